Source: an optimization exercise on an open RTL-to-GDS flow (aim: small area, a short achievable clock period and few clock cycles). Production flows keep margins and buffers that such runs may drop. RTL that was checked went through simulation tests only; none was proved equivalent to the original. Runs are listed by start time; runs that overlapped did not see each other's results, and the first one shown may already differ from the original design. Not every run is shown, and edits may drop behaviour that the tests do not exercise. For runs 1 to 6, only the layout was checked, not whether the RTL still works. No activity file was given, so power comes from the tool's default toggle rates.

### config.mk
export PLATFORM = sky130hd
export DESIGN_NAME = crpe
export DESIGN_NICKNAME = crpe
export VERILOG_FILES = /design/flow/design.v
export SDC_FILE = /design/flow/constraint.sdc
export NUM_CORES = 4
export LEC_CHECK = 0
export CAP_MARGIN = 20
export CELL_PAD_IN_SITES_DETAIL_PLACEMENT = 4
export CELL_PAD_IN_SITES_GLOBAL_PLACEMENT = 4
export CORE_MARGIN = 2
export CORE_UTILIZATION = 20
export GPL_ROUTABILITY_DRIVEN = 1
export PLACE_DENSITY = 0.35
export SLEW_MARGIN = 20
### constraint.sdc
create_clock -name core_clock -period 12.0 [get_ports {clk}]
set_input_delay 2.4000 -clock core_clock [delete_from_list [all_inputs] [get_ports {clk}]]
set_output_delay 2.4000 -clock core_clock [all_outputs]
set_load 0.01 [all_outputs]
### design.v
module crpe (
    input  wire         clk,
    input  wire         rst_n,
    input  wire         wr_en,
    input  wire [1:0]   wr_sel,
    input  wire [4:0]   wr_addr,
    input  wire [7:0]   wr_data,
    input  wire         cmd_valid,
    input  wire [3:0]   cmd_op,
    input  wire         cfg_ns3,
    input  wire [1:0]   cfg_porder,
    input  wire [7:0]   cfg_rounds,
    input  wire [5:0]   cfg_len,
    input  wire [4:0]   cfg_klen,
    input  wire [4:0]   cfg_slen,
    input  wire [4:0]   cfg_s2len,
    output reg          busy,
    output reg          done,
    output reg          err,
    output reg  [2:0]   ecode,
    output reg  [3:0]   kpos,
    output reg  [3:0]   spos,
    output reg  [3:0]   s2pos,
    output reg          swdir,
    output reg          cdir,
    output wire [255:0] data_out
);
    localparam OP_NOP     = 4'd0;
    localparam OP_ENC     = 4'd1;
    localparam OP_DEC     = 4'd2;
    localparam OP_PBYTEF  = 4'd3;
    localparam OP_PBYTEB  = 4'd4;
    localparam OP_PBITF   = 4'd5;
    localparam OP_PBITB   = 4'd6;
    localparam OP_RECBYTE = 4'd7;
    localparam OP_RECBIT  = 4'd8;
    localparam ST_IDLE  = 3'd0;
    localparam ST_PREP  = 3'd1;    
    localparam ST_START = 3'd2;    
    localparam ST_RUN   = 3'd3;    
    localparam ST_DRAIN = 3'd4;    
    reg [255:0] data_r;
    reg [7:0]   key_r   [0:15];
    reg [7:0]   salt_r  [0:15];
    reg [7:0]   salt2_r [0:15];
    assign data_out = data_r;
    wire in_multi = (cmd_op == OP_ENC) || (cmd_op == OP_DEC);
    wire e_ill    = (cmd_op > OP_RECBIT);
    wire e_key    = (cfg_klen == 5'd0) || (cfg_slen == 5'd0) ||
                    (cfg_ns3 && cfg_s2len == 5'd0);
    wire e_neg    = in_multi && cfg_rounds[7];
    wire e_por    = in_multi && (cfg_porder == 2'd3);
    wire e_len    = (cfg_len > 6'd32) || (cfg_klen > 5'd16) ||
                    (cfg_slen > 5'd16) || (cfg_ns3 && cfg_s2len > 5'd16);
    reg [2:0] in_ecode;
    always @(*) begin
        if (e_ill)      in_ecode = 3'd1;
        else if (e_key) in_ecode = 3'd2;
        else if (e_neg) in_ecode = 3'd3;
        else if (e_por) in_ecode = 3'd4;
        else if (e_len) in_ecode = 3'd5;
        else            in_ecode = 3'd0;
    end
    wire in_back = (cmd_op == OP_DEC)   || (cmd_op == OP_PBYTEB) ||
                   (cmd_op == OP_PBITB) || (cmd_op == OP_RECBYTE) ||
                   (cmd_op == OP_RECBIT);
    wire in_rec  = (cmd_op == OP_RECBYTE) || (cmd_op == OP_RECBIT);
    wire in_bit  = (cmd_op == OP_PBITF) || (cmd_op == OP_PBITB) ||
                   (cmd_op == OP_RECBIT);
    reg [2:0]   st;
    reg         back_r;
    reg         multi_r;
    reg         rec_r;
    reg         onebit_r;
    reg         ns3_r;
    reg [1:0]   porder_r;
    reg [6:0]   rounds_left;
    reg [5:0]   len_r;
    reg [4:0]   klen_r;
    reg [4:0]   slen_r;
    reg [4:0]   s2len_r;
    reg [1:0]   pidx;
    reg [7:0]   ai;           
    reg [1:0]   pc;           
    reg [3:0]   kst_byte, sst_byte, s2st_byte;
    reg [3:0]   kst_bit,  sst_bit,  s2st_bit;
    reg [3:0]   rk, rs, rs2;
    wire [1:0] npass_m1 = (porder_r == 2'd2) ? 2'd2 : 2'd1;
    function seq_layer(input [1:0] porder, input [1:0] p);
        seq_layer = (porder == 2'd1) ? (p == 2'd0) : (p == 2'd1);
    endfunction
    wire       cur_bit   = multi_r ? seq_layer(porder_r, pidx) : onebit_r;
    wire [4:0] lm1       = len_r[4:0] - 5'd1;           
    wire [7:0] nm1       = cur_bit ? {lm1, 3'b111} : {3'b000, lm1};
    wire       last_el   = back_r ? (ai == 8'd0) : (ai == nm1);
    wire       last_pass = back_r ? (pidx == 2'd0) : (pidx == npass_m1);
    wire       cmd_last  = last_el && (!multi_r || (last_pass && rounds_left == 7'd0));
    wire [1:0] nx_pidx   = !last_pass ? (back_r ? pidx - 2'd1 : pidx + 2'd1)
                                      : (back_r ? npass_m1 : 2'd0);
    wire       nx_bit    = seq_layer(porder_r, nx_pidx);
    wire [1:0] first_pidx = back_r ? npass_m1 : 2'd0;
    wire       first_bit  = multi_r ? seq_layer(porder_r, first_pidx) : onebit_r;
    wire [3:0] kpos_nx  = back_r ? ((kpos == 4'd0) ? klen_r[3:0] - 4'd1 : kpos - 4'd1)
                                 : ((kpos == klen_r[3:0] - 4'd1) ? 4'd0 : kpos + 4'd1);
    wire [3:0] spos_nx  = back_r ? ((spos == 4'd0) ? slen_r[3:0] - 4'd1 : spos - 4'd1)
                                 : ((spos == slen_r[3:0] - 4'd1) ? 4'd0 : spos + 4'd1);
    wire [3:0] s2pos_nx = back_r ? ((s2pos == 4'd0) ? s2len_r[3:0] - 4'd1 : s2pos - 4'd1)
                                 : ((s2pos == s2len_r[3:0] - 4'd1) ? 4'd0 : s2pos + 4'd1);
    function [3:0] cstep(input [3:0] r, input b, input [4:0] len);
        reg [4:0] x;
        begin
            x = {r, b};
            cstep = (x >= len) ? (x - len) : x[3:0];
        end
    endfunction
    reg b_hi, b_lo;
    always @(*) begin
        case (pc)
            2'd0:    begin b_hi = lm1[4]; b_lo = lm1[3]; end
            2'd1:    begin b_hi = lm1[2]; b_lo = lm1[1]; end
            2'd2:    begin b_hi = lm1[0]; b_lo = 1'b1;   end
            default: begin b_hi = 1'b1;   b_lo = 1'b1;   end
        endcase
    end
    wire [3:0] rk_h  = cstep(rk,  b_hi, klen_r);
    wire [3:0] rs_h  = cstep(rs,  b_hi, slen_r);
    wire [3:0] rs2_h = cstep(rs2, b_hi, s2len_r);
    wire [3:0] rk_n  = cstep(rk_h,  b_lo, klen_r);
    wire [3:0] rs_n  = cstep(rs_h,  b_lo, slen_r);
    wire [3:0] rs2_n = cstep(rs2_h, b_lo, s2len_r);
    reg         dv, dlast, dbit, deq;
    reg [7:0]   di_r, dt_r;      
    wire host_ok = !busy;
    always @(posedge clk) begin
        if (host_ok && wr_en && wr_sel == 2'd1 && !wr_addr[4]) key_r[wr_addr[3:0]]   <= wr_data;
        if (host_ok && wr_en && wr_sel == 2'd2 && !wr_addr[4]) salt_r[wr_addr[3:0]]  <= wr_data;
        if (host_ok && wr_en && wr_sel == 2'd3 && !wr_addr[4]) salt2_r[wr_addr[3:0]] <= wr_data;
    end
    wire       pi_bit = (st == ST_START) ? first_bit : nx_bit;
    wire [3:0] pi_k   = !back_r ? 4'd0 : (pi_bit ? kst_bit  : kst_byte);
    wire [3:0] pi_s   = !back_r ? 4'd0 : (pi_bit ? sst_bit  : sst_byte);
    wire [3:0] pi_s2  = !back_r ? 4'd0 : (pi_bit ? s2st_bit : s2st_byte);
    wire [7:0] pi_i   = !back_r ? 8'd0 : (pi_bit ? {lm1, 3'b111} : {3'b000, lm1});
    wire       pi_sw  = back_r && (pi_bit || ~len_r[0]);
    always @(posedge clk) begin
        if (!rst_n) begin
            st     <= ST_IDLE;
            busy   <= 1'b0;
            done   <= 1'b0;
            err    <= 1'b0;
            ecode  <= 3'd0;
            kpos   <= 4'd0;
            spos   <= 4'd0;
            s2pos  <= 4'd0;
            swdir  <= 1'b0;
            cdir   <= 1'b0;
        end else begin
            done <= 1'b0;
            case (st)
            ST_IDLE: begin
                if (cmd_valid) begin
                    if (cmd_op == OP_NOP) begin
                        done <= 1'b1;
                    end else if (in_ecode != 3'd0) begin
                        done  <= 1'b1;
                        err   <= 1'b1;
                        ecode <= in_ecode;
                    end else begin
                        err      <= 1'b0;
                        ecode    <= 3'd0;
                        cdir     <= in_back;
                        ns3_r    <= cfg_ns3;
                        porder_r <= cfg_porder;
                        len_r    <= cfg_len;
                        klen_r   <= cfg_klen;
                        slen_r   <= cfg_slen;
                        s2len_r  <= cfg_s2len;
                        multi_r  <= in_multi;
                        back_r   <= in_back;
                        rec_r    <= in_rec;
                        onebit_r <= in_bit;
                        rounds_left <= cfg_rounds[6:0];
                        pidx     <= (cmd_op == OP_DEC) ? ((cfg_porder == 2'd2) ? 2'd2 : 2'd1) : 2'd0;
                        pc       <= 2'd0;
                        rk       <= 4'd0;
                        rs       <= 4'd0;
                        rs2      <= 4'd0;
                        if (cfg_len == 6'd0) begin
                            done <= 1'b1;
                            if (!in_back) begin
                                kpos  <= 4'd0;
                                spos  <= 4'd0;
                                if (cfg_ns3) s2pos <= 4'd0;
                                swdir <= 1'b0;
                            end else begin
                                kpos  <= cfg_klen[3:0] - 4'd1;
                                spos  <= cfg_slen[3:0] - 4'd1;
                                if (cfg_ns3) s2pos <= cfg_s2len[3:0] - 4'd1;
                                swdir <= 1'b1;
                            end
                        end else if (in_back) begin
                            busy <= 1'b1;
                            st   <= ST_PREP;
                        end else begin
                            busy  <= 1'b1;
                            st    <= ST_RUN;
                            kpos  <= 4'd0;
                            spos  <= 4'd0;
                            if (cfg_ns3) s2pos <= 4'd0;
                            ai    <= 8'd0;
                            swdir <= 1'b0;
                        end
                    end
                end
            end
            ST_PREP: begin
                pc  <= pc + 2'd1;
                rk  <= rk_n;
                rs  <= rs_n;
                rs2 <= rs2_n;
                if (pc == 2'd2) begin
                    kst_byte  <= rk_h;
                    sst_byte  <= rs_h;
                    s2st_byte <= rs2_h;
                end
                if (pc == 2'd3) begin
                    kst_bit  <= rk_n;
                    sst_bit  <= rs_n;
                    s2st_bit <= rs2_n;
                    st <= ST_START;
                end
            end
            ST_START: begin
                if (rec_r) begin
                    kpos  <= pi_k;
                    spos  <= pi_s;
                    if (ns3_r) s2pos <= pi_s2;
                    swdir <= pi_sw;
                    busy  <= 1'b0;
                    done  <= 1'b1;
                    st    <= ST_IDLE;
                end else begin
                    kpos  <= pi_k;
                    spos  <= pi_s;
                    if (ns3_r) s2pos <= pi_s2;
                    ai    <= pi_i;
                    swdir <= pi_sw;
                    st    <= ST_RUN;
                end
            end
            ST_RUN: begin
                if (last_el && cmd_last) begin
                    kpos  <= kpos_nx;
                    spos  <= spos_nx;
                    if (ns3_r) s2pos <= s2pos_nx;
                    swdir <= ~swdir;
                    st    <= ST_DRAIN;
                end else if (last_el) begin
                    pidx <= nx_pidx;
                    if (last_pass) rounds_left <= rounds_left - 7'd1;
                    kpos  <= pi_k;
                    spos  <= pi_s;
                    if (ns3_r) s2pos <= pi_s2;
                    ai    <= pi_i;
                    swdir <= pi_sw;
                end else begin
                    kpos  <= kpos_nx;
                    spos  <= spos_nx;
                    if (ns3_r) s2pos <= s2pos_nx;
                    swdir <= ~swdir;
                    ai    <= back_r ? ai - 8'd1 : ai + 8'd1;
                end
            end
            ST_DRAIN: begin
                if (dv && dlast) begin
                    busy <= 1'b0;
                    done <= 1'b1;
                    st   <= ST_IDLE;
                end
            end
            default: st <= ST_IDLE;
            endcase
        end
    end
    wire issue = (st == ST_RUN);
    reg        v1, last1, bit1;
    reg [7:0]  i1, kb1, sb1, s2b1;
    always @(posedge clk) begin
        if (!rst_n) v1 <= 1'b0;
        else        v1 <= issue;
        last1 <= cmd_last;
        bit1  <= cur_bit;
        i1    <= ai;
        kb1   <= key_r[kpos];
        sb1   <= salt_r[spos];
        s2b1  <= ns3_r ? salt2_r[s2pos] : 8'd1;
    end
    function [4:0] hstep(input [4:0] r, input b, input [5:0] len);
        reg [5:0] x;
        begin
            x = {r, b};
            hstep = (x >= len) ? (x - len) : x[4:0];
        end
    endfunction
    reg        v2, last2, bit2;
    reg [7:0]  i2, s2b2;
    reg [15:0] p2;
    always @(posedge clk) begin
        if (!rst_n) v2 <= 1'b0;
        else        v2 <= v1;
        last2 <= last1;
        bit2  <= bit1;
        i2    <= i1;
        s2b2  <= s2b1;
        p2    <= kb1 * sb1;
    end
    wire [23:0] off_c = p2 * s2b2;
    wire [23:0] hx_c = bit2 ? {3'b000, off_c[23:3]} : off_c;
    reg        v3, last3, bit3;
    reg [7:0]  i3;
    reg [2:0]  lo3;
    reg [4:0]  r3;
    reg [17:0] x3;
    reg [4:0] hr3_c;
    integer hk3;
    always @(*) begin
        hr3_c = 5'd0;
        for (hk3 = 23; hk3 >= 18; hk3 = hk3 - 1)
            hr3_c = hstep(hr3_c, hx_c[hk3], len_r);
    end
    always @(posedge clk) begin
        if (!rst_n) v3 <= 1'b0;
        else        v3 <= v2;
        last3 <= last2;
        bit3  <= bit2;
        i3    <= i2;
        lo3   <= off_c[2:0];
        r3    <= hr3_c;
        x3    <= hx_c[17:0];
    end
    reg        v4, last4, bit4;
    reg [7:0]  i4;
    reg [2:0]  lo4;
    reg [4:0]  r4;
    reg [11:0] x4;
    reg [4:0] hr4_c;
    integer hk4;
    always @(*) begin
        hr4_c = r3;
        for (hk4 = 17; hk4 >= 12; hk4 = hk4 - 1)
            hr4_c = hstep(hr4_c, x3[hk4], len_r);
    end
    always @(posedge clk) begin
        if (!rst_n) v4 <= 1'b0;
        else        v4 <= v3;
        last4 <= last3;
        bit4  <= bit3;
        i4    <= i3;
        lo4   <= lo3;
        r4    <= hr4_c;
        x4    <= x3[11:0];
    end
    reg        v5, last5, bit5;
    reg [7:0]  i5;
    reg [2:0]  lo5;
    reg [4:0]  r5;
    reg [5:0] x5;
    reg [4:0] hr5_c;
    integer hk5;
    always @(*) begin
        hr5_c = r4;
        for (hk5 = 11; hk5 >= 6; hk5 = hk5 - 1)
            hr5_c = hstep(hr5_c, x4[hk5], len_r);
    end
    always @(posedge clk) begin
        if (!rst_n) v5 <= 1'b0;
        else        v5 <= v4;
        last5 <= last4;
        bit5  <= bit4;
        i5    <= i4;
        lo5   <= lo4;
        r5    <= hr5_c;
        x5    <= x4[5:0];
    end
    reg        v6, last6, bit6;
    reg [7:0]  i6;
    reg [2:0]  lo6;
    reg [4:0]  r6;
    reg [4:0] hr6_c;
    integer hk6;
    always @(*) begin
        hr6_c = r5;
        for (hk6 = 5; hk6 >= 0; hk6 = hk6 - 1)
            hr6_c = hstep(hr6_c, x5[hk6], len_r);
    end
    always @(posedge clk) begin
        if (!rst_n) v6 <= 1'b0;
        else        v6 <= v5;
        last6 <= last5;
        bit6  <= bit5;
        i6    <= i5;
        lo6   <= lo5;
        r6    <= hr6_c;
    end
    wire [7:0] m_c   = bit6 ? {r6, lo6} : {3'b000, r6};
    wire [8:0] n_c   = bit6 ? {len_r, 3'b000} : {3'b000, len_r};
    wire [8:0] up_s  = {1'b0, i6} + {1'b0, m_c};
    wire [8:0] up_t  = (up_s >= n_c) ? up_s - n_c : up_s;
    wire [8:0] dn_t  = (i6 >= m_c) ? {1'b0, i6} - {1'b0, m_c}
                                    : {1'b0, i6} + n_c - {1'b0, m_c};
    wire [7:0] t_c   = i6[0] ? up_t[7:0] : dn_t[7:0];
    wire       eq_c  = (m_c == 8'd0);
    always @(posedge clk) begin
        if (!rst_n) dv <= 1'b0;
        else        dv <= v6;
        dlast <= last6;
        dbit  <= bit6;
        deq   <= eq_c;
        di_r  <= bit6 ? i6 : {i6[4:0], 3'b000};
        dt_r  <= bit6 ? t_c  : {t_c[4:0], 3'b000};
    end
    wire [7:0] bi_byte = data_r[{di_r[7:3], 3'b000} +: 8];
    wire [7:0] bt_byte = data_r[{dt_r[7:3], 3'b000} +: 8];
    wire       xi = bi_byte[di_r[2:0]];
    wire       xt = bt_byte[dt_r[2:0]];
    wire       vt_bit = !back_r ? ~xi : (deq ? ~xt : xi);
    wire       vi_bit =  back_r ? ~xt : (deq ? ~xi : xt);
    wire [7:0] vt = dbit ? {8{vt_bit}} : bi_byte;
    wire [7:0] vi = dbit ? {8{vi_bit}} : bt_byte;
    wire host_data = host_ok && wr_en && (wr_sel == 2'd0);
    genvar gq, gb;
    generate
        for (gq = 0; gq < 32; gq = gq + 1) begin : g_byte
            wire hsel = host_data && (wr_addr == gq);
            wire tq   = dv && (dt_r[7:3] == gq);
            wire iq   = dv && (di_r[7:3] == gq);
            for (gb = 0; gb < 8; gb = gb + 1) begin : g_bit
                wire ts = tq && (!dbit || dt_r[2:0] == gb);
                wire is = iq && (!dbit || di_r[2:0] == gb);
                always @(posedge clk) begin
                    if (hsel)
                        data_r[gq*8+gb] <= wr_data[gb];
                    else if (ts)
                        data_r[gq*8+gb] <= vt[gb];
                    else if (is)
                        data_r[gq*8+gb] <= vi[gb];
                end
            end
        end
    endgenerate
endmodule
### run.sh
#!/bin/bash
# synth_recipe.tcl (not shown) runs the flow's synth.tcl, then flattens the netlist and writes it again
# the make line also repeats each setting of config.mk as NAME=value (left out here)
make -C /OpenROAD-flow-scripts/flow DESIGN_CONFIG=/design/flow/config.mk WORK_HOME=/design/flow/orfs CLKGATE_MAP_FILE= SYNTH_SCRIPT=/design/flow/synth_recipe.tcl finish
==> results of run 1 <==
[synth_stat cells (all sizes together) (46+ instances only)]
library cell  instances
nand2               602
a21oi               204
dfxtp               225
inv                 346
fa                  160
mux2i               217
nor2                658
a22oi                46
o21ai               620
buf                 103
mux4                164
ha                  311
mux2                361
nand2b               49
nor2b                47
nand3                64
a21o                 90
edfxtp              723
and2                183
o221ai               48
xor2                 60
clkbuf              234
xnor2               113
[layout make-up]
cell class                      instances  area (um^2)
Timing Repair Buffer                  690         6110
Fill cell                           32300       234000
Clock inverter                         68          683
Clock buffer                          181         3820
Sequential cell                       948        26300
Multi-Input combinational cell       4381        34800
Tap cell                             4140         5180
Inverter                              348         1310
Antenna cell                           15         37.5
[metrics by stage]
stage               setup TNS, ns  utilization (%)  instances  total power, mW
floorplan                  -0.200                -       6014             14.3
global placement            -3.52             23.4      10500             19.5
detailed placement          -5.75             23.4      10500             19.9
CTS                         -4.55             25.0      10700             24.6
global route                -7.29             25.1      10800             26.2
finish                      -4.01             25.1      10800             24.2
[worst min path at each step]
stage and end:
6_report x5[3], 5_1_grt x5[3], 4_1_cts x5[3], 3_5_place_dp x5[3]
3_3_place_gp x5[3], 2_1_floorplan s2b2[2]
[metal layers]
layer | vias to the layer above | share of wire (%) | track usage (%)
met5 | - | 0.012 | 0
met4 | 8 | 3.0 | 6.42
met3 | 408 | 3.0 | 2.15
met2 | 1069 | 48 | 40.3
met1 | 28700 | 46 | 31.5
li1 | 22600 | - | -
[logic make-up (layout without fill, tap and decap cells)]
| family | after synthesis | after routing | synth area share [%] |
|---|---|---|---|
| DFF | 948 | 948 | 41.8 |
| AOI/OAI and AO/OA | 1210 | 1210 | 11.5 |
| other | 0 | 15 | 0 |
| and+or+nand+nor | 1784 | 1784 | 12.7 |
| xor gates and xnor gates | 173 | 173 | 2.42 |
| buffers and inverters | 685 | 1287 | 4.38 |
| adders and majority gates | 472 | 472 | 11.3 |
| muxes | 742 | 742 | 15.8 |
[sequential cells by signal, indices dropped and copies added (netlist names), 12 cells and up]
register	count
data_r	256
key_r	128
p2	16
salt2_r	128
salt_r	128
x3	18
x4	12
[timing repair]
item | CTS | global route
hold buffers | 0 | 0
gates resized for setup | 56 | 47
pin swaps | 51 | 48
cloned | 1 | 0
endpoints found under the setup margin | 5 | 20
setup buffers | 25 | 18
[where the power goes]
group          leakage [nW]  switching [mW]  internal (mW)
sequential             8.39           0.332           4.11
clock                  2.20            1.79           2.48
combinational          18.3            8.65           6.80
==> impl_metrics.ini, run 1 <==
[synthesis]
synthCells = 6014
synthTopCellsByArea = edfxtp_1, dfxtp_1, mux2_2
synthesis.area_um2 = 62700
synth_area_per_cell_um2 = 10.4
async_reset_ff_share_pct = 0
synth_top_cell_area_share_pct = 34.6
ys_seq_elements = 948
ys_types = 88
seq_area_frac_synth_pct = 41.8
ys_warn_count = 1
yosys.area.top_type = edfxtp_1
synth_edf_count = 723
synth-main-ff-cell = edfxtp_1

[die]
std_cell_rows = 205
die_h_um = 564
core_area_um2 = 312000
fp.dieW_um = 564
design.die.area_um2 = 318000
io-pin-count = 331
initial_core_util_pct = 20.1

[sta]
worst_hold_slack_ns = 0.307
rsz0062_at_grt = yes
post-route-period-util_pct = 107
finalWorstSetupSlack_ns = -0.850
finalSetupViolCount = 5
final_hold_viol_count = 0
fin_worst_skew_ns = 0.0765
max-slew-margin-rel_pct = 15.4
worstMarginPinSlew_ns = 1.26
fin_crit_ns = 12.85
final-max-slew-violation-count = 0
max_freq_mhz = 77.8

[cts]
ctsRootBufferMaster = clkbuf_16
clockBufferDepth = 4
htree_levels = 4
clock-sinks = 948
cts_tree = done
clock_latency_ns = 0.85
cts-buffers-inserted = 141
path_clk_slew_ns = 0.06

[drt]
finalWirelength_um = 381000
vias = 52800
drc = 0
dr.pass1.iters = 5
ant_nets = 0
vias_per_cell = 4.90
first_iter_violations = 2957
wire_per_inst_um = 35.3

[worst_hold_path]
hold_depth = 0
hold_path.startpoint = x4[3]
min_path_type = flop to flop

[worst_setup_path]
critPathCapture = r3[3]
cp_slowest_cell = fa_1
crit_buf_inv = 9
path_max_fanout = 8
critPathMaxStageDelay_ns = 0.59
rrSetupSlack_ns = -0.85
cp_top_family = adder cells
crit_cells = 65
crit_type = flop to flop
crit_start = s2b2[2]
r2r-end = r3[3]
r2r_start = s2b2[2]
required_ns = 12.67
startpoint_type = flop
ff2ff_path_depth = 65
crit_arrival_ns = 13.52
cp-end-kind = flop

[placement]
port_buffers = 330
place_ws_ns = -1.19
place_area_um2 = 72900
dp_hpwl_um = 277000
gp_congestion = 0.843

[outcome]
status = failed layout checks
violatedChecks = setup timing

[flow_run]
maxCapViolCount = 0

[grt]
grt_max_degree = 88
grt_antenna_before_repair = 51
overflow = 0
grt_pass1_wl_um = 520000
track_usage_pct = 23.5
grt_pass1_vias = 59300

[power]
vdd_ir_drop_max_uv = 371
leakagePower_nw = 28.9
powerDensity_nw_per_um2 = 309

[final_layout]
nNetsFinal = 7036
final_common_cell = edfxtp_1
drive_gt1_share_pct = 20.2
final_cell_mix = edfxtp_1, nor2_1, nand2_1
finalInstanceArea_um2 = 78300
area_growth_pct = 24.9
==> inputs of run 2 (changes only) <==
==> design.v (replaced) <==
module crpe (
    input  wire         clk,
    input  wire         rst_n,
    input  wire         wr_en,
    input  wire [1:0]   wr_sel,
    input  wire [4:0]   wr_addr,
    input  wire [7:0]   wr_data,
    input  wire         cmd_valid,
    input  wire [3:0]   cmd_op,
    input  wire         cfg_ns3,
    input  wire [1:0]   cfg_porder,
    input  wire [7:0]   cfg_rounds,
    input  wire [5:0]   cfg_len,
    input  wire [4:0]   cfg_klen,
    input  wire [4:0]   cfg_slen,
    input  wire [4:0]   cfg_s2len,
    output reg          busy,
    output reg          done,
    output reg          err,
    output reg  [2:0]   ecode,
    output reg  [3:0]   kpos,
    output reg  [3:0]   spos,
    output reg  [3:0]   s2pos,
    output reg          swdir,
    output reg          cdir,
    output wire [255:0] data_out
);
    localparam OP_NOP     = 4'd0;
    localparam OP_ENC     = 4'd1;
    localparam OP_DEC     = 4'd2;
    localparam OP_PBYTEF  = 4'd3;
    localparam OP_PBYTEB  = 4'd4;
    localparam OP_PBITF   = 4'd5;
    localparam OP_PBITB   = 4'd6;
    localparam OP_RECBYTE = 4'd7;
    localparam OP_RECBIT  = 4'd8;
    localparam ST_IDLE  = 3'd0;
    localparam ST_DEC   = 3'd1;    
    localparam ST_PREP  = 3'd2;    
    localparam ST_START = 3'd3;    
    localparam ST_RUN   = 3'd4;    
    localparam ST_DRAIN = 3'd5;    
    reg [255:0] data_r;
    reg [7:0]   key_r   [0:15];
    reg [7:0]   salt_r  [0:15];
    reg [7:0]   salt2_r [0:15];
    assign data_out = data_r;
    reg [2:0]   st;
    reg [3:0]   op_r;
    reg         ns3_r;
    reg [1:0]   porder_r;
    reg [7:0]   rounds_r;     
    reg [5:0]   len_r;
    reg [4:0]   klen_r;
    reg [4:0]   slen_r;
    reg [4:0]   s2len_r;
    wire multi_r  = (op_r == OP_ENC) || (op_r == OP_DEC);
    wire back_r   = (op_r == OP_DEC)   || (op_r == OP_PBYTEB) ||
                    (op_r == OP_PBITB) || (op_r == OP_RECBYTE) ||
                    (op_r == OP_RECBIT);
    wire rec_r    = (op_r == OP_RECBYTE) || (op_r == OP_RECBIT);
    wire onebit_r = (op_r == OP_PBITF) || (op_r == OP_PBITB) ||
                    (op_r == OP_RECBIT);
    wire e_ill    = (op_r > OP_RECBIT);
    wire e_key    = (klen_r == 5'd0) || (slen_r == 5'd0) ||
                    (ns3_r && s2len_r == 5'd0);
    wire e_neg    = multi_r && rounds_r[7];
    wire e_por    = multi_r && (porder_r == 2'd3);
    wire e_len    = (len_r > 6'd32) || (klen_r > 5'd16) ||
                    (slen_r > 5'd16) || (ns3_r && s2len_r > 5'd16);
    reg [2:0] dec_ecode;
    always @(*) begin
        if (e_ill)      dec_ecode = 3'd1;
        else if (e_key) dec_ecode = 3'd2;
        else if (e_neg) dec_ecode = 3'd3;
        else if (e_por) dec_ecode = 3'd4;
        else if (e_len) dec_ecode = 3'd5;
        else            dec_ecode = 3'd0;
    end
    reg [1:0]   pidx;
    reg [7:0]   ai;           
    reg         pfirst;       
    reg [2:0]   pc;           
    reg [3:0]   kst_byte, sst_byte, s2st_byte;
    reg [3:0]   kst_bit,  sst_bit,  s2st_bit;
    reg [3:0]   rk, rs, rs2;
    wire [1:0] npass_m1 = (porder_r == 2'd2) ? 2'd2 : 2'd1;
    function seq_layer(input [1:0] porder, input [1:0] p);
        seq_layer = (porder == 2'd1) ? (p == 2'd0) : (p == 2'd1);
    endfunction
    wire       cur_bit   = multi_r ? seq_layer(porder_r, pidx) : onebit_r;
    wire [4:0] lm1       = len_r[4:0] - 5'd1;           
    wire [7:0] nm1       = cur_bit ? {lm1, 3'b111} : {3'b000, lm1};
    wire       last_el   = back_r ? (ai == 8'd0) : (ai == nm1);
    wire       last_pass = back_r ? (pidx == 2'd0) : (pidx == npass_m1);
    wire       cmd_last  = last_el && (!multi_r || (last_pass && rounds_r == 8'd0));
    wire [1:0] nx_pidx   = !last_pass ? (back_r ? pidx - 2'd1 : pidx + 2'd1)
                                      : (back_r ? npass_m1 : 2'd0);
    wire [3:0] kpos_nx  = back_r ? ((kpos == 4'd0) ? klen_r[3:0] - 4'd1 : kpos - 4'd1)
                                 : ((kpos == klen_r[3:0] - 4'd1) ? 4'd0 : kpos + 4'd1);
    wire [3:0] spos_nx  = back_r ? ((spos == 4'd0) ? slen_r[3:0] - 4'd1 : spos - 4'd1)
                                 : ((spos == slen_r[3:0] - 4'd1) ? 4'd0 : spos + 4'd1);
    wire [3:0] s2pos_nx = back_r ? ((s2pos == 4'd0) ? s2len_r[3:0] - 4'd1 : s2pos - 4'd1)
                                 : ((s2pos == s2len_r[3:0] - 4'd1) ? 4'd0 : s2pos + 4'd1);
    function [3:0] cstep(input [3:0] r, input b, input [4:0] len);
        reg [4:0] x;
        begin
            x = {r, b};
            cstep = (x >= len) ? (x - len) : x[3:0];
        end
    endfunction
    wire [7:0] nm1_bit = {lm1, 3'b111};
    wire       pb      = nm1_bit[~pc];
    wire [3:0] rk_n  = cstep(rk,  pb, klen_r);
    wire [3:0] rs_n  = cstep(rs,  pb, slen_r);
    wire [3:0] rs2_n = cstep(rs2, pb, s2len_r);
    wire       pi_bit = (st == ST_RUN) ? seq_layer(porder_r, nx_pidx) : cur_bit;
    wire [3:0] pi_k   = !back_r ? 4'd0 : (pi_bit ? kst_bit  : kst_byte);
    wire [3:0] pi_s   = !back_r ? 4'd0 : (pi_bit ? sst_bit  : sst_byte);
    wire [3:0] pi_s2  = !back_r ? 4'd0 : (pi_bit ? s2st_bit : s2st_byte);
    wire [7:0] pi_i   = !back_r ? 8'd0 : (pi_bit ? {lm1, 3'b111} : {3'b000, lm1});
    wire       pi_sw  = back_r && (pi_bit || ~len_r[0]);
    always @(posedge clk) begin
        if (!busy) begin
            op_r     <= cmd_op;
            ns3_r    <= cfg_ns3;
            porder_r <= cfg_porder;
            rounds_r <= cfg_rounds;
            len_r    <= cfg_len;
            klen_r   <= cfg_klen;
            slen_r   <= cfg_slen;
            s2len_r  <= cfg_s2len;
        end else if (st == ST_RUN && last_el && last_pass) begin
            rounds_r <= rounds_r - 8'd1;
        end
    end
    wire       pipe_busy;
    wire       dv;
    reg        wq_en;
    reg [1:0]  wq_sel;
    reg [3:0]  wq_addr;
    reg [7:0]  wq_data;
    always @(posedge clk) begin
        wq_en   <= rst_n && !busy && wr_en && (wr_sel != 2'd0) && !wr_addr[4];
        wq_sel  <= wr_sel;
        wq_addr <= wr_addr[3:0];
        wq_data <= wr_data;
        if (wq_en && wq_sel == 2'd1) key_r[wq_addr]   <= wq_data;
        if (wq_en && wq_sel == 2'd2) salt_r[wq_addr]  <= wq_data;
        if (wq_en && wq_sel == 2'd3) salt2_r[wq_addr] <= wq_data;
    end
    always @(posedge clk) begin
        if (!rst_n) begin
            st     <= ST_IDLE;
            busy   <= 1'b0;
            done   <= 1'b0;
            err    <= 1'b0;
            ecode  <= 3'd0;
            kpos   <= 4'd0;
            spos   <= 4'd0;
            s2pos  <= 4'd0;
            swdir  <= 1'b0;
            cdir   <= 1'b0;
        end else begin
            done <= 1'b0;
            case (st)
            ST_IDLE: begin
                if (cmd_valid) begin
                    busy <= 1'b1;
                    st   <= ST_DEC;
                end
            end
            ST_DEC: begin
                pidx <= (op_r == OP_DEC) ? npass_m1 : 2'd0;
                pc   <= 3'd0;
                rk   <= 4'd0;
                rs   <= 4'd0;
                rs2  <= 4'd0;
                if (op_r == OP_NOP) begin
                    busy <= 1'b0;
                    done <= 1'b1;
                    st   <= ST_IDLE;
                end else if (dec_ecode != 3'd0) begin
                    busy  <= 1'b0;
                    done  <= 1'b1;
                    err   <= 1'b1;
                    ecode <= dec_ecode;
                    st    <= ST_IDLE;
                end else begin
                    err   <= 1'b0;
                    ecode <= 3'd0;
                    cdir  <= back_r;
                    if (len_r == 6'd0) begin
                        busy <= 1'b0;
                        done <= 1'b1;
                        st   <= ST_IDLE;
                        if (!back_r) begin
                            kpos  <= 4'd0;
                            spos  <= 4'd0;
                            if (ns3_r) s2pos <= 4'd0;
                            swdir <= 1'b0;
                        end else begin
                            kpos  <= klen_r[3:0] - 4'd1;
                            spos  <= slen_r[3:0] - 4'd1;
                            if (ns3_r) s2pos <= s2len_r[3:0] - 4'd1;
                            swdir <= 1'b1;
                        end
                    end else if (back_r) begin
                        st <= ST_PREP;
                    end else begin
                        st     <= ST_RUN;
                        kpos   <= 4'd0;
                        spos   <= 4'd0;
                        if (ns3_r) s2pos <= 4'd0;
                        ai     <= 8'd0;
                        swdir  <= 1'b0;
                        pfirst <= 1'b1;
                    end
                end
            end
            ST_PREP: begin
                pc  <= pc + 3'd1;
                rk  <= rk_n;
                rs  <= rs_n;
                rs2 <= rs2_n;
                if (pc == 3'd4) begin
                    kst_byte  <= rk_n;
                    sst_byte  <= rs_n;
                    s2st_byte <= rs2_n;
                end
                if (pc == 3'd7) begin
                    kst_bit  <= rk_n;
                    sst_bit  <= rs_n;
                    s2st_bit <= rs2_n;
                    st <= ST_START;
                end
            end
            ST_START: begin
                kpos  <= pi_k;
                spos  <= pi_s;
                if (ns3_r) s2pos <= pi_s2;
                swdir <= pi_sw;
                ai    <= pi_i;
                pfirst <= 1'b1;
                if (rec_r) begin
                    busy  <= 1'b0;
                    done  <= 1'b1;
                    st    <= ST_IDLE;
                end else begin
                    st    <= ST_RUN;
                end
            end
            ST_RUN: begin
                pfirst <= 1'b0;
                if (cmd_last) begin
                    kpos  <= kpos_nx;
                    spos  <= spos_nx;
                    if (ns3_r) s2pos <= s2pos_nx;
                    swdir <= ~swdir;
                    st    <= ST_DRAIN;
                end else if (last_el) begin
                    pidx   <= nx_pidx;
                    kpos   <= pi_k;
                    spos   <= pi_s;
                    if (ns3_r) s2pos <= pi_s2;
                    ai     <= pi_i;
                    swdir  <= pi_sw;
                    pfirst <= 1'b1;
                end else begin
                    kpos  <= kpos_nx;
                    spos  <= spos_nx;
                    if (ns3_r) s2pos <= s2pos_nx;
                    swdir <= ~swdir;
                    ai    <= back_r ? ai - 8'd1 : ai + 8'd1;
                end
            end
            ST_DRAIN: begin
                if (dv && !pipe_busy) begin
                    busy <= 1'b0;
                    done <= 1'b1;
                    st   <= ST_IDLE;
                end
            end
            default: st <= ST_IDLE;
            endcase
        end
    end
    function [4:0] hstep(input [4:0] r, input b, input [5:0] len);
        reg [5:0] x;
        begin
            x = {r, b};
            hstep = (x >= len) ? (x - len) : x[4:0];
        end
    endfunction
    function [4:0] h4step(input [4:0] r, input [1:0] b, input [5:0] len, input [6:0] len3);
        reg [6:0] x;
        reg [7:0] d1, d2, d3;
        begin
            x  = {r, b};
            d1 = {1'b0, x} - {2'b00, len};
            d2 = {1'b0, x} - {1'b0, len, 1'b0};
            d3 = {1'b0, x} - {1'b0, len3};
            if (!d3[7])      h4step = d3[4:0];
            else if (!d2[7]) h4step = d2[4:0];
            else if (!d1[7]) h4step = d1[4:0];
            else             h4step = x[4:0];
        end
    endfunction
    reg [6:0] len3_r;
    always @(posedge clk)
        if (st == ST_DEC) len3_r <= {1'b0, len_r} + {len_r, 1'b0};
    reg        v1, bit1, first1;
    reg [7:0]  kb1, sb1, s2b1;
    always @(posedge clk) begin
        if (!rst_n) v1 <= 1'b0;
        else        v1 <= (st == ST_RUN);
        bit1   <= cur_bit;
        first1 <= pfirst;
        kb1    <= key_r[kpos];
        sb1    <= salt_r[spos];
        s2b1   <= ns3_r ? salt2_r[s2pos] : 8'd1;
    end
    reg        v2, bit2, first2;
    reg [7:0]  s2b2;
    reg [15:0] p2;
    always @(posedge clk) begin
        if (!rst_n) v2 <= 1'b0;
        else        v2 <= v1;
        bit2   <= bit1;
        first2 <= first1;
        s2b2   <= s2b1;
        p2     <= kb1 * sb1;
    end
    reg        v3, bit3, first3;
    reg [19:0] pl3, ph3;
    always @(posedge clk) begin
        if (!rst_n) v3 <= 1'b0;
        else        v3 <= v2;
        bit3   <= bit2;
        first3 <= first2;
        pl3    <= p2 * s2b2[3:0];
        ph3    <= p2 * s2b2[7:4];
    end
    wire [23:0] off_c = {4'd0, pl3} + {ph3, 4'd0};
    reg        v4, bit4, first4;
    reg [4:0]  r4;
    reg [22:0] x4;
    reg [7:0] hr4_c;
    always @(*) begin
        hr4_c = 8'd0;
        hr4_c = {3'd0, hstep(hr4_c[4:0], off_c[23], len_r)};
    end
    always @(posedge clk) begin
        if (!rst_n) v4 <= 1'b0;
        else        v4 <= v3;
        bit4   <= bit3;
        first4 <= first3;
        r4     <= hr4_c[4:0];
        x4     <= off_c[22:0];
    end
    reg        v5, bit5, first5;
    reg [4:0]  r5;
    reg [18:0] x5;
    reg [7:0] hr5_c;
    always @(*) begin
        hr5_c = {3'd0, r4};
        hr5_c = {3'd0, h4step(hr5_c[4:0], x4[22:21], len_r, len3_r)};
        hr5_c = {3'd0, h4step(hr5_c[4:0], x4[20:19], len_r, len3_r)};
    end
    always @(posedge clk) begin
        if (!rst_n) v5 <= 1'b0;
        else        v5 <= v4;
        bit5   <= bit4;
        first5 <= first4;
        r5     <= hr5_c[4:0];
        x5     <= x4[18:0];
    end
    reg        v6, bit6, first6;
    reg [4:0]  r6;
    reg [14:0] x6;
    reg [7:0] hr6_c;
    always @(*) begin
        hr6_c = {3'd0, r5};
        hr6_c = {3'd0, h4step(hr6_c[4:0], x5[18:17], len_r, len3_r)};
        hr6_c = {3'd0, h4step(hr6_c[4:0], x5[16:15], len_r, len3_r)};
    end
    always @(posedge clk) begin
        if (!rst_n) v6 <= 1'b0;
        else        v6 <= v5;
        bit6   <= bit5;
        first6 <= first5;
        r6     <= hr6_c[4:0];
        x6     <= x5[14:0];
    end
    reg        v7, bit7, first7;
    reg [4:0]  r7;
    reg [10:0] x7;
    reg [7:0] hr7_c;
    always @(*) begin
        hr7_c = {3'd0, r6};
        hr7_c = {3'd0, h4step(hr7_c[4:0], x6[14:13], len_r, len3_r)};
        hr7_c = {3'd0, h4step(hr7_c[4:0], x6[12:11], len_r, len3_r)};
    end
    always @(posedge clk) begin
        if (!rst_n) v7 <= 1'b0;
        else        v7 <= v6;
        bit7   <= bit6;
        first7 <= first6;
        r7     <= hr7_c[4:0];
        x7     <= x6[10:0];
    end
    reg        v8, bit8, first8;
    reg [4:0]  r8;
    reg [6:0] x8;
    reg [7:0] hr8_c;
    always @(*) begin
        hr8_c = {3'd0, r7};
        hr8_c = {3'd0, h4step(hr8_c[4:0], x7[10:9], len_r, len3_r)};
        hr8_c = {3'd0, h4step(hr8_c[4:0], x7[8:7], len_r, len3_r)};
    end
    always @(posedge clk) begin
        if (!rst_n) v8 <= 1'b0;
        else        v8 <= v7;
        bit8   <= bit7;
        first8 <= first7;
        r8     <= hr8_c[4:0];
        x8     <= x7[6:0];
    end
    reg        v9, bit9, first9;
    reg [4:0]  r9;
    reg [2:0] x9;
    reg [7:0] hr9_c;
    always @(*) begin
        hr9_c = {3'd0, r8};
        hr9_c = {3'd0, h4step(hr9_c[4:0], x8[6:5], len_r, len3_r)};
        hr9_c = {3'd0, h4step(hr9_c[4:0], x8[4:3], len_r, len3_r)};
    end
    always @(posedge clk) begin
        if (!rst_n) v9 <= 1'b0;
        else        v9 <= v8;
        bit9   <= bit8;
        first9 <= first8;
        r9     <= hr9_c[4:0];
        x9     <= x8[2:0];
    end
    reg        v10, bit10, first10;
    reg [7:0]  r10;
    reg [7:0] hr10_c;
    always @(*) begin
        hr10_c = {3'd0, r9};
        hr10_c = bit9 ? {hr10_c[5:0], x9[2:1]} : {3'd0, h4step(hr10_c[4:0], x9[2:1], len_r, len3_r)};
        hr10_c = bit9 ? {hr10_c[6:0], x9[0]} : {3'd0, hstep(hr10_c[4:0], x9[0], len_r)};
    end
    always @(posedge clk) begin
        if (!rst_n) v10 <= 1'b0;
        else        v10 <= v9;
        bit10   <= bit9;
        first10 <= first9;
        r10     <= hr10_c[7:0];
    end
    reg [7:0] ic;
    wire [7:0] ic_start = !back_r ? 8'd0 : (bit9 ? {lm1, 3'b111} : {3'b000, lm1});
    always @(posedge clk) begin
        if (v9)
            ic <= first9 ? ic_start : (back_r ? ic - 8'd1 : ic + 8'd1);
    end
    wire [7:0] m_c   = r10;
    wire [8:0] n_c   = bit10 ? {len_r, 3'b000} : {3'b000, len_r};
    wire [8:0] up_s  = {1'b0, ic} + {1'b0, m_c};
    wire [8:0] up_t  = (up_s >= n_c) ? up_s - n_c : up_s;
    wire [8:0] dn_t  = (ic >= m_c) ? {1'b0, ic} - {1'b0, m_c}
                                   : {1'b0, ic} + n_c - {1'b0, m_c};
    wire [7:0] t_c   = ic[0] ? up_t[7:0] : dn_t[7:0];
    wire       eq_c  = (m_c == 8'd0);
    reg         dv_r, dbit, deq;
    reg [7:0]   di_r, dt_r;      
    assign dv = dv_r;
    always @(posedge clk) begin
        if (!rst_n) dv_r <= 1'b0;
        else        dv_r <= v10;
        dbit  <= bit10;
        deq   <= eq_c;
        di_r  <= bit10 ? ic  : {ic[4:0], 3'b000};
        dt_r  <= bit10 ? t_c : {t_c[4:0], 3'b000};
    end
    assign pipe_busy = v1 || v2 || v3 || v4 || v5 || v6 || v7 || v8 || v9 || v10 || v10 || (st == ST_RUN);
    wire [7:0] bi_byte = data_r[{di_r[7:3], 3'b000} +: 8];
    wire [7:0] bt_byte = data_r[{dt_r[7:3], 3'b000} +: 8];
    wire       xi = bi_byte[di_r[2:0]];
    wire       xt = bt_byte[dt_r[2:0]];
    wire       vt_bit = !back_r ? ~xi : (deq ? ~xt : xi);
    wire       vi_bit =  back_r ? ~xt : (deq ? ~xi : xt);
    wire [7:0] vt = dbit ? {8{vt_bit}} : bi_byte;
    wire [7:0] vi = dbit ? {8{vi_bit}} : bt_byte;
    wire host_data = !busy && wr_en && (wr_sel == 2'd0);
    genvar gq, gb;
    generate
        for (gq = 0; gq < 32; gq = gq + 1) begin : g_byte
            wire hsel = host_data && (wr_addr == gq);
            wire tq   = dv_r && (dt_r[7:3] == gq);
            wire iq   = dv_r && (di_r[7:3] == gq);
            for (gb = 0; gb < 8; gb = gb + 1) begin : g_bit
                wire ts = tq && (!dbit || dt_r[2:0] == gb);
                wire is = iq && (!dbit || di_r[2:0] == gb);
                always @(posedge clk) begin
                    if (hsel)
                        data_r[gq*8+gb] <= wr_data[gb];
                    else if (ts)
                        data_r[gq*8+gb] <= vt[gb];
                    else if (is)
                        data_r[gq*8+gb] <= vi[gb];
                end
            end
        end
    endgenerate
endmodule
==> impl_metrics.ini, run 2 <==
[worst_setup_path]
path_max_fanout = 92
r2r_start = dt_r[6]
cp-end-kind = flop
crit_chain = buf_4 -> buf_4 -> and2_1 -> a22o_1 -> nor3_1 -> a221oi_1 -> a31oi_1 -> o2111a_1 -> o31ai_2 -> nand2_8 -> buf_4 -> buf_4 -> a32oi_1 -> o31ai_1
cp_slowest_cell = a221oi_1
cp_common_cell = buf_4
crit_type = flop to flop
crit_arrival_ns = 7.18
r2r-end = data_r[168]
ff2ff_path_depth = 14
critPathMaxStageDelay_ns = 0.73
required_ns = 12.54
rrSetupSlack_ns = 5.36
crit_start = dt_r[6]
startpoint_type = flop

[cts]
clock-sinks = 1031
path_clk_slew_ns = 0.06
cts_tree = done
htree_levels = 4
holdBufCountCts = 0
cts_resized = 0
cts-buffers-inserted = 156
clockBufferDepth = 4
ctsRootBufferMaster = clkbuf_16
post_cts_buffers = 0
clock_latency_ns = 0.92

[outcome]
status = complete, no violations

[drt]
drc = 0
finalWirelength_um = 400000
wl_met1_um = 186000
dr.pass1.iters = 6
vias_per_cell = 5.06
wire_per_inst_um = 36.1
first_iter_violations = 3150
top_layer_used = met5
wl_met3_um = 13300
ant_nets = 0
vias = 56100
wl_met2_um = 190000

[final_layout]
nFillCells = 34400
nNetsFinal = 7153
drive_gt1_share_pct = 12.4
area_growth_pct = 20.7
final_cell_mix = edfxtp_1, nand2_1, ha_1
final_common_cell = edfxtp_1
finalInstanceArea_um2 = 80900
largest_reg_flops = 256
largest_register = data_r
utilization_pct = 24.3

[die]
io-pin-count = 331
core_area_um2 = 333000
fp.dieW_um = 583
die_h_um = 583
initial_core_util_pct = 20.1
design.die.area_um2 = 340000
std_cell_rows = 212

[synthesis]
synth_common_cells = edfxtp_1, nand2_1, ha_1, a21oi_1, inv_1
synth_top_cell_area_share_pct = 33.2
synthCells = 6326
synthSimpleGateAreaFrac_pct = 11.3
synth_comb_area_leader = compound AO/OA/AOI/OAI gates
yosys.area.top_type = edfxtp_1
synth_fa_ha_area_share_pct = 11.7
synthTopCellsByArea = edfxtp_1, dfxtp_1, ha_1
synth-main-ff-cell = edfxtp_1
async_reset_ff_share_pct = 0
synth_edf_count = 741
synth_xor_xnor_area_share_pct = 2.84
synth_compound_area_share_pct = 16.8
synth_area_per_cell_um2 = 10.6
synth_mux_area_share_pct = 10.9
seq_area_frac_synth_pct = 41.9
synthesis.area_um2 = 67000
yosysMostFrequentCell = edfxtp_1
ys_warn_count = 1
ys_types = 84
ys_seq_elements = 1031

[placement]
port_buffers = 330
place_area_um2 = 75700
gp_congestion = 0.823
dp_hpwl_um = 299000

[grt]
track_usage_pct = 23.1
overflow = 0
grt_max_degree = 93
grt_pass1_wl_um = 549000
grt_pass1_vias = 63300
grt_antenna_before_repair = 63

[power]
powerDensity_nw_per_um2 = 234
combinationalPowerShare_pct = 49.0
power_switching_mw = 8.08
vdd_ir_drop_max_uv = 125
p_sw_share_pct = 42.7
pwr-share-seq_pct = 26.1
p_clk_share_pct = 24.9
leakagePower_nw = 28.9
intPower_mw = 10.8

[sta]
max_freq_mhz = 151
fin_crit_ns = 6.64
worstMarginPinSlew_ns = 1.18
fin_worst_skew_ns = 0.121
tns_ns = 0
worst_hold_slack_ns = 0.320
final_hold_viol_count = 0
final-max-slew-violation-count = 0
post-route-period-util_pct = 55.3
finalSetupViolCount = 0
rsz0062_at_grt = no
max-slew-margin-rel_pct = 19.3

[worst_hold_path]
min_to = x6[11]
min_path_type = flop to flop
hold_path.startpoint = x5[11]
hold_depth = 0

[flow_run]
maxCapViolCount = 0
## run 2: cell types whose count changed after synthesis, moves of 65 or more
cell,before,now
a21oi_1,204,384
a32oi_1,1,169
clkbuf_1,229,338
dfxtp_1,225,290
ha_1,311,401
mux2_2,361,59
nand2_1,600,667
nor2_1,657,313
nor3_1,40,120
o211ai_1,17,270
o21ai_0,374,220
o21ai_1,246,24
o31ai_1,6,172
## run 2: area by class of cell
class / count / area [um^2] / share of cell area [%]
Timing Repair Buffer: 504 / 4600 / 5.69
Clock buffer: 215 / 4400 / 5.45
Antenna cell: 18 / 45.0 / 0.0557
Sequential cell: 1031 / 28100 / 34.8
Clock inverter: 66 / 639 / 0.791
Inverter: 345 / 1290 / 1.60
Tap cell: 4387 / 5490 / 6.79
Multi-Input combinational cell: 4517 / 36300 / 44.9
## run 2: kinds of logic (layout without fill, tap and decap cells)
group                      after synthesis  after routing
muxes                                  469            469
other                                    0             18
AOI/OAI and AO/OA                     1659           1659
and+or+nand+nor                       1628           1628
xor gates and xnor gates               217            217
adders and majority gates              544            544
buffers and inverters                  778           1130
DFF                                   1031           1031
## run 2: power by group through the flow
stage / Clock [mW] / Combinational, mW / Sequential [mW]
3_3_place_gp: 0 / 9.01 / 5.03
3_5_place_dp: 0 / 9.34 / 5.03
2_1_floorplan: 0 / 6.20 / 4.70
4_1_cts: 4.89 / 9.42 / 4.96
5_1_grt: 5.01 / 10.2 / 4.98
6_report: 4.70 / 9.27 / 4.93
## run 2: worst max-delay path: cells and delay by family, from the launching register on
family | cells | cell delay (ns)
buf+inv | 4 | 1.92
flops | 1 | 0.32
simple gates | 3 | 1.20
compound gates | 7 | 2.63
## run 2: how the worst max path moves through the flow
stage                   to  slack (ns)  cells after the start
3_3_place_gp   data_r[176]        5.54                     13
2_1_floorplan        r7[3]        5.61                     19
5_1_grt        data_r[168]        5.01                     13
6_report       data_r[168]        5.36                     14
3_5_place_dp   data_r[234]        5.41                     13
4_1_cts        data_r[168]        5.42                     13
## run 2: routing by layer
metal	vias to the layer above	track usage (%)
met5	-	0
met4	2	5.76
met3	387	2.40
met2	1122	38.8
met1	30400	31.5
li1	24100	-
## run 2: stage by stage
step | power (mW) | setup slack (ns) | instances
3_3_place_gp | 14.0 | 5.54 | 10800
6_report | 18.9 | 5.36 | 11100
3_5_place_dp | 14.4 | 5.41 | 10800
2_1_floorplan | 10.9 | 5.61 | 6326
5_1_grt | 20.2 | 5.01 | 11100
4_1_cts | 19.3 | 5.42 | 11100
==> inputs of run 3 (changes only) <==
--- a/design.v
+++ b/design.v
@@ -360,12 +360,11 @@
     end
     reg        v5, bit5, first5;
     reg [4:0]  r5;
-    reg [18:0] x5;
+    reg [20:0] x5;
     reg [7:0] hr5_c;
     always @(*) begin
         hr5_c = {3'd0, r4};
         hr5_c = {3'd0, h4step(hr5_c[4:0], x4[22:21], len_r, len3_r)};
-        hr5_c = {3'd0, h4step(hr5_c[4:0], x4[20:19], len_r, len3_r)};
     end
     always @(posedge clk) begin
         if (!rst_n) v5 <= 1'b0;
@@ -373,16 +372,15 @@
         bit5   <= bit4;
         first5 <= first4;
         r5     <= hr5_c[4:0];
-        x5     <= x4[18:0];
+        x5     <= x4[20:0];
     end
     reg        v6, bit6, first6;
     reg [4:0]  r6;
-    reg [14:0] x6;
+    reg [18:0] x6;
     reg [7:0] hr6_c;
     always @(*) begin
         hr6_c = {3'd0, r5};
-        hr6_c = {3'd0, h4step(hr6_c[4:0], x5[18:17], len_r, len3_r)};
-        hr6_c = {3'd0, h4step(hr6_c[4:0], x5[16:15], len_r, len3_r)};
+        hr6_c = {3'd0, h4step(hr6_c[4:0], x5[20:19], len_r, len3_r)};
     end
     always @(posedge clk) begin
         if (!rst_n) v6 <= 1'b0;
@@ -390,16 +388,15 @@
         bit6   <= bit5;
         first6 <= first5;
         r6     <= hr6_c[4:0];
-        x6     <= x5[14:0];
+        x6     <= x5[18:0];
     end
     reg        v7, bit7, first7;
     reg [4:0]  r7;
-    reg [10:0] x7;
+    reg [16:0] x7;
     reg [7:0] hr7_c;
     always @(*) begin
         hr7_c = {3'd0, r6};
-        hr7_c = {3'd0, h4step(hr7_c[4:0], x6[14:13], len_r, len3_r)};
-        hr7_c = {3'd0, h4step(hr7_c[4:0], x6[12:11], len_r, len3_r)};
+        hr7_c = {3'd0, h4step(hr7_c[4:0], x6[18:17], len_r, len3_r)};
     end
     always @(posedge clk) begin
         if (!rst_n) v7 <= 1'b0;
@@ -407,16 +404,15 @@
         bit7   <= bit6;
         first7 <= first6;
         r7     <= hr7_c[4:0];
-        x7     <= x6[10:0];
+        x7     <= x6[16:0];
     end
     reg        v8, bit8, first8;
     reg [4:0]  r8;
-    reg [6:0] x8;
+    reg [14:0] x8;
     reg [7:0] hr8_c;
     always @(*) begin
         hr8_c = {3'd0, r7};
-        hr8_c = {3'd0, h4step(hr8_c[4:0], x7[10:9], len_r, len3_r)};
-        hr8_c = {3'd0, h4step(hr8_c[4:0], x7[8:7], len_r, len3_r)};
+        hr8_c = {3'd0, h4step(hr8_c[4:0], x7[16:15], len_r, len3_r)};
     end
     always @(posedge clk) begin
         if (!rst_n) v8 <= 1'b0;
@@ -424,16 +420,15 @@
         bit8   <= bit7;
         first8 <= first7;
         r8     <= hr8_c[4:0];
-        x8     <= x7[6:0];
+        x8     <= x7[14:0];
     end
     reg        v9, bit9, first9;
     reg [4:0]  r9;
-    reg [2:0] x9;
+    reg [12:0] x9;
     reg [7:0] hr9_c;
     always @(*) begin
         hr9_c = {3'd0, r8};
-        hr9_c = {3'd0, h4step(hr9_c[4:0], x8[6:5], len_r, len3_r)};
-        hr9_c = {3'd0, h4step(hr9_c[4:0], x8[4:3], len_r, len3_r)};
+        hr9_c = {3'd0, h4step(hr9_c[4:0], x8[14:13], len_r, len3_r)};
     end
     always @(posedge clk) begin
         if (!rst_n) v9 <= 1'b0;
@@ -441,31 +436,111 @@
         bit9   <= bit8;
         first9 <= first8;
         r9     <= hr9_c[4:0];
-        x9     <= x8[2:0];
+        x9     <= x8[12:0];
     end
     reg        v10, bit10, first10;
-    reg [7:0]  r10;
+    reg [4:0]  r10;
+    reg [10:0] x10;
     reg [7:0] hr10_c;
     always @(*) begin
         hr10_c = {3'd0, r9};
-        hr10_c = bit9 ? {hr10_c[5:0], x9[2:1]} : {3'd0, h4step(hr10_c[4:0], x9[2:1], len_r, len3_r)};
-        hr10_c = bit9 ? {hr10_c[6:0], x9[0]} : {3'd0, hstep(hr10_c[4:0], x9[0], len_r)};
+        hr10_c = {3'd0, h4step(hr10_c[4:0], x9[12:11], len_r, len3_r)};
     end
     always @(posedge clk) begin
         if (!rst_n) v10 <= 1'b0;
         else        v10 <= v9;
         bit10   <= bit9;
         first10 <= first9;
-        r10     <= hr10_c[7:0];
+        r10     <= hr10_c[4:0];
+        x10     <= x9[10:0];
+    end
+    reg        v11, bit11, first11;
+    reg [4:0]  r11;
+    reg [8:0] x11;
+    reg [7:0] hr11_c;
+    always @(*) begin
+        hr11_c = {3'd0, r10};
+        hr11_c = {3'd0, h4step(hr11_c[4:0], x10[10:9], len_r, len3_r)};
+    end
+    always @(posedge clk) begin
+        if (!rst_n) v11 <= 1'b0;
+        else        v11 <= v10;
+        bit11   <= bit10;
+        first11 <= first10;
+        r11     <= hr11_c[4:0];
+        x11     <= x10[8:0];
+    end
+    reg        v12, bit12, first12;
+    reg [4:0]  r12;
+    reg [6:0] x12;
+    reg [7:0] hr12_c;
+    always @(*) begin
+        hr12_c = {3'd0, r11};
+        hr12_c = {3'd0, h4step(hr12_c[4:0], x11[8:7], len_r, len3_r)};
+    end
+    always @(posedge clk) begin
+        if (!rst_n) v12 <= 1'b0;
+        else        v12 <= v11;
+        bit12   <= bit11;
+        first12 <= first11;
+        r12     <= hr12_c[4:0];
+        x12     <= x11[6:0];
+    end
+    reg        v13, bit13, first13;
+    reg [4:0]  r13;
+    reg [4:0] x13;
+    reg [7:0] hr13_c;
+    always @(*) begin
+        hr13_c = {3'd0, r12};
+        hr13_c = {3'd0, h4step(hr13_c[4:0], x12[6:5], len_r, len3_r)};
+    end
+    always @(posedge clk) begin
+        if (!rst_n) v13 <= 1'b0;
+        else        v13 <= v12;
+        bit13   <= bit12;
+        first13 <= first12;
+        r13     <= hr13_c[4:0];
+        x13     <= x12[4:0];
+    end
+    reg        v14, bit14, first14;
+    reg [4:0]  r14;
+    reg [2:0] x14;
+    reg [7:0] hr14_c;
+    always @(*) begin
+        hr14_c = {3'd0, r13};
+        hr14_c = {3'd0, h4step(hr14_c[4:0], x13[4:3], len_r, len3_r)};
+    end
+    always @(posedge clk) begin
+        if (!rst_n) v14 <= 1'b0;
+        else        v14 <= v13;
+        bit14   <= bit13;
+        first14 <= first13;
+        r14     <= hr14_c[4:0];
+        x14     <= x13[2:0];
+    end
+    reg        v15, bit15, first15;
+    reg [7:0]  r15;
+    reg [7:0] hr15_c;
+    always @(*) begin
+        hr15_c = {3'd0, r14};
+        hr15_c = bit14 ? {hr15_c[5:0], x14[2:1]} : {3'd0, h4step(hr15_c[4:0], x14[2:1], len_r, len3_r)};
+        hr15_c = bit14 ? {hr15_c[6:0], x14[0]} : {3'd0, hstep(hr15_c[4:0], x14[0], len_r)};
+    end
+    always @(posedge clk) begin
+        if (!rst_n) v15 <= 1'b0;
+        else        v15 <= v14;
+        bit15   <= bit14;
+        first15 <= first14;
+        r15     <= hr15_c[7:0];
     end
     reg [7:0] ic;
-    wire [7:0] ic_start = !back_r ? 8'd0 : (bit9 ? {lm1, 3'b111} : {3'b000, lm1});
+    wire [7:0] ic_start = !back_r ? 8'd0 : (bit14 ? {lm1, 3'b111} : {3'b000, lm1});
     always @(posedge clk) begin
-        if (v9)
-            ic <= first9 ? ic_start : (back_r ? ic - 8'd1 : ic + 8'd1);
+        if (v14)
+            ic <= first14 ? ic_start : (back_r ? ic - 8'd1 : ic + 8'd1);
     end
-    wire [7:0] m_c   = r10;
-    wire [8:0] n_c   = bit10 ? {len_r, 3'b000} : {3'b000, len_r};
+    wire [7:0] m_c   = r15;
+    wire [8:0] n_c   = bit15 ? {len_r, 3'b000} : {3'b000, len_r};
     wire [8:0] up_s  = {1'b0, ic} + {1'b0, m_c};
     wire [8:0] up_t  = (up_s >= n_c) ? up_s - n_c : up_s;
     wire [8:0] dn_t  = (ic >= m_c) ? {1'b0, ic} - {1'b0, m_c}
@@ -477,13 +552,13 @@
     assign dv = dv_r;
     always @(posedge clk) begin
         if (!rst_n) dv_r <= 1'b0;
-        else        dv_r <= v10;
-        dbit  <= bit10;
+        else        dv_r <= v15;
+        dbit  <= bit15;
         deq   <= eq_c;
-        di_r  <= bit10 ? ic  : {ic[4:0], 3'b000};
-        dt_r  <= bit10 ? t_c : {t_c[4:0], 3'b000};
+        di_r  <= bit15 ? ic  : {ic[4:0], 3'b000};
+        dt_r  <= bit15 ? t_c : {t_c[4:0], 3'b000};
     end
-    assign pipe_busy = v1 || v2 || v3 || v4 || v5 || v6 || v7 || v8 || v9 || v10 || v10 || (st == ST_RUN);
+    assign pipe_busy = v1 || v2 || v3 || v4 || v5 || v6 || v7 || v8 || v9 || v10 || v11 || v12 || v13 || v14 || v15 || v15 || (st == ST_RUN);
     wire [7:0] bi_byte = data_r[{di_r[7:3], 3'b000} +: 8];
     wire [7:0] bt_byte = data_r[{dt_r[7:3], 3'b000} +: 8];
     wire       xi = bi_byte[di_r[2:0]];
==> impl_metrics.ini, run 3 <==
[outcome]
status = complete, no violations

[cts]
clock-sinks = 1136
path_clk_slew_ns = 0.06
clockBufferDepth = 4
clock_latency_ns = 0.90
cts_tree = done
htree_levels = 4
cts-buffers-inserted = 165
ctsRootBufferMaster = clkbuf_16
cts_resized = 0
post_cts_buffers = 0
holdBufCountCts = 0

[placement]
dp_hpwl_um = 280000
place_area_um2 = 77500
gp_congestion = 0.823
port_buffers = 330

[die]
std_cell_rows = 215
core_area_um2 = 343000
fp.dieW_um = 591
initial_core_util_pct = 20.1
design.die.area_um2 = 349000
die_h_um = 591
io-pin-count = 331

[synthesis]
ys_types = 74
synth_edf_count = 741
synth_area_per_cell_um2 = 10.4
ys_seq_elements = 1136
synth_common_cells = a21oi_1, nor2_1, edfxtp_1, ha_1, dfxtp_1
ys_warn_count = 1
seq_area_frac_synth_pct = 43.8
synthesis.area_um2 = 68900
synthCells = 6634
synth-main-ff-cell = edfxtp_1
yosysMostFrequentCell = a21oi_1
yosys.area.top_type = edfxtp_1
synth_top_cell_area_share_pct = 32.3
async_reset_ff_share_pct = 0
synthTopCellsByArea = edfxtp_1, dfxtp_1, ha_1

[grt]
track_usage_pct = 21.7
overflow = 0
grt_antenna_before_repair = 39
grt_pass1_vias = 63900
grt_pass1_wl_um = 535000
grt_max_degree = 114

[final_layout]
final_cell_mix = a21oi_1, nor2_1, edfxtp_1
finalInstanceArea_um2 = 83000
drive_gt1_share_pct = 9.75
area_growth_pct = 20.5
final_common_cell = a21oi_1
nNetsFinal = 7410
nFillCells = 35500
largest_register = data_r
largest_reg_flops = 256

[worst_setup_path]
required_ns = 12.55
critPathCapture = data_r[247]
rrSetupSlack_ns = 5.60
crit_type = flop to flop
r2r-end = data_r[247]
crit_arrival_ns = 6.96
r2r_start = di_r[4]
startpoint_type = flop
crit_start = di_r[4]
cp-end-kind = flop
path_max_fanout = 113
ff2ff_path_depth = 12

[worst_hold_path]
min_path_type = flop to flop

[power]
combinationalPowerShare_pct = 46.6
powerDensity_nw_per_um2 = 240
p_clk_share_pct = 25.3
intPower_mw = 11.4
vdd_ir_drop_max_uv = 166
leakagePower_nw = 31.5
pwr-share-seq_pct = 28.0
p_sw_share_pct = 42.8
power_switching_mw = 8.52

[drt]
drc = 0
vias_per_cell = 4.93
vias = 56700
wire_per_inst_um = 33.6
dr.pass1.iters = 5
finalWirelength_um = 387000
first_iter_violations = 3123
ant_nets = 0

[sta]
rsz0062_at_grt = no
final-max-slew-violation-count = 0
fin_worst_skew_ns = 0.0702
finalSetupViolCount = 0
max_freq_mhz = 156
tns_ns = 0
final_hold_viol_count = 0
max-slew-margin-rel_pct = 20.8
worstMarginPinSlew_ns = 1.19
post-route-period-util_pct = 53.4
fin_crit_ns = 6.40

[flow_run]
maxCapViolCount = 0
[run 3: cell type report]
type                    count  area (um^2)  area share, %
repair buffers            471         4510           5.44
flip-flops and latches   1136        30200           36.4
diodes                     13         32.5         0.0392
clock inverters            88          872           1.05
multi-input cells        4701        35900           43.3
well taps                4557         5700           6.87
inverters                 336         1260           1.52
clock buffers             215         4500           5.43
[run 3: cell families (layout without fill, tap and decap cells)]
logic type	Yosys count	after routing	share of synthesized area (%)
DFF	1136	1136	43.8
muxes	467	467	10.1
buffers and inverters	797	1110	4.56
AOI/OAI and AO/OA	1788	1788	16.0
adders and majority gates	545	545	11.4
other	0	13	0
xor gates and xnor gates	228	228	2.90
and+or+nand+nor	1673	1673	11.2
[run 3: how the worst min path moves through the flow]
stage / depth (start not counted) / to / startpoint / slack, ns
2_1_floorplan: 0 / bit10 / bit9 / 0.31
3_3_place_gp: 0 / bit7 / bit6 / 0.31
3_5_place_dp: 0 / x6[3] / x5[3] / 0.31
4_1_cts: 0 / x7[2] / x6[2] / 0.29
5_1_grt: 0 / x7[2] / x6[2] / 0.30
6_report: 0 / s2b2[3] / s2b1[3] / 0.29
[run 3: stage by stage]
| step | setup WS (ns) | hold slack, ns | util, % | power, mW | instances |
|---|---|---|---|---|---|
| finish | 5.60 | 0.294 | 24.2 | 19.9 | 11500 |
| global route | 5.49 | 0.304 | 24.2 | 21.3 | 11500 |
| CTS | 5.71 | 0.288 | 24.2 | 20.4 | 11500 |
| detailed placement | 5.63 | 0.314 | 22.6 | 15.1 | 11200 |
| global placement | 5.06 | 0.310 | 22.5 | 14.7 | 11200 |
| floorplan | 6.26 | 0.310 | - | 11.3 | 6634 |
[run 3: layer usage]
layer / vias up / part of all wire [%] / global-route usage [%]
li1: 24600 / - / -
met1: 30600 / 45 / 28.4
met2: 1018 / 49 / 37.7
met3: 460 / 3.1 / 2.07
met4: 0 / 3.5 / 6.76
met5: - / 0 / 0
[run 3: power groups by stage]
stage	registers (mW)	logic (mW)	clock network, mW
after floorplan	5.28	6.05	0
after global placement	5.68	8.99	0
after detailed placement	5.70	9.40	0
after CTS	5.62	9.49	5.26
after global routing	5.66	10.2	5.40
final	5.58	9.28	5.04
[run 3: critical path, cell delays in order (launching register included)]
cell      delay [ns]
dfxtp_4         0.82
buf_4           0.72
a211oi_1        0.16
nor4_1          0.83
or4_1           0.36
mux2i_1         0.11
mux4_2          0.59
a221oi_4        0.37
buf_12          0.58
buf_4           0.87
a21oi_1         0.15
a21oi_1         0.21
a21oi_1         0.09
==> inputs of run 4 (changes only) <==
==> design.v: back to that of run 2 <==
==> config.mk (replaced) <==
export PLATFORM = sky130hd
export DESIGN_NAME = crpe
export DESIGN_NICKNAME = crpe
export VERILOG_FILES = /design/flow/design.v
export SDC_FILE = /design/flow/constraint.sdc
export NUM_CORES = 4
export LEC_CHECK = 0
export CAP_MARGIN = 20
export CELL_PAD_IN_SITES_DETAIL_PLACEMENT = 0
export CELL_PAD_IN_SITES_GLOBAL_PLACEMENT = 1
export CORE_MARGIN = 2
export CORE_UTILIZATION = 50
export GPL_ROUTABILITY_DRIVEN = 1
export GPL_TIMING_DRIVEN = 1
export PLACE_DENSITY = 0.62
export SLEW_MARGIN = 20
==> impl_metrics.ini, run 4 <==
[worst_setup_path]
crit_arrival_ns = 6.99
required_ns = 12.44
startpoint_type = flop
path_max_fanout = 140
crit_type = flop to flop
cp-end-kind = flop

[drt]
vias_per_cell = 6.59
dr.pass1.iters = 9
wire_per_inst_um = 30.1
drc = 0
finalWirelength_um = 251000
vias = 55000
ant_nets = 0
first_iter_violations = 7253

[sta]
post-route-period-util_pct = 54.6
worstMarginPinSlew_ns = 1.24
tns_ns = 0
fin_worst_skew_ns = 0.0564
finalSetupViolCount = 0
final-max-slew-violation-count = 0
max-slew-margin-rel_pct = 16.7
fin_crit_ns = 6.55
max_freq_mhz = 153
final_hold_viol_count = 0
rsz0062_at_grt = no

[grt]
grt_max_degree = 141
track_usage_pct = 36.1
grt_pass1_vias = 51900
overflow = 0
grt_pass1_wl_um = 363000
grt_antenna_before_repair = 11

[worst_hold_path]
min_path_type = flop to flop

[die]
design.die.area_um2 = 137000
core_area_um2 = 133000
std_cell_rows = 134
fp.dieW_um = 370
die_h_um = 370
initial_core_util_pct = 50.3
io-pin-count = 331

[power]
vdd_ir_drop_max_uv = 191
leakagePower_nw = 28.2
powerDensity_nw_per_um2 = 218

[synthesis]
ys_seq_elements = 1031
synthesis.area_um2 = 67000
seq_area_frac_synth_pct = 41.9
synth_common_cells = edfxtp_1, nand2_1, ha_1, a21oi_1, inv_1
async_reset_ff_share_pct = 0
ys_types = 84
synthTopCellsByArea = edfxtp_1, dfxtp_1, ha_1
yosys.area.top_type = edfxtp_1
ys_warn_count = 1
synth_top_cell_area_share_pct = 33.2
synth-main-ff-cell = edfxtp_1
synth_area_per_cell_um2 = 10.6
synth_edf_count = 741
yosysMostFrequentCell = edfxtp_1
synthCells = 6326

[final_layout]
nNetsFinal = 7086
nFillCells = 11300
final_common_cell = edfxtp_1
final_cell_mix = edfxtp_1, nand2_1, ha_1
largest_reg_flops = 256
largest_register = data_r
area_growth_pct = 13.4
finalInstanceArea_um2 = 76000
drive_gt1_share_pct = 10.8

[cts]
path_clk_slew_ns = 0.07
holdBufCountCts = 0
clock-sinks = 1031
cts_resized = 0
clock_latency_ns = 0.77
clockBufferDepth = 3
cts_tree = done
htree_levels = 3
ctsRootBufferMaster = clkbuf_16
cts-buffers-inserted = 113
post_cts_buffers = 0

[placement]
dp_hpwl_um = 179000
gp_congestion = 1.01
port_buffers = 330
place_area_um2 = 72100

[outcome]
status = complete, no violations

[flow_run]
maxCapViolCount = 0
==> run 4: kinds of logic after synthesis <==
| group | Yosys count | synth area share (%) |
|---|---|---|
| adders and majority gates | 544 | 11.7 |
| and+or+nand+nor | 1628 | 11.3 |
| muxes | 469 | 10.9 |
| xor gates and xnor gates | 217 | 2.84 |
| buffers and inverters | 778 | 4.52 |
| AOI/OAI and AO/OA | 1659 | 16.8 |
| DFF | 1031 | 41.9 |
==> run 4: where the power goes <==
part | internal (mW) | switching [mW] | total, mW
combinational | 3.52 | 4.66 | 8.18
sequential | 4.47 | 0.362 | 4.83
clock | 1.98 | 1.58 | 3.56
total | 9.97 | 6.60 | 16.6
==> run 4: cell type report <==
cell class / count / area (um^2) / share of cell area, %
timing repair buffer: 480 / 4410 / 5.80
antenna: 5 / 12.5 / 0.0165
tap: 1768 / 2210 / 2.91
clock inverter: 62 / 629 / 0.829
multi-input combinational: 4517 / 36100 / 47.6
inverter: 345 / 1290 / 1.71
clock buffer: 151 / 3170 / 4.18
sequential: 1031 / 28100 / 37.0
==> run 4: metrics by stage <==
step	worst slack, ns	std cells	utilization (%)	hold WS [ns]	power (mW)
5_1_grt	5.61	8354	57.0	0.285	17.6
6_report	5.45	8359	57.0	0.288	16.6
3_5_place_dp	5.90	8141	54.1	0.312	12.9
2_1_floorplan	5.61	6326	-	0.310	10.9
3_3_place_gp	5.97	8141	54.1	0.310	12.8
4_1_cts	5.89	8354	57.0	0.274	16.5
==> run 4: metal layers <==
layer  global-route usage (%)  routed length (um)  vias up
met1                     50.0              103000    26800
met4                     14.1               11000       16
met2                     52.1              105000     3568
met3                     11.8               32500      651
met5                        0                 115        -
li1                         -                   -    24000
==> run 4: final timing paths <==
path,startpoint,end,slack [ns],depth (start not counted)
worst max-delay path,di_r[4],data_r[239],5.45,12
worst min-delay path,x4[2],x5[2],0.29,0
worst max register to register,di_r[4],data_r[239],5.45,12
worst min register to register,x4[2],x5[2],0.29,0
==> run 4: critical path: stages (launching register included) <==
cell     delay (ns)
dfxtp_4        0.79
buf_4          0.86
mux4_2         0.36
o22ai_1        0.08
nor4_1         0.83
nor3b_1        0.16
nor4_1         0.48
a31oi_1        0.19
o31ai_2        0.52
nand2_4        0.55
buf_12         0.41
a32oi_1        0.45
o31ai_1        0.11
==> inputs of run 5 (changes only) <==
--- a/design.v
+++ b/design.v
@@ -109,8 +109,8 @@
             cstep = (x >= len) ? (x - len) : x[3:0];
         end
     endfunction
-    wire [7:0] nm1_bit = {lm1, 3'b111};
-    wire       pb      = nm1_bit[~pc];
+    reg  [7:0] pseq;
+    wire       pb = pseq[7];
     wire [3:0] rk_n  = cstep(rk,  pb, klen_r);
     wire [3:0] rs_n  = cstep(rs,  pb, slen_r);
     wire [3:0] rs2_n = cstep(rs2, pb, s2len_r);
@@ -173,6 +173,7 @@
             ST_DEC: begin
                 pidx <= (op_r == OP_DEC) ? npass_m1 : 2'd0;
                 pc   <= 3'd0;
+                pseq <= {lm1, 3'b111};
                 rk   <= 4'd0;
                 rs   <= 4'd0;
                 rs2  <= 4'd0;
@@ -220,6 +221,7 @@
             end
             ST_PREP: begin
                 pc  <= pc + 3'd1;
+                pseq <= {pseq[6:0], 1'b0};
                 rk  <= rk_n;
                 rs  <= rs_n;
                 rs2 <= rs2_n;
@@ -286,10 +288,10 @@
         end
     end
     function [4:0] hstep(input [4:0] r, input b, input [5:0] len);
-        reg [5:0] x;
+        reg [6:0] d;
         begin
-            x = {r, b};
-            hstep = (x >= len) ? (x - len) : x[4:0];
+            d = {1'b0, r, b} - {1'b0, len};
+            hstep = d[6] ? {r[3:0], b} : d[4:0];
         end
     endfunction
     function [4:0] h4step(input [4:0] r, input [1:0] b, input [5:0] len, input [6:0] len3);
@@ -344,11 +346,12 @@
     wire [23:0] off_c = {4'd0, pl3} + {ph3, 4'd0};
     reg        v4, bit4, first4;
     reg [4:0]  r4;
-    reg [22:0] x4;
+    reg [21:0] x4;
     reg [7:0] hr4_c;
     always @(*) begin
         hr4_c = 8'd0;
         hr4_c = {3'd0, hstep(hr4_c[4:0], off_c[23], len_r)};
+        hr4_c = {3'd0, hstep(hr4_c[4:0], off_c[22], len_r)};
     end
     always @(posedge clk) begin
         if (!rst_n) v4 <= 1'b0;
@@ -356,16 +359,16 @@
         bit4   <= bit3;
         first4 <= first3;
         r4     <= hr4_c[4:0];
-        x4     <= off_c[22:0];
+        x4     <= off_c[21:0];
     end
     reg        v5, bit5, first5;
     reg [4:0]  r5;
-    reg [18:0] x5;
+    reg [19:0] x5;
     reg [7:0] hr5_c;
     always @(*) begin
         hr5_c = {3'd0, r4};
-        hr5_c = {3'd0, h4step(hr5_c[4:0], x4[22:21], len_r, len3_r)};
-        hr5_c = {3'd0, h4step(hr5_c[4:0], x4[20:19], len_r, len3_r)};
+        hr5_c = {3'd0, hstep(hr5_c[4:0], x4[21], len_r)};
+        hr5_c = {3'd0, hstep(hr5_c[4:0], x4[20], len_r)};
     end
     always @(posedge clk) begin
         if (!rst_n) v5 <= 1'b0;
@@ -373,16 +376,16 @@
         bit5   <= bit4;
         first5 <= first4;
         r5     <= hr5_c[4:0];
-        x5     <= x4[18:0];
+        x5     <= x4[19:0];
     end
     reg        v6, bit6, first6;
     reg [4:0]  r6;
-    reg [14:0] x6;
+    reg [17:0] x6;
     reg [7:0] hr6_c;
     always @(*) begin
         hr6_c = {3'd0, r5};
-        hr6_c = {3'd0, h4step(hr6_c[4:0], x5[18:17], len_r, len3_r)};
-        hr6_c = {3'd0, h4step(hr6_c[4:0], x5[16:15], len_r, len3_r)};
+        hr6_c = {3'd0, hstep(hr6_c[4:0], x5[19], len_r)};
+        hr6_c = {3'd0, hstep(hr6_c[4:0], x5[18], len_r)};
     end
     always @(posedge clk) begin
         if (!rst_n) v6 <= 1'b0;
@@ -390,16 +393,16 @@
         bit6   <= bit5;
         first6 <= first5;
         r6     <= hr6_c[4:0];
-        x6     <= x5[14:0];
+        x6     <= x5[17:0];
     end
     reg        v7, bit7, first7;
     reg [4:0]  r7;
-    reg [10:0] x7;
+    reg [15:0] x7;
     reg [7:0] hr7_c;
     always @(*) begin
         hr7_c = {3'd0, r6};
-        hr7_c = {3'd0, h4step(hr7_c[4:0], x6[14:13], len_r, len3_r)};
-        hr7_c = {3'd0, h4step(hr7_c[4:0], x6[12:11], len_r, len3_r)};
+        hr7_c = {3'd0, hstep(hr7_c[4:0], x6[17], len_r)};
+        hr7_c = {3'd0, hstep(hr7_c[4:0], x6[16], len_r)};
     end
     always @(posedge clk) begin
         if (!rst_n) v7 <= 1'b0;
@@ -407,16 +410,16 @@
         bit7   <= bit6;
         first7 <= first6;
         r7     <= hr7_c[4:0];
-        x7     <= x6[10:0];
+        x7     <= x6[15:0];
     end
     reg        v8, bit8, first8;
     reg [4:0]  r8;
-    reg [6:0] x8;
+    reg [13:0] x8;
     reg [7:0] hr8_c;
     always @(*) begin
         hr8_c = {3'd0, r7};
-        hr8_c = {3'd0, h4step(hr8_c[4:0], x7[10:9], len_r, len3_r)};
-        hr8_c = {3'd0, h4step(hr8_c[4:0], x7[8:7], len_r, len3_r)};
+        hr8_c = {3'd0, hstep(hr8_c[4:0], x7[15], len_r)};
+        hr8_c = {3'd0, hstep(hr8_c[4:0], x7[14], len_r)};
     end
     always @(posedge clk) begin
         if (!rst_n) v8 <= 1'b0;
@@ -424,16 +427,16 @@
         bit8   <= bit7;
         first8 <= first7;
         r8     <= hr8_c[4:0];
-        x8     <= x7[6:0];
+        x8     <= x7[13:0];
     end
     reg        v9, bit9, first9;
     reg [4:0]  r9;
-    reg [2:0] x9;
+    reg [11:0] x9;
     reg [7:0] hr9_c;
     always @(*) begin
         hr9_c = {3'd0, r8};
-        hr9_c = {3'd0, h4step(hr9_c[4:0], x8[6:5], len_r, len3_r)};
-        hr9_c = {3'd0, h4step(hr9_c[4:0], x8[4:3], len_r, len3_r)};
+        hr9_c = {3'd0, hstep(hr9_c[4:0], x8[13], len_r)};
+        hr9_c = {3'd0, hstep(hr9_c[4:0], x8[12], len_r)};
     end
     always @(posedge clk) begin
         if (!rst_n) v9 <= 1'b0;
@@ -441,31 +444,116 @@
         bit9   <= bit8;
         first9 <= first8;
         r9     <= hr9_c[4:0];
-        x9     <= x8[2:0];
+        x9     <= x8[11:0];
     end
     reg        v10, bit10, first10;
-    reg [7:0]  r10;
+    reg [4:0]  r10;
+    reg [9:0] x10;
     reg [7:0] hr10_c;
     always @(*) begin
         hr10_c = {3'd0, r9};
-        hr10_c = bit9 ? {hr10_c[5:0], x9[2:1]} : {3'd0, h4step(hr10_c[4:0], x9[2:1], len_r, len3_r)};
-        hr10_c = bit9 ? {hr10_c[6:0], x9[0]} : {3'd0, hstep(hr10_c[4:0], x9[0], len_r)};
+        hr10_c = {3'd0, hstep(hr10_c[4:0], x9[11], len_r)};
+        hr10_c = {3'd0, hstep(hr10_c[4:0], x9[10], len_r)};
     end
     always @(posedge clk) begin
         if (!rst_n) v10 <= 1'b0;
         else        v10 <= v9;
         bit10   <= bit9;
         first10 <= first9;
-        r10     <= hr10_c[7:0];
+        r10     <= hr10_c[4:0];
+        x10     <= x9[9:0];
+    end
+    reg        v11, bit11, first11;
+    reg [4:0]  r11;
+    reg [7:0] x11;
+    reg [7:0] hr11_c;
+    always @(*) begin
+        hr11_c = {3'd0, r10};
+        hr11_c = {3'd0, hstep(hr11_c[4:0], x10[9], len_r)};
+        hr11_c = {3'd0, hstep(hr11_c[4:0], x10[8], len_r)};
+    end
+    always @(posedge clk) begin
+        if (!rst_n) v11 <= 1'b0;
+        else        v11 <= v10;
+        bit11   <= bit10;
+        first11 <= first10;
+        r11     <= hr11_c[4:0];
+        x11     <= x10[7:0];
+    end
+    reg        v12, bit12, first12;
+    reg [4:0]  r12;
+    reg [5:0] x12;
+    reg [7:0] hr12_c;
+    always @(*) begin
+        hr12_c = {3'd0, r11};
+        hr12_c = {3'd0, hstep(hr12_c[4:0], x11[7], len_r)};
+        hr12_c = {3'd0, hstep(hr12_c[4:0], x11[6], len_r)};
+    end
+    always @(posedge clk) begin
+        if (!rst_n) v12 <= 1'b0;
+        else        v12 <= v11;
+        bit12   <= bit11;
+        first12 <= first11;
+        r12     <= hr12_c[4:0];
+        x12     <= x11[5:0];
+    end
+    reg        v13, bit13, first13;
+    reg [4:0]  r13;
+    reg [3:0] x13;
+    reg [7:0] hr13_c;
+    always @(*) begin
+        hr13_c = {3'd0, r12};
+        hr13_c = {3'd0, hstep(hr13_c[4:0], x12[5], len_r)};
+        hr13_c = {3'd0, hstep(hr13_c[4:0], x12[4], len_r)};
+    end
+    always @(posedge clk) begin
+        if (!rst_n) v13 <= 1'b0;
+        else        v13 <= v12;
+        bit13   <= bit12;
+        first13 <= first12;
+        r13     <= hr13_c[4:0];
+        x13     <= x12[3:0];
+    end
+    reg        v14, bit14, first14;
+    reg [5:0]  r14;
+    reg [1:0] x14;
+    reg [7:0] hr14_c;
+    always @(*) begin
+        hr14_c = {3'd0, r13};
+        hr14_c = {3'd0, hstep(hr14_c[4:0], x13[3], len_r)};
+        hr14_c = bit13 ? {hr14_c[6:0], x13[2]} : {3'd0, hstep(hr14_c[4:0], x13[2], len_r)};
+    end
+    always @(posedge clk) begin
+        if (!rst_n) v14 <= 1'b0;
+        else        v14 <= v13;
+        bit14   <= bit13;
+        first14 <= first13;
+        r14     <= hr14_c[5:0];
+        x14     <= x13[1:0];
+    end
+    reg        v15, bit15, first15;
+    reg [7:0]  r15;
+    reg [7:0] hr15_c;
+    always @(*) begin
+        hr15_c = {2'd0, r14};
+        hr15_c = bit14 ? {hr15_c[6:0], x14[1]} : {3'd0, hstep(hr15_c[4:0], x14[1], len_r)};
+        hr15_c = bit14 ? {hr15_c[6:0], x14[0]} : {3'd0, hstep(hr15_c[4:0], x14[0], len_r)};
+    end
+    always @(posedge clk) begin
+        if (!rst_n) v15 <= 1'b0;
+        else        v15 <= v14;
+        bit15   <= bit14;
+        first15 <= first14;
+        r15     <= hr15_c[7:0];
     end
     reg [7:0] ic;
-    wire [7:0] ic_start = !back_r ? 8'd0 : (bit9 ? {lm1, 3'b111} : {3'b000, lm1});
+    wire [7:0] ic_start = !back_r ? 8'd0 : (bit14 ? {lm1, 3'b111} : {3'b000, lm1});
     always @(posedge clk) begin
-        if (v9)
-            ic <= first9 ? ic_start : (back_r ? ic - 8'd1 : ic + 8'd1);
+        if (v14)
+            ic <= first14 ? ic_start : (back_r ? ic - 8'd1 : ic + 8'd1);
     end
-    wire [7:0] m_c   = r10;
-    wire [8:0] n_c   = bit10 ? {len_r, 3'b000} : {3'b000, len_r};
+    wire [7:0] m_c   = r15;
+    wire [8:0] n_c   = bit15 ? {len_r, 3'b000} : {3'b000, len_r};
     wire [8:0] up_s  = {1'b0, ic} + {1'b0, m_c};
     wire [8:0] up_t  = (up_s >= n_c) ? up_s - n_c : up_s;
     wire [8:0] dn_t  = (ic >= m_c) ? {1'b0, ic} - {1'b0, m_c}
@@ -474,41 +562,65 @@
     wire       eq_c  = (m_c == 8'd0);
     reg         dv_r, dbit, deq;
     reg [7:0]   di_r, dt_r;      
-    assign dv = dv_r;
     always @(posedge clk) begin
         if (!rst_n) dv_r <= 1'b0;
-        else        dv_r <= v10;
-        dbit  <= bit10;
+        else        dv_r <= v15;
+        dbit  <= bit15;
         deq   <= eq_c;
-        di_r  <= bit10 ? ic  : {ic[4:0], 3'b000};
-        dt_r  <= bit10 ? t_c : {t_c[4:0], 3'b000};
+        di_r  <= bit15 ? ic  : {ic[4:0], 3'b000};
+        dt_r  <= bit15 ? t_c : {t_c[4:0], 3'b000};
+    end
+    assign pipe_busy = v1 || v2 || v3 || v4 || v5 || v6 || v7 || v8 || v9 || v10 || v11 || v12 || v13 || v14 || v15 || v15 || dv_r;
+    reg         wv, wbit;
+    reg [7:0]   wi, wt, wvt, wvi;
+    assign dv = wv;
+    wire [7:0] mask_t = wbit ? (8'd1 << wt[2:0]) : 8'hff;
+    wire [7:0] mask_i = wbit ? (8'd1 << wi[2:0]) : 8'hff;
+    function [7:0] rdfw(input [255:0] d, input [7:0] adr, input isbit,
+                        input wv, input [7:0] wt, input [7:0] wi,
+                        input [7:0] mt, input [7:0] mi,
+                        input [7:0] vt, input [7:0] vi);
+        reg [7:0] by;
+        integer l;
+        begin
+            by = d[{adr[7:3], 3'b000} +: 8];
+            for (l = 0; l < 8; l = l + 1) begin
+                if (wv && adr[7:3] == wt[7:3] && mt[l])      by[l] = vt[l];
+                else if (wv && adr[7:3] == wi[7:3] && mi[l]) by[l] = vi[l];
+            end
+            rdfw = isbit ? {8{by[adr[2:0]]}} : by;
+        end
+    endfunction
+    wire [7:0] xi = rdfw(data_r, di_r, dbit, wv, wt, wi, mask_t, mask_i, wvt, wvi);
+    wire [7:0] xt = rdfw(data_r, dt_r, dbit, wv, wt, wi, mask_t, mask_i, wvt, wvi);
+    wire [7:0] vt = !dbit ? xi : (!back_r ? ~xi : (deq ? ~xt : xi));
+    wire [7:0] vi = !dbit ? xt : ( back_r ? ~xt : (deq ? ~xi : xt));
+    always @(posedge clk) begin
+        if (!rst_n) wv <= 1'b0;
+        else        wv <= dv_r;
+        wbit <= dbit;
+        wi   <= di_r;
+        wt   <= dt_r;
+        wvt  <= vt;
+        wvi  <= vi;
     end
-    assign pipe_busy = v1 || v2 || v3 || v4 || v5 || v6 || v7 || v8 || v9 || v10 || v10 || (st == ST_RUN);
-    wire [7:0] bi_byte = data_r[{di_r[7:3], 3'b000} +: 8];
-    wire [7:0] bt_byte = data_r[{dt_r[7:3], 3'b000} +: 8];
-    wire       xi = bi_byte[di_r[2:0]];
-    wire       xt = bt_byte[dt_r[2:0]];
-    wire       vt_bit = !back_r ? ~xi : (deq ? ~xt : xi);
-    wire       vi_bit =  back_r ? ~xt : (deq ? ~xi : xt);
-    wire [7:0] vt = dbit ? {8{vt_bit}} : bi_byte;
-    wire [7:0] vi = dbit ? {8{vi_bit}} : bt_byte;
     wire host_data = !busy && wr_en && (wr_sel == 2'd0);
     genvar gq, gb;
     generate
         for (gq = 0; gq < 32; gq = gq + 1) begin : g_byte
             wire hsel = host_data && (wr_addr == gq);
-            wire tq   = dv_r && (dt_r[7:3] == gq);
-            wire iq   = dv_r && (di_r[7:3] == gq);
+            wire tq   = wv && (wt[7:3] == gq);
+            wire iq   = wv && (wi[7:3] == gq);
             for (gb = 0; gb < 8; gb = gb + 1) begin : g_bit
-                wire ts = tq && (!dbit || dt_r[2:0] == gb);
-                wire is = iq && (!dbit || di_r[2:0] == gb);
+                wire ts = tq && (!wbit || wt[2:0] == gb);
+                wire is = iq && (!wbit || wi[2:0] == gb);
                 always @(posedge clk) begin
                     if (hsel)
                         data_r[gq*8+gb] <= wr_data[gb];
                     else if (ts)
-                        data_r[gq*8+gb] <= vt[gb];
+                        data_r[gq*8+gb] <= wvt[gb];
                     else if (is)
-                        data_r[gq*8+gb] <= vi[gb];
+                        data_r[gq*8+gb] <= wvi[gb];
                 end
             end
         end
--- a/config.mk
+++ b/config.mk
@@ -9,8 +9,8 @@
 export CELL_PAD_IN_SITES_DETAIL_PLACEMENT = 0
 export CELL_PAD_IN_SITES_GLOBAL_PLACEMENT = 1
 export CORE_MARGIN = 2
-export CORE_UTILIZATION = 50
+export CORE_UTILIZATION = 40
 export GPL_ROUTABILITY_DRIVEN = 1
 export GPL_TIMING_DRIVEN = 1
-export PLACE_DENSITY = 0.62
+export PLACE_DENSITY = 0.55
 export SLEW_MARGIN = 20
==> impl_metrics.ini, run 5 <==
[sta]
final-max-slew-violation-count = 0
max-slew-margin-rel_pct = 17.2
finalWorstSetupSlack_ns = 6.47
worstMarginPinSlew_ns = 1.23
finalSetupViolCount = 0
fin_worst_skew_ns = 0.0534
tns_ns = 0
rsz0062_at_grt = no
final_hold_viol_count = 0
post-route-period-util_pct = 46.1
fin_crit_ns = 5.53
max_freq_mhz = 181

[synthesis]
synthTopCellsByArea = edfxtp_1, dfxtp_1, mux4_2
ys_types = 91
seq_area_frac_synth_pct = 45.5
synthCells = 6167
synth-main-ff-cell = edfxtp_1
synth_area_per_cell_um2 = 10.9
synth_common_cells = nor2_1, edfxtp_1, a21oi_1, dfxtp_1, mux2i_1
yosysMostFrequentCell = nor2_1
synthesis.area_um2 = 67400
ys_seq_elements = 1161
ys_warn_count = 1
synth_top_cell_area_share_pct = 33.0
synth_edf_count = 742
yosys.area.top_type = edfxtp_1
async_reset_ff_share_pct = 0

[die]
std_cell_rows = 150
initial_core_util_pct = 40.3
design.die.area_um2 = 172000
io-pin-count = 331
core_area_um2 = 167000
fp.dieW_um = 415
die_h_um = 415

[drt]
wire_per_inst_um = 29.9
first_iter_violations = 5547
drc = 0
vias = 51100
finalWirelength_um = 257000
dr.pass1.iters = 6
vias_per_cell = 5.94
ant_nets = 0

[power]
p_sw_share_pct = 39.2
pwr-share-seq_pct = 32.2
powerDensity_nw_per_um2 = 222
vdd_ir_drop_max_uv = 207
power_switching_mw = 6.71
p_clk_share_pct = 25.4
intPower_mw = 10.4
leakagePower_nw = 29.1
combinationalPowerShare_pct = 42.4

[final_layout]
largest_register = data_r
nNetsFinal = 6779
final_common_cell = nor2_1
final_cell_mix = nor2_1, edfxtp_1, a21oi_1
seqCellArea_um2 = 30700
multiInputGateArea_um2 = 34000
drive_gt1_share_pct = 10.3
finalInstanceArea_um2 = 77300
largest_reg_flops = 256
area_growth_pct = 14.6
final_cells = 8598
nFillCells = 15400
utilization_pct = 46.2

[worst_setup_path]
cp-end-kind = flop
path_max_fanout = 9
crit_arrival_ns = 6.21
required_ns = 12.68
crit_type = flop to flop
cp_slowest_cell = a2111oi_0
critPathMaxStageDelay_ns = 0.60
cp_top_family = compound AO/OA/AOI/OAI gates
startpoint_type = flop
crit_chain = ha_1 -> a21o_1 -> a21oi_1 -> o21ai_0 -> a2111oi_0 -> o21ai_0 -> a31oi_1 -> o31ai_1 -> xnor2_1 -> ha_1 -> inv_1 -> ha_1 -> nand3_1 -> mux2i_1 -> fa_1 -> a21o_1 -> a21oi_1 -> o21bai_1 -> a21oi_1 -> mux2_2
crit_buf_inv = 1

[cts]
post_cts_buffers = 0
cts_tree = done
ctsRootBufferMaster = clkbuf_16
clock_latency_ns = 0.82
cts-buffers-inserted = 138
cts_resized = 0
path_clk_slew_ns = 0.06
holdBufCountCts = 0
clock-sinks = 1161
clockBufferDepth = 3
htree_levels = 4

[grt]
grt_pass1_vias = 49100
grt_antenna_before_repair = 8
overflow = 0
grt_pass1_wl_um = 366000
grt_max_degree = 69
track_usage_pct = 29.3

[placement]
port_buffers = 330
gp_congestion = 0.981
placed_cells = 8339
place_ws_ns = 6.39
dp_hpwl_um = 176000
place_area_um2 = 72500

[outcome]
status = complete, no violations

[worst_hold_path]
min_path_type = flop to flop

[flow_run]
maxCapViolCount = 0
## run 5: changes by cell type in the layout (fill, tap and decap cells not counted), moves of 54 or more
cell,previous run,this run
nor2_1,299,755
nand2_1,660,334
buf_4,149,85
o221ai_1,18,261
a21oi_1,381,435
o31ai_1,168,12
ha_1,401,318
dfxtp_1,278,403
a32oi_1,169,0
o211ai_1,270,24
mux2i_1,208,358
## run 5: path summary, 6_finish.rpt
| kind | startpoint | to | slack, ns | depth (start not counted) |
|---|---|---|---|---|
| hold / removal | x5[4] | x6[4] | 0.31 | 0 |
| hold reg to reg | x5[4] | x6[4] | 0.31 | 0 |
| setup reg to reg | pl3[5] | r4[4] | 6.47 | 20 |
| setup / recovery | pl3[5] | r4[4] | 6.47 | 20 |
## run 5: per-stage QoR
| step | hold slack, ns | power (mW) |
|---|---|---|
| after floorplan | 0.310 | 10.6 |
| after global placement | 0.310 | 12.8 |
| after detailed placement | 0.312 | 12.8 |
| after CTS | 0.310 | 17.2 |
| after global routing | 0.315 | 18.2 |
| final | 0.310 | 17.1 |
## run 5: power groups by stage
stage	Sequential (mW)	Combinational (mW)	Clock (mW)
finish	5.52	7.26	4.35
global route	5.58	8.04	4.61
CTS	5.52	7.28	4.45
detailed placement	5.60	7.22	0
global placement	5.60	7.19	0
floorplan	5.24	5.36	0
## run 5: metal layers
layer | routed length (um) | part of all wire, % | up-vias | global-route usage [%]
met2 | 118000 | 46 | 2271 | 46.7
met1 | 105000 | 41 | 25400 | 38.5
li1 | - | - | 22800 | -
met4 | 13800 | 5.4 | 4 | 13.7
met5 | 24 | 0.0093 | - | 0
met3 | 20200 | 7.8 | 597 | 5.68
## run 5: kinds of logic after synthesis
logic type | after synthesis | synth area share, %
AND/OR/NAND/NOR | 1684 | 11.5
AO/OA/AOI/OAI | 1259 | 12.5
flip-flops | 1161 | 45.5
buffers and inverters | 755 | 4.43
multiplexers | 640 | 13.5
adder cells (fa/ha/maj) | 450 | 9.80
XOR/XNOR | 217 | 2.86
other | 1 | 0.00556
## run 5: cell type report
type / count / area share (%)
diodes: 3 / 0.00972
clock inverters: 78 / 1.31
repair buffers: 415 / 5.05
inverters: 307 / 1.49
clock buffers: 178 / 4.87
flip-flops and latches: 1161 / 39.7
multi-input cells: 4252 / 44.0
well taps: 2204 / 3.57
## run 5: worst register-to-register path: stages (launching register included)
cell       delay (ns)
dfxtp_1          0.32
ha_1             0.29
a21o_1           0.18
a21oi_1          0.22
o21ai_0          0.14
a2111oi_0        0.60
o21ai_0          0.24
a31oi_1          0.37
o31ai_1          0.20
xnor2_1          0.25
ha_1             0.19
inv_1            0.05
ha_1             0.17
nand3_1          0.20
mux2i_1          0.16
fa_1             0.44
a21o_1           0.17
a21oi_1          0.21
o21bai_1         0.09
a21oi_1          0.53
mux2_2           0.40
==> inputs of run 6 (changes only) <==
==> config.mk (replaced) <==
export PLATFORM = sky130hd
export DESIGN_NAME = crpe
export DESIGN_NICKNAME = crpe
export VERILOG_FILES = /design/flow/design.v
export SDC_FILE = /design/flow/constraint.sdc
export NUM_CORES = 4
export LEC_CHECK = 0
export CAP_MARGIN = 20
export CELL_PAD_IN_SITES_DETAIL_PLACEMENT = 4
export CELL_PAD_IN_SITES_GLOBAL_PLACEMENT = 4
export CORE_MARGIN = 2
export CORE_UTILIZATION = 20
export GPL_ROUTABILITY_DRIVEN = 1
export PLACE_DENSITY = 0.35
export SLEW_MARGIN = 20
==> impl_metrics.ini, run 6 <==
[die]
io-pin-count = 331
std_cell_rows = 213
initial_core_util_pct = 20.1
fp.dieW_um = 585
die_h_um = 585
core_area_um2 = 336000
design.die.area_um2 = 342000

[final_layout]
drive_gt1_share_pct = 11.6
final_cells = 11000
area_growth_pct = 20.5
largest_register = data_r
final_cell_mix = nor2_1, edfxtp_1, a21oi_1
final_common_cell = nor2_1
largest_reg_flops = 256
nFillCells = 34800
nNetsFinal = 6828

[synthesis]
synth_fa_ha_area_share_pct = 9.80
synth_compound_area_share_pct = 12.5
synth_top_cell_area_share_pct = 33.0
synth_comb_area_leader = multiplexers
ys_seq_elements = 1161
synth_xor_xnor_area_share_pct = 2.86
synthCells = 6167
synth_common_cells = nor2_1, edfxtp_1, a21oi_1, dfxtp_1, mux2i_1
synth-main-ff-cell = edfxtp_1
seq_area_frac_synth_pct = 45.5
synth_edf_count = 742
synth_area_per_cell_um2 = 10.9
ys_types = 91
ys_warn_count = 1
yosys.area.top_type = edfxtp_1
async_reset_ff_share_pct = 0
synthesis.area_um2 = 67400
yosysMostFrequentCell = nor2_1
synthSimpleGateAreaFrac_pct = 11.5
synth_mux_area_share_pct = 13.5
synthTopCellsByArea = edfxtp_1, dfxtp_1, mux4_2

[drt]
top_layer_used = met5
ant_nets = 0
wl_met2_um = 180000
finalWirelength_um = 374000
vias_per_cell = 4.85
vias = 53300
dr.pass1.iters = 5
wl_met1_um = 168000
wl_met3_um = 12400
drc = 0
wire_per_inst_um = 34.0
first_iter_violations = 2917

[placement]
dp_hpwl_um = 263000
gp_congestion = 0.804
placed_cells = 10700
port_buffers = 330
place_ws_ns = 5.92

[sta]
fin_crit_ns = 5.92
fin_worst_skew_ns = 0.0813
rsz0062_at_grt = no
worstMarginPinSlew_ns = 1.23
worst_hold_slack_ns = 0.301
tns_ns = 0
final-max-slew-violation-count = 0
final_hold_viol_count = 0
post-route-period-util_pct = 49.4
max-slew-margin-rel_pct = 17.6
finalWorstSetupSlack_ns = 6.08
max_freq_mhz = 169
finalSetupViolCount = 0

[power]
leakagePower_nw = 29.6
powerDensity_nw_per_um2 = 232
vdd_ir_drop_max_uv = 122

[cts]
cts-buffers-inserted = 167
clockBufferDepth = 4
path_clk_slew_ns = 0.06
holdBufCountCts = 0
cts_resized = 0
htree_levels = 4
clock-sinks = 1161
cts_tree = done
post_cts_buffers = 0
ctsRootBufferMaster = clkbuf_16
clock_latency_ns = 0.88

[worst_setup_path]
crit_type = flop to flop
required_ns = 12.71
crit_arrival_ns = 6.63
cp-end-kind = flop
path_max_fanout = 9
startpoint_type = flop

[grt]
track_usage_pct = 21.5
grt_pass1_vias = 59800
grt_max_degree = 49
overflow = 0
grt_pass1_wl_um = 515000
grt_antenna_before_repair = 48

[outcome]
status = complete, no violations

[flow_run]
maxCapViolCount = 0

[worst_hold_path]
min_path_type = flop to flop
run 6: where the power goes:
part	switching (mW)	leakage (nW)	internal [mW]
sequential	0.947	10.2	4.98
combinational	4.69	16.7	3.03
clock	2.12	2.71	3.05
run 6: final cells by class:
| cell class | count | area (um^2) | area share (%) |
|---|---|---|---|
| inverters | 307 | 1150 | 1.42 |
| clock inverters | 78 | 828 | 1.02 |
| flip-flops and latches | 1161 | 30800 | 37.9 |
| multi-input cells | 4252 | 34000 | 41.8 |
| clock buffers | 222 | 4710 | 5.79 |
| repair buffers | 435 | 4090 | 5.04 |
| diodes | 20 | 50.0 | 0.0616 |
| well taps | 4515 | 5650 | 6.95 |
run 6: cells by family (layout without fill, tap and decap cells):
| kind of cell | count (synthesis) | in the layout |
|---|---|---|
| adder cells (fa/ha/maj) | 450 | 450 |
| other | 1 | 22 |
| AO/OA/AOI/OAI | 1259 | 1259 |
| AND/OR/NAND/NOR | 1684 | 1684 |
| flip-flops | 1161 | 1161 |
| XOR/XNOR | 217 | 217 |
| multiplexers | 640 | 640 |
| buffers and inverters | 755 | 1042 |
run 6: path summary, 6_finish.rpt:
kind / startpoint / slack, ns / depth (start not counted) / endpoint
worst min-delay path: s2b1[0] / 0.30 / 0 / s2b2[0]
worst max-delay path: pl3[5] / 6.08 / 20 / r4[4]
worst min register to register: s2b1[0] / 0.30 / 0 / s2b2[0]
worst max register to register: pl3[5] / 6.08 / 20 / r4[4]
run 6: worst max-delay path, cell delays in order (launching register included):
cell       delay, ns
dfxtp_1         0.32
ha_1            0.28
a21o_1          0.18
a21oi_1         0.23
o21ai_0         0.16
a2111oi_0       0.58
o21ai_0         0.27
a31oi_1         0.43
o31ai_1         0.22
xnor2_1         0.19
ha_1            0.21
inv_1           0.08
ha_1            0.14
nand3_1         0.19
mux2i_1         0.23
fa_1            0.46
a21o_1          0.18
a21oi_1         0.23
o21bai_1        0.09
a21oi_1         0.66
mux2_2          0.42
run 6: stage by stage:
stage	util [%]	total power, mW	cell area [um^2]
final	24.2	18.8	81300
after floorplan	-	10.6	67400
after global placement	22.5	13.8	75600
after global routing	24.2	20.2	81200
after CTS	24.2	19.4	81200
after detailed placement	22.5	14.0	75700
run 6: layer usage:
| metal | up-vias | global-route usage [%] |
|---|---|---|
| met4 | 2 | 7.03 |
| met2 | 1038 | 36.5 |
| met5 | - | 0 |
| li1 | 22900 | - |
| met3 | 453 | 2.25 |
| met1 | 28900 | 28.4 |
==> inputs of run 7 (changes only) <==
--- a/design.v
+++ b/design.v
@@ -91,7 +91,12 @@
     wire       cur_bit   = multi_r ? seq_layer(porder_r, pidx) : onebit_r;
     wire [4:0] lm1       = len_r[4:0] - 5'd1;           
     wire [7:0] nm1       = cur_bit ? {lm1, 3'b111} : {3'b000, lm1};
-    wire       last_el   = back_r ? (ai == 8'd0) : (ai == nm1);
+    reg        lastq;         
+    wire       last_el   = lastq;
+    wire [7:0] nm2       = cur_bit ? {lm1, 3'b110} : ({3'b000, lm1} - 8'd1);
+    wire       lastq_nx  = back_r ? (ai == 8'd1) : (ai == nm2);
+    wire       len_one   = (len_r == 6'd1);
+    wire       first_bit = multi_r ? seq_layer(porder_r, (op_r == OP_DEC) ? npass_m1 : 2'd0) : onebit_r;
     wire       last_pass = back_r ? (pidx == 2'd0) : (pidx == npass_m1);
     wire       cmd_last  = last_el && (!multi_r || (last_pass && rounds_r == 8'd0));
     wire [1:0] nx_pidx   = !last_pass ? (back_r ? pidx - 2'd1 : pidx + 2'd1)
@@ -216,6 +221,7 @@
                         ai     <= 8'd0;
                         swdir  <= 1'b0;
                         pfirst <= 1'b1;
+                        lastq  <= !first_bit && len_one;
                     end
                 end
             end
@@ -244,6 +250,7 @@
                 swdir <= pi_sw;
                 ai    <= pi_i;
                 pfirst <= 1'b1;
+                lastq <= !pi_bit && len_one;
                 if (rec_r) begin
                     busy  <= 1'b0;
                     done  <= 1'b1;
@@ -268,12 +275,14 @@
                     ai     <= pi_i;
                     swdir  <= pi_sw;
                     pfirst <= 1'b1;
+                    lastq  <= !pi_bit && len_one;
                 end else begin
                     kpos  <= kpos_nx;
                     spos  <= spos_nx;
                     if (ns3_r) s2pos <= s2pos_nx;
                     swdir <= ~swdir;
                     ai    <= back_r ? ai - 8'd1 : ai + 8'd1;
+                    lastq <= lastq_nx;
                 end
             end
             ST_DRAIN: begin
@@ -346,12 +355,11 @@
     wire [23:0] off_c = {4'd0, pl3} + {ph3, 4'd0};
     reg        v4, bit4, first4;
     reg [4:0]  r4;
-    reg [21:0] x4;
+    reg [22:0] x4;
     reg [7:0] hr4_c;
     always @(*) begin
         hr4_c = 8'd0;
         hr4_c = {3'd0, hstep(hr4_c[4:0], off_c[23], len_r)};
-        hr4_c = {3'd0, hstep(hr4_c[4:0], off_c[22], len_r)};
     end
     always @(posedge clk) begin
         if (!rst_n) v4 <= 1'b0;
@@ -359,16 +367,16 @@
         bit4   <= bit3;
         first4 <= first3;
         r4     <= hr4_c[4:0];
-        x4     <= off_c[21:0];
+        x4     <= off_c[22:0];
     end
     reg        v5, bit5, first5;
     reg [4:0]  r5;
-    reg [19:0] x5;
+    reg [20:0] x5;
     reg [7:0] hr5_c;
     always @(*) begin
         hr5_c = {3'd0, r4};
+        hr5_c = {3'd0, hstep(hr5_c[4:0], x4[22], len_r)};
         hr5_c = {3'd0, hstep(hr5_c[4:0], x4[21], len_r)};
-        hr5_c = {3'd0, hstep(hr5_c[4:0], x4[20], len_r)};
     end
     always @(posedge clk) begin
         if (!rst_n) v5 <= 1'b0;
@@ -376,16 +384,16 @@
         bit5   <= bit4;
         first5 <= first4;
         r5     <= hr5_c[4:0];
-        x5     <= x4[19:0];
+        x5     <= x4[20:0];
     end
     reg        v6, bit6, first6;
     reg [4:0]  r6;
-    reg [17:0] x6;
+    reg [18:0] x6;
     reg [7:0] hr6_c;
     always @(*) begin
         hr6_c = {3'd0, r5};
+        hr6_c = {3'd0, hstep(hr6_c[4:0], x5[20], len_r)};
         hr6_c = {3'd0, hstep(hr6_c[4:0], x5[19], len_r)};
-        hr6_c = {3'd0, hstep(hr6_c[4:0], x5[18], len_r)};
     end
     always @(posedge clk) begin
         if (!rst_n) v6 <= 1'b0;
@@ -393,16 +401,16 @@
         bit6   <= bit5;
         first6 <= first5;
         r6     <= hr6_c[4:0];
-        x6     <= x5[17:0];
+        x6     <= x5[18:0];
     end
     reg        v7, bit7, first7;
     reg [4:0]  r7;
-    reg [15:0] x7;
+    reg [16:0] x7;
     reg [7:0] hr7_c;
     always @(*) begin
         hr7_c = {3'd0, r6};
+        hr7_c = {3'd0, hstep(hr7_c[4:0], x6[18], len_r)};
         hr7_c = {3'd0, hstep(hr7_c[4:0], x6[17], len_r)};
-        hr7_c = {3'd0, hstep(hr7_c[4:0], x6[16], len_r)};
     end
     always @(posedge clk) begin
         if (!rst_n) v7 <= 1'b0;
@@ -410,16 +418,16 @@
         bit7   <= bit6;
         first7 <= first6;
         r7     <= hr7_c[4:0];
-        x7     <= x6[15:0];
+        x7     <= x6[16:0];
     end
     reg        v8, bit8, first8;
     reg [4:0]  r8;
-    reg [13:0] x8;
+    reg [14:0] x8;
     reg [7:0] hr8_c;
     always @(*) begin
         hr8_c = {3'd0, r7};
+        hr8_c = {3'd0, hstep(hr8_c[4:0], x7[16], len_r)};
         hr8_c = {3'd0, hstep(hr8_c[4:0], x7[15], len_r)};
-        hr8_c = {3'd0, hstep(hr8_c[4:0], x7[14], len_r)};
     end
     always @(posedge clk) begin
         if (!rst_n) v8 <= 1'b0;
@@ -427,16 +435,16 @@
         bit8   <= bit7;
         first8 <= first7;
         r8     <= hr8_c[4:0];
-        x8     <= x7[13:0];
+        x8     <= x7[14:0];
     end
     reg        v9, bit9, first9;
     reg [4:0]  r9;
-    reg [11:0] x9;
+    reg [12:0] x9;
     reg [7:0] hr9_c;
     always @(*) begin
         hr9_c = {3'd0, r8};
+        hr9_c = {3'd0, hstep(hr9_c[4:0], x8[14], len_r)};
         hr9_c = {3'd0, hstep(hr9_c[4:0], x8[13], len_r)};
-        hr9_c = {3'd0, hstep(hr9_c[4:0], x8[12], len_r)};
     end
     always @(posedge clk) begin
         if (!rst_n) v9 <= 1'b0;
@@ -444,16 +452,16 @@
         bit9   <= bit8;
         first9 <= first8;
         r9     <= hr9_c[4:0];
-        x9     <= x8[11:0];
+        x9     <= x8[12:0];
     end
     reg        v10, bit10, first10;
     reg [4:0]  r10;
-    reg [9:0] x10;
+    reg [10:0] x10;
     reg [7:0] hr10_c;
     always @(*) begin
         hr10_c = {3'd0, r9};
+        hr10_c = {3'd0, hstep(hr10_c[4:0], x9[12], len_r)};
         hr10_c = {3'd0, hstep(hr10_c[4:0], x9[11], len_r)};
-        hr10_c = {3'd0, hstep(hr10_c[4:0], x9[10], len_r)};
     end
     always @(posedge clk) begin
         if (!rst_n) v10 <= 1'b0;
@@ -461,16 +469,16 @@
         bit10   <= bit9;
         first10 <= first9;
         r10     <= hr10_c[4:0];
-        x10     <= x9[9:0];
+        x10     <= x9[10:0];
     end
     reg        v11, bit11, first11;
     reg [4:0]  r11;
-    reg [7:0] x11;
+    reg [8:0] x11;
     reg [7:0] hr11_c;
     always @(*) begin
         hr11_c = {3'd0, r10};
+        hr11_c = {3'd0, hstep(hr11_c[4:0], x10[10], len_r)};
         hr11_c = {3'd0, hstep(hr11_c[4:0], x10[9], len_r)};
-        hr11_c = {3'd0, hstep(hr11_c[4:0], x10[8], len_r)};
     end
     always @(posedge clk) begin
         if (!rst_n) v11 <= 1'b0;
@@ -478,16 +486,16 @@
         bit11   <= bit10;
         first11 <= first10;
         r11     <= hr11_c[4:0];
-        x11     <= x10[7:0];
+        x11     <= x10[8:0];
     end
     reg        v12, bit12, first12;
     reg [4:0]  r12;
-    reg [5:0] x12;
+    reg [6:0] x12;
     reg [7:0] hr12_c;
     always @(*) begin
         hr12_c = {3'd0, r11};
+        hr12_c = {3'd0, hstep(hr12_c[4:0], x11[8], len_r)};
         hr12_c = {3'd0, hstep(hr12_c[4:0], x11[7], len_r)};
-        hr12_c = {3'd0, hstep(hr12_c[4:0], x11[6], len_r)};
     end
     always @(posedge clk) begin
         if (!rst_n) v12 <= 1'b0;
@@ -495,16 +503,16 @@
         bit12   <= bit11;
         first12 <= first11;
         r12     <= hr12_c[4:0];
-        x12     <= x11[5:0];
+        x12     <= x11[6:0];
     end
     reg        v13, bit13, first13;
     reg [4:0]  r13;
-    reg [3:0] x13;
+    reg [4:0] x13;
     reg [7:0] hr13_c;
     always @(*) begin
         hr13_c = {3'd0, r12};
+        hr13_c = {3'd0, hstep(hr13_c[4:0], x12[6], len_r)};
         hr13_c = {3'd0, hstep(hr13_c[4:0], x12[5], len_r)};
-        hr13_c = {3'd0, hstep(hr13_c[4:0], x12[4], len_r)};
     end
     always @(posedge clk) begin
         if (!rst_n) v13 <= 1'b0;
@@ -512,48 +520,64 @@
         bit13   <= bit12;
         first13 <= first12;
         r13     <= hr13_c[4:0];
-        x13     <= x12[3:0];
+        x13     <= x12[4:0];
     end
     reg        v14, bit14, first14;
-    reg [5:0]  r14;
-    reg [1:0] x14;
+    reg [4:0]  r14;
+    reg [2:0] x14;
     reg [7:0] hr14_c;
     always @(*) begin
         hr14_c = {3'd0, r13};
+        hr14_c = {3'd0, hstep(hr14_c[4:0], x13[4], len_r)};
         hr14_c = {3'd0, hstep(hr14_c[4:0], x13[3], len_r)};
-        hr14_c = bit13 ? {hr14_c[6:0], x13[2]} : {3'd0, hstep(hr14_c[4:0], x13[2], len_r)};
     end
     always @(posedge clk) begin
         if (!rst_n) v14 <= 1'b0;
         else        v14 <= v13;
         bit14   <= bit13;
         first14 <= first13;
-        r14     <= hr14_c[5:0];
-        x14     <= x13[1:0];
+        r14     <= hr14_c[4:0];
+        x14     <= x13[2:0];
     end
     reg        v15, bit15, first15;
-    reg [7:0]  r15;
+    reg [6:0]  r15;
+    reg [0:0] x15;
     reg [7:0] hr15_c;
     always @(*) begin
-        hr15_c = {2'd0, r14};
+        hr15_c = {3'd0, r14};
+        hr15_c = bit14 ? {hr15_c[6:0], x14[2]} : {3'd0, hstep(hr15_c[4:0], x14[2], len_r)};
         hr15_c = bit14 ? {hr15_c[6:0], x14[1]} : {3'd0, hstep(hr15_c[4:0], x14[1], len_r)};
-        hr15_c = bit14 ? {hr15_c[6:0], x14[0]} : {3'd0, hstep(hr15_c[4:0], x14[0], len_r)};
     end
     always @(posedge clk) begin
         if (!rst_n) v15 <= 1'b0;
         else        v15 <= v14;
         bit15   <= bit14;
         first15 <= first14;
-        r15     <= hr15_c[7:0];
+        r15     <= hr15_c[6:0];
+        x15     <= x14[0:0];
+    end
+    reg        v16, bit16, first16;
+    reg [7:0]  r16;
+    reg [7:0] hr16_c;
+    always @(*) begin
+        hr16_c = {1'd0, r15};
+        hr16_c = bit15 ? {hr16_c[6:0], x15[0]} : {3'd0, hstep(hr16_c[4:0], x15[0], len_r)};
+    end
+    always @(posedge clk) begin
+        if (!rst_n) v16 <= 1'b0;
+        else        v16 <= v15;
+        bit16   <= bit15;
+        first16 <= first15;
+        r16     <= hr16_c[7:0];
     end
     reg [7:0] ic;
-    wire [7:0] ic_start = !back_r ? 8'd0 : (bit14 ? {lm1, 3'b111} : {3'b000, lm1});
+    wire [7:0] ic_start = !back_r ? 8'd0 : (bit15 ? {lm1, 3'b111} : {3'b000, lm1});
     always @(posedge clk) begin
-        if (v14)
-            ic <= first14 ? ic_start : (back_r ? ic - 8'd1 : ic + 8'd1);
+        if (v15)
+            ic <= first15 ? ic_start : (back_r ? ic - 8'd1 : ic + 8'd1);
     end
-    wire [7:0] m_c   = r15;
-    wire [8:0] n_c   = bit15 ? {len_r, 3'b000} : {3'b000, len_r};
+    wire [7:0] m_c   = r16;
+    wire [8:0] n_c   = bit16 ? {len_r, 3'b000} : {3'b000, len_r};
     wire [8:0] up_s  = {1'b0, ic} + {1'b0, m_c};
     wire [8:0] up_t  = (up_s >= n_c) ? up_s - n_c : up_s;
     wire [8:0] dn_t  = (ic >= m_c) ? {1'b0, ic} - {1'b0, m_c}
@@ -564,13 +588,13 @@
     reg [7:0]   di_r, dt_r;      
     always @(posedge clk) begin
         if (!rst_n) dv_r <= 1'b0;
-        else        dv_r <= v15;
-        dbit  <= bit15;
+        else        dv_r <= v16;
+        dbit  <= bit16;
         deq   <= eq_c;
-        di_r  <= bit15 ? ic  : {ic[4:0], 3'b000};
-        dt_r  <= bit15 ? t_c : {t_c[4:0], 3'b000};
+        di_r  <= bit16 ? ic  : {ic[4:0], 3'b000};
+        dt_r  <= bit16 ? t_c : {t_c[4:0], 3'b000};
     end
-    assign pipe_busy = v1 || v2 || v3 || v4 || v5 || v6 || v7 || v8 || v9 || v10 || v11 || v12 || v13 || v14 || v15 || v15 || dv_r;
+    assign pipe_busy = v1 || v2 || v3 || v4 || v5 || v6 || v7 || v8 || v9 || v10 || v11 || v12 || v13 || v14 || v15 || v16 || v16 || dv_r;
     reg         wv, wbit;
     reg [7:0]   wi, wt, wvt, wvi;
     assign dv = wv;
==> config.mk (replaced) <==
export PLATFORM = sky130hd
export DESIGN_NAME = crpe
export DESIGN_NICKNAME = crpe
export VERILOG_FILES = /design/flow/design.v
export SDC_FILE = /design/flow/constraint.sdc
export NUM_CORES = 4
export LEC_CHECK = 0
export CAP_MARGIN = 20
export CELL_PAD_IN_SITES_DETAIL_PLACEMENT = 0
export CELL_PAD_IN_SITES_GLOBAL_PLACEMENT = 1
export CORE_MARGIN = 2
export CORE_UTILIZATION = 40
export GPL_ROUTABILITY_DRIVEN = 1
export GPL_TIMING_DRIVEN = 1
export PLACE_DENSITY = 0.55
export SLEW_MARGIN = 20
==> impl_metrics.ini, run 7 <==
[outcome]
status = complete, no violations

[final_layout]
final_common_cell = nor2_1
largest_register = data_r
nNetsFinal = 6808
final_cells = 8643
drive_gt1_share_pct = 10.5
area_growth_pct = 14.9
final_cell_mix = nor2_1, edfxtp_1, a21oi_1
largest_reg_flops = 256

[cts]
clock-sinks = 1183
holdBufCountCts = 0
ctsRootBufferMaster = clkbuf_16
cts-buffers-inserted = 140
cts_resized = 0
cts_tree = done
path_clk_slew_ns = 0.06
post_cts_buffers = 0
clock_latency_ns = 0.82
clockBufferDepth = 3
htree_levels = 4

[placement]
port_buffers = 330
gp_congestion = 0.973
dp_hpwl_um = 171000
placed_cells = 8372

[worst_hold_path]
hold_path.startpoint = pl3[3]
min_path_type = flop to flop
hold_depth = 0
min_to = x4[3]

[synthesis]
synth_edf_count = 743
yosysMostFrequentCell = nor2_1
seq_area_frac_synth_pct = 46.0
synthesis.area_um2 = 67600
synth_area_per_cell_um2 = 10.9
synth_top_cell_area_share_pct = 33.0
ys_types = 83
synthTopCellsByArea = edfxtp_1, dfxtp_1, mux4_2
yosys.area.top_type = edfxtp_1
synthCells = 6190
ys_seq_elements = 1183
ys_warn_count = 1
synth-main-ff-cell = edfxtp_1
async_reset_ff_share_pct = 0
synth_common_cells = nor2_1, edfxtp_1, a21oi_1, dfxtp_1, mux2i_1

[die]
die_h_um = 415
io-pin-count = 331
design.die.area_um2 = 172000
fp.dieW_um = 415
std_cell_rows = 150
core_area_um2 = 168000
initial_core_util_pct = 40.4

[worst_setup_path]
startpoint_type = flop
required_ns = 12.71
cp-end-kind = flop
ff2ff_path_depth = 11
r2r-end = wvi[5]
path_max_fanout = 32
crit_arrival_ns = 6.10
crit_type = flop to flop
r2r_start = dt_r[4]
rrSetupSlack_ns = 6.61

[sta]
max_freq_mhz = 186
worstMarginPinSlew_ns = 1.17
final_hold_viol_count = 0
post-route-period-util_pct = 44.9
fin_worst_skew_ns = 0.0396
tns_ns = 0
max-slew-margin-rel_pct = 21.8
finalSetupViolCount = 0
final-max-slew-violation-count = 0
rsz0062_at_grt = no
fin_crit_ns = 5.39

[drt]
finalWirelength_um = 252000
ant_nets = 0
first_iter_violations = 5383
drc = 0
vias_per_cell = 5.90
wire_per_inst_um = 29.2
vias = 51000
dr.pass1.iters = 7

[grt]
grt_antenna_before_repair = 11
grt_pass1_vias = 49000
track_usage_pct = 28.7
grt_max_degree = 69
overflow = 0
grt_pass1_wl_um = 361000

[flow_run]
maxCapViolCount = 0

[power]
finalPower_mw = 16.9
vdd_ir_drop_max_uv = 141
powerDensity_nw_per_um2 = 218
leakagePower_nw = 29.3
==> run 7: cell count changes after synthesis, moves of 23 or more <==
cell	previous run	this run
nor2_1	756	780
mux2i_1	358	381
mux2_2	73	45
and2_1	190	159
buf_1	43	67
a21oi_1	442	466
nand2_1	334	377
==> run 7: layout make-up <==
type / count / area [um^2]
tap: 2204 / 2760
multi-input combinational: 4251 / 33800
sequential: 1183 / 31200
clock buffer: 184 / 3850
clock inverter: 77 / 937
antenna: 8 / 20.0
fill: 15500 / 89900
inverter: 303 / 1140
timing repair buffer: 433 / 4050
==> run 7: logic make-up (layout without fill, tap and decap cells) <==
kind of cell	Yosys count	after routing	synth area share [%]
buffers and inverters	757	997	4.33
muxes	644	644	13.6
DFF	1183	1183	46.0
and+or+nand+nor	1718	1718	11.5
adders and majority gates	443	443	9.62
AOI/OAI and AO/OA	1215	1215	11.9
other	1	10	0.00554
xor gates and xnor gates	229	229	2.97
==> run 7: worst max-delay path by stage <==
| stage | start | slack (ns) | end |
|---|---|---|---|
| 6_report | dt_r[4] | 6.61 | wvi[5] |
| 5_1_grt | dt_r[4] | 6.56 | wvi[5] |
| 4_1_cts | dt_r[4] | 6.68 | wvi[5] |
| 3_5_place_dp | wr_sel[1] | 6.18 | data_r[225] |
| 3_3_place_gp | wr_sel[1] | 6.21 | data_r[226] |
| 2_1_floorplan | rst_n | 7.20 | pc[0] |
==> run 7: routing by layer <==
layer  vias up  track usage, %  part of all wire (%)
met5         -               0                 0.021
met4         6            12.4                   4.6
met3       544            5.91                   7.8
met2      2245            44.6                    45
met1     25400            38.6                    42
li1      22800               -                     -
==> run 7: stage by stage <==
stage | hold WS, ns | worst slack (ns) | util [%] | cell area, um^2
6_report | 0.310 | 6.61 | 46.4 | 77700
2_1_floorplan | 0.310 | 7.20 | - | 67600
3_5_place_dp | 0.312 | 6.18 | 43.5 | 72900
4_1_cts | 0.302 | 6.68 | 46.3 | 77700
5_1_grt | 0.305 | 6.56 | 46.4 | 77700
3_3_place_gp | 0.310 | 6.21 | 43.5 | 72900
==> run 7: power breakdown <==
part	internal, mW	switching, mW	leakage, nW	total (mW)
clock network	2.54	1.89	2.32	4.42
registers	5.05	0.469	10.4	5.52
logic	2.83	4.13	16.6	6.96
total	10.4	6.49	29.3	16.9
==> run 7: worst max-delay path: stages (launching register included) <==
cell and delay, ns:
dfxtp_4 0.70, buf_4 0.63, buf_4 0.55, mux4_2 0.61, a22o_1 0.23, a211oi_1 0.53, o2111a_1 0.31, nor3_1 0.07
or2_2 0.29, a221o_1 0.38, o311ai_2 0.69, a21boi_1 0.24
Testbench counts for the RTL of run 7, summed over its fixed seeds: cycles 85,493.
==> inputs of run 8 (changes only) <==
--- a/design.v
+++ b/design.v
@@ -61,22 +61,26 @@
     wire rec_r    = (op_r == OP_RECBYTE) || (op_r == OP_RECBIT);
     wire onebit_r = (op_r == OP_PBITF) || (op_r == OP_PBITB) ||
                     (op_r == OP_RECBIT);
-    wire e_ill    = (op_r > OP_RECBIT);
-    wire e_key    = (klen_r == 5'd0) || (slen_r == 5'd0) ||
-                    (ns3_r && s2len_r == 5'd0);
-    wire e_neg    = multi_r && rounds_r[7];
-    wire e_por    = multi_r && (porder_r == 2'd3);
-    wire e_len    = (len_r > 6'd32) || (klen_r > 5'd16) ||
-                    (slen_r > 5'd16) || (ns3_r && s2len_r > 5'd16);
-    reg [2:0] dec_ecode;
-    always @(*) begin
-        if (e_ill)      dec_ecode = 3'd1;
-        else if (e_key) dec_ecode = 3'd2;
-        else if (e_neg) dec_ecode = 3'd3;
-        else if (e_por) dec_ecode = 3'd4;
-        else if (e_len) dec_ecode = 3'd5;
-        else            dec_ecode = 3'd0;
-    end
+    wire in_multi = (cmd_op == OP_ENC) || (cmd_op == OP_DEC);
+    wire e_ill    = (cmd_op > OP_RECBIT);
+    wire e_key    = (cfg_klen == 5'd0) || (cfg_slen == 5'd0) ||
+                    (cfg_ns3 && cfg_s2len == 5'd0);
+    wire e_neg    = in_multi && cfg_rounds[7];
+    wire e_por    = in_multi && (cfg_porder == 2'd3);
+    wire e_len    = (cfg_len > 6'd32) || (cfg_klen > 5'd16) ||
+                    (cfg_slen > 5'd16) || (cfg_ns3 && cfg_s2len > 5'd16);
+    reg [2:0] in_ecode;
+    always @(*) begin
+        if (e_ill)      in_ecode = 3'd1;
+        else if (e_key) in_ecode = 3'd2;
+        else if (e_neg) in_ecode = 3'd3;
+        else if (e_por) in_ecode = 3'd4;
+        else if (e_len) in_ecode = 3'd5;
+        else            in_ecode = 3'd0;
+    end
+    reg [2:0] dec_ecode;      
+    reg       nop_r;          
+    reg       len0_r;         
     reg [1:0]   pidx;
     reg [7:0]   ai;           
     reg         pfirst;       
@@ -93,8 +97,7 @@
     wire [7:0] nm1       = cur_bit ? {lm1, 3'b111} : {3'b000, lm1};
     reg        lastq;         
     wire       last_el   = lastq;
-    wire [7:0] nm2       = cur_bit ? {lm1, 3'b110} : ({3'b000, lm1} - 8'd1);
-    wire       lastq_nx  = back_r ? (ai == 8'd1) : (ai == nm2);
+    wire       lastq_nx  = (ai == 8'd1);
     wire       len_one   = (len_r == 6'd1);
     wire       first_bit = multi_r ? seq_layer(porder_r, (op_r == OP_DEC) ? npass_m1 : 2'd0) : onebit_r;
     wire       last_pass = back_r ? (pidx == 2'd0) : (pidx == npass_m1);
@@ -123,7 +126,7 @@
     wire [3:0] pi_k   = !back_r ? 4'd0 : (pi_bit ? kst_bit  : kst_byte);
     wire [3:0] pi_s   = !back_r ? 4'd0 : (pi_bit ? sst_bit  : sst_byte);
     wire [3:0] pi_s2  = !back_r ? 4'd0 : (pi_bit ? s2st_bit : s2st_byte);
-    wire [7:0] pi_i   = !back_r ? 8'd0 : (pi_bit ? {lm1, 3'b111} : {3'b000, lm1});
+    wire [7:0] pi_i   = pi_bit ? {lm1, 3'b111} : {3'b000, lm1};
     wire       pi_sw  = back_r && (pi_bit || ~len_r[0]);
     always @(posedge clk) begin
         if (!busy) begin
@@ -135,6 +138,9 @@
             klen_r   <= cfg_klen;
             slen_r   <= cfg_slen;
             s2len_r  <= cfg_s2len;
+            dec_ecode <= in_ecode;
+            nop_r    <= (cmd_op == OP_NOP);
+            len0_r   <= (cfg_len == 6'd0);
         end else if (st == ST_RUN && last_el && last_pass) begin
             rounds_r <= rounds_r - 8'd1;
         end
@@ -182,7 +188,7 @@
                 rk   <= 4'd0;
                 rs   <= 4'd0;
                 rs2  <= 4'd0;
-                if (op_r == OP_NOP) begin
+                if (nop_r) begin
                     busy <= 1'b0;
                     done <= 1'b1;
                     st   <= ST_IDLE;
@@ -196,7 +202,7 @@
                     err   <= 1'b0;
                     ecode <= 3'd0;
                     cdir  <= back_r;
-                    if (len_r == 6'd0) begin
+                    if (len0_r) begin
                         busy <= 1'b0;
                         done <= 1'b1;
                         st   <= ST_IDLE;
@@ -218,7 +224,7 @@
                         kpos   <= 4'd0;
                         spos   <= 4'd0;
                         if (ns3_r) s2pos <= 4'd0;
-                        ai     <= 8'd0;
+                        ai     <= first_bit ? {lm1, 3'b111} : {3'b000, lm1};
                         swdir  <= 1'b0;
                         pfirst <= 1'b1;
                         lastq  <= !first_bit && len_one;
@@ -281,7 +287,7 @@
                     spos  <= spos_nx;
                     if (ns3_r) s2pos <= s2pos_nx;
                     swdir <= ~swdir;
-                    ai    <= back_r ? ai - 8'd1 : ai + 8'd1;
+                    ai    <= ai - 8'd1;
                     lastq <= lastq_nx;
                 end
             end
@@ -584,30 +590,45 @@
                                    : {1'b0, ic} + n_c - {1'b0, m_c};
     wire [7:0] t_c   = ic[0] ? up_t[7:0] : dn_t[7:0];
     wire       eq_c  = (m_c == 8'd0);
+    reg         tv, tbit, teq;
+    reg [7:0]   ti_r, tt_r;      
+    always @(posedge clk) begin
+        if (!rst_n) tv <= 1'b0;
+        else        tv <= v16;
+        tbit  <= bit16;
+        teq   <= eq_c;
+        ti_r  <= bit16 ? ic  : {ic[4:0], 3'b000};
+        tt_r  <= bit16 ? t_c : {t_c[4:0], 3'b000};
+    end
     reg         dv_r, dbit, deq;
-    reg [7:0]   di_r, dt_r;      
+    reg [7:0]   di_r, dt_r;
+    reg [31:0]  di_q, dt_q;
     always @(posedge clk) begin
         if (!rst_n) dv_r <= 1'b0;
-        else        dv_r <= v16;
-        dbit  <= bit16;
-        deq   <= eq_c;
-        di_r  <= bit16 ? ic  : {ic[4:0], 3'b000};
-        dt_r  <= bit16 ? t_c : {t_c[4:0], 3'b000};
+        else        dv_r <= tv;
+        dbit  <= tbit;
+        deq   <= teq;
+        di_r  <= ti_r;
+        dt_r  <= tt_r;
+        di_q  <= 32'd1 << ti_r[7:3];
+        dt_q  <= 32'd1 << tt_r[7:3];
     end
-    assign pipe_busy = v1 || v2 || v3 || v4 || v5 || v6 || v7 || v8 || v9 || v10 || v11 || v12 || v13 || v14 || v15 || v16 || v16 || dv_r;
+    assign pipe_busy = v1 || v2 || v3 || v4 || v5 || v6 || v7 || v8 || v9 || v10 || v11 || v12 || v13 || v14 || v15 || v16 || v16 || tv || dv_r;
     reg         wv, wbit;
     reg [7:0]   wi, wt, wvt, wvi;
     assign dv = wv;
     wire [7:0] mask_t = wbit ? (8'd1 << wt[2:0]) : 8'hff;
     wire [7:0] mask_i = wbit ? (8'd1 << wi[2:0]) : 8'hff;
-    function [7:0] rdfw(input [255:0] d, input [7:0] adr, input isbit,
+    function [7:0] rdfw(input [255:0] d, input [31:0] sel, input [7:0] adr, input isbit,
                         input wv, input [7:0] wt, input [7:0] wi,
                         input [7:0] mt, input [7:0] mi,
                         input [7:0] vt, input [7:0] vi);
         reg [7:0] by;
-        integer l;
+        integer l, q;
         begin
-            by = d[{adr[7:3], 3'b000} +: 8];
+            by = 8'd0;
+            for (q = 0; q < 32; q = q + 1)
+                by = by | ({8{sel[q]}} & d[q*8 +: 8]);
             for (l = 0; l < 8; l = l + 1) begin
                 if (wv && adr[7:3] == wt[7:3] && mt[l])      by[l] = vt[l];
                 else if (wv && adr[7:3] == wi[7:3] && mi[l]) by[l] = vi[l];
@@ -615,8 +636,8 @@
             rdfw = isbit ? {8{by[adr[2:0]]}} : by;
         end
     endfunction
-    wire [7:0] xi = rdfw(data_r, di_r, dbit, wv, wt, wi, mask_t, mask_i, wvt, wvi);
-    wire [7:0] xt = rdfw(data_r, dt_r, dbit, wv, wt, wi, mask_t, mask_i, wvt, wvi);
+    wire [7:0] xi = rdfw(data_r, di_q, di_r, dbit, wv, wt, wi, mask_t, mask_i, wvt, wvi);
+    wire [7:0] xt = rdfw(data_r, dt_q, dt_r, dbit, wv, wt, wi, mask_t, mask_i, wvt, wvi);
     wire [7:0] vt = !dbit ? xi : (!back_r ? ~xi : (deq ? ~xt : xi));
     wire [7:0] vi = !dbit ? xt : ( back_r ? ~xt : (deq ? ~xi : xt));
     always @(posedge clk) begin
@@ -632,19 +653,15 @@
     genvar gq, gb;
     generate
         for (gq = 0; gq < 32; gq = gq + 1) begin : g_byte
-            wire hsel = host_data && (wr_addr == gq);
+            wire hsel = wr_en && (wr_sel == 2'd0) && (wr_addr == gq);
             wire tq   = wv && (wt[7:3] == gq);
             wire iq   = wv && (wi[7:3] == gq);
             for (gb = 0; gb < 8; gb = gb + 1) begin : g_bit
                 wire ts = tq && (!wbit || wt[2:0] == gb);
                 wire is = iq && (!wbit || wi[2:0] == gb);
                 always @(posedge clk) begin
-                    if (hsel)
-                        data_r[gq*8+gb] <= wr_data[gb];
-                    else if (ts)
-                        data_r[gq*8+gb] <= wvt[gb];
-                    else if (is)
-                        data_r[gq*8+gb] <= wvi[gb];
+                    if (busy ? (ts || is) : hsel)
+                        data_r[gq*8+gb] <= !busy ? wr_data[gb] : (ts ? wvt[gb] : wvi[gb]);
                 end
             end
         end
==> impl_metrics.ini, run 8 <==
[synthesis]
yosys.area.top_type = edfxtp_1
synth_mux_area_share_pct = 9.47
synth_top_cell_area_share_pct = 33.0
ys_types = 90
yosysMostFrequentCell = nor2_1
synth_comb_area_leader = compound AO/OA/AOI/OAI gates
synth-main-ff-cell = edfxtp_1
async_reset_ff_share_pct = 0
synth_fa_ha_area_share_pct = 9.58
synthCells = 6445
seq_area_frac_synth_pct = 48.4
synthesis.area_um2 = 68100
synth_xor_xnor_area_share_pct = 2.71
synth_edf_count = 748
synth_compound_area_share_pct = 13.9
ys_seq_elements = 1271
ys_warn_count = 1
synth_common_cells = nor2_1, edfxtp_1, dfxtp_1, a21oi_1, clkbuf_1
synthSimpleGateAreaFrac_pct = 11.8
synthTopCellsByArea = edfxtp_1, dfxtp_1, ha_1
synth_area_per_cell_um2 = 10.6

[die]
initial_core_util_pct = 40.2
io-pin-count = 331
core_area_um2 = 169000
fp.dieW_um = 416
std_cell_rows = 151
die_h_um = 416
design.die.area_um2 = 173000

[drt]
drc = 0
ant_nets = 0
vias = 54600
first_iter_violations = 7095
finalWirelength_um = 293000
dr.pass1.iters = 8
wire_per_inst_um = 32.7
vias_per_cell = 6.10

[grt]
top_usage_layer = met2
use_met3_pct = 9.93
grt_pass1_wl_um = 408000
grt_use_met1_pct = 43.0
met2_usage_pct = 49.2
track_usage_pct = 33.1
grt_antenna_before_repair = 27
grt_pass1_vias = 52700
overflow = 0
grt_max_degree = 83

[power]
intPower_mw = 13.2
leakagePower_nw = 29.3
powerDensity_nw_per_um2 = 294
vdd_ir_drop_max_uv = 219
combinationalPowerShare_pct = 50.8
p_clk_share_pct = 20.6
finalPower_mw = 23.1
p_sw_share_pct = 42.9
power_switching_mw = 9.91
pwr-share-seq_pct = 28.6

[sta]
finalSetupViolCount = 0
fin_crit_ns = 4.92
max_freq_mhz = 203
fin_worst_skew_ns = 0.0543
worst_hold_slack_ns = 0.291
post-route-period-util_pct = 41.0
max-slew-margin-rel_pct = 16.5
rsz0062_at_grt = no
final_hold_viol_count = 0
tns_ns = 0
final-max-slew-violation-count = 0
worstMarginPinSlew_ns = 1.25

[worst_setup_path]
rrSetupSlack_ns = 7.40
crit_cells = 1
startpoint_type = flop
cp_slowest_cell = edfxtp_1
crit_arrival_ns = 2.52
crit_buf_inv = 1
r2r_start = kb1[5]
required_ns = 9.60
critPathCapture = data_out[254]
cp-end-kind = output pin
cp_top_family = flip-flops
crit_type = flop to output pin
ff2ff_path_depth = 16
r2r-end = p2[15]
crit_start = data_r[254]
crit_chain = clkdlybuf4s50_1
path_max_fanout = 5
critPathMaxStageDelay_ns = 0.99

[final_layout]
final_common_cell = nor2_1
nFillCells = 15700
area_growth_pct = 15.6
drive_gt1_share_pct = 9.00
nNetsFinal = 7097
final_cells = 8957
final_cell_mix = nor2_1, edfxtp_1, dfxtp_1
largest_reg_flops = 256
largest_register = data_r
finalInstanceArea_um2 = 78700

[cts]
post_cts_buffers = 0
htree_levels = 4
clock-sinks = 1271
holdBufCountCts = 0
cts_tree = done
clockBufferDepth = 3
cts_resized = 0
ctsRootBufferMaster = clkbuf_16
path_clk_slew_ns = 0.06
cts-buffers-inserted = 148
clock_latency_ns = 0.82

[placement]
placed_cells = 8667
place_area_um2 = 73500
dp_hpwl_um = 203000
gp_congestion = 1.07
port_buffers = 330

[flow_run]
maxCapViolCount = 0

[outcome]
status = complete, no violations

[worst_hold_path]
min_path_type = flop to flop
==> run 8: cell count changes after synthesis, sizes merged, moves of 26 or more <==
| cell | delta |
|---|---|
| o221ai | -260 |
| o21ai | +243 |
| a22oi | +175 |
| a31oi | +126 |
| nor2 | +123 |
| mux4 | -93 |
| mux2i | -86 |
| dfxtp | +83 |
| buf | -60 |
| nand2 | -49 |
| nand4 | +37 |
| a221oi | +36 |
| clkbuf | +35 |
| a22o | +26 |
==> run 8: how the worst min path moves through the flow <==
| stage | start | cells past startpoint | slack [ns] | endpoint |
|---|---|---|---|---|
| 3_5_place_dp | bit9 | 0 | 0.31 | bit10 |
| 2_1_floorplan | bit9 | 0 | 0.31 | bit10 |
| 6_report | ti_r[0] | 0 | 0.29 | di_r[0] |
| 5_1_grt | ti_r[0] | 0 | 0.32 | di_r[0] |
| 3_3_place_gp | x9[9] | 0 | 0.31 | x10[9] |
| 4_1_cts | ti_r[0] | 0 | 0.30 | di_r[0] |
==> run 8: per-layer routing <==
layer / part of all wire (%) / routed length, um
met1: 40 / 119000
met2: 43 / 125000
met3: 10 / 30500
met4: 6.5 / 19000
met5: 0.026 / 76
==> run 8: cell type report <==
type	instances	area, um^2	share of cell area (%)
Multi-Input combinational cell	4440	32600	41.4
Clock inverter	80	962	1.22
Clock buffer	195	4170	5.30
Tap cell	2218	2780	3.53
Sequential cell	1271	33000	41.9
Timing Repair Buffer	432	4060	5.16
Antenna cell	15	37.5	0.0477
Inverter	306	1160	1.47
==> run 8: cells by family after synthesis <==
group,Yosys count
multiplexers,478
buffers and inverters,735
AND/OR/NAND/NOR,1766
flip-flops,1271
AO/OA/AOI/OAI,1544
adder cells (fa/ha/maj),443
other,1
XOR/XNOR,207
==> run 8: metrics by stage <==
step	setup WS, ns	utilization, %
after floorplan	7.20	-
after global placement	6.48	43.4
final	7.08	46.5
after global routing	6.96	46.5
after CTS	6.85	46.5
after detailed placement	6.46	43.4
==> run 8: power groups by stage <==
stage	sequential (mW)	clock (mW)	combinational [mW]
floorplan	6.08	0	8.61
global placement	6.68	0	11.5
detailed placement	6.68	0	11.6
CTS	6.59	4.85	11.7
global route	6.68	5.02	13.0
finish	6.61	4.76	11.7
Testbench counts for the RTL of run 8, summed over its fixed seeds: cycles 85,653.
==> inputs of run 9 (changes only) <==
--- a/design.v
+++ b/design.v
@@ -118,10 +118,12 @@
         end
     endfunction
     reg  [7:0] pseq;
-    wire       pb = pseq[7];
-    wire [3:0] rk_n  = cstep(rk,  pb, klen_r);
-    wire [3:0] rs_n  = cstep(rs,  pb, slen_r);
-    wire [3:0] rs2_n = cstep(rs2, pb, s2len_r);
+    wire [3:0] rk_h  = cstep(rk,  pseq[7], klen_r);
+    wire [3:0] rs_h  = cstep(rs,  pseq[7], slen_r);
+    wire [3:0] rs2_h = cstep(rs2, pseq[7], s2len_r);
+    wire [3:0] rk_n  = cstep(rk_h,  pseq[6], klen_r);
+    wire [3:0] rs_n  = cstep(rs_h,  pseq[6], slen_r);
+    wire [3:0] rs2_n = cstep(rs2_h, pseq[6], s2len_r);
     wire       pi_bit = (st == ST_RUN) ? seq_layer(porder_r, nx_pidx) : cur_bit;
     wire [3:0] pi_k   = !back_r ? 4'd0 : (pi_bit ? kst_bit  : kst_byte);
     wire [3:0] pi_s   = !back_r ? 4'd0 : (pi_bit ? sst_bit  : sst_byte);
@@ -233,16 +235,16 @@
             end
             ST_PREP: begin
                 pc  <= pc + 3'd1;
-                pseq <= {pseq[6:0], 1'b0};
+                pseq <= {pseq[5:0], 2'b00};
                 rk  <= rk_n;
                 rs  <= rs_n;
                 rs2 <= rs2_n;
-                if (pc == 3'd4) begin
-                    kst_byte  <= rk_n;
-                    sst_byte  <= rs_n;
-                    s2st_byte <= rs2_n;
+                if (pc == 3'd2) begin
+                    kst_byte  <= rk_h;
+                    sst_byte  <= rs_h;
+                    s2st_byte <= rs2_h;
                 end
-                if (pc == 3'd7) begin
+                if (pc == 3'd3) begin
                     kst_bit  <= rk_n;
                     sst_bit  <= rs_n;
                     s2st_bit <= rs2_n;
@@ -603,6 +605,7 @@
     reg         dv_r, dbit, deq;
     reg [7:0]   di_r, dt_r;
     reg [31:0]  di_q, dt_q;
+    reg [1:0]   fi, ft;      
     always @(posedge clk) begin
         if (!rst_n) dv_r <= 1'b0;
         else        dv_r <= tv;
@@ -612,16 +615,16 @@
         dt_r  <= tt_r;
         di_q  <= 32'd1 << ti_r[7:3];
         dt_q  <= 32'd1 << tt_r[7:3];
+        fi    <= {dv_r && ti_r[7:3] == dt_r[7:3], dv_r && ti_r[7:3] == di_r[7:3]};
+        ft    <= {dv_r && tt_r[7:3] == dt_r[7:3], dv_r && tt_r[7:3] == di_r[7:3]};
     end
     assign pipe_busy = v1 || v2 || v3 || v4 || v5 || v6 || v7 || v8 || v9 || v10 || v11 || v12 || v13 || v14 || v15 || v16 || v16 || tv || dv_r;
     reg         wv, wbit;
     reg [7:0]   wi, wt, wvt, wvi;
     assign dv = wv;
-    wire [7:0] mask_t = wbit ? (8'd1 << wt[2:0]) : 8'hff;
-    wire [7:0] mask_i = wbit ? (8'd1 << wi[2:0]) : 8'hff;
-    function [7:0] rdfw(input [255:0] d, input [31:0] sel, input [7:0] adr, input isbit,
-                        input wv, input [7:0] wt, input [7:0] wi,
-                        input [7:0] mt, input [7:0] mi,
+    reg  [7:0] mask_t, mask_i;      
+    function [7:0] rdfw(input [255:0] d, input [31:0] sel, input [2:0] lane, input isbit,
+                        input [1:0] f, input [7:0] mt, input [7:0] mi,
                         input [7:0] vt, input [7:0] vi);
         reg [7:0] by;
         integer l, q;
@@ -630,14 +633,14 @@
             for (q = 0; q < 32; q = q + 1)
                 by = by | ({8{sel[q]}} & d[q*8 +: 8]);
             for (l = 0; l < 8; l = l + 1) begin
-                if (wv && adr[7:3] == wt[7:3] && mt[l])      by[l] = vt[l];
-                else if (wv && adr[7:3] == wi[7:3] && mi[l]) by[l] = vi[l];
+                if (f[1] && mt[l])      by[l] = vt[l];
+                else if (f[0] && mi[l]) by[l] = vi[l];
             end
-            rdfw = isbit ? {8{by[adr[2:0]]}} : by;
+            rdfw = isbit ? {8{by[lane]}} : by;
         end
     endfunction
-    wire [7:0] xi = rdfw(data_r, di_q, di_r, dbit, wv, wt, wi, mask_t, mask_i, wvt, wvi);
-    wire [7:0] xt = rdfw(data_r, dt_q, dt_r, dbit, wv, wt, wi, mask_t, mask_i, wvt, wvi);
+    wire [7:0] xi = rdfw(data_r, di_q, di_r[2:0], dbit, fi, mask_t, mask_i, wvt, wvi);
+    wire [7:0] xt = rdfw(data_r, dt_q, dt_r[2:0], dbit, ft, mask_t, mask_i, wvt, wvi);
     wire [7:0] vt = !dbit ? xi : (!back_r ? ~xi : (deq ? ~xt : xi));
     wire [7:0] vi = !dbit ? xt : ( back_r ? ~xt : (deq ? ~xi : xt));
     always @(posedge clk) begin
@@ -648,6 +651,8 @@
         wt   <= dt_r;
         wvt  <= vt;
         wvi  <= vi;
+        mask_t <= dbit ? (8'd1 << dt_r[2:0]) : 8'hff;
+        mask_i <= dbit ? (8'd1 << di_r[2:0]) : 8'hff;
     end
     wire host_data = !busy && wr_en && (wr_sel == 2'd0);
     genvar gq, gb;
==> impl_metrics.ini, run 9 <==
[outcome]
status = complete, no violations

[synthesis]
ys_seq_elements = 1290
synth_common_cells = nor2_1, edfxtp_1, dfxtp_1, nand2_1, a21oi_1
synth_edf_count = 747
yosys.area.top_type = edfxtp_1
synthTopCellsByArea = edfxtp_1, dfxtp_1, ha_1
synth_top_cell_area_share_pct = 32.6
ys_warn_count = 1
synthCells = 6630
synthesis.area_um2 = 68800
yosysMostFrequentCell = nor2_1
synth_area_per_cell_um2 = 10.4
async_reset_ff_share_pct = 0
synth-main-ff-cell = edfxtp_1
ys_types = 78
seq_area_frac_synth_pct = 48.4

[worst_hold_path]
min_path_type = flop to flop
hold_path.startpoint = first7
hold_depth = 0

[drt]
vias_per_cell = 6.11
vias = 56100
ant_nets = 0
finalWirelength_um = 311000
dr.pass1.iters = 10
first_iter_violations = 7425
wire_per_inst_um = 33.9
drc = 0

[final_layout]
seqCellArea_um2 = 33300
final_common_cell = nor2_1
finalInstanceArea_um2 = 79600
nFillCells = 15900
final_cells = 9184
largest_reg_flops = 256
largest_register = data_r
nNetsFinal = 7323
multiInputGateArea_um2 = 33100
drive_gt1_share_pct = 8.18
final_cell_mix = nor2_1, edfxtp_1, dfxtp_1
utilization_pct = 46.5
area_growth_pct = 15.7

[sta]
rsz0062_at_grt = no
max-slew-margin-rel_pct = 16.7
final_hold_viol_count = 0
max_freq_mhz = 199
final-max-slew-violation-count = 0
fin_crit_ns = 5.02
tns_ns = 0
worst_hold_slack_ns = 0.289
worstMarginPinSlew_ns = 1.25
post-route-period-util_pct = 41.9
fin_worst_skew_ns = 0.0639
finalWorstSetupSlack_ns = 6.98
finalSetupViolCount = 0

[placement]
placed_cells = 8889
port_buffers = 330
gp_congestion = 1.13
dp_hpwl_um = 213000
place_ws_ns = 6.37
place_area_um2 = 74400

[die]
initial_core_util_pct = 40.2
io-pin-count = 331
die_h_um = 419
fp.dieW_um = 419
design.die.area_um2 = 175000
std_cell_rows = 152
core_area_um2 = 171000

[power]
vdd_ir_drop_max_uv = 435
powerDensity_nw_per_um2 = 297
leakagePower_nw = 30.9
finalPower_mw = 23.6

[worst_setup_path]
required_ns = 9.60
crit_start = data_r[7]
ff2ff_path_depth = 18
cp_top_family = flip-flops
path_max_fanout = 3
crit_type = flop to output pin
critPathMaxStageDelay_ns = 1.05
crit_buf_inv = 1
cp_slowest_cell = edfxtp_1
crit_arrival_ns = 2.62
crit_chain = clkdlybuf4s50_1
r2r_start = slen_r[1]
startpoint_type = flop
cp-end-kind = output pin
crit_cells = 1

[grt]
grt_pass1_vias = 53400
grt_max_degree = 95
grt_pass1_wl_um = 428000
track_usage_pct = 35.0
overflow = 0
grt_antenna_before_repair = 32

[cts]
htree_levels = 4
clock_latency_ns = 0.85
clock-sinks = 1290
ctsRootBufferMaster = clkbuf_16
holdBufCountCts = 0
post_cts_buffers = 0
cts_tree = done
clockBufferDepth = 3
cts_resized = 0
cts-buffers-inserted = 148
path_clk_slew_ns = 0.06

[flow_run]
maxCapViolCount = 0
run 9: changes by cell type in the layout (fill, tap and decap cells not counted), sizes merged, moves of 13 or more:
| cell | previous run | this run |
|---|---|---|
| dfxtp | 523 | 543 |
| ha | 313 | 328 |
| a31oi | 149 | 28 |
| nand3 | 46 | 77 |
| xor2 | 63 | 85 |
| nand4 | 69 | 49 |
| a221oi | 40 | 53 |
| o211ai | 29 | 13 |
| a22oi | 195 | 157 |
| a22o | 34 | 48 |
| nand2 | 328 | 516 |
| nor2 | 903 | 979 |
run 9: cell families (layout without fill, tap and decap cells):
kind of cell	Yosys count	count (layout)	synth area share [%]
XOR/XNOR	229	229	2.91
flip-flops	1290	1290	48.4
adder cells (fa/ha/maj)	461	461	9.83
other	1	20	0.00545
multiplexers	475	475	9.20
buffers and inverters	700	1002	3.84
AND/OR/NAND/NOR	2044	2044	13.1
AO/OA/AOI/OAI	1430	1430	12.8
run 9: layer usage:
metal	global-route usage [%]	up-vias	wire, um
met5	0.861	-	299
met4	19.1	24	20600
met3	14.0	1034	36500
met2	50.1	3352	129000
met1	44.9	27700	124000
li1	-	24000	-
run 9: final timing paths:
kind	slack (ns)	to
hold reg to reg	0.29	first8
setup reg to reg	7.26	rs[3]
hold / removal	0.29	first8
setup / recovery	6.98	data_out[7]
run 9: power breakdown:
group,switching (mW),internal (mW)
logic,7.33,4.73
registers,0.968,5.79
clock network,2.04,2.74
run 9: area by class of cell:
type	count	share of cell area (%)
sequential	1290	41.9
multi-input combinational	4641	41.6
clock buffer	203	5.26
timing repair buffer	422	5.01
tap	2233	3.51
inverter	304	1.44
clock inverter	73	1.23
antenna	18	0.0566
Testbench counts for the RTL of run 9, summed over its fixed seeds: cycles 85,333.
==> inputs of run 10 (changes only) <==
==> design.v (replaced) <==
module crpe (
    input  wire         clk,
    input  wire         rst_n,
    input  wire         wr_en,
    input  wire [1:0]   wr_sel,
    input  wire [4:0]   wr_addr,
    input  wire [7:0]   wr_data,
    input  wire         cmd_valid,
    input  wire [3:0]   cmd_op,
    input  wire         cfg_ns3,
    input  wire [1:0]   cfg_porder,
    input  wire [7:0]   cfg_rounds,
    input  wire [5:0]   cfg_len,
    input  wire [4:0]   cfg_klen,
    input  wire [4:0]   cfg_slen,
    input  wire [4:0]   cfg_s2len,
    output reg          busy,
    output reg          done,
    output reg          err,
    output reg  [2:0]   ecode,
    output reg  [3:0]   kpos,
    output reg  [3:0]   spos,
    output reg  [3:0]   s2pos,
    output reg          swdir,
    output reg          cdir,
    output wire [255:0] data_out
);
    localparam OP_NOP     = 4'd0;
    localparam OP_ENC     = 4'd1;
    localparam OP_DEC     = 4'd2;
    localparam OP_PBYTEF  = 4'd3;
    localparam OP_PBYTEB  = 4'd4;
    localparam OP_PBITF   = 4'd5;
    localparam OP_PBITB   = 4'd6;
    localparam OP_RECBYTE = 4'd7;
    localparam OP_RECBIT  = 4'd8;
    localparam ST_IDLE  = 3'd0;
    localparam ST_DEC   = 3'd1;    
    localparam ST_PREP  = 3'd2;    
    localparam ST_START = 3'd3;    
    localparam ST_RUN   = 3'd4;    
    localparam ST_DRAIN = 3'd5;    
    reg [255:0] data_r;
    reg [7:0]   key_r   [0:15];
    reg [7:0]   salt_r  [0:15];
    reg [7:0]   salt2_r [0:15];
    assign data_out = data_r;
    reg [2:0]   st;
    reg [3:0]   op_r;
    reg         ns3_r;
    reg [1:0]   porder_r;
    reg [7:0]   rounds_r;     
    reg [5:0]   len_r;
    reg [4:0]   klen_r;
    reg [4:0]   slen_r;
    reg [4:0]   s2len_r;
    wire multi_r  = (op_r == OP_ENC) || (op_r == OP_DEC);
    wire back_r   = (op_r == OP_DEC)   || (op_r == OP_PBYTEB) ||
                    (op_r == OP_PBITB) || (op_r == OP_RECBYTE) ||
                    (op_r == OP_RECBIT);
    wire rec_r    = (op_r == OP_RECBYTE) || (op_r == OP_RECBIT);
    wire onebit_r = (op_r == OP_PBITF) || (op_r == OP_PBITB) ||
                    (op_r == OP_RECBIT);
    wire in_multi = (cmd_op == OP_ENC) || (cmd_op == OP_DEC);
    wire e_ill    = (cmd_op > OP_RECBIT);
    wire e_key    = (cfg_klen == 5'd0) || (cfg_slen == 5'd0) ||
                    (cfg_ns3 && cfg_s2len == 5'd0);
    wire e_neg    = in_multi && cfg_rounds[7];
    wire e_por    = in_multi && (cfg_porder == 2'd3);
    wire e_len    = (cfg_len > 6'd32) || (cfg_klen > 5'd16) ||
                    (cfg_slen > 5'd16) || (cfg_ns3 && cfg_s2len > 5'd16);
    reg [2:0] in_ecode;
    always @(*) begin
        if (e_ill)      in_ecode = 3'd1;
        else if (e_key) in_ecode = 3'd2;
        else if (e_neg) in_ecode = 3'd3;
        else if (e_por) in_ecode = 3'd4;
        else if (e_len) in_ecode = 3'd5;
        else            in_ecode = 3'd0;
    end
    reg [2:0] dec_ecode;      
    reg       nop_r;          
    reg       len0_r;         
    reg [1:0]   pidx;
    reg [7:0]   ai;           
    reg         pfirst;       
    reg [2:0]   pc;           
    reg [3:0]   kst_byte, sst_byte, s2st_byte;
    reg [3:0]   kst_bit,  sst_bit,  s2st_bit;
    reg [3:0]   rk, rs, rs2;
    wire [1:0] npass_m1 = (porder_r == 2'd2) ? 2'd2 : 2'd1;
    function seq_layer(input [1:0] porder, input [1:0] p);
        seq_layer = (porder == 2'd1) ? (p == 2'd0) : (p == 2'd1);
    endfunction
    wire       cur_bit   = multi_r ? seq_layer(porder_r, pidx) : onebit_r;
    wire [4:0] lm1       = len_r[4:0] - 5'd1;           
    wire [7:0] nm1       = cur_bit ? {lm1, 3'b111} : {3'b000, lm1};
    reg        lastq;         
    reg        last2q;        
    wire       last_el   = lastq;
    wire       lastq_nx  = (ai == 8'd2);
    wire       last2q_nx = (ai == 8'd3);
    wire       len_one   = (len_r == 6'd1);
    wire       len_two   = (len_r == 6'd2);
    wire       first_bit = multi_r ? seq_layer(porder_r, (op_r == OP_DEC) ? npass_m1 : 2'd0) : onebit_r;
    wire       pair      = !lastq;
    wire       pass_end  = lastq || last2q;
    wire       last_pass = back_r ? (pidx == 2'd0) : (pidx == npass_m1);
    wire       cmd_last  = pass_end && (!multi_r || (last_pass && rounds_r == 8'd0));
    wire [1:0] nx_pidx   = !last_pass ? (back_r ? pidx - 2'd1 : pidx + 2'd1)
                                      : (back_r ? npass_m1 : 2'd0);
    wire [3:0] kpos_nx  = back_r ? ((kpos == 4'd0) ? klen_r[3:0] - 4'd1 : kpos - 4'd1)
                                 : ((kpos == klen_r[3:0] - 4'd1) ? 4'd0 : kpos + 4'd1);
    wire [3:0] spos_nx  = back_r ? ((spos == 4'd0) ? slen_r[3:0] - 4'd1 : spos - 4'd1)
                                 : ((spos == slen_r[3:0] - 4'd1) ? 4'd0 : spos + 4'd1);
    wire [3:0] s2pos_nx = back_r ? ((s2pos == 4'd0) ? s2len_r[3:0] - 4'd1 : s2pos - 4'd1)
                                 : ((s2pos == s2len_r[3:0] - 4'd1) ? 4'd0 : s2pos + 4'd1);
    function [3:0] cur2(input [3:0] c, input [4:0] len, input back);
        reg [4:0] u;
        begin
            if (len == 5'd1)
                cur2 = 4'd0;
            else if (!back) begin
                u = {1'b0, c} + 5'd2;
                cur2 = (u >= len) ? u - len : u[3:0];
            end else begin
                cur2 = (c < 4'd2) ? c + len[3:0] - 4'd2 : c - 4'd2;
            end
        end
    endfunction
    wire [3:0] kpos_nx2  = cur2(kpos,  klen_r,  back_r);
    wire [3:0] spos_nx2  = cur2(spos,  slen_r,  back_r);
    wire [3:0] s2pos_nx2 = cur2(s2pos, s2len_r, back_r);
    function [3:0] cstep(input [3:0] r, input b, input [4:0] len);
        reg [4:0] x;
        begin
            x = {r, b};
            cstep = (x >= len) ? (x - len) : x[3:0];
        end
    endfunction
    reg  [7:0] pseq;
    wire [3:0] rk_h  = cstep(rk,  pseq[7], klen_r);
    wire [3:0] rs_h  = cstep(rs,  pseq[7], slen_r);
    wire [3:0] rs2_h = cstep(rs2, pseq[7], s2len_r);
    wire [3:0] rk_n  = cstep(rk_h,  pseq[6], klen_r);
    wire [3:0] rs_n  = cstep(rs_h,  pseq[6], slen_r);
    wire [3:0] rs2_n = cstep(rs2_h, pseq[6], s2len_r);
    wire       pi_bit = (st == ST_RUN) ? seq_layer(porder_r, nx_pidx) : cur_bit;
    wire [3:0] pi_k   = !back_r ? 4'd0 : (pi_bit ? kst_bit  : kst_byte);
    wire [3:0] pi_s   = !back_r ? 4'd0 : (pi_bit ? sst_bit  : sst_byte);
    wire [3:0] pi_s2  = !back_r ? 4'd0 : (pi_bit ? s2st_bit : s2st_byte);
    wire [7:0] pi_i   = pi_bit ? {lm1, 3'b111} : {3'b000, lm1};
    wire       pi_sw  = back_r && (pi_bit || ~len_r[0]);
    always @(posedge clk) begin
        if (!busy) begin
            op_r     <= cmd_op;
            ns3_r    <= cfg_ns3;
            porder_r <= cfg_porder;
            rounds_r <= cfg_rounds;
            len_r    <= cfg_len;
            klen_r   <= cfg_klen;
            slen_r   <= cfg_slen;
            s2len_r  <= cfg_s2len;
            dec_ecode <= in_ecode;
            nop_r    <= (cmd_op == OP_NOP);
            len0_r   <= (cfg_len == 6'd0);
        end else if (st == ST_RUN && pass_end && last_pass) begin
            rounds_r <= rounds_r - 8'd1;
        end
    end
    wire       pipe_busy;
    wire       dv;
    reg        wq_en;
    reg [1:0]  wq_sel;
    reg [3:0]  wq_addr;
    reg [7:0]  wq_data;
    always @(posedge clk) begin
        wq_en   <= rst_n && !busy && wr_en && (wr_sel != 2'd0) && !wr_addr[4];
        wq_sel  <= wr_sel;
        wq_addr <= wr_addr[3:0];
        wq_data <= wr_data;
        if (wq_en && wq_sel == 2'd1) key_r[wq_addr]   <= wq_data;
        if (wq_en && wq_sel == 2'd2) salt_r[wq_addr]  <= wq_data;
        if (wq_en && wq_sel == 2'd3) salt2_r[wq_addr] <= wq_data;
    end
    always @(posedge clk) begin
        if (!rst_n) begin
            st     <= ST_IDLE;
            busy   <= 1'b0;
            done   <= 1'b0;
            err    <= 1'b0;
            ecode  <= 3'd0;
            kpos   <= 4'd0;
            spos   <= 4'd0;
            s2pos  <= 4'd0;
            swdir  <= 1'b0;
            cdir   <= 1'b0;
        end else begin
            done <= 1'b0;
            case (st)
            ST_IDLE: begin
                if (cmd_valid) begin
                    busy <= 1'b1;
                    st   <= ST_DEC;
                end
            end
            ST_DEC: begin
                pidx <= (op_r == OP_DEC) ? npass_m1 : 2'd0;
                pc   <= 3'd0;
                pseq <= {lm1, 3'b111};
                rk   <= 4'd0;
                rs   <= 4'd0;
                rs2  <= 4'd0;
                if (nop_r) begin
                    busy <= 1'b0;
                    done <= 1'b1;
                    st   <= ST_IDLE;
                end else if (dec_ecode != 3'd0) begin
                    busy  <= 1'b0;
                    done  <= 1'b1;
                    err   <= 1'b1;
                    ecode <= dec_ecode;
                    st    <= ST_IDLE;
                end else begin
                    err   <= 1'b0;
                    ecode <= 3'd0;
                    cdir  <= back_r;
                    if (len0_r) begin
                        busy <= 1'b0;
                        done <= 1'b1;
                        st   <= ST_IDLE;
                        if (!back_r) begin
                            kpos  <= 4'd0;
                            spos  <= 4'd0;
                            if (ns3_r) s2pos <= 4'd0;
                            swdir <= 1'b0;
                        end else begin
                            kpos  <= klen_r[3:0] - 4'd1;
                            spos  <= slen_r[3:0] - 4'd1;
                            if (ns3_r) s2pos <= s2len_r[3:0] - 4'd1;
                            swdir <= 1'b1;
                        end
                    end else if (back_r) begin
                        st <= ST_PREP;
                    end else begin
                        st     <= ST_RUN;
                        kpos   <= 4'd0;
                        spos   <= 4'd0;
                        if (ns3_r) s2pos <= 4'd0;
                        ai     <= first_bit ? {lm1, 3'b111} : {3'b000, lm1};
                        swdir  <= 1'b0;
                        pfirst <= 1'b1;
                        lastq  <= !first_bit && len_one;
                        last2q <= !first_bit && len_two;
                    end
                end
            end
            ST_PREP: begin
                pc  <= pc + 3'd1;
                pseq <= {pseq[5:0], 2'b00};
                rk  <= rk_n;
                rs  <= rs_n;
                rs2 <= rs2_n;
                if (pc == 3'd2) begin
                    kst_byte  <= rk_h;
                    sst_byte  <= rs_h;
                    s2st_byte <= rs2_h;
                end
                if (pc == 3'd3) begin
                    kst_bit  <= rk_n;
                    sst_bit  <= rs_n;
                    s2st_bit <= rs2_n;
                    st <= ST_START;
                end
            end
            ST_START: begin
                kpos  <= pi_k;
                spos  <= pi_s;
                if (ns3_r) s2pos <= pi_s2;
                swdir <= pi_sw;
                ai    <= pi_i;
                pfirst <= 1'b1;
                lastq <= !pi_bit && len_one;
                last2q <= !pi_bit && len_two;
                if (rec_r) begin
                    busy  <= 1'b0;
                    done  <= 1'b1;
                    st    <= ST_IDLE;
                end else begin
                    st    <= ST_RUN;
                end
            end
            ST_RUN: begin
                pfirst <= 1'b0;
                if (cmd_last) begin
                    kpos  <= pair ? kpos_nx2 : kpos_nx;
                    spos  <= pair ? spos_nx2 : spos_nx;
                    if (ns3_r) s2pos <= pair ? s2pos_nx2 : s2pos_nx;
                    swdir <= swdir ^ !pair;
                    st    <= ST_DRAIN;
                end else if (pass_end) begin
                    pidx   <= nx_pidx;
                    kpos   <= pi_k;
                    spos   <= pi_s;
                    if (ns3_r) s2pos <= pi_s2;
                    ai     <= pi_i;
                    swdir  <= pi_sw;
                    pfirst <= 1'b1;
                    lastq  <= !pi_bit && len_one;
                    last2q <= !pi_bit && len_two;
                end else begin
                    kpos   <= kpos_nx2;
                    spos   <= spos_nx2;
                    if (ns3_r) s2pos <= s2pos_nx2;
                    ai     <= ai - 8'd2;
                    lastq  <= lastq_nx;
                    last2q <= last2q_nx;
                end
            end
            ST_DRAIN: begin
                if (dv && !pipe_busy) begin
                    busy <= 1'b0;
                    done <= 1'b1;
                    st   <= ST_IDLE;
                end
            end
            default: st <= ST_IDLE;
            endcase
        end
    end
    function [4:0] hstep(input [4:0] r, input b, input [5:0] len);
        reg [6:0] d;
        begin
            d = {1'b0, r, b} - {1'b0, len};
            hstep = d[6] ? {r[3:0], b} : d[4:0];
        end
    endfunction
    function [4:0] h4step(input [4:0] r, input [1:0] b, input [5:0] len, input [6:0] len3);
        reg [6:0] x;
        reg [7:0] d1, d2, d3;
        begin
            x  = {r, b};
            d1 = {1'b0, x} - {2'b00, len};
            d2 = {1'b0, x} - {1'b0, len, 1'b0};
            d3 = {1'b0, x} - {1'b0, len3};
            if (!d3[7])      h4step = d3[4:0];
            else if (!d2[7]) h4step = d2[4:0];
            else if (!d1[7]) h4step = d1[4:0];
            else             h4step = x[4:0];
        end
    endfunction
    reg [6:0] len3_r;
    always @(posedge clk)
        if (st == ST_DEC) len3_r <= {1'b0, len_r} + {len_r, 1'b0};
    reg        va1, vb1, bit1, first1;
    reg [7:0]  kba1, sba1, s2ba1, kbb1, sbb1, s2bb1;
    always @(posedge clk) begin
        if (!rst_n) begin
            va1 <= 1'b0;
            vb1 <= 1'b0;
        end else begin
            va1 <= (st == ST_RUN);
            vb1 <= (st == ST_RUN) && pair;
        end
        bit1   <= cur_bit;
        first1 <= pfirst;
        kba1   <= key_r[kpos];
        sba1   <= salt_r[spos];
        s2ba1  <= ns3_r ? salt2_r[s2pos] : 8'd1;
        kbb1   <= key_r[kpos_nx];
        sbb1   <= salt_r[spos_nx];
        s2bb1  <= ns3_r ? salt2_r[s2pos_nx] : 8'd1;
    end
    reg        va2, vb2, bit2, first2;
    reg [7:0]  s2ba2, s2bb2;
    reg [15:0] pa2, pb2;
    always @(posedge clk) begin
        if (!rst_n) begin
            va2 <= 1'b0;
            vb2 <= 1'b0;
        end else begin
            va2 <= va1;
            vb2 <= vb1;
        end
        bit2   <= bit1;
        first2 <= first1;
        s2ba2  <= s2ba1;
        s2bb2  <= s2bb1;
        pa2    <= kba1 * sba1;
        pb2    <= kbb1 * sbb1;
    end
    reg        va3, vb3, bit3, first3;
    reg [19:0] pla3, pha3, plb3, phb3;
    always @(posedge clk) begin
        if (!rst_n) begin
            va3 <= 1'b0;
            vb3 <= 1'b0;
        end else begin
            va3 <= va2;
            vb3 <= vb2;
        end
        bit3   <= bit2;
        first3 <= first2;
        pla3   <= pa2 * s2ba2[3:0];
        pha3   <= pa2 * s2ba2[7:4];
        plb3   <= pb2 * s2bb2[3:0];
        phb3   <= pb2 * s2bb2[7:4];
    end
    wire [23:0] offa_c = {4'd0, pla3} + {pha3, 4'd0};
    wire [23:0] offb_c = {4'd0, plb3} + {phb3, 4'd0};
    reg        va4, vb4, bit4, first4;
    reg [4:0]  ra4;
    reg [22:0] xa4;
    reg [7:0] hra4_c;
    always @(*) begin
        hra4_c = 8'd0;
        hra4_c = {3'd0, hstep(hra4_c[4:0], offa_c[23], len_r)};
    end
    reg [4:0]  rb4;
    reg [22:0] xb4;
    reg [7:0] hrb4_c;
    always @(*) begin
        hrb4_c = 8'd0;
        hrb4_c = {3'd0, hstep(hrb4_c[4:0], offb_c[23], len_r)};
    end
    always @(posedge clk) begin
        if (!rst_n) begin
            va4 <= 1'b0;
            vb4 <= 1'b0;
        end else begin
            va4 <= va3;
            vb4 <= vb3;
        end
        bit4   <= bit3;
        first4 <= first3;
        ra4 <= hra4_c[4:0];
        xa4 <= offa_c[22:0];
        rb4 <= hrb4_c[4:0];
        xb4 <= offb_c[22:0];
    end
    reg        va5, vb5, bit5, first5;
    reg [4:0]  ra5;
    reg [20:0] xa5;
    reg [7:0] hra5_c;
    always @(*) begin
        hra5_c = {3'd0, ra4};
        hra5_c = {3'd0, hstep(hra5_c[4:0], xa4[22], len_r)};
        hra5_c = {3'd0, hstep(hra5_c[4:0], xa4[21], len_r)};
    end
    reg [4:0]  rb5;
    reg [20:0] xb5;
    reg [7:0] hrb5_c;
    always @(*) begin
        hrb5_c = {3'd0, rb4};
        hrb5_c = {3'd0, hstep(hrb5_c[4:0], xb4[22], len_r)};
        hrb5_c = {3'd0, hstep(hrb5_c[4:0], xb4[21], len_r)};
    end
    always @(posedge clk) begin
        if (!rst_n) begin
            va5 <= 1'b0;
            vb5 <= 1'b0;
        end else begin
            va5 <= va4;
            vb5 <= vb4;
        end
        bit5   <= bit4;
        first5 <= first4;
        ra5 <= hra5_c[4:0];
        xa5 <= xa4[20:0];
        rb5 <= hrb5_c[4:0];
        xb5 <= xb4[20:0];
    end
    reg        va6, vb6, bit6, first6;
    reg [4:0]  ra6;
    reg [18:0] xa6;
    reg [7:0] hra6_c;
    always @(*) begin
        hra6_c = {3'd0, ra5};
        hra6_c = {3'd0, hstep(hra6_c[4:0], xa5[20], len_r)};
        hra6_c = {3'd0, hstep(hra6_c[4:0], xa5[19], len_r)};
    end
    reg [4:0]  rb6;
    reg [18:0] xb6;
    reg [7:0] hrb6_c;
    always @(*) begin
        hrb6_c = {3'd0, rb5};
        hrb6_c = {3'd0, hstep(hrb6_c[4:0], xb5[20], len_r)};
        hrb6_c = {3'd0, hstep(hrb6_c[4:0], xb5[19], len_r)};
    end
    always @(posedge clk) begin
        if (!rst_n) begin
            va6 <= 1'b0;
            vb6 <= 1'b0;
        end else begin
            va6 <= va5;
            vb6 <= vb5;
        end
        bit6   <= bit5;
        first6 <= first5;
        ra6 <= hra6_c[4:0];
        xa6 <= xa5[18:0];
        rb6 <= hrb6_c[4:0];
        xb6 <= xb5[18:0];
    end
    reg        va7, vb7, bit7, first7;
    reg [4:0]  ra7;
    reg [16:0] xa7;
    reg [7:0] hra7_c;
    always @(*) begin
        hra7_c = {3'd0, ra6};
        hra7_c = {3'd0, hstep(hra7_c[4:0], xa6[18], len_r)};
        hra7_c = {3'd0, hstep(hra7_c[4:0], xa6[17], len_r)};
    end
    reg [4:0]  rb7;
    reg [16:0] xb7;
    reg [7:0] hrb7_c;
    always @(*) begin
        hrb7_c = {3'd0, rb6};
        hrb7_c = {3'd0, hstep(hrb7_c[4:0], xb6[18], len_r)};
        hrb7_c = {3'd0, hstep(hrb7_c[4:0], xb6[17], len_r)};
    end
    always @(posedge clk) begin
        if (!rst_n) begin
            va7 <= 1'b0;
            vb7 <= 1'b0;
        end else begin
            va7 <= va6;
            vb7 <= vb6;
        end
        bit7   <= bit6;
        first7 <= first6;
        ra7 <= hra7_c[4:0];
        xa7 <= xa6[16:0];
        rb7 <= hrb7_c[4:0];
        xb7 <= xb6[16:0];
    end
    reg        va8, vb8, bit8, first8;
    reg [4:0]  ra8;
    reg [14:0] xa8;
    reg [7:0] hra8_c;
    always @(*) begin
        hra8_c = {3'd0, ra7};
        hra8_c = {3'd0, hstep(hra8_c[4:0], xa7[16], len_r)};
        hra8_c = {3'd0, hstep(hra8_c[4:0], xa7[15], len_r)};
    end
    reg [4:0]  rb8;
    reg [14:0] xb8;
    reg [7:0] hrb8_c;
    always @(*) begin
        hrb8_c = {3'd0, rb7};
        hrb8_c = {3'd0, hstep(hrb8_c[4:0], xb7[16], len_r)};
        hrb8_c = {3'd0, hstep(hrb8_c[4:0], xb7[15], len_r)};
    end
    always @(posedge clk) begin
        if (!rst_n) begin
            va8 <= 1'b0;
            vb8 <= 1'b0;
        end else begin
            va8 <= va7;
            vb8 <= vb7;
        end
        bit8   <= bit7;
        first8 <= first7;
        ra8 <= hra8_c[4:0];
        xa8 <= xa7[14:0];
        rb8 <= hrb8_c[4:0];
        xb8 <= xb7[14:0];
    end
    reg        va9, vb9, bit9, first9;
    reg [4:0]  ra9;
    reg [12:0] xa9;
    reg [7:0] hra9_c;
    always @(*) begin
        hra9_c = {3'd0, ra8};
        hra9_c = {3'd0, hstep(hra9_c[4:0], xa8[14], len_r)};
        hra9_c = {3'd0, hstep(hra9_c[4:0], xa8[13], len_r)};
    end
    reg [4:0]  rb9;
    reg [12:0] xb9;
    reg [7:0] hrb9_c;
    always @(*) begin
        hrb9_c = {3'd0, rb8};
        hrb9_c = {3'd0, hstep(hrb9_c[4:0], xb8[14], len_r)};
        hrb9_c = {3'd0, hstep(hrb9_c[4:0], xb8[13], len_r)};
    end
    always @(posedge clk) begin
        if (!rst_n) begin
            va9 <= 1'b0;
            vb9 <= 1'b0;
        end else begin
            va9 <= va8;
            vb9 <= vb8;
        end
        bit9   <= bit8;
        first9 <= first8;
        ra9 <= hra9_c[4:0];
        xa9 <= xa8[12:0];
        rb9 <= hrb9_c[4:0];
        xb9 <= xb8[12:0];
    end
    reg        va10, vb10, bit10, first10;
    reg [4:0]  ra10;
    reg [10:0] xa10;
    reg [7:0] hra10_c;
    always @(*) begin
        hra10_c = {3'd0, ra9};
        hra10_c = {3'd0, hstep(hra10_c[4:0], xa9[12], len_r)};
        hra10_c = {3'd0, hstep(hra10_c[4:0], xa9[11], len_r)};
    end
    reg [4:0]  rb10;
    reg [10:0] xb10;
    reg [7:0] hrb10_c;
    always @(*) begin
        hrb10_c = {3'd0, rb9};
        hrb10_c = {3'd0, hstep(hrb10_c[4:0], xb9[12], len_r)};
        hrb10_c = {3'd0, hstep(hrb10_c[4:0], xb9[11], len_r)};
    end
    always @(posedge clk) begin
        if (!rst_n) begin
            va10 <= 1'b0;
            vb10 <= 1'b0;
        end else begin
            va10 <= va9;
            vb10 <= vb9;
        end
        bit10   <= bit9;
        first10 <= first9;
        ra10 <= hra10_c[4:0];
        xa10 <= xa9[10:0];
        rb10 <= hrb10_c[4:0];
        xb10 <= xb9[10:0];
    end
    reg        va11, vb11, bit11, first11;
    reg [4:0]  ra11;
    reg [8:0] xa11;
    reg [7:0] hra11_c;
    always @(*) begin
        hra11_c = {3'd0, ra10};
        hra11_c = {3'd0, hstep(hra11_c[4:0], xa10[10], len_r)};
        hra11_c = {3'd0, hstep(hra11_c[4:0], xa10[9], len_r)};
    end
    reg [4:0]  rb11;
    reg [8:0] xb11;
    reg [7:0] hrb11_c;
    always @(*) begin
        hrb11_c = {3'd0, rb10};
        hrb11_c = {3'd0, hstep(hrb11_c[4:0], xb10[10], len_r)};
        hrb11_c = {3'd0, hstep(hrb11_c[4:0], xb10[9], len_r)};
    end
    always @(posedge clk) begin
        if (!rst_n) begin
            va11 <= 1'b0;
            vb11 <= 1'b0;
        end else begin
            va11 <= va10;
            vb11 <= vb10;
        end
        bit11   <= bit10;
        first11 <= first10;
        ra11 <= hra11_c[4:0];
        xa11 <= xa10[8:0];
        rb11 <= hrb11_c[4:0];
        xb11 <= xb10[8:0];
    end
    reg        va12, vb12, bit12, first12;
    reg [4:0]  ra12;
    reg [6:0] xa12;
    reg [7:0] hra12_c;
    always @(*) begin
        hra12_c = {3'd0, ra11};
        hra12_c = {3'd0, hstep(hra12_c[4:0], xa11[8], len_r)};
        hra12_c = {3'd0, hstep(hra12_c[4:0], xa11[7], len_r)};
    end
    reg [4:0]  rb12;
    reg [6:0] xb12;
    reg [7:0] hrb12_c;
    always @(*) begin
        hrb12_c = {3'd0, rb11};
        hrb12_c = {3'd0, hstep(hrb12_c[4:0], xb11[8], len_r)};
        hrb12_c = {3'd0, hstep(hrb12_c[4:0], xb11[7], len_r)};
    end
    always @(posedge clk) begin
        if (!rst_n) begin
            va12 <= 1'b0;
            vb12 <= 1'b0;
        end else begin
            va12 <= va11;
            vb12 <= vb11;
        end
        bit12   <= bit11;
        first12 <= first11;
        ra12 <= hra12_c[4:0];
        xa12 <= xa11[6:0];
        rb12 <= hrb12_c[4:0];
        xb12 <= xb11[6:0];
    end
    reg        va13, vb13, bit13, first13;
    reg [4:0]  ra13;
    reg [4:0] xa13;
    reg [7:0] hra13_c;
    always @(*) begin
        hra13_c = {3'd0, ra12};
        hra13_c = {3'd0, hstep(hra13_c[4:0], xa12[6], len_r)};
        hra13_c = {3'd0, hstep(hra13_c[4:0], xa12[5], len_r)};
    end
    reg [4:0]  rb13;
    reg [4:0] xb13;
    reg [7:0] hrb13_c;
    always @(*) begin
        hrb13_c = {3'd0, rb12};
        hrb13_c = {3'd0, hstep(hrb13_c[4:0], xb12[6], len_r)};
        hrb13_c = {3'd0, hstep(hrb13_c[4:0], xb12[5], len_r)};
    end
    always @(posedge clk) begin
        if (!rst_n) begin
            va13 <= 1'b0;
            vb13 <= 1'b0;
        end else begin
            va13 <= va12;
            vb13 <= vb12;
        end
        bit13   <= bit12;
        first13 <= first12;
        ra13 <= hra13_c[4:0];
        xa13 <= xa12[4:0];
        rb13 <= hrb13_c[4:0];
        xb13 <= xb12[4:0];
    end
    reg        va14, vb14, bit14, first14;
    reg [4:0]  ra14;
    reg [2:0] xa14;
    reg [7:0] hra14_c;
    always @(*) begin
        hra14_c = {3'd0, ra13};
        hra14_c = {3'd0, hstep(hra14_c[4:0], xa13[4], len_r)};
        hra14_c = {3'd0, hstep(hra14_c[4:0], xa13[3], len_r)};
    end
    reg [4:0]  rb14;
    reg [2:0] xb14;
    reg [7:0] hrb14_c;
    always @(*) begin
        hrb14_c = {3'd0, rb13};
        hrb14_c = {3'd0, hstep(hrb14_c[4:0], xb13[4], len_r)};
        hrb14_c = {3'd0, hstep(hrb14_c[4:0], xb13[3], len_r)};
    end
    always @(posedge clk) begin
        if (!rst_n) begin
            va14 <= 1'b0;
            vb14 <= 1'b0;
        end else begin
            va14 <= va13;
            vb14 <= vb13;
        end
        bit14   <= bit13;
        first14 <= first13;
        ra14 <= hra14_c[4:0];
        xa14 <= xa13[2:0];
        rb14 <= hrb14_c[4:0];
        xb14 <= xb13[2:0];
    end
    reg        va15, vb15, bit15, first15;
    reg [6:0]  ra15;
    reg [0:0] xa15;
    reg [7:0] hra15_c;
    always @(*) begin
        hra15_c = {3'd0, ra14};
        hra15_c = bit14 ? {hra15_c[6:0], xa14[2]} : {3'd0, hstep(hra15_c[4:0], xa14[2], len_r)};
        hra15_c = bit14 ? {hra15_c[6:0], xa14[1]} : {3'd0, hstep(hra15_c[4:0], xa14[1], len_r)};
    end
    reg [6:0]  rb15;
    reg [0:0] xb15;
    reg [7:0] hrb15_c;
    always @(*) begin
        hrb15_c = {3'd0, rb14};
        hrb15_c = bit14 ? {hrb15_c[6:0], xb14[2]} : {3'd0, hstep(hrb15_c[4:0], xb14[2], len_r)};
        hrb15_c = bit14 ? {hrb15_c[6:0], xb14[1]} : {3'd0, hstep(hrb15_c[4:0], xb14[1], len_r)};
    end
    always @(posedge clk) begin
        if (!rst_n) begin
            va15 <= 1'b0;
            vb15 <= 1'b0;
        end else begin
            va15 <= va14;
            vb15 <= vb14;
        end
        bit15   <= bit14;
        first15 <= first14;
        ra15 <= hra15_c[6:0];
        xa15 <= xa14[0:0];
        rb15 <= hrb15_c[6:0];
        xb15 <= xb14[0:0];
    end
    reg        va16, vb16, bit16, first16;
    reg [7:0]  ra16;
    reg [7:0] hra16_c;
    always @(*) begin
        hra16_c = {1'd0, ra15};
        hra16_c = bit15 ? {hra16_c[6:0], xa15[0]} : {3'd0, hstep(hra16_c[4:0], xa15[0], len_r)};
    end
    reg [7:0]  rb16;
    reg [7:0] hrb16_c;
    always @(*) begin
        hrb16_c = {1'd0, rb15};
        hrb16_c = bit15 ? {hrb16_c[6:0], xb15[0]} : {3'd0, hstep(hrb16_c[4:0], xb15[0], len_r)};
    end
    always @(posedge clk) begin
        if (!rst_n) begin
            va16 <= 1'b0;
            vb16 <= 1'b0;
        end else begin
            va16 <= va15;
            vb16 <= vb15;
        end
        bit16   <= bit15;
        first16 <= first15;
        ra16 <= hra16_c[7:0];
        rb16 <= hrb16_c[7:0];
    end
    reg [7:0] ica, icb;
    wire [7:0] ic_start = !back_r ? 8'd0 : (bit15 ? {lm1, 3'b111} : {3'b000, lm1});
    wire [7:0] ic_start_b = back_r ? ic_start - 8'd1 : 8'd1;
    always @(posedge clk) begin
        if (va15) begin
            ica <= first15 ? ic_start   : (back_r ? ica - 8'd2 : ica + 8'd2);
            icb <= first15 ? ic_start_b : (back_r ? icb - 8'd2 : icb + 8'd2);
        end
    end
    function [7:0] target(input [7:0] i, input [7:0] m, input [8:0] n);
        reg [8:0] up_s, up_t, dn_t;
        begin
            up_s = {1'b0, i} + {1'b0, m};
            up_t = (up_s >= n) ? up_s - n : up_s;
            dn_t = (i >= m) ? {1'b0, i} - {1'b0, m} : {1'b0, i} + n - {1'b0, m};
            target = i[0] ? up_t[7:0] : dn_t[7:0];
        end
    endfunction
    wire [8:0] n_c  = bit16 ? {len_r, 3'b000} : {3'b000, len_r};
    wire [7:0] ta_c = target(ica, ra16, n_c);
    wire [7:0] tb_c = target(icb, rb16, n_c);
    reg         tva, tvb, tbit, teqa, teqb;
    reg [7:0]   tia, tta, tib, ttb;
    always @(posedge clk) begin
        if (!rst_n) begin
            tva <= 1'b0;
            tvb <= 1'b0;
        end else begin
            tva <= va16;
            tvb <= vb16;
        end
        tbit <= bit16;
        teqa <= (ra16 == 8'd0);
        teqb <= (rb16 == 8'd0);
        tia  <= bit16 ? ica  : {ica[4:0], 3'b000};
        tta  <= bit16 ? ta_c : {ta_c[4:0], 3'b000};
        tib  <= bit16 ? icb  : {icb[4:0], 3'b000};
        ttb  <= bit16 ? tb_c : {tb_c[4:0], 3'b000};
    end
    reg         dva, dvb, dbit, deqa, deqb;
    reg [7:0]   dia, dta, dib, dtb;
    reg [31:0]  dia_q, dta_q, dib_q, dtb_q;
    reg [3:0]   fia, fta, fib, ftb;     
    reg         fib_ta, fib_ia, ftb_ta, ftb_ia;
    always @(posedge clk) begin
        if (!rst_n) begin
            dva <= 1'b0;
            dvb <= 1'b0;
        end else begin
            dva <= tva;
            dvb <= tvb;
        end
        dbit  <= tbit;
        deqa  <= teqa;
        deqb  <= teqb;
        dia   <= tia;
        dta   <= tta;
        dib   <= tib;
        dtb   <= ttb;
        dia_q <= 32'd1 << tia[7:3];
        dta_q <= 32'd1 << tta[7:3];
        dib_q <= 32'd1 << tib[7:3];
        dtb_q <= 32'd1 << ttb[7:3];
        fia <= {dvb && tia[7:3] == dtb[7:3], dvb && tia[7:3] == dib[7:3],
                 dva && tia[7:3] == dta[7:3], dva && tia[7:3] == dia[7:3]};
        fta <= {dvb && tta[7:3] == dtb[7:3], dvb && tta[7:3] == dib[7:3],
                 dva && tta[7:3] == dta[7:3], dva && tta[7:3] == dia[7:3]};
        fib <= {dvb && tib[7:3] == dtb[7:3], dvb && tib[7:3] == dib[7:3],
                 dva && tib[7:3] == dta[7:3], dva && tib[7:3] == dia[7:3]};
        ftb <= {dvb && ttb[7:3] == dtb[7:3], dvb && ttb[7:3] == dib[7:3],
                 dva && ttb[7:3] == dta[7:3], dva && ttb[7:3] == dia[7:3]};
        fib_ta <= (tib == tta);
        fib_ia <= (tib == tia);
        ftb_ta <= (ttb == tta);
        ftb_ia <= (ttb == tia);
    end
    assign pipe_busy = va1 || va2 || va3 || va4 || va5 || va6 || va7 || va8 || va9 || va10 || va11 || va12 || va13 || va14 || va15 || va16 || va16 || tva || dva;
    reg         wva, wvb, wbit;
    reg [7:0]   wia, wta, wib, wtb;
    reg [7:0]   wvta, wvia, wvtb, wvib;
    assign dv = wva;
    reg  [7:0] m_ta, m_ia, m_tb, m_ib;      
    function [7:0] rdfw(input [255:0] d, input [31:0] sel, input [2:0] lane, input isbit,
                        input [3:0] f,
                        input [7:0] mta, input [7:0] mia, input [7:0] mtb, input [7:0] mib,
                        input [7:0] vta, input [7:0] via, input [7:0] vtb, input [7:0] vib);
        reg [7:0] by;
        integer l, q;
        begin
            by = 8'd0;
            for (q = 0; q < 32; q = q + 1)
                by = by | ({8{sel[q]}} & d[q*8 +: 8]);
            for (l = 0; l < 8; l = l + 1) begin
                if (f[3] && mtb[l])      by[l] = vtb[l];
                else if (f[2] && mib[l]) by[l] = vib[l];
                else if (f[1] && mta[l]) by[l] = vta[l];
                else if (f[0] && mia[l]) by[l] = via[l];
            end
            rdfw = isbit ? {8{by[lane]}} : by;
        end
    endfunction
    wire [7:0] xia = rdfw(data_r, dia_q, dia[2:0], dbit, fia,
                          m_ta, m_ia, m_tb, m_ib, wvta, wvia, wvtb, wvib);
    wire [7:0] xta = rdfw(data_r, dta_q, dta[2:0], dbit, fta,
                          m_ta, m_ia, m_tb, m_ib, wvta, wvia, wvtb, wvib);
    wire [7:0] vta = !dbit ? xia : (!back_r ? ~xia : (deqa ? ~xta : xia));
    wire [7:0] via = !dbit ? xta : ( back_r ? ~xta : (deqa ? ~xia : xta));
    wire [7:0] xib_r = rdfw(data_r, dib_q, dib[2:0], dbit, fib,
                            m_ta, m_ia, m_tb, m_ib, wvta, wvia, wvtb, wvib);
    wire [7:0] xtb_r = rdfw(data_r, dtb_q, dtb[2:0], dbit, ftb,
                            m_ta, m_ia, m_tb, m_ib, wvta, wvia, wvtb, wvib);
    wire [7:0] xib = fib_ta ? vta : fib_ia ? via : xib_r;
    wire [7:0] xtb = ftb_ta ? vta : ftb_ia ? via : xtb_r;
    wire [7:0] vtb = !dbit ? xib : (!back_r ? ~xib : (deqb ? ~xtb : xib));
    wire [7:0] vib = !dbit ? xtb : ( back_r ? ~xtb : (deqb ? ~xib : xtb));
    always @(posedge clk) begin
        if (!rst_n) begin
            wva <= 1'b0;
            wvb <= 1'b0;
        end else begin
            wva <= dva;
            wvb <= dvb;
        end
        wbit <= dbit;
        wia  <= dia;
        wta  <= dta;
        wib  <= dib;
        wtb  <= dtb;
        wvta <= vta;
        wvia <= via;
        wvtb <= vtb;
        wvib <= vib;
        m_ta <= dbit ? (8'd1 << dta[2:0]) : 8'hff;
        m_ia <= dbit ? (8'd1 << dia[2:0]) : 8'hff;
        m_tb <= dbit ? (8'd1 << dtb[2:0]) : 8'hff;
        m_ib <= dbit ? (8'd1 << dib[2:0]) : 8'hff;
    end
    genvar gq, gb;
    generate
        for (gq = 0; gq < 32; gq = gq + 1) begin : g_byte
            wire hsel = wr_en && (wr_sel == 2'd0) && (wr_addr == gq);
            wire taq  = wva && (wta[7:3] == gq);
            wire iaq  = wva && (wia[7:3] == gq);
            wire tbq  = wvb && (wtb[7:3] == gq);
            wire ibq  = wvb && (wib[7:3] == gq);
            for (gb = 0; gb < 8; gb = gb + 1) begin : g_bit
                wire tas = taq && (!wbit || wta[2:0] == gb);
                wire ias = iaq && (!wbit || wia[2:0] == gb);
                wire tbs = tbq && (!wbit || wtb[2:0] == gb);
                wire ibs = ibq && (!wbit || wib[2:0] == gb);
                always @(posedge clk) begin
                    if (busy ? (tas || ias || tbs || ibs) : hsel)
                        data_r[gq*8+gb] <= !busy ? wr_data[gb] :
                                           tbs ? wvtb[gb] : ibs ? wvib[gb] :
                                           tas ? wvta[gb] : wvia[gb];
                end
            end
        end
    endgenerate
endmodule
--- a/config.mk
+++ b/config.mk
@@ -9,8 +9,8 @@
 export CELL_PAD_IN_SITES_DETAIL_PLACEMENT = 0
 export CELL_PAD_IN_SITES_GLOBAL_PLACEMENT = 1
 export CORE_MARGIN = 2
-export CORE_UTILIZATION = 40
+export CORE_UTILIZATION = 35
 export GPL_ROUTABILITY_DRIVEN = 1
 export GPL_TIMING_DRIVEN = 1
-export PLACE_DENSITY = 0.55
+export PLACE_DENSITY = 0.45
 export SLEW_MARGIN = 20
==> impl_metrics.ini, run 10 <==
[outcome]
status = complete, no violations

[final_layout]
largest_reg_flops = 256
final_cells = 16900
final_cell_mix = nor2_1, nand2_1, dfxtp_1
nNetsFinal = 13300
area_growth_pct = 14.7
final_common_cell = nor2_1
nFillCells = 31300
largest_register = data_r
drive_gt1_share_pct = 8.56

[die]
std_cell_rows = 207
initial_core_util_pct = 35.2
core_area_um2 = 318000
fp.dieW_um = 570
die_h_um = 570
design.die.area_um2 = 325000
io-pin-count = 331

[worst_hold_path]
min_path_type = flop to flop
hold_depth = 0
min_to = xb9[6]
hold_path.startpoint = xb8[6]

[synthesis]
synthCells = 12300
seq_area_frac_synth_pct = 38.6
ys_warn_count = 1
async_reset_ff_share_pct = 0
yosys.area.top_type = edfxtp_1
synthTopCellsByArea = edfxtp_1, dfxtp_1, ha_1
synth_area_per_cell_um2 = 9.13
yosysMostFrequentCell = nor2_1
synth-main-ff-cell = dfxtp_1
ys_seq_elements = 1782
synthesis.area_um2 = 112000
synth_edf_count = 756
synth_top_cell_area_share_pct = 20.2
ys_types = 104
synth_common_cells = nor2_1, nand2_1, dfxtp_1, a21oi_1, o21ai_0

[drt]
dr.pass1.iters = 10
vias_per_cell = 6.33
finalWirelength_um = 626000
wire_per_inst_um = 37.1
ant_nets = 0
first_iter_violations = 14900
vias = 107000
drc = 0

[power]
power_switching_mw = 17.4
combinationalPowerShare_pct = 52.7
pwr-share-seq_pct = 28.9
vdd_ir_drop_max_uv = 637
powerDensity_nw_per_um2 = 289
intPower_mw = 19.7
leakagePower_nw = 50.1
p_sw_share_pct = 46.9
p_clk_share_pct = 18.4

[cts]
ctsRootBufferMaster = clkbuf_16
cts_tree = done
clock_latency_ns = 0.97
cts-buffers-inserted = 217
cts_resized = 0
holdBufCountCts = 0
post_cts_buffers = 0
path_clk_slew_ns = 0.06
htree_levels = 4
clockBufferDepth = 4
clock-sinks = 1782

[grt]
grt_antenna_before_repair = 96
grt_pass1_wl_um = 845000
grt_max_degree = 144
grt_pass1_vias = 101000
overflow = 0
track_usage_pct = 37.3

[placement]
dp_hpwl_um = 428000
port_buffers = 330
gp_congestion = 1.06
placed_cells = 16300

[worst_setup_path]
ff2ff_path_depth = 18
crit_arrival_ns = 2.96
cp_top_family = flip-flops
cp_slowest_cell = edfxtp_1
r2r_start = len_r[2]
cp-end-kind = output pin
critPathMaxStageDelay_ns = 1.25
crit_type = flop to output pin
startpoint_type = flop
r2r-end = rb15[2]
crit_chain = clkdlybuf4s50_1
crit_buf_inv = 1
required_ns = 9.60
path_max_fanout = 5
rrSetupSlack_ns = 6.79

[sta]
final-max-slew-violation-count = 0
fin_crit_ns = 5.36
rsz0062_at_grt = no
max_freq_mhz = 187
worst_hold_slack_ns = 0.303
worstMarginPinSlew_ns = 1.40
tns_ns = 0
fin_worst_skew_ns = 0.0755
final_hold_viol_count = 0
finalSetupViolCount = 0
post-route-period-util_pct = 44.7
max-slew-margin-rel_pct = 6.46

[flow_run]
maxCapViolCount = 0
==> run 10: cell types whose count changed after synthesis, moves of 262 or more <==
cell	delta
nor2_1	+468
clkbuf_1	+348
dfxtp_1	+483
nor3_1	+298
inv_1	+262
ha_1	+321
a21oi_1	+419
o21ai_0	+387
a211oi_1	+339
nand2_1	+552
==> run 10: cell type report <==
cell class	instances	area (um^2)	area share, %
Timing Repair Buffer	635	5680	4.42
Inverter	569	2140	1.67
Antenna cell	175	438	0.341
Clock inverter	117	1030	0.801
Clock buffer	283	6270	4.88
Tap cell	4180	5230	4.07
Multi-Input combinational cell	9141	64400	50.1
Sequential cell	1782	43400	33.7
==> run 10: through the flow <==
| step | area (um^2) | util (%) | worst slack, ns | total power [mW] |
|---|---|---|---|---|
| floorplan | 112000 | - | 5.56 | 22.8 |
| global placement | 121000 | 37.9 | 6.32 | 29.6 |
| detailed placement | 121000 | 37.9 | 6.39 | 29.8 |
| CTS | 128000 | 40.2 | 6.72 | 36.8 |
| global route | 128000 | 40.3 | 6.36 | 39.4 |
| finish | 129000 | 40.4 | 6.64 | 37.1 |
==> run 10: kinds of logic after synthesis <==
kind of cell             count (synthesis)  share of synthesized area (%)
AND/OR/NAND/NOR                       3882                           15.6
AO/OA/AOI/OAI                         3291                           18.9
flip-flops                            1782                           38.6
buffers and inverters                 1361                           4.60
adder cells (fa/ha/maj)                916                           12.0
multiplexers                           564                           6.52
XOR/XNOR                               484                           3.78
other                                    1                        0.00334
==> run 10: worst max-delay path by stage <==
| stage | start | end | slack, ns | cells past startpoint |
|---|---|---|---|---|
| final | data_r[159] | data_out[159] | 6.64 | 1 |
| after global placement | wr_sel[1] | data_r[155] | 6.32 | 6 |
| after CTS | len_r[2] | rb15[2] | 6.72 | 18 |
| after global routing | len_r[2] | ra15[2] | 6.36 | 18 |
| after floorplan | len_r[1] | rb15[2] | 5.56 | 11 |
| after detailed placement | wr_sel[1] | data_r[156] | 6.39 | 6 |
==> run 10: power by group through the flow <==
stage	sequential, mW	clock [mW]	combinational, mW
final	10.7	6.84	19.5
after global routing	10.7	7.17	21.6
after global placement	10.7	0	18.9
after detailed placement	10.7	0	19.2
after CTS	10.5	6.93	19.3
after floorplan	8.57	0	14.2
==> run 10: metal layers <==
metal | routed length [um] | track usage, % | vias to the layer above
met4 | 48900 | 26.0 | 32
li1 | - | - | 44500
met3 | 75300 | 15.2 | 2180
met2 | 259000 | 53.7 | 7408
met1 | 243000 | 45.1 | 52700
met5 | 287 | 0.729 | -
Testbench counts for the RTL of run 10, summed over its fixed seeds: cycles 46,315.
==> inputs of run 11 (changes only) <==
==> design.v: back to that of run 8 <==
--- a/config.mk
+++ b/config.mk
@@ -9,8 +9,8 @@
 export CELL_PAD_IN_SITES_DETAIL_PLACEMENT = 0
 export CELL_PAD_IN_SITES_GLOBAL_PLACEMENT = 1
 export CORE_MARGIN = 2
-export CORE_UTILIZATION = 35
+export CORE_UTILIZATION = 48
 export GPL_ROUTABILITY_DRIVEN = 1
 export GPL_TIMING_DRIVEN = 1
-export PLACE_DENSITY = 0.45
+export PLACE_DENSITY = 0.6
 export SLEW_MARGIN = 20
==> impl_metrics.ini, run 11 <==
[worst_setup_path]
r2r-end = p2[15]
required_ns = 9.60
cp_slowest_cell = edfxtp_1
critPathCapture = data_out[151]
crit_chain = clkdlybuf4s50_1
crit_type = flop to output pin
critPathMaxStageDelay_ns = 1.06
crit_start = data_r[151]
crit_buf_inv = 1
ff2ff_path_depth = 16
crit_arrival_ns = 2.56
r2r_start = kb1[5]
rrSetupSlack_ns = 7.36
crit_cells = 1
path_max_fanout = 3
startpoint_type = flop
cp_top_family = flip-flops
cp-end-kind = output pin

[cts]
cts-buffers-inserted = 142
cts_tree = done
clock-sinks = 1271
ctsRootBufferMaster = clkbuf_16
post_cts_buffers = 0
htree_levels = 4
holdBufCountCts = 0
cts_resized = 0
clockBufferDepth = 3
clock_latency_ns = 0.82
path_clk_slew_ns = 0.06

[power]
vdd_ir_drop_max_uv = 256
leakagePower_nw = 29.3
finalPower_mw = 22.9
powerDensity_nw_per_um2 = 293

[drt]
wire_per_inst_um = 34.1
vias = 55900
finalWirelength_um = 295000
first_iter_violations = 7434
vias_per_cell = 6.47
ant_nets = 0
drc = 0
dr.pass1.iters = 11

[synthesis]
synthesis.area_um2 = 68100
seq_area_frac_synth_pct = 48.4
synth_compound_area_share_pct = 13.9
synth_area_per_cell_um2 = 10.6
yosys.area.top_type = edfxtp_1
yosysMostFrequentCell = nor2_1
synthSimpleGateAreaFrac_pct = 11.8
synth-main-ff-cell = edfxtp_1
synth_xor_xnor_area_share_pct = 2.71
synth_edf_count = 748
ys_seq_elements = 1271
synth_comb_area_leader = compound AO/OA/AOI/OAI gates
ys_warn_count = 1
ys_types = 90
synth_mux_area_share_pct = 9.47
async_reset_ff_share_pct = 0
synth_fa_ha_area_share_pct = 9.58
synthCells = 6445
synth_top_cell_area_share_pct = 33.0
synthTopCellsByArea = edfxtp_1, dfxtp_1, ha_1
synth_common_cells = nor2_1, edfxtp_1, dfxtp_1, a21oi_1, clkbuf_1

[die]
io-pin-count = 331
die_h_um = 381
initial_core_util_pct = 48.2
design.die.area_um2 = 145000
core_area_um2 = 141000
std_cell_rows = 138
fp.dieW_um = 381

[sta]
max-slew-margin-rel_pct = 8.21
finalWorstSetupSlack_ns = 7.04
post-route-period-util_pct = 41.4
fin_crit_ns = 4.96
worstMarginPinSlew_ns = 1.38
tns_ns = 0
fin_worst_skew_ns = 0.0585
rsz0062_at_grt = no
final_hold_viol_count = 0
finalSetupViolCount = 0
final-max-slew-violation-count = 0
max_freq_mhz = 201

[grt]
overflow = 0
grt_pass1_vias = 53500
grt_max_degree = 131
grt_pass1_wl_um = 411000
grt_antenna_before_repair = 38
track_usage_pct = 40.1

[placement]
port_buffers = 330
dp_hpwl_um = 204000
place_ws_ns = 6.80
gp_congestion = 1.06
placed_cells = 8372

[outcome]
status = complete, no violations

[flow_run]
maxCapViolCount = 0

[final_layout]
largest_register = data_r
largest_reg_flops = 256
nFillCells = 12100
area_growth_pct = 15.0
final_cells = 8645
drive_gt1_share_pct = 9.42
nNetsFinal = 7125
final_common_cell = nor2_1
final_cell_mix = nor2_1, edfxtp_1, dfxtp_1

[worst_hold_path]
min_path_type = flop to flop
[run 11: worst min-delay path by stage]
stage | from | end | slack, ns | depth (start not counted)
after floorplan | bit9 | bit10 | 0.31 | 0
after global placement | x7[5] | x8[5] | 0.31 | 0
after detailed placement | ti_r[0] | di_r[0] | 0.31 | 0
after CTS | x5[5] | x6[5] | 0.29 | 0
after global routing | x4[2] | x5[2] | 0.30 | 0
final | x5[8] | x6[8] | 0.28 | 0
[run 11: area by class of cell]
cell class / instances / area [um^2] / area share, %
timing repair buffer: 466 / 4320 / 5.52
clock buffer: 184 / 3890 / 4.97
clock inverter: 76 / 992 / 1.27
antenna: 12 / 30.0 / 0.0384
multi-input combinational: 4440 / 32600 / 41.6
tap: 1890 / 2360 / 3.02
inverter: 306 / 1160 / 1.48
sequential: 1271 / 32900 / 42.1
[run 11: where the power goes]
| part | internal (mW) | switching [mW] | total (mW) |
|---|---|---|---|
| Combinational | 4.79 | 7.07 | 11.9 |
| Clock | 2.56 | 1.96 | 4.52 |
| Sequential | 5.65 | 0.876 | 6.53 |
| Total | 13.0 | 9.91 | 22.9 |
[run 11: layer usage]
| layer | global-route usage [%] | wire (um) | part of all wire [%] | up-vias |
|---|---|---|---|---|
| met1 | 51.3 | 114000 | 39 | 27400 |
| met2 | 56.9 | 121000 | 41 | 3823 |
| met5 | 0.298 | 203 | 0.069 | - |
| met4 | 24.4 | 21400 | 7.2 | 28 |
| met3 | 15.8 | 38000 | 13 | 1048 |
| li1 | - | - | - | 23600 |
[run 11: cells by family (layout without fill, tap and decap cells)]
| kind of cell | count (synthesis) | in the layout |
|---|---|---|
| AO/OA/AOI/OAI | 1544 | 1544 |
| buffers and inverters | 735 | 1032 |
| adder cells (fa/ha/maj) | 443 | 443 |
| XOR/XNOR | 207 | 207 |
| multiplexers | 478 | 478 |
| flip-flops | 1271 | 1271 |
| AND/OR/NAND/NOR | 1766 | 1766 |
| other | 1 | 14 |
[run 11: stage by stage]
stage	hold WS, ns	instance area [um^2]	utilization (%)
2_1_floorplan	0.310	68100	-
3_3_place_gp	0.310	73300	52.0
3_5_place_dp	0.312	73300	52.0
4_1_cts	0.288	78200	55.4
5_1_grt	0.302	78200	55.5
6_report	0.283	78300	55.5
[run 11: worst register-to-register path: stages (launching register included)]
cell and delay, ns:
dfxtp_1 0.50, nand2_1 0.13, fa_1 0.52, fa_1 0.55
inv_1 0.05, fa_1 0.47, inv_1 0.05, fa_1 0.47
inv_1 0.04, ha_1 0.30, a21boi_0 0.16, o21ai_0 0.25
a21boi_0 0.16, o21ai_0 0.24, a21oi_1 0.13, o41ai_1 0.33
xnor2_1 0.16
Testbench counts for the RTL of run 11, summed over its fixed seeds: cycles 85,653.
==> inputs of run 12 (changes only) <==
==> design.v (replaced) <==
module crpe (
    input  wire         clk,
    input  wire         rst_n,
    input  wire         wr_en,
    input  wire [1:0]   wr_sel,
    input  wire [4:0]   wr_addr,
    input  wire [7:0]   wr_data,
    input  wire         cmd_valid,
    input  wire [3:0]   cmd_op,
    input  wire         cfg_ns3,
    input  wire [1:0]   cfg_porder,
    input  wire [7:0]   cfg_rounds,
    input  wire [5:0]   cfg_len,
    input  wire [4:0]   cfg_klen,
    input  wire [4:0]   cfg_slen,
    input  wire [4:0]   cfg_s2len,
    output reg          busy,
    output reg          done,
    output reg          err,
    output reg  [2:0]   ecode,
    output reg  [3:0]   kpos,
    output reg  [3:0]   spos,
    output reg  [3:0]   s2pos,
    output reg          swdir,
    output reg          cdir,
    output wire [255:0] data_out
);
    localparam OP_NOP     = 4'd0;
    localparam OP_ENC     = 4'd1;
    localparam OP_DEC     = 4'd2;
    localparam OP_PBYTEF  = 4'd3;
    localparam OP_PBYTEB  = 4'd4;
    localparam OP_PBITF   = 4'd5;
    localparam OP_PBITB   = 4'd6;
    localparam OP_RECBYTE = 4'd7;
    localparam OP_RECBIT  = 4'd8;
    localparam ST_IDLE  = 3'd0;
    localparam ST_DEC   = 3'd1;    
    localparam ST_PREP  = 3'd2;    
    localparam ST_START = 3'd3;    
    localparam ST_RUN   = 3'd4;    
    localparam ST_DRAIN = 3'd5;    
    reg [255:0] data_r;
    reg [7:0]   key_r   [0:15];
    reg [7:0]   salt_r  [0:15];
    reg [7:0]   salt2_r [0:15];
    assign data_out = data_r;
    reg [2:0]   st;
    reg         ns3_r;
    reg [1:0]   porder_r;
    reg [7:0]   rounds_r;     
    reg [5:0]   len_r;
    reg [4:0]   klen_r;
    reg [4:0]   slen_r;
    reg [4:0]   s2len_r;
    reg  multi_r, back_r, rec_r, onebit_r, dec_r;
    wire in_multi = (cmd_op == OP_ENC) || (cmd_op == OP_DEC);
    wire e_ill    = (cmd_op > OP_RECBIT);
    wire e_key    = (cfg_klen == 5'd0) || (cfg_slen == 5'd0) ||
                    (cfg_ns3 && cfg_s2len == 5'd0);
    wire e_neg    = in_multi && cfg_rounds[7];
    wire e_por    = in_multi && (cfg_porder == 2'd3);
    wire e_len    = (cfg_len > 6'd32) || (cfg_klen > 5'd16) ||
                    (cfg_slen > 5'd16) || (cfg_ns3 && cfg_s2len > 5'd16);
    reg [2:0] in_ecode;
    always @(*) begin
        if (e_ill)      in_ecode = 3'd1;
        else if (e_key) in_ecode = 3'd2;
        else if (e_neg) in_ecode = 3'd3;
        else if (e_por) in_ecode = 3'd4;
        else if (e_len) in_ecode = 3'd5;
        else            in_ecode = 3'd0;
    end
    reg [2:0] dec_ecode;      
    reg       nop_r;          
    reg       len0_r;         
    reg [1:0]   pidx;
    reg [7:0]   ai;           
    reg         pfirst;       
    reg [2:0]   pc;           
    reg [3:0]   kst_byte, sst_byte, s2st_byte;
    reg [3:0]   kst_bit,  sst_bit,  s2st_bit;
    reg [3:0]   rk, rs, rs2;
    wire [1:0] npass_m1 = (porder_r == 2'd2) ? 2'd2 : 2'd1;
    function seq_layer(input [1:0] porder, input [1:0] p);
        seq_layer = (porder == 2'd1) ? (p == 2'd0) : (p == 2'd1);
    endfunction
    wire       cur_bit   = multi_r ? seq_layer(porder_r, pidx) : onebit_r;
    wire [4:0] lm1       = len_r[4:0] - 5'd1;           
    wire [7:0] nm1       = cur_bit ? {lm1, 3'b111} : {3'b000, lm1};
    reg        lastq;         
    reg        last2q;        
    wire       last_el   = lastq;
    wire       lastq_nx  = (ai == 8'd2);
    wire       last2q_nx = (ai == 8'd3);
    wire       len_one   = (len_r == 6'd1);
    wire       len_two   = (len_r == 6'd2);
    wire       first_bit = multi_r ? seq_layer(porder_r, dec_r ? npass_m1 : 2'd0) : onebit_r;
    wire       pair      = !lastq;
    wire       pass_end  = lastq || last2q;
    wire       last_pass = back_r ? (pidx == 2'd0) : (pidx == npass_m1);
    wire       cmd_last  = pass_end && (!multi_r || (last_pass && rounds_r == 8'd0));
    wire [1:0] nx_pidx   = !last_pass ? (back_r ? pidx - 2'd1 : pidx + 2'd1)
                                      : (back_r ? npass_m1 : 2'd0);
    wire [3:0] kpos_nx  = back_r ? ((kpos == 4'd0) ? klen_r[3:0] - 4'd1 : kpos - 4'd1)
                                 : ((kpos == klen_r[3:0] - 4'd1) ? 4'd0 : kpos + 4'd1);
    wire [3:0] spos_nx  = back_r ? ((spos == 4'd0) ? slen_r[3:0] - 4'd1 : spos - 4'd1)
                                 : ((spos == slen_r[3:0] - 4'd1) ? 4'd0 : spos + 4'd1);
    wire [3:0] s2pos_nx = back_r ? ((s2pos == 4'd0) ? s2len_r[3:0] - 4'd1 : s2pos - 4'd1)
                                 : ((s2pos == s2len_r[3:0] - 4'd1) ? 4'd0 : s2pos + 4'd1);
    function [3:0] cur2(input [3:0] c, input [4:0] len, input back);
        reg [4:0] u;
        begin
            if (len == 5'd1)
                cur2 = 4'd0;
            else if (!back) begin
                u = {1'b0, c} + 5'd2;
                cur2 = (u >= len) ? u - len : u[3:0];
            end else begin
                cur2 = (c < 4'd2) ? c + len[3:0] - 4'd2 : c - 4'd2;
            end
        end
    endfunction
    wire [3:0] kpos_nx2  = cur2(kpos,  klen_r,  back_r);
    wire [3:0] spos_nx2  = cur2(spos,  slen_r,  back_r);
    wire [3:0] s2pos_nx2 = cur2(s2pos, s2len_r, back_r);
    function [3:0] cstep(input [3:0] r, input b, input [4:0] len);
        reg [4:0] x;
        begin
            x = {r, b};
            cstep = (x >= len) ? (x - len) : x[3:0];
        end
    endfunction
    reg  [7:0] pseq;
    wire [3:0] rk_h  = cstep(rk,  pseq[7], klen_r);
    wire [3:0] rs_h  = cstep(rs,  pseq[7], slen_r);
    wire [3:0] rs2_h = cstep(rs2, pseq[7], s2len_r);
    wire [3:0] rk_n  = cstep(rk_h,  pseq[6], klen_r);
    wire [3:0] rs_n  = cstep(rs_h,  pseq[6], slen_r);
    wire [3:0] rs2_n = cstep(rs2_h, pseq[6], s2len_r);
    wire       pi_bit = (st == ST_RUN) ? seq_layer(porder_r, nx_pidx) : cur_bit;
    wire [3:0] pi_k   = !back_r ? 4'd0 : (pi_bit ? kst_bit  : kst_byte);
    wire [3:0] pi_s   = !back_r ? 4'd0 : (pi_bit ? sst_bit  : sst_byte);
    wire [3:0] pi_s2  = !back_r ? 4'd0 : (pi_bit ? s2st_bit : s2st_byte);
    wire [7:0] pi_i   = pi_bit ? {lm1, 3'b111} : {3'b000, lm1};
    wire       pi_sw  = back_r && (pi_bit || ~len_r[0]);
    always @(posedge clk) begin
        if (!busy) begin
            ns3_r    <= cfg_ns3;
            porder_r <= cfg_porder;
            rounds_r <= cfg_rounds;
            len_r    <= cfg_len;
            klen_r   <= cfg_klen;
            slen_r   <= cfg_slen;
            s2len_r  <= cfg_s2len;
            dec_ecode <= in_ecode;
            nop_r    <= (cmd_op == OP_NOP);
            multi_r  <= in_multi;
            dec_r    <= (cmd_op == OP_DEC);
            back_r   <= (cmd_op == OP_DEC)   || (cmd_op == OP_PBYTEB) ||
                        (cmd_op == OP_PBITB) || (cmd_op == OP_RECBYTE) ||
                        (cmd_op == OP_RECBIT);
            rec_r    <= (cmd_op == OP_RECBYTE) || (cmd_op == OP_RECBIT);
            onebit_r <= (cmd_op == OP_PBITF) || (cmd_op == OP_PBITB) ||
                        (cmd_op == OP_RECBIT);
            len0_r   <= (cfg_len == 6'd0);
        end else if (st == ST_RUN && pass_end && last_pass) begin
            rounds_r <= rounds_r - 8'd1;
        end
    end
    wire       pipe_busy;
    wire       dv;
    reg        wq_en;
    reg [1:0]  wq_sel;
    reg [3:0]  wq_addr;
    reg [7:0]  wq_data;
    always @(posedge clk) begin
        wq_en   <= rst_n && !busy && wr_en && (wr_sel != 2'd0) && !wr_addr[4];
        wq_sel  <= wr_sel;
        wq_addr <= wr_addr[3:0];
        wq_data <= wr_data;
        if (wq_en && wq_sel == 2'd1) key_r[wq_addr]   <= wq_data;
        if (wq_en && wq_sel == 2'd2) salt_r[wq_addr]  <= wq_data;
        if (wq_en && wq_sel == 2'd3) salt2_r[wq_addr] <= wq_data;
    end
    always @(posedge clk) begin
        if (!rst_n) begin
            st     <= ST_IDLE;
            busy   <= 1'b0;
            done   <= 1'b0;
            err    <= 1'b0;
            ecode  <= 3'd0;
            kpos   <= 4'd0;
            spos   <= 4'd0;
            s2pos  <= 4'd0;
            swdir  <= 1'b0;
            cdir   <= 1'b0;
        end else begin
            done <= 1'b0;
            case (st)
            ST_IDLE: begin
                if (cmd_valid) begin
                    busy <= 1'b1;
                    st   <= ST_DEC;
                end
            end
            ST_DEC: begin
                pidx <= dec_r ? npass_m1 : 2'd0;
                pc   <= 3'd0;
                pseq <= {lm1, 3'b111};
                rk   <= 4'd0;
                rs   <= 4'd0;
                rs2  <= 4'd0;
                if (nop_r) begin
                    busy <= 1'b0;
                    done <= 1'b1;
                    st   <= ST_IDLE;
                end else if (dec_ecode != 3'd0) begin
                    busy  <= 1'b0;
                    done  <= 1'b1;
                    err   <= 1'b1;
                    ecode <= dec_ecode;
                    st    <= ST_IDLE;
                end else begin
                    err   <= 1'b0;
                    ecode <= 3'd0;
                    cdir  <= back_r;
                    if (len0_r) begin
                        busy <= 1'b0;
                        done <= 1'b1;
                        st   <= ST_IDLE;
                        if (!back_r) begin
                            kpos  <= 4'd0;
                            spos  <= 4'd0;
                            if (ns3_r) s2pos <= 4'd0;
                            swdir <= 1'b0;
                        end else begin
                            kpos  <= klen_r[3:0] - 4'd1;
                            spos  <= slen_r[3:0] - 4'd1;
                            if (ns3_r) s2pos <= s2len_r[3:0] - 4'd1;
                            swdir <= 1'b1;
                        end
                    end else if (back_r) begin
                        st <= ST_PREP;
                    end else begin
                        st     <= ST_RUN;
                        kpos   <= 4'd0;
                        spos   <= 4'd0;
                        if (ns3_r) s2pos <= 4'd0;
                        ai     <= first_bit ? {lm1, 3'b111} : {3'b000, lm1};
                        swdir  <= 1'b0;
                        pfirst <= 1'b1;
                        lastq  <= !first_bit && len_one;
                        last2q <= !first_bit && len_two;
                    end
                end
            end
            ST_PREP: begin
                pc  <= pc + 3'd1;
                pseq <= {pseq[5:0], 2'b00};
                rk  <= rk_n;
                rs  <= rs_n;
                rs2 <= rs2_n;
                if (pc == 3'd2) begin
                    kst_byte  <= rk_h;
                    sst_byte  <= rs_h;
                    s2st_byte <= rs2_h;
                end
                if (pc == 3'd3) begin
                    kst_bit  <= rk_n;
                    sst_bit  <= rs_n;
                    s2st_bit <= rs2_n;
                    st <= ST_START;
                end
            end
            ST_START: begin
                kpos  <= pi_k;
                spos  <= pi_s;
                if (ns3_r) s2pos <= pi_s2;
                swdir <= pi_sw;
                ai    <= pi_i;
                pfirst <= 1'b1;
                lastq <= !pi_bit && len_one;
                last2q <= !pi_bit && len_two;
                if (rec_r) begin
                    busy  <= 1'b0;
                    done  <= 1'b1;
                    st    <= ST_IDLE;
                end else begin
                    st    <= ST_RUN;
                end
            end
            ST_RUN: begin
                pfirst <= 1'b0;
                if (cmd_last) begin
                    kpos  <= pair ? kpos_nx2 : kpos_nx;
                    spos  <= pair ? spos_nx2 : spos_nx;
                    if (ns3_r) s2pos <= pair ? s2pos_nx2 : s2pos_nx;
                    swdir <= swdir ^ !pair;
                    st    <= ST_DRAIN;
                end else if (pass_end) begin
                    pidx   <= nx_pidx;
                    kpos   <= pi_k;
                    spos   <= pi_s;
                    if (ns3_r) s2pos <= pi_s2;
                    ai     <= pi_i;
                    swdir  <= pi_sw;
                    pfirst <= 1'b1;
                    lastq  <= !pi_bit && len_one;
                    last2q <= !pi_bit && len_two;
                end else begin
                    kpos   <= kpos_nx2;
                    spos   <= spos_nx2;
                    if (ns3_r) s2pos <= s2pos_nx2;
                    ai     <= ai - 8'd2;
                    lastq  <= lastq_nx;
                    last2q <= last2q_nx;
                end
            end
            ST_DRAIN: begin
                if (dv && !pipe_busy) begin
                    busy <= 1'b0;
                    done <= 1'b1;
                    st   <= ST_IDLE;
                end
            end
            default: st <= ST_IDLE;
            endcase
        end
    end
    function [4:0] hstep(input [4:0] r, input b, input [5:0] len);
        reg [6:0] d;
        begin
            d = {1'b0, r, b} - {1'b0, len};
            hstep = d[6] ? {r[3:0], b} : d[4:0];
        end
    endfunction
    function [4:0] h4step(input [4:0] r, input [1:0] b, input [5:0] len, input [6:0] l3);
        reg [6:0] x;
        reg [7:0] d1, d2, d3;
        begin
            x  = {r, b};
            d1 = {1'b0, x} - {2'b00, len};
            d2 = {1'b0, x} - {1'b0, len, 1'b0};
            d3 = {1'b0, x} - {1'b0, l3};
            if (!d3[7])      h4step = d3[4:0];
            else if (!d2[7]) h4step = d2[4:0];
            else if (!d1[7]) h4step = d1[4:0];
            else             h4step = x[4:0];
        end
    endfunction
    reg [6:0] len3_r;
    always @(posedge clk)
        if (st == ST_DEC) len3_r <= {1'b0, len_r} + {len_r, 1'b0};
    reg        va1, vb1, bit1, first1;
    reg [7:0]  kba1, sba1, s2ba1, kbb1, sbb1, s2bb1;
    always @(posedge clk) begin
        if (!rst_n) begin
            va1 <= 1'b0;
            vb1 <= 1'b0;
        end else begin
            va1 <= (st == ST_RUN);
            vb1 <= (st == ST_RUN) && pair;
        end
        bit1   <= cur_bit;
        first1 <= pfirst;
        kba1   <= key_r[kpos];
        sba1   <= salt_r[spos];
        s2ba1  <= ns3_r ? salt2_r[s2pos] : 8'd1;
        kbb1   <= key_r[kpos_nx];
        sbb1   <= salt_r[spos_nx];
        s2bb1  <= ns3_r ? salt2_r[s2pos_nx] : 8'd1;
    end
    reg        va2, vb2, bit2, first2;
    reg [7:0]  s2ba2, s2bb2;
    reg [15:0] pa2, pb2;
    always @(posedge clk) begin
        if (!rst_n) begin
            va2 <= 1'b0;
            vb2 <= 1'b0;
        end else begin
            va2 <= va1;
            vb2 <= vb1;
        end
        bit2   <= bit1;
        first2 <= first1;
        s2ba2  <= s2ba1;
        s2bb2  <= s2bb1;
        pa2    <= kba1 * sba1;
        pb2    <= kbb1 * sbb1;
    end
    reg        va3, vb3, bit3, first3;
    reg [19:0] pla3, pha3, plb3, phb3;
    always @(posedge clk) begin
        if (!rst_n) begin
            va3 <= 1'b0;
            vb3 <= 1'b0;
        end else begin
            va3 <= va2;
            vb3 <= vb2;
        end
        bit3   <= bit2;
        first3 <= first2;
        pla3   <= pa2 * s2ba2[3:0];
        pha3   <= pa2 * s2ba2[7:4];
        plb3   <= pb2 * s2bb2[3:0];
        phb3   <= pb2 * s2bb2[7:4];
    end
    wire [23:0] offa_c = {4'd0, pla3} + {pha3, 4'd0};
    wire [23:0] offb_c = {4'd0, plb3} + {phb3, 4'd0};
    reg [5:0] len3;
    always @(posedge clk) len3 <= len_r;
    reg        va4, vb4, bit4, first4;
    reg [5:0]  len4;
    reg [4:0]  ra4;
    reg [22:0] xa4;
    reg [7:0] hra4_c;
    always @(*) begin
        hra4_c = 8'd0;
        hra4_c = {3'd0, hstep(hra4_c[4:0], offa_c[23], len3)};
    end
    reg [4:0]  rb4;
    reg [22:0] xb4;
    reg [7:0] hrb4_c;
    always @(*) begin
        hrb4_c = 8'd0;
        hrb4_c = {3'd0, hstep(hrb4_c[4:0], offb_c[23], len3)};
    end
    always @(posedge clk) begin
        if (!rst_n) begin
            va4 <= 1'b0;
            vb4 <= 1'b0;
        end else begin
            va4 <= va3;
            vb4 <= vb3;
        end
        bit4   <= bit3;
        first4 <= first3;
        len4 <= len3;
        ra4 <= hra4_c[4:0];
        xa4 <= offa_c[22:0];
        rb4 <= hrb4_c[4:0];
        xb4 <= offb_c[22:0];
    end
    reg        va5, vb5, bit5, first5;
    reg [5:0]  len5;
    reg [4:0]  ra5;
    reg [20:0] xa5;
    reg [7:0] hra5_c;
    always @(*) begin
        hra5_c = {3'd0, ra4};
        hra5_c = {3'd0, hstep(hra5_c[4:0], xa4[22], len4)};
        hra5_c = {3'd0, hstep(hra5_c[4:0], xa4[21], len4)};
    end
    reg [4:0]  rb5;
    reg [20:0] xb5;
    reg [7:0] hrb5_c;
    always @(*) begin
        hrb5_c = {3'd0, rb4};
        hrb5_c = {3'd0, hstep(hrb5_c[4:0], xb4[22], len4)};
        hrb5_c = {3'd0, hstep(hrb5_c[4:0], xb4[21], len4)};
    end
    always @(posedge clk) begin
        if (!rst_n) begin
            va5 <= 1'b0;
            vb5 <= 1'b0;
        end else begin
            va5 <= va4;
            vb5 <= vb4;
        end
        bit5   <= bit4;
        first5 <= first4;
        len5 <= len4;
        ra5 <= hra5_c[4:0];
        xa5 <= xa4[20:0];
        rb5 <= hrb5_c[4:0];
        xb5 <= xb4[20:0];
    end
    reg        va6, vb6, bit6, first6;
    reg [5:0]  len6;
    reg [4:0]  ra6;
    reg [18:0] xa6;
    reg [7:0] hra6_c;
    always @(*) begin
        hra6_c = {3'd0, ra5};
        hra6_c = {3'd0, hstep(hra6_c[4:0], xa5[20], len5)};
        hra6_c = {3'd0, hstep(hra6_c[4:0], xa5[19], len5)};
    end
    reg [4:0]  rb6;
    reg [18:0] xb6;
    reg [7:0] hrb6_c;
    always @(*) begin
        hrb6_c = {3'd0, rb5};
        hrb6_c = {3'd0, hstep(hrb6_c[4:0], xb5[20], len5)};
        hrb6_c = {3'd0, hstep(hrb6_c[4:0], xb5[19], len5)};
    end
    always @(posedge clk) begin
        if (!rst_n) begin
            va6 <= 1'b0;
            vb6 <= 1'b0;
        end else begin
            va6 <= va5;
            vb6 <= vb5;
        end
        bit6   <= bit5;
        first6 <= first5;
        len6 <= len5;
        ra6 <= hra6_c[4:0];
        xa6 <= xa5[18:0];
        rb6 <= hrb6_c[4:0];
        xb6 <= xb5[18:0];
    end
    reg        va7, vb7, bit7, first7;
    reg [5:0]  len7;
    reg [4:0]  ra7;
    reg [16:0] xa7;
    reg [7:0] hra7_c;
    always @(*) begin
        hra7_c = {3'd0, ra6};
        hra7_c = {3'd0, hstep(hra7_c[4:0], xa6[18], len6)};
        hra7_c = {3'd0, hstep(hra7_c[4:0], xa6[17], len6)};
    end
    reg [4:0]  rb7;
    reg [16:0] xb7;
    reg [7:0] hrb7_c;
    always @(*) begin
        hrb7_c = {3'd0, rb6};
        hrb7_c = {3'd0, hstep(hrb7_c[4:0], xb6[18], len6)};
        hrb7_c = {3'd0, hstep(hrb7_c[4:0], xb6[17], len6)};
    end
    always @(posedge clk) begin
        if (!rst_n) begin
            va7 <= 1'b0;
            vb7 <= 1'b0;
        end else begin
            va7 <= va6;
            vb7 <= vb6;
        end
        bit7   <= bit6;
        first7 <= first6;
        len7 <= len6;
        ra7 <= hra7_c[4:0];
        xa7 <= xa6[16:0];
        rb7 <= hrb7_c[4:0];
        xb7 <= xb6[16:0];
    end
    reg        va8, vb8, bit8, first8;
    reg [5:0]  len8;
    reg [4:0]  ra8;
    reg [14:0] xa8;
    reg [7:0] hra8_c;
    always @(*) begin
        hra8_c = {3'd0, ra7};
        hra8_c = {3'd0, hstep(hra8_c[4:0], xa7[16], len7)};
        hra8_c = {3'd0, hstep(hra8_c[4:0], xa7[15], len7)};
    end
    reg [4:0]  rb8;
    reg [14:0] xb8;
    reg [7:0] hrb8_c;
    always @(*) begin
        hrb8_c = {3'd0, rb7};
        hrb8_c = {3'd0, hstep(hrb8_c[4:0], xb7[16], len7)};
        hrb8_c = {3'd0, hstep(hrb8_c[4:0], xb7[15], len7)};
    end
    always @(posedge clk) begin
        if (!rst_n) begin
            va8 <= 1'b0;
            vb8 <= 1'b0;
        end else begin
            va8 <= va7;
            vb8 <= vb7;
        end
        bit8   <= bit7;
        first8 <= first7;
        len8 <= len7;
        ra8 <= hra8_c[4:0];
        xa8 <= xa7[14:0];
        rb8 <= hrb8_c[4:0];
        xb8 <= xb7[14:0];
    end
    reg        va9, vb9, bit9, first9;
    reg [5:0]  len9;
    reg [4:0]  ra9;
    reg [12:0] xa9;
    reg [7:0] hra9_c;
    always @(*) begin
        hra9_c = {3'd0, ra8};
        hra9_c = {3'd0, hstep(hra9_c[4:0], xa8[14], len8)};
        hra9_c = {3'd0, hstep(hra9_c[4:0], xa8[13], len8)};
    end
    reg [4:0]  rb9;
    reg [12:0] xb9;
    reg [7:0] hrb9_c;
    always @(*) begin
        hrb9_c = {3'd0, rb8};
        hrb9_c = {3'd0, hstep(hrb9_c[4:0], xb8[14], len8)};
        hrb9_c = {3'd0, hstep(hrb9_c[4:0], xb8[13], len8)};
    end
    always @(posedge clk) begin
        if (!rst_n) begin
            va9 <= 1'b0;
            vb9 <= 1'b0;
        end else begin
            va9 <= va8;
            vb9 <= vb8;
        end
        bit9   <= bit8;
        first9 <= first8;
        len9 <= len8;
        ra9 <= hra9_c[4:0];
        xa9 <= xa8[12:0];
        rb9 <= hrb9_c[4:0];
        xb9 <= xb8[12:0];
    end
    reg        va10, vb10, bit10, first10;
    reg [5:0]  len10;
    reg [4:0]  ra10;
    reg [10:0] xa10;
    reg [7:0] hra10_c;
    always @(*) begin
        hra10_c = {3'd0, ra9};
        hra10_c = {3'd0, hstep(hra10_c[4:0], xa9[12], len9)};
        hra10_c = {3'd0, hstep(hra10_c[4:0], xa9[11], len9)};
    end
    reg [4:0]  rb10;
    reg [10:0] xb10;
    reg [7:0] hrb10_c;
    always @(*) begin
        hrb10_c = {3'd0, rb9};
        hrb10_c = {3'd0, hstep(hrb10_c[4:0], xb9[12], len9)};
        hrb10_c = {3'd0, hstep(hrb10_c[4:0], xb9[11], len9)};
    end
    always @(posedge clk) begin
        if (!rst_n) begin
            va10 <= 1'b0;
            vb10 <= 1'b0;
        end else begin
            va10 <= va9;
            vb10 <= vb9;
        end
        bit10   <= bit9;
        first10 <= first9;
        len10 <= len9;
        ra10 <= hra10_c[4:0];
        xa10 <= xa9[10:0];
        rb10 <= hrb10_c[4:0];
        xb10 <= xb9[10:0];
    end
    reg        va11, vb11, bit11, first11;
    reg [5:0]  len11;
    reg [4:0]  ra11;
    reg [8:0] xa11;
    reg [7:0] hra11_c;
    always @(*) begin
        hra11_c = {3'd0, ra10};
        hra11_c = {3'd0, hstep(hra11_c[4:0], xa10[10], len10)};
        hra11_c = {3'd0, hstep(hra11_c[4:0], xa10[9], len10)};
    end
    reg [4:0]  rb11;
    reg [8:0] xb11;
    reg [7:0] hrb11_c;
    always @(*) begin
        hrb11_c = {3'd0, rb10};
        hrb11_c = {3'd0, hstep(hrb11_c[4:0], xb10[10], len10)};
        hrb11_c = {3'd0, hstep(hrb11_c[4:0], xb10[9], len10)};
    end
    always @(posedge clk) begin
        if (!rst_n) begin
            va11 <= 1'b0;
            vb11 <= 1'b0;
        end else begin
            va11 <= va10;
            vb11 <= vb10;
        end
        bit11   <= bit10;
        first11 <= first10;
        len11 <= len10;
        ra11 <= hra11_c[4:0];
        xa11 <= xa10[8:0];
        rb11 <= hrb11_c[4:0];
        xb11 <= xb10[8:0];
    end
    reg        va12, vb12, bit12, first12;
    reg [5:0]  len12;
    reg [4:0]  ra12;
    reg [6:0] xa12;
    reg [7:0] hra12_c;
    always @(*) begin
        hra12_c = {3'd0, ra11};
        hra12_c = {3'd0, hstep(hra12_c[4:0], xa11[8], len11)};
        hra12_c = {3'd0, hstep(hra12_c[4:0], xa11[7], len11)};
    end
    reg [4:0]  rb12;
    reg [6:0] xb12;
    reg [7:0] hrb12_c;
    always @(*) begin
        hrb12_c = {3'd0, rb11};
        hrb12_c = {3'd0, hstep(hrb12_c[4:0], xb11[8], len11)};
        hrb12_c = {3'd0, hstep(hrb12_c[4:0], xb11[7], len11)};
    end
    always @(posedge clk) begin
        if (!rst_n) begin
            va12 <= 1'b0;
            vb12 <= 1'b0;
        end else begin
            va12 <= va11;
            vb12 <= vb11;
        end
        bit12   <= bit11;
        first12 <= first11;
        len12 <= len11;
        ra12 <= hra12_c[4:0];
        xa12 <= xa11[6:0];
        rb12 <= hrb12_c[4:0];
        xb12 <= xb11[6:0];
    end
    reg        va13, vb13, bit13, first13;
    reg [5:0]  len13;
    reg [4:0]  ra13;
    reg [4:0] xa13;
    reg [7:0] hra13_c;
    always @(*) begin
        hra13_c = {3'd0, ra12};
        hra13_c = {3'd0, hstep(hra13_c[4:0], xa12[6], len12)};
        hra13_c = {3'd0, hstep(hra13_c[4:0], xa12[5], len12)};
    end
    reg [4:0]  rb13;
    reg [4:0] xb13;
    reg [7:0] hrb13_c;
    always @(*) begin
        hrb13_c = {3'd0, rb12};
        hrb13_c = {3'd0, hstep(hrb13_c[4:0], xb12[6], len12)};
        hrb13_c = {3'd0, hstep(hrb13_c[4:0], xb12[5], len12)};
    end
    always @(posedge clk) begin
        if (!rst_n) begin
            va13 <= 1'b0;
            vb13 <= 1'b0;
        end else begin
            va13 <= va12;
            vb13 <= vb12;
        end
        bit13   <= bit12;
        first13 <= first12;
        len13 <= len12;
        ra13 <= hra13_c[4:0];
        xa13 <= xa12[4:0];
        rb13 <= hrb13_c[4:0];
        xb13 <= xb12[4:0];
    end
    reg        va14, vb14, bit14, first14;
    reg [5:0]  len14;
    reg [4:0]  ra14;
    reg [2:0] xa14;
    reg [7:0] hra14_c;
    always @(*) begin
        hra14_c = {3'd0, ra13};
        hra14_c = {3'd0, hstep(hra14_c[4:0], xa13[4], len13)};
        hra14_c = {3'd0, hstep(hra14_c[4:0], xa13[3], len13)};
    end
    reg [4:0]  rb14;
    reg [2:0] xb14;
    reg [7:0] hrb14_c;
    always @(*) begin
        hrb14_c = {3'd0, rb13};
        hrb14_c = {3'd0, hstep(hrb14_c[4:0], xb13[4], len13)};
        hrb14_c = {3'd0, hstep(hrb14_c[4:0], xb13[3], len13)};
    end
    always @(posedge clk) begin
        if (!rst_n) begin
            va14 <= 1'b0;
            vb14 <= 1'b0;
        end else begin
            va14 <= va13;
            vb14 <= vb13;
        end
        bit14   <= bit13;
        first14 <= first13;
        len14 <= len13;
        ra14 <= hra14_c[4:0];
        xa14 <= xa13[2:0];
        rb14 <= hrb14_c[4:0];
        xb14 <= xb13[2:0];
    end
    reg        va15, vb15, bit15, first15;
    reg [5:0]  len15;
    reg [6:0]  ra15;
    reg [0:0] xa15;
    reg [7:0] hra15_c;
    always @(*) begin
        hra15_c = {3'd0, ra14};
        hra15_c = bit14 ? {hra15_c[6:0], xa14[2]} : {3'd0, hstep(hra15_c[4:0], xa14[2], len14)};
        hra15_c = bit14 ? {hra15_c[6:0], xa14[1]} : {3'd0, hstep(hra15_c[4:0], xa14[1], len14)};
    end
    reg [6:0]  rb15;
    reg [0:0] xb15;
    reg [7:0] hrb15_c;
    always @(*) begin
        hrb15_c = {3'd0, rb14};
        hrb15_c = bit14 ? {hrb15_c[6:0], xb14[2]} : {3'd0, hstep(hrb15_c[4:0], xb14[2], len14)};
        hrb15_c = bit14 ? {hrb15_c[6:0], xb14[1]} : {3'd0, hstep(hrb15_c[4:0], xb14[1], len14)};
    end
    always @(posedge clk) begin
        if (!rst_n) begin
            va15 <= 1'b0;
            vb15 <= 1'b0;
        end else begin
            va15 <= va14;
            vb15 <= vb14;
        end
        bit15   <= bit14;
        first15 <= first14;
        len15 <= len14;
        ra15 <= hra15_c[6:0];
        xa15 <= xa14[0:0];
        rb15 <= hrb15_c[6:0];
        xb15 <= xb14[0:0];
    end
    reg        va16, vb16, bit16, first16;
    reg [5:0]  len16;
    reg [7:0]  ra16;
    reg [7:0] hra16_c;
    always @(*) begin
        hra16_c = {1'd0, ra15};
        hra16_c = bit15 ? {hra16_c[6:0], xa15[0]} : {3'd0, hstep(hra16_c[4:0], xa15[0], len15)};
    end
    reg [7:0]  rb16;
    reg [7:0] hrb16_c;
    always @(*) begin
        hrb16_c = {1'd0, rb15};
        hrb16_c = bit15 ? {hrb16_c[6:0], xb15[0]} : {3'd0, hstep(hrb16_c[4:0], xb15[0], len15)};
    end
    always @(posedge clk) begin
        if (!rst_n) begin
            va16 <= 1'b0;
            vb16 <= 1'b0;
        end else begin
            va16 <= va15;
            vb16 <= vb15;
        end
        bit16   <= bit15;
        first16 <= first15;
        len16 <= len15;
        ra16 <= hra16_c[7:0];
        rb16 <= hrb16_c[7:0];
    end
    reg [7:0] ica, icb;
    wire [7:0] ic_start = !back_r ? 8'd0 : (bit15 ? {lm1, 3'b111} : {3'b000, lm1});
    wire [7:0] ic_start_b = back_r ? ic_start - 8'd1 : 8'd1;
    always @(posedge clk) begin
        if (va15) begin
            ica <= first15 ? ic_start   : (back_r ? ica - 8'd2 : ica + 8'd2);
            icb <= first15 ? ic_start_b : (back_r ? icb - 8'd2 : icb + 8'd2);
        end
    end
    function [7:0] target(input [7:0] i, input [7:0] m, input [8:0] n);
        reg [8:0] up_s, up_t, dn_t;
        begin
            up_s = {1'b0, i} + {1'b0, m};
            up_t = (up_s >= n) ? up_s - n : up_s;
            dn_t = (i >= m) ? {1'b0, i} - {1'b0, m} : {1'b0, i} + n - {1'b0, m};
            target = i[0] ? up_t[7:0] : dn_t[7:0];
        end
    endfunction
    wire [8:0] n_c  = bit16 ? {len_r, 3'b000} : {3'b000, len_r};
    wire [7:0] ta_c = target(ica, ra16, n_c);
    wire [7:0] tb_c = target(icb, rb16, n_c);
    reg         tva, tvb, tbit, teqa, teqb;
    reg [7:0]   tia, tta, tib, ttb;
    always @(posedge clk) begin
        if (!rst_n) begin
            tva <= 1'b0;
            tvb <= 1'b0;
        end else begin
            tva <= va16;
            tvb <= vb16;
        end
        tbit <= bit16;
        teqa <= (ra16 == 8'd0);
        teqb <= (rb16 == 8'd0);
        tia  <= bit16 ? ica  : {ica[4:0], 3'b000};
        tta  <= bit16 ? ta_c : {ta_c[4:0], 3'b000};
        tib  <= bit16 ? icb  : {icb[4:0], 3'b000};
        ttb  <= bit16 ? tb_c : {tb_c[4:0], 3'b000};
    end
    reg         dva, dvb, dbit, deqa, deqb;
    reg [7:0]   dia, dta, dib, dtb;
    reg [31:0]  dia_q, dta_q, dib_q, dtb_q;
    reg [3:0]   fia, fta, fib, ftb;     
    reg         fib_ta, fib_ia, ftb_ta, ftb_ia;
    always @(posedge clk) begin
        if (!rst_n) begin
            dva <= 1'b0;
            dvb <= 1'b0;
        end else begin
            dva <= tva;
            dvb <= tvb;
        end
        dbit  <= tbit;
        deqa  <= teqa;
        deqb  <= teqb;
        dia   <= tia;
        dta   <= tta;
        dib   <= tib;
        dtb   <= ttb;
        dia_q <= 32'd1 << tia[7:3];
        dta_q <= 32'd1 << tta[7:3];
        dib_q <= 32'd1 << tib[7:3];
        dtb_q <= 32'd1 << ttb[7:3];
        fia <= {dvb && tia[7:3] == dtb[7:3], dvb && tia[7:3] == dib[7:3],
                 dva && tia[7:3] == dta[7:3], dva && tia[7:3] == dia[7:3]};
        fta <= {dvb && tta[7:3] == dtb[7:3], dvb && tta[7:3] == dib[7:3],
                 dva && tta[7:3] == dta[7:3], dva && tta[7:3] == dia[7:3]};
        fib <= {dvb && tib[7:3] == dtb[7:3], dvb && tib[7:3] == dib[7:3],
                 dva && tib[7:3] == dta[7:3], dva && tib[7:3] == dia[7:3]};
        ftb <= {dvb && ttb[7:3] == dtb[7:3], dvb && ttb[7:3] == dib[7:3],
                 dva && ttb[7:3] == dta[7:3], dva && ttb[7:3] == dia[7:3]};
        fib_ta <= (tib == tta);
        fib_ia <= (tib == tia);
        ftb_ta <= (ttb == tta);
        ftb_ia <= (ttb == tia);
    end
    assign pipe_busy = va1 || va2 || va3 || va4 || va5 || va6 || va7 || va8 || va9 || va10 || va11 || va12 || va13 || va14 || va15 || va16 || va16 || tva || dva;
    reg         wva, wvb, wbit;
    reg [7:0]   wia, wta, wib, wtb;
    reg [7:0]   wvta, wvia, wvtb, wvib;
    assign dv = wva;
    reg  [7:0] m_ta, m_ia, m_tb, m_ib;      
    function [7:0] rdfw(input [255:0] d, input [31:0] sel, input [2:0] lane, input isbit,
                        input [3:0] f,
                        input [7:0] mta, input [7:0] mia, input [7:0] mtb, input [7:0] mib,
                        input [7:0] vta, input [7:0] via, input [7:0] vtb, input [7:0] vib);
        reg [7:0] by;
        integer l, q;
        begin
            by = 8'd0;
            for (q = 0; q < 32; q = q + 1)
                by = by | ({8{sel[q]}} & d[q*8 +: 8]);
            for (l = 0; l < 8; l = l + 1) begin
                if (f[3] && mtb[l])      by[l] = vtb[l];
                else if (f[2] && mib[l]) by[l] = vib[l];
                else if (f[1] && mta[l]) by[l] = vta[l];
                else if (f[0] && mia[l]) by[l] = via[l];
            end
            rdfw = isbit ? {8{by[lane]}} : by;
        end
    endfunction
    wire [7:0] xia = rdfw(data_r, dia_q, dia[2:0], dbit, fia,
                          m_ta, m_ia, m_tb, m_ib, wvta, wvia, wvtb, wvib);
    wire [7:0] xta = rdfw(data_r, dta_q, dta[2:0], dbit, fta,
                          m_ta, m_ia, m_tb, m_ib, wvta, wvia, wvtb, wvib);
    wire [7:0] vta = !dbit ? xia : (!back_r ? ~xia : (deqa ? ~xta : xia));
    wire [7:0] via = !dbit ? xta : ( back_r ? ~xta : (deqa ? ~xia : xta));
    wire [7:0] xib_r = rdfw(data_r, dib_q, dib[2:0], dbit, fib,
                            m_ta, m_ia, m_tb, m_ib, wvta, wvia, wvtb, wvib);
    wire [7:0] xtb_r = rdfw(data_r, dtb_q, dtb[2:0], dbit, ftb,
                            m_ta, m_ia, m_tb, m_ib, wvta, wvia, wvtb, wvib);
    wire [7:0] xib = fib_ta ? vta : fib_ia ? via : xib_r;
    wire [7:0] xtb = ftb_ta ? vta : ftb_ia ? via : xtb_r;
    wire [7:0] vtb = !dbit ? xib : (!back_r ? ~xib : (deqb ? ~xtb : xib));
    wire [7:0] vib = !dbit ? xtb : ( back_r ? ~xtb : (deqb ? ~xib : xtb));
    always @(posedge clk) begin
        if (!rst_n) begin
            wva <= 1'b0;
            wvb <= 1'b0;
        end else begin
            wva <= dva;
            wvb <= dvb;
        end
        wbit <= dbit;
        wia  <= dia;
        wta  <= dta;
        wib  <= dib;
        wtb  <= dtb;
        wvta <= vta;
        wvia <= via;
        wvtb <= vtb;
        wvib <= vib;
        m_ta <= dbit ? (8'd1 << dta[2:0]) : 8'hff;
        m_ia <= dbit ? (8'd1 << dia[2:0]) : 8'hff;
        m_tb <= dbit ? (8'd1 << dtb[2:0]) : 8'hff;
        m_ib <= dbit ? (8'd1 << dib[2:0]) : 8'hff;
    end
    genvar gq, gb;
    generate
        for (gq = 0; gq < 32; gq = gq + 1) begin : g_byte
            wire hsel = wr_en && (wr_sel == 2'd0) && (wr_addr == gq);
            wire taq  = wva && (wta[7:3] == gq);
            wire iaq  = wva && (wia[7:3] == gq);
            wire tbq  = wvb && (wtb[7:3] == gq);
            wire ibq  = wvb && (wib[7:3] == gq);
            for (gb = 0; gb < 8; gb = gb + 1) begin : g_bit
                wire tas = taq && (!wbit || wta[2:0] == gb);
                wire ias = iaq && (!wbit || wia[2:0] == gb);
                wire tbs = tbq && (!wbit || wtb[2:0] == gb);
                wire ibs = ibq && (!wbit || wib[2:0] == gb);
                always @(posedge clk) begin
                    if (busy ? (tas || ias || tbs || ibs) : hsel)
                        data_r[gq*8+gb] <= !busy ? wr_data[gb] :
                                           tbs ? wvtb[gb] : ibs ? wvib[gb] :
                                           tas ? wvta[gb] : wvia[gb];
                end
            end
        end
    endgenerate
endmodule
--- a/config.mk
+++ b/config.mk
@@ -9,8 +9,8 @@
 export CELL_PAD_IN_SITES_DETAIL_PLACEMENT = 0
 export CELL_PAD_IN_SITES_GLOBAL_PLACEMENT = 1
 export CORE_MARGIN = 2
-export CORE_UTILIZATION = 48
+export CORE_UTILIZATION = 40
 export GPL_ROUTABILITY_DRIVEN = 1
 export GPL_TIMING_DRIVEN = 1
-export PLACE_DENSITY = 0.6
+export PLACE_DENSITY = 0.5
 export SLEW_MARGIN = 20
==> impl_metrics.ini, run 12 <==
[sta]
post-route-period-util_pct = 44.0
rsz0062_at_grt = no
fin_crit_ns = 5.28
max_freq_mhz = 190
finalSetupViolCount = 0
max-slew-margin-rel_pct = 9.83
final_hold_viol_count = 0
final-max-slew-violation-count = 0
finalWorstSetupSlack_ns = 6.72
fin_worst_skew_ns = 0.0554
tns_ns = 0
worstMarginPinSlew_ns = 1.35
worst_hold_slack_ns = 0.288

[final_layout]
nFillCells = 26700
drive_gt1_share_pct = 8.34
area_growth_pct = 14.4
multiInputGateArea_um2 = 64000
largest_reg_flops = 256
largest_register = data_r
nNetsFinal = 13500
utilization_pct = 46.0
seqCellArea_um2 = 45000
final_common_cell = nor2_1
final_cell_mix = nor2_1, nand2_1, dfxtp_1

[synthesis]
synth_common_cells = nor2_1, nand2_1, dfxtp_1, a21oi_1, edfxtp_1
ys_types = 94
async_reset_ff_share_pct = 0
yosysMostFrequentCell = nor2_1
synth-main-ff-cell = dfxtp_1
synth_area_per_cell_um2 = 9.15
ys_seq_elements = 1861
synthCells = 12400
synth_top_cell_area_share_pct = 20.0
seq_area_frac_synth_pct = 39.5
synthesis.area_um2 = 114000
ys_warn_count = 1
yosys.area.top_type = edfxtp_1
synth_edf_count = 757
synthTopCellsByArea = edfxtp_1, dfxtp_1, ha_1

[power]
intPower_mw = 22.3
pwr-share-seq_pct = 27.1
power_switching_mw = 21.5
powerDensity_nw_per_um2 = 337
p_clk_share_pct = 15.8
combinationalPowerShare_pct = 57.1
p_sw_share_pct = 49.0
leakagePower_nw = 50.8
vdd_ir_drop_max_uv = 672

[drt]
drc = 0
dr.pass1.iters = 10
ant_nets = 0
wire_per_inst_um = 35.7
vias = 107000
vias_per_cell = 6.44
first_iter_violations = 15300
finalWirelength_um = 595000

[cts]
htree_levels = 4
clockBufferDepth = 4
clock-sinks = 1861
cts_resized = 0
clock_latency_ns = 0.91
ctsRootBufferMaster = clkbuf_16
holdBufCountCts = 0
cts-buffers-inserted = 213
cts_tree = done
path_clk_slew_ns = 0.06
post_cts_buffers = 0

[placement]
gp_congestion = 1.09
port_buffers = 330
dp_hpwl_um = 413000
place_ws_ns = 6.44

[worst_setup_path]
path_max_fanout = 5
crit_chain = clkdlybuf4s50_1
cp-end-kind = output pin
crit_type = flop to output pin
crit_buf_inv = 1
crit_arrival_ns = 2.88
required_ns = 9.60
cp_top_family = flip-flops
startpoint_type = flop
critPathMaxStageDelay_ns = 1.24
cp_slowest_cell = edfxtp_1

[worst_hold_path]
min_path_type = flop to flop

[grt]
grt_pass1_wl_um = 811000
overflow = 0
grt_pass1_vias = 102000
grt_max_degree = 173
track_usage_pct = 40.0
grt_antenna_before_repair = 83

[die]
std_cell_rows = 195
initial_core_util_pct = 40.2
io-pin-count = 331
design.die.area_um2 = 288000
core_area_um2 = 282000
die_h_um = 537
fp.dieW_um = 537

[outcome]
status = complete, no violations

[flow_run]
maxCapViolCount = 0
[run 12: cell count changes in the layout (fill, tap and decap cells not counted), moves of 335 or more]
cell | previous run | this run
o21ai_0 | 384 | 751
nor2_1 | 885 | 1397
a21oi_1 | 475 | 903
ha_1 | 313 | 648
a211oi_1 | 12 | 386
dfxtp_1 | 513 | 1054
nand2_1 | 328 | 1137
[run 12: cells by family after synthesis]
logic type / count (synthesis) / share of synthesized area (%)
xor gates and xnor gates: 486 / 3.75
muxes: 548 / 6.26
and+or+nand+nor: 3946 / 15.7
adders and majority gates: 915 / 11.8
AOI/OAI and AO/OA: 3261 / 18.3
DFF: 1861 / 39.5
buffers and inverters: 1393 / 4.66
other: 1 / 0.00330
[run 12: through the flow]
| step | instance area, um^2 | instances | power, mW |
|---|---|---|---|
| floorplan | 114000 | 12400 | 27.3 |
| global placement | 122000 | 16100 | 35.8 |
| detailed placement | 122000 | 16100 | 36.2 |
| CTS | 129000 | 16500 | 43.3 |
| global route | 130000 | 16600 | 46.4 |
| finish | 130000 | 16700 | 43.8 |
[run 12: power by group through the flow]
stage / combinational [mW] / clock [mW] / sequential (mW)
detailed placement: 24.4 / 0 / 11.8
floorplan: 17.9 / 0 / 9.36
global placement: 24.1 / 0 / 11.7
CTS: 24.6 / 7.02 / 11.6
global route: 27.3 / 7.26 / 11.8
finish: 25.0 / 6.94 / 11.9
[run 12: final timing paths]
check	from	endpoint	slack, ns	cells past startpoint
worst max-delay path	data_r[226]	data_out[226]	6.72	1
worst min-delay path	xb5[17]	xb6[17]	0.29	0
worst max register to register	wvtb[5]	wvib[2]	6.75	13
worst min register to register	xb5[17]	xb6[17]	0.29	0
[run 12: layout make-up]
type                       count  share of cell area (%)
antenna                      211                   0.406
tap                         3743                    3.61
inverter                     617                    1.79
clock inverter               114                    1.05
clock buffer                 283                    4.67
multi-input combinational   9160                    49.3
timing repair buffer         681                    4.60
sequential                  1861                    34.6
[run 12: per-layer routing]
layer  wire, um  vias up  global-route usage [%]
li1           -    44900                       -
met1     221000    52200                    47.2
met2     245000     7668                    58.2
met3      75400     2502                    16.1
met4      53300       30                    29.7
met5        735        -                    1.97
[run 12: worst reg2reg max path, cell delays in order (launching register included)]
cell and delay, ns:
dfxtp_4 0.33, buf_4 0.66, and3_1 0.60, nand4b_1 0.18, or4_1 0.39, o22a_1 0.32, a211oi_2 0.11, nor4_1 0.68
a211o_1 0.27, nand3_2 0.33, o221a_2 0.45, o31ai_1 0.28, nand4b_1 0.30, o21a_1 0.20
Testbench counts for the RTL of run 12, summed over its fixed seeds: cycles 46,315.

separate check: timing with driven ports:
In the flow no input, the clock included, has a driving cell. The finished layouts below were timed again as built, in two steps.
Step 1 assumes that a clkbuf_16 drives the clock port and a buf_2 every other input.
Step 2 adds t to the input delays and takes it off the output delays; t is the mean of the earliest and latest rising clock arrival at the registers after step 1. Input paths then give back, and output paths get back, about the clock's delay inside the block.
a / b / c = ideal / step 1 / step 2; a / b = the first two.
run | shift t [ns] | slack for setup (ns) | hold WS [ns] | clock arrival spread, ns
run 1 | 0.916 | -0.850 / -0.850 / -0.850 | 0.307 / 0.307 / 0.307 | 0.079 / 0.079
run 2 | 0.964 | 5.358 / 5.358 / 5.358 | 0.320 / 0.320 / 0.320 | 0.125 / 0.125
run 3 | 0.968 | 5.596 / 5.596 / 5.596 | 0.294 / 0.294 / 0.294 | 0.073 / 0.073
run 4 | 0.820 | 5.453 / 5.453 / 5.453 | 0.288 / 0.288 / 0.288 | 0.060 / 0.060
run 5 | 0.882 | 6.472 / 6.472 / 6.277 | 0.310 / 0.310 / 0.310 | 0.061 / 0.060
run 6 | 0.945 | 6.075 / 6.075 / 5.908 | 0.301 / 0.301 / 0.301 | 0.083 / 0.082
run 7 | 0.874 | 6.610 / 6.610 / 6.023 | 0.310 / 0.310 / 0.310 | 0.048 / 0.048
run 8 | 0.882 | 7.082 / 6.992 / 6.267 | 0.291 / 0.291 / 0.291 | 0.056 / 0.056
run 9 | 0.903 | 6.976 / 6.889 / 6.341 | 0.289 / 0.289 / 0.289 | 0.065 / 0.064
run 10 | 1.034 | 6.642 / 6.535 / 6.153 | 0.303 / 0.303 / 0.303 | 0.081 / 0.081
run 11 | 0.877 | 7.035 / 6.947 / 6.570 | 0.283 / 0.283 / 0.283 | 0.063 / 0.062
run 12 | 0.988 | 6.723 / 6.618 / 6.275 | 0.288 / 0.288 / 0.288 | 0.068 / 0.068
The setup slack of run 8, which loses most, moves by -0.090 ns with the drivers and by -0.815 ns with both steps.
